Source: an optimization exercise on an open RTL-to-GDS flow (aim: small area). Production flows keep margins and buffers that such runs may drop.
At most, simulation tests tie the RTL to the original design; equivalence was not proved.
Order is by start time. A run may have started before the one above it ended, and the first run may already hold edits.
Not every run is shown, and edits may drop behaviour that the tests do not exercise.
No functional check of the RTL was part of runs 2, 3 and 6 to 8.
Power is estimated from default activity; no workload was simulated.

[flow/design.v]
module fcps (
    input  wire        clk,
    input  wire        rst,
    input  wire        bus_we,
    input  wire [8:0]  bus_addr,
    input  wire [31:0] bus_wdata,
    output reg  [31:0] bus_rdata,
    output wire        irq,
    input  wire        tick,
    output wire        tp_open_req,
    output wire [31:0] tp_baud,
    input  wire        tp_open_ok,
    input  wire        tp_open_err,
    output wire        rts,
    output wire        dtr,
    input  wire        tp_rts_unsup,
    input  wire        tp_dtr_unsup,
    output wire        tp_flush_in,
    output wire        tp_flush_out,
    output wire        tx_valid,
    output wire [7:0]  tx_data,
    input  wire        tx_ready,
    input  wire        tp_wr_err,
    input  wire        rx_valid,
    input  wire [7:0]  rx_data,
    output wire        tp_close
);
    localparam RXCAP = 256;
    localparam [3:0] PH_IDLE = 4'd0, PH_OPEN = 4'd1, PH_RTS = 4'd2, PH_SETTLE1 = 4'd3,
                     PH_DTR = 4'd4, PH_SETTLE2 = 4'd5, PH_PURGE = 4'd6, PH_TX = 4'd7,
                     PH_AWAIT = 4'd8, PH_NEXT = 4'd9, PH_CLOSE = 4'd10, PH_QUIET = 4'd11;
    localparam [3:0] SS_CREATED = 4'd0, SS_LINECOND = 4'd1, SS_PURGED = 4'd2, SS_SENT = 4'd3,
                     SS_AWAITING = 4'd4, SS_DECODED = 4'd5, SS_TIMEDOUT = 4'd6,
                     SS_FRAMEINVALID = 4'd7, SS_DEVERROR = 4'd8, SS_WRITEFAILED = 4'd9,
                     SS_CLOSED = 4'd10;
    localparam [3:0] R_OK = 4'd0, R_EMPTY = 4'd1, R_TOOSHORT = 4'd2, R_DEVERR = 4'd3,
                     R_MISSINGACK = 4'd4, R_MISSINGEND = 4'd5, R_TIMEOUT = 4'd6,
                     R_WRITEERR = 4'd7, R_OPENERR = 4'd8, R_EXHAUSTED = 4'd9, R_NONE = 4'd15;
    localparam [3:0] OP_NOP = 4'h0, OP_ENCODE = 4'h1, OP_DECODE = 4'h2, OP_WAKE = 4'h3,
                     OP_OPEN = 4'h4, OP_PURGE = 4'h5, OP_SEND = 4'h6, OP_AWAIT = 4'h7,
                     OP_CLOSE = 4'h8, OP_RUN = 4'h9, OP_CANCEL = 4'hA;
    reg [31:0]  op_q;
    reg [3:0]   sstate;
    reg         runf, done, topen;
    reg [3:0]   result;
    reg         lcu_rts, lcu_dtr, rx_ovf, rx_late;
    reg [1:0]   operr;
    reg         cancel_pend, close_pend;
    reg [3:0]   phase;
    reg [7:0]   cmdop;
    reg         req_ck;
    reg [7:0]   wlist;
    reg [2:0]   nwake;
    reg [31:0]  baud0, baud1, baud2, baud3;
    reg [2:0]   nbaud;
    reg [1:0]   linecfg;
    reg [31:0]  t_settle, t_quiet, t_resp, t_idle;
    reg [31:0]  txbuf;
    reg [2:0]   txlen;
    reg [8:0]   rxlen;
    reg [8:0]   plen;
    reg [1:0]   bi, wi;
    reg         vi;
    reg [4:0]   att;
    reg [5:0]   attn;
    reg [127:0] hist;
    reg [31:0]  cnt, icnt;
    reg [1:0]   txi, bsel;
    reg [3:0]   outcome, finres;
    reg         rcont, capen;
    reg         rts_q, dtr_q;
    reg [8*RXCAP-1:0] rxbuf;         
    wire busy = (phase != PH_IDLE) || cancel_pend || close_pend;
    function [17:0] wake_seq;
        input [1:0] id;
        case (id)
            2'd0: wake_seq = {2'd0, 8'h00, 8'h00};
            2'd1: wake_seq = {2'd1, 8'h00, 8'h1B};
            2'd2: wake_seq = {2'd2, 8'hAA, 8'h55};
            default: wake_seq = {2'd2, 8'h10, 8'h10};
        endcase
    endfunction
    function [34:0] enc;
        input [7:0] opb;
        input       var_ck;
        input [1:0] wid;
        reg [17:0] w;
        reg [15:0] base;
        reg [1:0]  blen;
        begin
            w    = wake_seq(wid);
            base = var_ck ? {opb ^ 8'hA5, opb} : {8'h00, opb};
            blen = var_ck ? 2'd2 : 2'd1;
            case (w[17:16])
                2'd0: enc = {1'b0, blen, 16'h0000, base};
                2'd1: enc = {{1'b0, blen} + 3'd1, 8'h00, base, w[7:0]};
                default: enc = {{1'b0, blen} + 3'd2, base, w[15:0]};
            endcase
        end
    endfunction
    function [3:0] dec;
        input [8:0] n;
        input [7:0] b0, b1, blast;
        begin
            if (n == 9'd0)                            dec = R_EMPTY;
            else if (n < 9'd2)                        dec = R_TOOSHORT;
            else if (n == 9'd2 && b0 == 8'h8F && b1 == 8'h02) dec = R_DEVERR;
            else if (b0 != 8'hAA)                     dec = R_MISSINGACK;
            else if (blast != 8'hEA)                  dec = R_MISSINGEND;
            else                                      dec = R_OK;
        end
    endfunction
    function [3:0] state_of;
        input [3:0] r;
        case (r)
            R_OK:      state_of = SS_DECODED;
            R_DEVERR:  state_of = SS_DEVERROR;
            R_TIMEOUT: state_of = SS_TIMEDOUT;
            default:   state_of = SS_FRAMEINVALID;
        endcase
    endfunction
    function [31:0] sat_inc;
        input [31:0] v;
        sat_inc = (v == 32'hFFFFFFFF) ? v : v + 32'd1;
    endfunction
    function [1:0] wsel;
        input [7:0] wl;
        input [1:0] idx;
        case (idx)
            2'd0: wsel = wl[1:0];
            2'd1: wsel = wl[3:2];
            2'd2: wsel = wl[5:4];
            default: wsel = wl[7:6];
        endcase
    endfunction
    wire [7:0] last_idx = rxlen[7:0] - 8'd1;
    wire [7:0] rx_b0    = rxbuf[7:0];
    wire [7:0] rx_b1    = rxbuf[15:8];
    wire [7:0] rx_blast = rxbuf[8*last_idx +: 8];
    wire [3:0] dec_now  = dec(rxlen, rx_b0, rx_b1, rx_blast);
    assign irq          = done;
    assign tp_open_req  = (phase == PH_OPEN);
    assign tp_baud      = (bsel == 2'd0) ? baud0 : (bsel == 2'd1) ? baud1 :
                          (bsel == 2'd2) ? baud2 : baud3;
    assign rts          = rts_q;
    assign dtr          = dtr_q;
    assign tp_flush_in  = (phase == PH_PURGE);
    assign tp_flush_out = (phase == PH_PURGE);
    assign tx_valid     = (phase == PH_TX);
    assign tx_data      = txbuf[8*txi +: 8];
    assign tp_close     = (phase == PH_CLOSE);
    wire [31:0] status = {8'h00, phase, close_pend, cancel_pend, operr, rx_late, rx_ovf,
                          lcu_dtr, lcu_rts, result, topen, done, runf, busy, sstate};
    wire [31:0] runpos = {10'd0, attn, 3'd0, att, 3'd0, vi, wi, bi};
    wire [6:0] rd_w = bus_addr[8:2];
    always @* begin
        case (rd_w)
            7'h00: bus_rdata = op_q;
            7'h01: bus_rdata = status;
            7'h02: bus_rdata = {23'd0, req_ck, cmdop};
            7'h03: bus_rdata = {21'd0, nwake, wlist};
            7'h04: bus_rdata = baud0;
            7'h05: bus_rdata = baud1;
            7'h06: bus_rdata = baud2;
            7'h07: bus_rdata = baud3;
            7'h08: bus_rdata = {29'd0, nbaud};
            7'h09: bus_rdata = {30'd0, linecfg};
            7'h0A: bus_rdata = t_settle;
            7'h0B: bus_rdata = t_quiet;
            7'h0C: bus_rdata = t_resp;
            7'h0D: bus_rdata = t_idle;
            7'h0E: bus_rdata = txbuf;
            7'h0F: bus_rdata = {29'd0, txlen};
            7'h10: bus_rdata = {23'd0, rxlen};
            7'h11: bus_rdata = {23'd0, plen};
            7'h12: bus_rdata = runpos;
            7'h14: bus_rdata = hist[31:0];
            7'h15: bus_rdata = hist[63:32];
            7'h16: bus_rdata = hist[95:64];
            7'h17: bus_rdata = hist[127:96];
            default:
                if (rd_w[6])
                    bus_rdata = rxbuf[32*rd_w[5:0] +: 32];
                else
                    bus_rdata = 32'd0;
        endcase
    end
    wire [6:0] wr_w   = bus_addr[8:2];
    wire [3:0] opc    = bus_wdata[3:0];
    wire       op_wr  = bus_we && (wr_w == 7'h00);
    wire       badop  = (bus_wdata[7:4] != 4'd0) || bus_wdata[19] ||
                        (bus_wdata[31:22] != 10'd0) || (opc >= 4'hB);
    wire       ss_purgeable = (sstate == SS_PURGED) || (sstate == SS_DECODED) ||
                              (sstate == SS_TIMEDOUT) || (sstate == SS_FRAMEINVALID) ||
                              (sstate == SS_DEVERROR) || (sstate == SS_WRITEFAILED);
    reg        legal;
    always @* begin
        case (opc)
            OP_NOP:    legal = 1'b1;
            OP_ENCODE, OP_DECODE, OP_WAKE: legal = !busy;
            OP_OPEN:   legal = !busy && !topen;
            OP_PURGE:  legal = !busy && topen && ss_purgeable;
            OP_SEND:   legal = !busy && topen && (sstate == SS_PURGED || sstate == SS_DECODED);
            OP_AWAIT:  legal = !busy && (sstate == SS_SENT);
            OP_CLOSE:  legal = 1'b1;
            OP_RUN:    legal = !busy && !topen;
            OP_CANCEL: legal = busy;
            default:   legal = 1'b0;
        endcase
    end
    wire op_accept = op_wr && !badop && legal;
    wire [34:0] enc_host = enc(bus_wdata[15:8], bus_wdata[16], bus_wdata[18:17]);
    wire [17:0] wake_host = wake_seq(bus_wdata[18:17]);
    wire [34:0] enc_run  = enc(cmdop, vi, wsel(wlist, wi));
    wire l1_ok = !busy;
    wire l2_ok = !busy && !topen;
    reg cap_we;              
    always @* begin
        cap_we = 1'b0;
        if (rx_valid) begin
            if (phase == PH_AWAIT) begin
                if (!cancel_pend) begin
                    if (rxlen == 9'd0)
                        cap_we = (cnt < t_resp);
                    else
                        cap_we = !(rxlen == RXCAP || icnt >= t_idle);
                end
            end else if (phase != PH_PURGE && capen && rxlen < RXCAP) begin
                cap_we = 1'b1;
            end
        end
    end
    wire win_we = bus_we && wr_w[6] && l2_ok;
    genvar gi;
    generate
        for (gi = 0; gi < RXCAP; gi = gi + 1) begin : g_rxbuf
            always @(posedge clk) begin
                if (!rst) begin
                    if (cap_we && rxlen[7:0] == 8'(gi))
                        rxbuf[8*gi +: 8] <= rx_data;
                    if (win_we && wr_w[5:0] == 6'(gi / 4))
                        rxbuf[8*gi +: 8] <= bus_wdata[8*(gi % 4) +: 8];
                end
            end
        end
    endgenerate
    task do_finish;
        input [3:0] r;
        input       close_pend_next;
        begin
            result      <= r;
            runf        <= 1'b0;
            rcont       <= 1'b0;
            cancel_pend <= 1'b0;
            phase       <= PH_IDLE;
            if (!close_pend_next) done <= 1'b1;
        end
    endtask
    task do_abort;
        begin
            cancel_pend <= 1'b0;
            capen       <= 1'b0;
            if (phase == PH_TX) sstate <= SS_WRITEFAILED;
            if (phase == PH_AWAIT) begin
                sstate <= SS_TIMEDOUT;
                plen   <= 9'd0;
                if (rx_valid) rx_late <= 1'b1;
            end
            if (runf && (phase == PH_TX || phase == PH_AWAIT)) begin
                hist[4*att +: 4] <= R_TIMEOUT;
                attn <= {1'b0, att} + 6'd1;
            end
            if (topen && (runf || close_pend || phase == PH_SETTLE1 || phase == PH_SETTLE2)) begin
                finres <= R_TIMEOUT;
                rcont  <= 1'b0;
                phase  <= PH_CLOSE;
            end else begin
                do_finish(R_TIMEOUT, close_pend);
            end
        end
    endtask
    task do_outcome;
        input [3:0] x;
        begin
            capen <= 1'b0;
            if (rx_valid) rx_late <= 1'b1;
            if (x == R_TIMEOUT) begin
                sstate <= SS_TIMEDOUT;
                plen   <= 9'd0;
            end else begin
                plen   <= (x == R_OK) ? rxlen - 9'd2 : 9'd0;
                sstate <= state_of(x);
            end
            if (runf) begin
                outcome <= x;
                phase   <= PH_NEXT;
            end else begin
                do_finish(x, close_pend);
            end
        end
    endtask
    always @(posedge clk) begin
        if (rst) begin
            op_q <= 32'd0; sstate <= SS_CREATED; runf <= 1'b0; done <= 1'b0; topen <= 1'b0;
            result <= R_NONE; lcu_rts <= 1'b0; lcu_dtr <= 1'b0; rx_ovf <= 1'b0; rx_late <= 1'b0;
            operr <= 2'd0; cancel_pend <= 1'b0; close_pend <= 1'b0; phase <= PH_IDLE;
            cmdop <= 8'hC2; req_ck <= 1'b0; wlist <= 8'hE4; nwake <= 3'd4;
            baud0 <= 32'd9600; baud1 <= 32'd4800; baud2 <= 32'd0; baud3 <= 32'd0;
            nbaud <= 3'd2; linecfg <= 2'b11;
            t_settle <= 32'd500; t_quiet <= 32'd500; t_resp <= 32'd1000; t_idle <= 32'd10;
            txbuf <= 32'd0; txlen <= 3'd0; rxlen <= 9'd0; plen <= 9'd0;
            bi <= 2'd0; wi <= 2'd0; vi <= 1'b0; att <= 5'd0; attn <= 6'd0;
            hist <= {128{1'b1}};
            cnt <= 32'd0; icnt <= 32'd0; txi <= 2'd0; bsel <= 2'd0;
            outcome <= R_NONE; finres <= R_NONE; rcont <= 1'b0; capen <= 1'b0;
            rts_q <= 1'b0; dtr_q <= 1'b0;
        end else begin
            case (phase)
                PH_IDLE: begin
                    if (close_pend) begin
                        cancel_pend <= 1'b0;
                        if (topen) begin
                            finres <= result;
                            done   <= 1'b0;
                            phase  <= PH_CLOSE;
                        end else begin
                            sstate     <= SS_CLOSED;
                            close_pend <= 1'b0;
                            done       <= 1'b1;
                        end
                    end else if (cancel_pend) begin
                        cancel_pend <= 1'b0;
                    end
                end
                PH_OPEN: begin
                    if (tp_open_err) begin
                        sstate <= SS_CLOSED;
                        if (runf) begin
                            hist[4*att +: 4] <= R_OPENERR;
                            attn <= {1'b0, att} + 6'd1;
                        end
                        do_finish(R_OPENERR, close_pend);
                    end else if (tp_open_ok) begin
                        topen <= 1'b1;
                        rts_q <= linecfg[0];
                        dtr_q <= linecfg[1];
                        if (cancel_pend) begin
                            cancel_pend <= 1'b0;
                            finres <= R_TIMEOUT;
                            rcont  <= 1'b0;
                            phase  <= PH_CLOSE;
                        end else begin
                            phase <= PH_RTS;
                        end
                    end
                end
                PH_RTS: begin
                    rts_q   <= 1'b0;
                    lcu_rts <= lcu_rts | tp_rts_unsup;
                    cnt     <= 32'd0;
                    phase   <= PH_SETTLE1;
                end
                PH_SETTLE1: begin
                    if (cancel_pend)            do_abort;
                    else if (cnt >= t_settle)   phase <= PH_DTR;
                    else if (tick)              cnt <= sat_inc(cnt);
                end
                PH_DTR: begin
                    dtr_q   <= 1'b0;
                    lcu_dtr <= lcu_dtr | tp_dtr_unsup;
                    cnt     <= 32'd0;
                    phase   <= PH_SETTLE2;
                end
                PH_SETTLE2: begin
                    if (cancel_pend)            do_abort;
                    else if (cnt >= t_settle) begin
                        sstate <= SS_LINECOND;
                        phase  <= PH_PURGE;
                    end else if (tick)          cnt <= sat_inc(cnt);
                end
                PH_PURGE: begin
                    rxlen   <= 9'd0;
                    rx_ovf  <= 1'b0;
                    rx_late <= 1'b0;
                    capen   <= 1'b1;
                    sstate  <= SS_PURGED;
                    if (runf) begin
                        txbuf <= enc_run[31:0];
                        txlen <= enc_run[34:32];
                        txi   <= 2'd0;
                        phase <= PH_TX;
                    end else begin
                        do_finish(R_OK, close_pend);
                    end
                end
                PH_TX: begin
                    if (cancel_pend) begin
                        do_abort;
                    end else if (tp_wr_err) begin
                        sstate <= SS_WRITEFAILED;
                        capen  <= 1'b0;
                        if (runf) begin
                            outcome <= R_WRITEERR;
                            phase   <= PH_NEXT;
                        end else begin
                            do_finish(R_WRITEERR, close_pend);
                        end
                    end else if (tx_ready) begin
                        if ({1'b0, txi} == txlen - 3'd1) begin
                            if (runf) begin
                                sstate <= SS_AWAITING;
                                cnt    <= 32'd0;
                                phase  <= PH_AWAIT;
                            end else begin
                                sstate <= SS_SENT;
                                do_finish(R_OK, close_pend);
                            end
                        end else begin
                            txi <= txi + 2'd1;
                        end
                    end
                end
                PH_AWAIT: begin
                    if (cancel_pend) begin
                        do_abort;
                    end else if (rxlen == 9'd0) begin
                        if (cnt >= t_resp)      do_outcome(R_TIMEOUT);
                        else if (rx_valid)      rxlen <= 9'd1;
                        else if (tick)          cnt <= sat_inc(cnt);
                    end else begin
                        if (rxlen == RXCAP || icnt >= t_idle)
                            do_outcome(dec_now);
                        else if (rx_valid)
                            rxlen <= rxlen + 9'd1;
                    end
                end
                PH_NEXT: begin
                    hist[4*att +: 4] <= outcome;
                    attn <= {1'b0, att} + 6'd1;
                    if (outcome == R_OK) begin
                        finres <= R_OK;
                        rcont  <= 1'b0;
                        phase  <= PH_CLOSE;
                    end else if (vi == 1'b0) begin
                        vi  <= 1'b1;
                        att <= att + 5'd1;
                        cnt <= 32'd0;
                        phase <= PH_QUIET;
                    end else if ({1'b0, wi} + 3'd1 < nwake) begin
                        wi  <= wi + 2'd1;
                        vi  <= 1'b0;
                        att <= att + 5'd1;
                        cnt <= 32'd0;
                        phase <= PH_QUIET;
                    end else if ({1'b0, bi} + 3'd1 < nbaud) begin
                        bi  <= bi + 2'd1;
                        wi  <= 2'd0;
                        vi  <= 1'b0;
                        att <= att + 5'd1;
                        rcont <= 1'b1;
                        phase <= PH_CLOSE;
                    end else begin
                        finres <= R_EXHAUSTED;
                        rcont  <= 1'b0;
                        phase  <= PH_CLOSE;
                    end
                end
                PH_CLOSE: begin
                    topen      <= 1'b0;
                    capen      <= 1'b0;
                    rts_q      <= 1'b0;
                    dtr_q      <= 1'b0;
                    sstate     <= SS_CLOSED;
                    close_pend <= 1'b0;
                    if (runf && rcont) begin
                        rcont <= 1'b0;
                        cnt   <= 32'd0;
                        phase <= PH_QUIET;
                    end else begin
                        do_finish(finres, 1'b0);
                    end
                end
                PH_QUIET: begin
                    if (cancel_pend) begin
                        do_abort;
                    end else if (cnt >= t_quiet) begin
                        if (topen) begin
                            phase <= PH_PURGE;
                        end else begin
                            sstate <= SS_CREATED;
                            bsel   <= bi;
                            phase  <= PH_OPEN;
                        end
                    end else if (tick) begin
                        cnt <= sat_inc(cnt);
                    end
                end
                default: ;
            endcase
            if (phase != PH_AWAIT && rx_valid && phase != PH_PURGE) begin
                if (capen) begin
                    if (rxlen < RXCAP) rxlen <= rxlen + 9'd1;
                    else               rx_ovf <= 1'b1;
                end else if (topen) begin
                    rx_late <= 1'b1;
                end
            end
            if (cap_we)                  icnt <= 32'd0;
            else if (phase == PH_PURGE)  icnt <= 32'd0;
            else if (tick)               icnt <= sat_inc(icnt);
            if (bus_we) begin
                case (wr_w)
                    7'h00: begin
                        if (badop) begin
                            operr <= 2'd1;
                        end else if (!legal) begin
                            operr <= 2'd2;
                        end else begin
                            op_q  <= bus_wdata;
                            operr <= 2'd0;
                            if (!((opc == OP_NOP || opc == OP_CANCEL || opc == OP_CLOSE) && busy))
                                done <= 1'b0;
                            case (opc)
                                OP_NOP: if (!busy) done <= 1'b1;
                                OP_ENCODE: begin
                                    txlen  <= enc_host[34:32];
                                    txbuf  <= enc_host[31:0];
                                    result <= R_OK;
                                    done   <= 1'b1;
                                end
                                OP_DECODE: begin
                                    result <= dec_now;
                                    plen   <= (dec_now == R_OK) ? rxlen - 9'd2 : 9'd0;
                                    done   <= 1'b1;
                                end
                                OP_WAKE: begin
                                    txlen  <= {1'b0, wake_host[17:16]};
                                    txbuf  <= {16'd0, wake_host[15:0]};
                                    result <= R_OK;
                                    done   <= 1'b1;
                                end
                                OP_OPEN: begin
                                    bsel    <= bus_wdata[21:20];
                                    lcu_rts <= 1'b0;
                                    lcu_dtr <= 1'b0;
                                    sstate  <= SS_CREATED;
                                    phase   <= PH_OPEN;
                                end
                                OP_PURGE: phase <= PH_PURGE;
                                OP_SEND: begin
                                    txbuf <= enc_host[31:0];
                                    txlen <= enc_host[34:32];
                                    txi   <= 2'd0;
                                    if (sstate == SS_DECODED) begin
                                        rxlen   <= 9'd0;
                                        rx_ovf  <= 1'b0;
                                        rx_late <= 1'b0;
                                        icnt    <= 32'd0;
                                        capen   <= 1'b1;
                                    end
                                    phase <= PH_TX;
                                end
                                OP_AWAIT: begin
                                    sstate <= SS_AWAITING;
                                    cnt    <= 32'd0;
                                    phase  <= PH_AWAIT;
                                end
                                OP_CLOSE: begin
                                    if (busy) begin
                                        cancel_pend <= 1'b1;
                                        close_pend  <= 1'b1;
                                    end else if (topen) begin
                                        finres <= R_OK;
                                        phase  <= PH_CLOSE;
                                    end else begin
                                        sstate <= SS_CLOSED;
                                        result <= R_OK;
                                        done   <= 1'b1;
                                    end
                                end
                                OP_RUN: begin
                                    bi <= 2'd0; wi <= 2'd0; vi <= 1'b0;
                                    att <= 5'd0; attn <= 6'd0;
                                    hist <= {128{1'b1}};
                                    lcu_rts <= 1'b0; lcu_dtr <= 1'b0; rcont <= 1'b0;
                                    if (nbaud == 3'd0 || nwake == 3'd0) begin
                                        result <= R_EXHAUSTED;
                                        done   <= 1'b1;
                                    end else begin
                                        runf   <= 1'b1;
                                        sstate <= SS_CREATED;
                                        bsel   <= 2'd0;
                                        phase  <= PH_OPEN;
                                    end
                                end
                                OP_CANCEL: cancel_pend <= 1'b1;
                                default: ;
                            endcase
                        end
                    end
                    7'h02: if (l1_ok) begin cmdop <= bus_wdata[7:0]; req_ck <= bus_wdata[8]; end
                    7'h03: if (l1_ok) begin
                        wlist <= bus_wdata[7:0];
                        nwake <= (bus_wdata[10:8] > 3'd4) ? 3'd4 : bus_wdata[10:8];
                    end
                    7'h04: if (l2_ok) baud0 <= bus_wdata;
                    7'h05: if (l2_ok) baud1 <= bus_wdata;
                    7'h06: if (l2_ok) baud2 <= bus_wdata;
                    7'h07: if (l2_ok) baud3 <= bus_wdata;
                    7'h08: if (l2_ok) nbaud <= (bus_wdata[2:0] > 3'd4) ? 3'd4 : bus_wdata[2:0];
                    7'h09: if (l2_ok) linecfg <= bus_wdata[1:0];
                    7'h0A: if (l1_ok) t_settle <= bus_wdata;
                    7'h0B: if (l1_ok) t_quiet  <= bus_wdata;
                    7'h0C: if (l1_ok) t_resp   <= bus_wdata;
                    7'h0D: if (l1_ok) t_idle   <= bus_wdata;
                    7'h10: if (l2_ok) rxlen <= (bus_wdata[8:0] > RXCAP) ? RXCAP : bus_wdata[8:0];
                    default: ;
                endcase
            end
        end
    end
endmodule
[flow/run.sh]
#!/bin/bash
# synth_recipe.tcl (not shown) runs the flow's synth.tcl, then flattens the netlist and writes it again
# the make line also repeats each setting of config.mk as NAME=value (left out here)
make -C /OpenROAD-flow-scripts/flow DESIGN_CONFIG=/design/flow/config.mk WORK_HOME=/design/flow/orfs CLKGATE_MAP_FILE= SYNTH_SCRIPT=/design/flow/synth_recipe.tcl finish
[flow/config.mk]
export PLATFORM = sky130hd
export DESIGN_NAME = fcps
export DESIGN_NICKNAME = fcps
export VERILOG_FILES = /design/flow/design.v
export SDC_FILE = /design/flow/constraint.sdc
export NUM_CORES = 8
export LEC_CHECK = 0
export CAP_MARGIN = 20
export CORE_MARGIN = 2
export CORE_UTILIZATION = 25
export SLEW_MARGIN = 20
[flow/constraint.sdc]
create_clock -name core_clock -period 20.0 [get_ports {clk}]
set_input_delay 4.0000 -clock core_clock [delete_from_list [all_inputs] [get_ports {clk}]]
set_output_delay 4.0000 -clock core_clock [all_outputs]
set_load 0.01 [all_outputs]
==> results of run 1 <==
-- state kept, by name, summed over array words and instances (netlist names), 9 cells and up --
| signal | flops |
|---|---|
| plen | 9 |
| t_quiet | 32 |
| icnt | 32 |
| baud3 | 32 |
| t_idle | 32 |
| baud1 | 32 |
| t_resp | 32 |
| rxlen | 9 |
| t_settle | 32 |
| hist | 128 |
| txbuf | 32 |
| op_q | 32 |
| baud0 | 32 |
| baud2 | 32 |
| cnt | 32 |
| rxbuf | 2048 |
-- placed cells by master (no fill, tap or decap), types with 156 or more instances in the layout --
| cell | netlist | layout |
|---|---|---|
| a21oi_1 | 614 | 606 |
| a22oi_1 | 187 | 186 |
| a31oi_1 | 216 | 216 |
| buf_4 | 29 | 352 |
| clkbuf_16 | 0 | 303 |
| dfxtp_1 | 613 | 608 |
| edfxtp_1 | 2048 | 2048 |
| ha_1 | 157 | 156 |
| inv_1 | 285 | 280 |
| mux4_2 | 805 | 805 |
| nand2_1 | 5206 | 5203 |
| nand3_1 | 365 | 364 |
| nor2_1 | 679 | 579 |
| o21ai_0 | 582 | 579 |
-- area by class of cell --
type | instances | area [µm²]
Clock inverter | 151 | 1410
Tap cell | 7782 | 9740
Antenna cell | 98 | 245
Timing Repair Buffer | 480 | 4060
Inverter | 289 | 1100
Sequential cell | 2661 | 73800
Clock buffer | 377 | 8010
Multi-Input combinational cell | 10600 | 67300
Fill cell | 60900 | 419000
-- layer usage --
metal / GRT usage / vias up / routed length (µm)
li1: - / 52600 / -
met1: 0.291 / 64500 / 251000
met2: 0.315 / 12900 / 285000
met3: 0.111 / 2665 / 129000
met4: 0.166 / 58 / 61700
met5: 0.00495 / - / 814
-- power by group --
part           internal [mW]  leakage [nW]  switching [mW]
combinational          0.259          28.1           0.796
sequential              5.95          23.4         0.00664
clock                   3.08          4.61            2.51
total                   9.29          56.0            3.31
-- final timing paths --
check                   start       endpoint  slack [ns]
setup / recovery  bus_addr[2]  bus_rdata[28]        6.41
hold / removal        op_q[0]        op_q[0]        0.45
setup reg to reg     rxlen[0]      result[0]       11.67
hold reg to reg       op_q[0]        op_q[0]        0.45
-- cells by family (layout without fill, tap and decap cells) --
| group | after synthesis | count (layout) |
|---|---|---|
| AND/OR/NAND/NOR | 7102 | 7102 |
| other | 0 | 98 |
| AO/OA/AOI/OAI | 2407 | 2407 |
| XOR/XNOR | 69 | 69 |
| multiplexers | 842 | 842 |
| flip-flops | 2661 | 2661 |
| adder cells (fa/ha/maj) | 157 | 157 |
| buffers and inverters | 1593 | 1297 |
-- metrics by stage --
step,instance area (µm²),util
finish,166000,0.283
global route,165000,0.283
CTS,165000,0.282
detailed placement,156000,0.266
global placement,156000,0.266
floorplan,147000,-
-- worst max-delay path: cells and delay by family --
kind          cells  cell delay (ns)
simple gates      2             0.89
buf+inv           4             2.62
mux               3             1.81
==> impl_metrics.json, run 1 <==
{
  "outcome": "finished clean",
  "path_cells": "buf_8 -> buf_4 -> buf_4 -> mux4_2 -> mux4_2 -> mux4_2 -> nand2_1 -> nand4_1 -> clkdlybuf4s50_1",
  "start_util": 0.251,
  "syn_area_mm2": 0.147,
  "worst-slew-pin-transition_ns": 1.38,
  "synthXorXnorAreaFrac": 0.00440,
  "wl_per_cell_um": 32.5,
  "maxSlewViolCount": 0,
  "io_buffer_count": 137,
  "pre_cts_ws_ns": 6.66,
  "hpwlAfterDp_um": 501000,
  "rows": 281,
  "max-vdd-ir-drop_mv": 0.0638,
  "synthFlopType": "edfxtp_1",
  "grt_setup_unrepaired": "false",
  "required_ns": 16.00,
  "hold_ws_ns": 0.454,
  "final_nets": 14500,
  "via_per_inst": 5.92,
  "critPathMaxFanout": 58,
  "antenna_found_initial": 115,
  "cts_resized": 0,
  "cts_buffers": 294,
  "die_area_mm2": 0.593,
  "critPathArrivalTime_ns": 9.59,
  "yosys.area.top_type": "edfxtp_1",
  "die_w_um": 770,
  "final_cells": 22400,
  "finalPower_mw": 12.6,
  "rr_worst_depth": 16,
  "yosys.area_share.simple": 0.203,
  "setup_ws_ns": 6.41,
  "crit_type": "in -> out",
  "max-slew-margin-rel": 0.0800,
  "drive_above_1_share": 0.127,
  "ys_async_sr_fraction": 0,
  "setup_tns_ns": 0,
  "root_buffer": "clkbuf_16",
  "dr.pass1.iters": 12,
  "yosys.area.top_type_share": 0.419,
  "grt_max_degree": 145,
  "cpPeakStageDelay_ns": 0.86,
  "hold_class": "reg -> reg",
  "grt_first_pass_wirelength_um": 979000,
  "first_global_vias": 117000,
  "synth-seq-cells": 2661,
  "setup_viol": 0,
  "skew_ns": 0.126,
  "h-tree-depth": 5,
  "grt_usage": 0.234,
  "synth_comb_area_leader": "simple AND/OR/NAND/NOR gates",
  "post_synth.cell_area_avg_um2": 9.89,
  "clock_latency_ns": 1.06,
  "postCtsSetupBuffers": 0,
  "netlist_instances": 14800,
  "min_path_cells": 2,
  "synth_edf_count": 2048,
  "cts.clk_slew.worst_paths_ns": 0.06,
  "vias": 133000,
  "cap_violations": 0,
  "synth_compound_area_frac": 0.106,
  "cp-end-kind": "output pin",
  "finalCriticalPeriod_ns": 13.59,
  "core_area_mm2": 0.585,
  "synthTopCellsByCount": "nand2_1, edfxtp_1, clkbuf_1, mux4_2, nor2_1",
  "syn_to_final_growth_pct": 12.9,
  "ios": 140,
  "ys_seq_area_frac": 0.503,
  "leakage_nw": 56.0,
  "die_h_um": 770,
  "yosysUniqueCellTypes": 98,
  "wl_um": 729000,
  "cts_sinks": 2661,
  "synth.area.mux_share": 0.127,
  "ant_nets": 0,
  "dp_cells": 21800,
  "path_common_cell": "mux4_2",
  "cp_slowest_cell": "buf_4",
  "cts_tree": "done",
  "synth_fa_ha_area_frac": 0.0134,
  "synthTopCellsByArea": "edfxtp_1, nand2_1, mux4_2",
  "power_density_mw_per_mm2": 76.1,
  "start_kind": "input pin",
  "fmax_mhz": 73.6,
  "drc": 0,
  "synth_warnings": 1,
  "drtIter0Drc": 25600,
  "synth.most_common_cell": "nand2_1",
  "grt_overflow": 0,
  "clockBufferDepth": 4,
  "post-route-period-util": 0.679,
  "hold_buffers": 0,
  "hold_viol_final": 0,
  "gp_congestion": 1.06
}
==> run 2: changes to the inputs <==
--- a/flow/design.v
+++ b/flow/design.v
@@ -135,2 +135,3 @@
     endfunction
+    reg  [7:0] lastb;
     wire [7:0] last_idx = rxlen[7:0] - 8'd1;
@@ -138,4 +139,7 @@
     wire [7:0] rx_b1    = rxbuf[15:8];
-    wire [7:0] rx_blast = rxbuf[8*last_idx +: 8];
-    wire [3:0] dec_now  = dec(rxlen, rx_b0, rx_b1, rx_blast);
+    wire [3:0] dec_now  = dec(rxlen, rx_b0, rx_b1, lastb);
+    wire [8:0] rxlen_host = (bus_wdata[8:0] > RXCAP) ? RXCAP : bus_wdata[8:0];
+    wire [7:0] host_lidx  = rxlen_host[7:0] - 8'd1;
+    wire [5:0]  win_sel  = bus_addr[8] ? bus_addr[7:2] : host_lidx[7:2];
+    wire [31:0] win_word = rxbuf[32*win_sel +: 32];
     assign irq          = done;
@@ -182,3 +186,3 @@
                 if (rd_w[6])
-                    bus_rdata = rxbuf[32*rd_w[5:0] +: 32];
+                    bus_rdata = win_word;
                 else
@@ -233,2 +237,6 @@
     wire win_we = bus_we && wr_w[6] && l2_ok;
+    wire [5:0] wa_word = win_we ? wr_w[5:0] : rxlen[7:2];
+    wire [3:0] wa_lane = win_we ? 4'b1111 : (4'b0001 << rxlen[1:0]);
+    wire       wa_any  = win_we | cap_we;
+    wire [31:0] wa_data = win_we ? bus_wdata : {4{rx_data}};
     genvar gi;
@@ -237,8 +245,4 @@
             always @(posedge clk) begin
-                if (!rst) begin
-                    if (cap_we && rxlen[7:0] == 8'(gi))
-                        rxbuf[8*gi +: 8] <= rx_data;
-                    if (win_we && wr_w[5:0] == 6'(gi / 4))
-                        rxbuf[8*gi +: 8] <= bus_wdata[8*(gi % 4) +: 8];
-                end
+                if (!rst && wa_any && wa_word == 6'(gi / 4) && wa_lane[gi % 4])
+                    rxbuf[8*gi +: 8] <= wa_data[8*(gi % 4) +: 8];
             end
@@ -246,2 +250,13 @@
     endgenerate
+    wire rxlen_wr = bus_we && (wr_w == 7'h10) && l2_ok;
+    always @(posedge clk) begin
+        if (!rst) begin
+            if (rxlen_wr)
+                lastb <= win_word[8*host_lidx[1:0] +: 8];
+            else if (cap_we)
+                lastb <= rx_data;
+            else if (win_we && wr_w[5:0] == last_idx[7:2])
+                lastb <= bus_wdata[8*last_idx[1:0] +: 8];
+        end
+    end
     task do_finish;
@@ -615,3 +630,3 @@
                     7'h0D: if (l1_ok) t_idle   <= bus_wdata;
-                    7'h10: if (l2_ok) rxlen <= (bus_wdata[8:0] > RXCAP) ? RXCAP : bus_wdata[8:0];
+                    7'h10: if (l2_ok) rxlen <= rxlen_host;
                     default: ;
--- a/flow/config.mk
+++ b/flow/config.mk
@@ -9,3 +9,4 @@
 export CORE_MARGIN = 2
-export CORE_UTILIZATION = 25
+export CORE_UTILIZATION = 50
+export CTS_BUF_LIST = sky130_fd_sc_hd__clkbuf_4 sky130_fd_sc_hd__clkbuf_8
 export SLEW_MARGIN = 20
==> impl_metrics.json, run 2 <==
{
  "required_ns": 16.00,
  "grt_max_degree": 157,
  "synthFlopType": "edfxtp_1",
  "synth_warnings": 1,
  "rows": 179,
  "largest-register": "rxbuf",
  "p_seq_frac": 0.500,
  "postCtsSetupBuffers": 0,
  "path_common_cell": "buf_4",
  "met3_usage": 0.0999,
  "root_buffer": "clkbuf_8",
  "crit_family": "buffers and inverters",
  "gp_congestion": 1.02,
  "r2r_start": "rxlen[1]",
  "setup_tns_ns": 0,
  "critPathMaxFanout": 126,
  "skew_ns": 0.120,
  "swShare": 0.266,
  "yosys.area.top_type": "edfxtp_1",
  "cts_tree": "done",
  "cp_slowest_cell": "a41oi_1",
  "cp-end-kind": "output pin",
  "outcome": "finished clean",
  "ios": 140,
  "h-tree-depth": 5,
  "holdCritStartpoint": "t_resp[4]",
  "hold_ws_ns": 0.455,
  "first_global_vias": 87900,
  "drtIter0Drc": 13400,
  "via_per_inst": 6.54,
  "start_util": 0.502,
  "cts_sinks": 2669,
  "power.switching_mw": 3.21,
  "dr.pass1.iters": 7,
  "max-vdd-ir-drop_mv": 0.0755,
  "maxSlewViolCount": 0,
  "ys_seq_area_frac": 0.621,
  "core_area_mm2": 0.237,
  "cpPeakStageDelay_ns": 0.87,
  "vias": 95100,
  "setup_ws_ns": 4.56,
  "cts.clk_slew.worst_paths_ns": 0.05,
  "synthTopCellsByArea": "edfxtp_1, dfxtp_1, nand2_1",
  "clockBufferDepth": 4,
  "path_cells": "buf_2 -> buf_4 -> nor2b_2 -> buf_4 -> inv_2 -> ha_1 -> nor2b_1 -> a221oi_4 -> buf_12 -> buf_4 -> nand2_1 -> and3_1 -> a311oi_1 -> o21ai_0 -> nand3_1 -> nor3_1 -> a41oi_1 -> nand2_1 -> nand4_1 -> clkdlybuf4s50_1",
  "post_synth.cell_area_avg_um2": 10.9,
  "top_usage_layer": "met2",
  "hold_class": "reg -> reg",
  "grtUsageMet1": 0.507,
  "ant_nets": 0,
  "cap_violations": 0,
  "wl_um": 498000,
  "power_density_mw_per_mm2": 90.7,
  "finalPower_mw": 12.0,
  "synth_edf_count": 2056,
  "grt_setup_unrepaired": "false",
  "worst-path-buf-inv": 7,
  "synth.most_common_cell": "nand2_1",
  "hpwlAfterDp_um": 326000,
  "start_kind": "input pin",
  "io_buffer_count": 137,
  "hold_viol_final": 0,
  "syn_area_mm2": 0.119,
  "worst-slew-pin-transition_ns": 1.34,
  "netlist_instances": 10900,
  "grt_first_pass_wirelength_um": 687000,
  "hold_buffers": 0,
  "drc": 0,
  "drive_above_1_share": 0.110,
  "finalCriticalPeriod_ns": 15.44,
  "synth-seq-cells": 2669,
  "die_w_um": 492,
  "yosysUniqueCellTypes": 97,
  "syn_to_final_growth_pct": 11.3,
  "final_nets": 11200,
  "grt_use_met2": 0.604,
  "clock_latency_ns": 1.15,
  "ys_async_sr_fraction": 0,
  "critPathLaunch": "bus_wdata[0]",
  "cts_resized": 0,
  "yosys.area.top_type_share": 0.518,
  "final_common_cell": "nand2_1",
  "crit_type": "in -> out",
  "post-route-util": 0.559,
  "combPwrFrac": 0.104,
  "die_area_mm2": 0.242,
  "top_regs": "rxbuf: 2048 flops, hist: 128 flops",
  "pwr-share-clk": 0.396,
  "largest_reg_flops": 2048,
  "pre_cts_ws_ns": 4.92,
  "post-route-period-util": 0.772,
  "synthTopCellsByCount": "nand2_1, edfxtp_1, nand3_1, nor2_1, a21oi_1",
  "leakage_nw": 46.3,
  "critPathArrivalTime_ns": 11.44,
  "antenna_found_initial": 42,
  "final_cell_mix": "nand2_1, edfxtp_1, nand3_1",
  "grt_overflow": 0,
  "p_int_mw": 8.83,
  "die_h_um": 492,
  "cts_buffers": 449,
  "setup_viol": 0,
  "grt_usage": 0.401,
  "max-slew-margin-rel": 0.104,
  "fmax_mhz": 64.8,
  "wl_per_cell_um": 34.2
}
[run 2: cell types whose count changed in the layout (fill, tap and decap cells not counted), sizes merged, moves of 55 or more]
| cell | previous run | this run |
|---|---|---|
| nand2 | 5207 | 2583 |
| mux4 | 809 | 74 |
| nand3 | 365 | 795 |
| o21ai | 588 | 299 |
| clkbuf | 377 | 641 |
| mux2i | 29 | 272 |
| a31oi | 216 | 105 |
| inv | 300 | 196 |
| nor4bb | 104 | 2 |
| and3 | 67 | 141 |
| diode | 98 | 25 |
| buf | 388 | 316 |
| a22oi | 187 | 117 |
| nor2b | 89 | 34 |
[run 2: kinds of logic after synthesis]
group,share of synthesized area
and+or+nand+nor,0.168
DFF,0.621
AOI/OAI and AO/OA,0.116
buffers and inverters,0.0350
muxes,0.0393
adders and majority gates,0.0166
xor gates and xnor gates,0.00492
[run 2: path summary, 6_finish.rpt]
check	slack, ns	cells after the start	end
max	4.56	20	bus_rdata[24]
min	0.45	2	t_resp[4]
max reg2reg	12.40	14	rxbuf[1341]
min reg2reg	0.45	2	t_resp[4]
[run 2: power groups by stage]
stage	clock network [mW]	logic [mW]	registers, mW
finish	4.77	1.25	6.02
global route	5.02	1.27	6.02
CTS	4.79	1.20	6.02
detailed placement	0	1.20	6.13
global placement	0	1.19	6.13
floorplan	0	0.616	6.14
[run 2: stage by stage]
| stage | instances | cell area (µm²) |
|---|---|---|
| final | 14500 | 133000 |
| after floorplan | 10900 | 119000 |
| after global routing | 14500 | 133000 |
| after detailed placement | 13700 | 124000 |
| after CTS | 14500 | 133000 |
| after global placement | 13700 | 124000 |
[run 2: tightest hold or removal path, cell delays in order (launching register included)]
cell,delay [ns]
dfxtp_1,0.30
nand2_1,0.05
a21oi_1,0.05
[run 2: final cells by class]
type,count,area [µm²]
Antenna cell,25,62.6
Clock inverter,134,709
Timing Repair Buffer,441,3840
Fill cell,20200,105000
Tap cell,3167,3960
Sequential cell,2669,74000
Multi-Input combinational cell,7281,41500
Clock buffer,641,7800
Inverter,189,709
[run 2: metal layers]
| layer | share of wire | routed length, µm | vias to the layer above |
|---|---|---|---|
| met5 | 0.00037 | 186 | - |
| met4 | 0.085 | 42400 | 30 |
| met3 | 0.11 | 54800 | 1462 |
| met2 | 0.44 | 220000 | 6329 |
| met1 | 0.36 | 181000 | 46900 |
| li1 | - | - | 40400 |
==> run 3: changes to the inputs <==
--- a/flow/design.v
+++ b/flow/design.v
@@ -57,4 +57,6 @@
     reg [31:0]  t_settle, t_quiet, t_resp, t_idle;
-    reg [31:0]  txbuf;
-    reg [2:0]   txlen;
+    reg         tx_w;
+    reg [1:0]   tx_wid;
+    reg         tx_ck;
+    reg [7:0]   tx_op;
     reg [8:0]   rxlen;
@@ -66,3 +68,4 @@
     reg [127:0] hist;
-    reg [31:0]  cnt, icnt;
+    reg [31:0]  cnt, icnt;      
+    wire        cnt_z = (cnt == 32'd0);
     reg [1:0]   txi, bsel;
@@ -135,2 +138,6 @@
     endfunction
+    wire [17:0] tx_wseq = wake_seq(tx_wid);
+    wire [34:0] tx_enc  = enc(tx_op, tx_ck, tx_wid);
+    wire [31:0] txbuf   = tx_w ? {16'd0, tx_wseq[15:0]} : tx_enc[31:0];
+    wire [2:0]  txlen   = tx_w ? {1'b0, tx_wseq[17:16]} : tx_enc[34:32];
     reg  [7:0] lastb;
@@ -139,7 +146,14 @@
     wire [7:0] rx_b1    = rxbuf[15:8];
-    wire [3:0] dec_now  = dec(rxlen, rx_b0, rx_b1, lastb);
+    wire [3:0] dec_cap  = dec(rxlen, rx_b0, rx_b1, lastb);       
+    wire [3:0] dec_now;                                         
     wire [8:0] rxlen_host = (bus_wdata[8:0] > RXCAP) ? RXCAP : bus_wdata[8:0];
-    wire [7:0] host_lidx  = rxlen_host[7:0] - 8'd1;
-    wire [5:0]  win_sel  = bus_addr[8] ? bus_addr[7:2] : host_lidx[7:2];
-    wire [31:0] win_word = rxbuf[32*win_sel +: 32];
+    wire [5:0]  win_sel  = bus_addr[8] ? bus_addr[7:2] : last_idx[7:2];
+    wire [63:0] win_oh   = 64'd1 << win_sel;
+    reg  [31:0] win_word;
+    integer wk;
+    always @* begin
+        win_word = 32'd0;
+        for (wk = 0; wk < 64; wk = wk + 1)
+            if (win_oh[wk]) win_word = win_word | rxbuf[32*wk +: 32];
+    end
     assign irq          = done;
@@ -159,33 +173,12 @@
     wire [6:0] rd_w = bus_addr[8:2];
+    wire [32*24-1:0] regw = {hist, 32'd0, runpos, {23'd0, plen}, {23'd0, rxlen},
+                             {29'd0, txlen}, txbuf, t_idle, t_resp, t_quiet, t_settle,
+                             {30'd0, linecfg}, {29'd0, nbaud}, baud3, baud2, baud1, baud0,
+                             {21'd0, nwake, wlist}, {23'd0, req_ck, cmdop}, status, op_q};
+    wire [31:0] reg_oh = (rd_w[6:5] == 2'b00) ? (32'd1 << rd_w[4:0]) : 32'd0;
+    integer rk;
     always @* begin
-        case (rd_w)
-            7'h00: bus_rdata = op_q;
-            7'h01: bus_rdata = status;
-            7'h02: bus_rdata = {23'd0, req_ck, cmdop};
-            7'h03: bus_rdata = {21'd0, nwake, wlist};
-            7'h04: bus_rdata = baud0;
-            7'h05: bus_rdata = baud1;
-            7'h06: bus_rdata = baud2;
-            7'h07: bus_rdata = baud3;
-            7'h08: bus_rdata = {29'd0, nbaud};
-            7'h09: bus_rdata = {30'd0, linecfg};
-            7'h0A: bus_rdata = t_settle;
-            7'h0B: bus_rdata = t_quiet;
-            7'h0C: bus_rdata = t_resp;
-            7'h0D: bus_rdata = t_idle;
-            7'h0E: bus_rdata = txbuf;
-            7'h0F: bus_rdata = {29'd0, txlen};
-            7'h10: bus_rdata = {23'd0, rxlen};
-            7'h11: bus_rdata = {23'd0, plen};
-            7'h12: bus_rdata = runpos;
-            7'h14: bus_rdata = hist[31:0];
-            7'h15: bus_rdata = hist[63:32];
-            7'h16: bus_rdata = hist[95:64];
-            7'h17: bus_rdata = hist[127:96];
-            default:
-                if (rd_w[6])
-                    bus_rdata = win_word;
-                else
-                    bus_rdata = 32'd0;
-        endcase
+        bus_rdata = rd_w[6] ? win_word : 32'd0;
+        for (rk = 0; rk < 24; rk = rk + 1)
+            if (reg_oh[rk]) bus_rdata = bus_rdata | regw[32*rk +: 32];
     end
@@ -215,5 +208,2 @@
     wire op_accept = op_wr && !badop && legal;
-    wire [34:0] enc_host = enc(bus_wdata[15:8], bus_wdata[16], bus_wdata[18:17]);
-    wire [17:0] wake_host = wake_seq(bus_wdata[18:17]);
-    wire [34:0] enc_run  = enc(cmdop, vi, wsel(wlist, wi));
     wire l1_ok = !busy;
@@ -227,3 +217,3 @@
                     if (rxlen == 9'd0)
-                        cap_we = (cnt < t_resp);
+                        cap_we = !cnt_z;
                     else
@@ -250,13 +240,62 @@
     endgenerate
-    wire rxlen_wr = bus_we && (wr_w == 7'h10) && l2_ok;
+    always @(posedge clk)
+        if (cap_we) lastb <= rx_data;
+    assign dec_now = dec(rxlen, rx_b0, rx_b1, win_word[8*last_idx[1:0] +: 8]);
+    wire w_cmd   = bus_we && wr_w == 7'h02 && l1_ok;
+    wire w_wake  = bus_we && wr_w == 7'h03 && l1_ok;
+    wire w_baud0 = bus_we && wr_w == 7'h04 && l2_ok;
+    wire w_baud1 = bus_we && wr_w == 7'h05 && l2_ok;
+    wire w_baud2 = bus_we && wr_w == 7'h06 && l2_ok;
+    wire w_baud3 = bus_we && wr_w == 7'h07 && l2_ok;
+    wire w_nbaud = bus_we && wr_w == 7'h08 && l2_ok;
+    wire w_line  = bus_we && wr_w == 7'h09 && l2_ok;
+    wire w_tset  = bus_we && wr_w == 7'h0A && l1_ok;
+    wire w_tqui  = bus_we && wr_w == 7'h0B && l1_ok;
+    wire w_tresp = bus_we && wr_w == 7'h0C && l1_ok;
+    wire w_tidle = bus_we && wr_w == 7'h0D && l1_ok;
+    wire w_op    = op_accept;
     always @(posedge clk) begin
-        if (!rst) begin
-            if (rxlen_wr)
-                lastb <= win_word[8*host_lidx[1:0] +: 8];
-            else if (cap_we)
-                lastb <= rx_data;
-            else if (win_we && wr_w[5:0] == last_idx[7:2])
-                lastb <= bus_wdata[8*last_idx[1:0] +: 8];
+        if (rst || w_op)    op_q     <= rst ? 32'd0 : (bus_wdata & 32'h0037FF0F);  
+        if (rst || w_cmd)   {req_ck, cmdop} <= rst ? 9'h0C2 : bus_wdata[8:0];
+        if (rst || w_wake) begin
+            wlist <= rst ? 8'hE4 : bus_wdata[7:0];
+            nwake <= rst ? 3'd4 : ((bus_wdata[10:8] > 3'd4) ? 3'd4 : bus_wdata[10:8]);
         end
+        if (rst || w_baud0) baud0    <= rst ? 32'd9600 : bus_wdata;
+        if (rst || w_baud1) baud1    <= rst ? 32'd4800 : bus_wdata;
+        if (rst || w_baud2) baud2    <= rst ? 32'd0 : bus_wdata;
+        if (rst || w_baud3) baud3    <= rst ? 32'd0 : bus_wdata;
+        if (rst || w_nbaud) nbaud    <= rst ? 3'd2 : ((bus_wdata[2:0] > 3'd4) ? 3'd4 : bus_wdata[2:0]);
+        if (rst || w_line)  linecfg  <= rst ? 2'b11 : bus_wdata[1:0];
+        if (rst || w_tset)  t_settle <= rst ? 32'd500 : bus_wdata;
+        if (rst || w_tqui)  t_quiet  <= rst ? 32'd500 : bus_wdata;
+        if (rst || w_tresp) t_resp   <= rst ? 32'd1000 : bus_wdata;
+        if (rst || w_tidle) t_idle   <= rst ? 32'd10 : bus_wdata;
     end
+    wire tx_run  = (phase == PH_PURGE) && runf;
+    wire tx_host = op_accept && (opc == OP_ENCODE || opc == OP_WAKE || opc == OP_SEND);
+    always @(posedge clk) begin
+        if (rst || tx_run || tx_host) begin
+            tx_w   <= rst || (!tx_run && opc == OP_WAKE);
+            tx_wid <= rst ? 2'd0 : tx_run ? wsel(wlist, wi) : bus_wdata[18:17];
+        end
+        if (tx_run || tx_host) begin
+            tx_ck  <= tx_run ? vi : bus_wdata[16];
+            tx_op  <= tx_run ? cmdop : bus_wdata[15:8];
+        end
+    end
+    wire       h_next = (phase == PH_NEXT);
+    wire       h_open = (phase == PH_OPEN) && tp_open_err && runf;
+    wire       h_abrt = cancel_pend && runf && (phase == PH_TX || phase == PH_AWAIT);
+    wire       h_we   = h_next || h_open || h_abrt;
+    wire [3:0] h_val  = h_next ? outcome : h_open ? R_OPENERR : R_TIMEOUT;
+    wire       h_clr  = rst || (op_accept && opc == OP_RUN);
+    genvar hi;
+    generate
+        for (hi = 0; hi < 32; hi = hi + 1) begin : g_hist
+            always @(posedge clk)
+                if (h_clr || (h_we && att == 5'(hi)))
+                    hist[4*hi +: 4] <= h_clr ? 4'hF : h_val;
+        end
+    endgenerate
     task do_finish;
@@ -284,3 +323,2 @@
             if (runf && (phase == PH_TX || phase == PH_AWAIT)) begin
-                hist[4*att +: 4] <= R_TIMEOUT;
                 attn <= {1'b0, att} + 6'd1;
@@ -318,13 +356,8 @@
         if (rst) begin
-            op_q <= 32'd0; sstate <= SS_CREATED; runf <= 1'b0; done <= 1'b0; topen <= 1'b0;
+            sstate <= SS_CREATED; runf <= 1'b0; done <= 1'b0; topen <= 1'b0;
             result <= R_NONE; lcu_rts <= 1'b0; lcu_dtr <= 1'b0; rx_ovf <= 1'b0; rx_late <= 1'b0;
             operr <= 2'd0; cancel_pend <= 1'b0; close_pend <= 1'b0; phase <= PH_IDLE;
-            cmdop <= 8'hC2; req_ck <= 1'b0; wlist <= 8'hE4; nwake <= 3'd4;
-            baud0 <= 32'd9600; baud1 <= 32'd4800; baud2 <= 32'd0; baud3 <= 32'd0;
-            nbaud <= 3'd2; linecfg <= 2'b11;
-            t_settle <= 32'd500; t_quiet <= 32'd500; t_resp <= 32'd1000; t_idle <= 32'd10;
-            txbuf <= 32'd0; txlen <= 3'd0; rxlen <= 9'd0; plen <= 9'd0;
+            rxlen <= 9'd0; plen <= 9'd0;
             bi <= 2'd0; wi <= 2'd0; vi <= 1'b0; att <= 5'd0; attn <= 6'd0;
-            hist <= {128{1'b1}};
-            cnt <= 32'd0; icnt <= 32'd0; txi <= 2'd0; bsel <= 2'd0;
+            icnt <= 32'd0; txi <= 2'd0; bsel <= 2'd0;
             outcome <= R_NONE; finres <= R_NONE; rcont <= 1'b0; capen <= 1'b0;
@@ -353,3 +386,2 @@
                         if (runf) begin
-                            hist[4*att +: 4] <= R_OPENERR;
                             attn <= {1'b0, att} + 6'd1;
@@ -374,3 +406,3 @@
                     lcu_rts <= lcu_rts | tp_rts_unsup;
-                    cnt     <= 32'd0;
+                    cnt     <= t_settle;
                     phase   <= PH_SETTLE1;
@@ -379,4 +411,4 @@
                     if (cancel_pend)            do_abort;
-                    else if (cnt >= t_settle)   phase <= PH_DTR;
-                    else if (tick)              cnt <= sat_inc(cnt);
+                    else if (cnt_z)   phase <= PH_DTR;
+                    else if (tick)              cnt <= cnt - 32'd1;
                 end
@@ -385,3 +417,3 @@
                     lcu_dtr <= lcu_dtr | tp_dtr_unsup;
-                    cnt     <= 32'd0;
+                    cnt     <= t_settle;
                     phase   <= PH_SETTLE2;
@@ -390,6 +422,6 @@
                     if (cancel_pend)            do_abort;
-                    else if (cnt >= t_settle) begin
+                    else if (cnt_z) begin
                         sstate <= SS_LINECOND;
                         phase  <= PH_PURGE;
-                    end else if (tick)          cnt <= sat_inc(cnt);
+                    end else if (tick)          cnt <= cnt - 32'd1;
                 end
@@ -402,4 +434,2 @@
                     if (runf) begin
-                        txbuf <= enc_run[31:0];
-                        txlen <= enc_run[34:32];
                         txi   <= 2'd0;
@@ -426,3 +456,3 @@
                                 sstate <= SS_AWAITING;
-                                cnt    <= 32'd0;
+                                cnt    <= t_resp;
                                 phase  <= PH_AWAIT;
@@ -441,8 +471,8 @@
                     end else if (rxlen == 9'd0) begin
-                        if (cnt >= t_resp)      do_outcome(R_TIMEOUT);
+                        if (cnt_z)      do_outcome(R_TIMEOUT);
                         else if (rx_valid)      rxlen <= 9'd1;
-                        else if (tick)          cnt <= sat_inc(cnt);
+                        else if (tick)          cnt <= cnt - 32'd1;
                     end else begin
                         if (rxlen == RXCAP || icnt >= t_idle)
-                            do_outcome(dec_now);
+                            do_outcome(dec_cap);
                         else if (rx_valid)
@@ -452,3 +482,2 @@
                 PH_NEXT: begin
-                    hist[4*att +: 4] <= outcome;
                     attn <= {1'b0, att} + 6'd1;
@@ -461,3 +490,3 @@
                         att <= att + 5'd1;
-                        cnt <= 32'd0;
+                        cnt <= t_quiet;
                         phase <= PH_QUIET;
@@ -467,3 +496,3 @@
                         att <= att + 5'd1;
-                        cnt <= 32'd0;
+                        cnt <= t_quiet;
                         phase <= PH_QUIET;
@@ -491,3 +520,3 @@
                         rcont <= 1'b0;
-                        cnt   <= 32'd0;
+                        cnt   <= t_quiet;
                         phase <= PH_QUIET;
@@ -500,3 +529,3 @@
                         do_abort;
-                    end else if (cnt >= t_quiet) begin
+                    end else if (cnt_z) begin
                         if (topen) begin
@@ -509,3 +538,3 @@
                     end else if (tick) begin
-                        cnt <= sat_inc(cnt);
+                        cnt <= cnt - 32'd1;
                     end
@@ -533,3 +562,2 @@
                         end else begin
-                            op_q  <= bus_wdata;
                             operr <= 2'd0;
@@ -540,4 +568,2 @@
                                 OP_ENCODE: begin
-                                    txlen  <= enc_host[34:32];
-                                    txbuf  <= enc_host[31:0];
                                     result <= R_OK;
@@ -551,4 +577,2 @@
                                 OP_WAKE: begin
-                                    txlen  <= {1'b0, wake_host[17:16]};
-                                    txbuf  <= {16'd0, wake_host[15:0]};
                                     result <= R_OK;
@@ -565,4 +589,2 @@
                                 OP_SEND: begin
-                                    txbuf <= enc_host[31:0];
-                                    txlen <= enc_host[34:32];
                                     txi   <= 2'd0;
@@ -579,3 +601,3 @@
                                     sstate <= SS_AWAITING;
-                                    cnt    <= 32'd0;
+                                    cnt    <= t_resp;
                                     phase  <= PH_AWAIT;
@@ -598,3 +620,2 @@
                                     att <= 5'd0; attn <= 6'd0;
-                                    hist <= {128{1'b1}};
                                     lcu_rts <= 1'b0; lcu_dtr <= 1'b0; rcont <= 1'b0;
@@ -615,17 +636,2 @@
                     end
-                    7'h02: if (l1_ok) begin cmdop <= bus_wdata[7:0]; req_ck <= bus_wdata[8]; end
-                    7'h03: if (l1_ok) begin
-                        wlist <= bus_wdata[7:0];
-                        nwake <= (bus_wdata[10:8] > 3'd4) ? 3'd4 : bus_wdata[10:8];
-                    end
-                    7'h04: if (l2_ok) baud0 <= bus_wdata;
-                    7'h05: if (l2_ok) baud1 <= bus_wdata;
-                    7'h06: if (l2_ok) baud2 <= bus_wdata;
-                    7'h07: if (l2_ok) baud3 <= bus_wdata;
-                    7'h08: if (l2_ok) nbaud <= (bus_wdata[2:0] > 3'd4) ? 3'd4 : bus_wdata[2:0];
-                    7'h09: if (l2_ok) linecfg <= bus_wdata[1:0];
-                    7'h0A: if (l1_ok) t_settle <= bus_wdata;
-                    7'h0B: if (l1_ok) t_quiet  <= bus_wdata;
-                    7'h0C: if (l1_ok) t_resp   <= bus_wdata;
-                    7'h0D: if (l1_ok) t_idle   <= bus_wdata;
                     7'h10: if (l2_ok) rxlen <= rxlen_host;
--- a/flow/config.mk
+++ b/flow/config.mk
@@ -7,6 +7,8 @@
 export LEC_CHECK = 0
-export CAP_MARGIN = 20
+export CAP_MARGIN = 0
 export CORE_MARGIN = 2
 export CORE_UTILIZATION = 50
-export CTS_BUF_LIST = sky130_fd_sc_hd__clkbuf_4 sky130_fd_sc_hd__clkbuf_8
-export SLEW_MARGIN = 20
+export CTS_BUF_LIST = sky130_fd_sc_hd__clkbuf_16
+export CTS_CLUSTER_DIAMETER = 60
+export CTS_CLUSTER_SIZE = 25
+export SLEW_MARGIN = 0
==> impl_metrics.json, run 3 <==
{
  "synthTopCellsByCount": "edfxtp_1, nand2_1, nor2_1, a22oi_1, clkbuf_1",
  "gp_congestion": 0.992,
  "setup_tns_ns": 0,
  "synth_warnings": 1,
  "syn_to_final_growth_pct": 11.4,
  "worst-slew-pin-transition_ns": 1.52,
  "grt_max_degree": 93,
  "die_w_um": 468,
  "grt_usage": 0.404,
  "ant_nets": 0,
  "dp_cells": 10200,
  "largest_reg_flops": 2048,
  "required_ns": 16.00,
  "final_cells": 10600,
  "hpwlAfterDp_um": 287000,
  "wl_per_cell_um": 42.4,
  "antenna_found_initial": 40,
  "crit_family": "simple AND/OR/NAND/NOR gates",
  "setup_ws_ns": 4.74,
  "final_cell_mix": "edfxtp_1, nand2_1, nor2_1",
  "final_common_cell": "edfxtp_1",
  "clockBufferDepth": 3,
  "dr.pass1.iters": 10,
  "post-route-util": 0.560,
  "syn_area_mm2": 0.108,
  "first_global_vias": 70900,
  "skew_ns": 0.0520,
  "clock_latency_ns": 0.92,
  "synth_edf_count": 2526,
  "path_cells": "buf_2 -> nor2_1 -> a211oi_4 -> buf_4 -> nand3_1 -> nor2_4 -> buf_12 -> a222oi_1 -> a31oi_1 -> nor4_1 -> and4b_1 -> o21ai_0 -> clkdlybuf4s50_1",
  "ios": 140,
  "fill_cells": 17200,
  "outcome": "complete, but fails checks",
  "critPathArrivalTime_ns": 11.26,
  "yosys.area.top_type": "edfxtp_1",
  "grt_overflow": 0,
  "io_buffer_count": 137,
  "start_util": 0.502,
  "leakage_nw": 37.5,
  "synthTopCellsByArea": "edfxtp_1, a22oi_1, nand2_1",
  "post-route-period-util": 0.763,
  "cts.clk_slew.worst_paths_ns": 0.05,
  "cts_buffers": 177,
  "pre_cts_ws_ns": 5.12,
  "ys_seq_area_frac": 0.724,
  "fmax_mhz": 65.5,
  "hold_buffers": 0,
  "die_h_um": 468,
  "synthFlopType": "edfxtp_1",
  "core_area_mm2": 0.214,
  "netlist_instances": 7470,
  "drtIter0Drc": 15600,
  "hold_viol_final": 0,
  "postCtsSetupBuffers": 0,
  "yosysUniqueCellTypes": 100,
  "finalCriticalPeriod_ns": 15.26,
  "cts_resized": 0,
  "cap_violations": 2,
  "start_kind": "input pin",
  "max-vdd-ir-drop_mv": 0.111,
  "maxSlewViolCount": 9,
  "post_synth.cell_area_avg_um2": 14.4,
  "drc": 0,
  "setup_viol": 0,
  "wl_um": 450000,
  "rows": 170,
  "via_per_inst": 7.33,
  "yosys.area.top_type_share": 0.704,
  "cpPeakStageDelay_ns": 0.99,
  "cp-end-kind": "output pin",
  "max-slew-margin-rel": -0.0164,
  "drive_above_1_share": 0.113,
  "top_regs": "rxbuf: 2048 flops, hist: 128 flops",
  "cts_tree": "done",
  "synth-seq-cells": 2631,
  "largest-register": "rxbuf",
  "grt_first_pass_wirelength_um": 604000,
  "power_density_mw_per_mm2": 91.5,
  "root_buffer": "clkbuf_16",
  "critPathMaxFanout": 80,
  "grt_setup_unrepaired": "false",
  "violations": "max-capacitance violations",
  "hold_class": "reg -> reg",
  "vias": 77800,
  "ys_async_sr_fraction": 0,
  "die_area_mm2": 0.219,
  "cp_slowest_cell": "o21ai_0",
  "cts_sinks": 2631,
  "crit_type": "in -> out",
  "synth.most_common_cell": "edfxtp_1",
  "final_nets": 7711,
  "worst-path-buf-inv": 4,
  "h-tree-depth": 4
}
==> run 3: changes by cell type in the layout (fill, tap and decap cells not counted), sizes merged, moves of 94 or more <==
cell and change:
nand2 -1978, a22o +107, a21oi -361, clkbuf -460
a222oi +134, nand3 -595, ha -94, edfxtp +470
a22oi +327, mux2i -224, dfxtp -508
==> run 3: logic make-up after synthesis <==
logic type      share of synthesized area
flops                               0.724
buf+inv                            0.0226
simple gates                       0.0858
mux                                0.0175
compound gates                      0.138
xor+xnor                          0.00472
fa+ha+maj                         0.00743
==> run 3: final cells by class <==
| type | count | area, µm² | share of cell area |
|---|---|---|---|
| Clock buffer | 181 | 4530 | 0.0378 |
| Multi-Input combinational cell | 4247 | 28000 | 0.233 |
| Clock inverter | 146 | 1800 | 0.0150 |
| Sequential cell | 2631 | 78000 | 0.650 |
| Timing Repair Buffer | 434 | 3710 | 0.0309 |
| Antenna cell | 41 | 103 | 0.000855 |
| Inverter | 96 | 362 | 0.00301 |
| Tap cell | 2838 | 3550 | 0.0296 |
==> run 3: worst paths after layout <==
kind | start | endpoint | slack (ns) | cells after the start
worst max-delay path | bus_addr[8] | bus_rdata[22] | 4.74 | 13
worst min-delay path | rts_q | rts_q | 0.49 | 2
worst max register to register | rxlen[5] | rxbuf[1951] | 11.75 | 16
worst min register to register | rts_q | rts_q | 0.49 | 2
==> run 3: worst min-delay path, stage by stage, from the launching register on <==
cell and delay (ns):
dfxtp_1 0.32, nand2b_1 0.07, a21oi_1 0.06
==> run 3: metal layers <==
layer | up-vias | GRT usage | part of all wire
met1 | 39200 | 0.527 | 0.35
met3 | 1445 | 0.108 | 0.14
met5 | - | 0.00285 | 0.00034
met4 | 22 | 0.267 | 0.082
li1 | 30300 | - | -
met2 | 6900 | 0.595 | 0.43
==> run 3: through the flow <==
stage                     hold WS [ns]  power, mW  instance area, µm²
after floorplan                  0.432       6.57              108000
after global placement           0.471       6.96              114000
after detailed placement         0.484       6.97              114000
after CTS                        0.495       10.9              120000
after global routing             0.518       11.2              120000
final                            0.491       11.0              120000
==> run 3: report_power, final <==
part	switching (mW)	internal (mW)
clock	2.17	1.92
sequential	0.0369	6.13
combinational	0.557	0.160
total	2.76	8.21
==> run 4: changes to the inputs <==
--- a/flow/design.v
+++ b/flow/design.v
@@ -41,3 +41,4 @@
                      OP_CLOSE = 4'h8, OP_RUN = 4'h9, OP_CANCEL = 4'hA;
-    reg [31:0]  op_q;
+    reg [16:0]  op_s;       
+    wire [31:0] op_q = {10'd0, op_s[16:15], 1'b0, op_s[14:4], 4'd0, op_s[3:0]};
     reg [3:0]   sstate;
@@ -66,3 +67,3 @@
     reg [4:0]   att;
-    reg [5:0]   attn;
+    reg         attf;           
     reg [127:0] hist;
@@ -150,10 +151,4 @@
     wire [5:0]  win_sel  = bus_addr[8] ? bus_addr[7:2] : last_idx[7:2];
-    wire [63:0] win_oh   = 64'd1 << win_sel;
-    reg  [31:0] win_word;
-    integer wk;
-    always @* begin
-        win_word = 32'd0;
-        for (wk = 0; wk < 64; wk = wk + 1)
-            if (win_oh[wk]) win_word = win_word | rxbuf[32*wk +: 32];
-    end
+    wire [31:0] win_word;
+    fcps_winmux u_winmux (.words(rxbuf), .sel(win_sel), .word(win_word));
     assign irq          = done;
@@ -171,2 +166,3 @@
                           lcu_dtr, lcu_rts, result, topen, done, runf, busy, sstate};
+    wire [5:0]  attn   = {1'b0, att} + {5'd0, attf};
     wire [31:0] runpos = {10'd0, attn, 3'd0, att, 3'd0, vi, wi, bi};
@@ -177,9 +173,6 @@
                              {21'd0, nwake, wlist}, {23'd0, req_ck, cmdop}, status, op_q};
-    wire [31:0] reg_oh = (rd_w[6:5] == 2'b00) ? (32'd1 << rd_w[4:0]) : 32'd0;
-    integer rk;
-    always @* begin
-        bus_rdata = rd_w[6] ? win_word : 32'd0;
-        for (rk = 0; rk < 24; rk = rk + 1)
-            if (reg_oh[rk]) bus_rdata = bus_rdata | regw[32*rk +: 32];
-    end
+    wire [23:0] reg_oh = (rd_w[6:5] == 2'b00) ? (24'd1 << rd_w[4:0]) : 24'd0;
+    wire [31:0] reg_word;
+    fcps_regmux u_regmux (.oh(reg_oh), .regw(regw), .q(reg_word));
+    always @* bus_rdata = ({32{rd_w[6]}} & win_word) | reg_word;
     wire [6:0] wr_w   = bus_addr[8:2];
@@ -231,8 +224,13 @@
     wire [31:0] wa_data = win_we ? bus_wdata : {4{rx_data}};
-    genvar gi;
+    wire [63:0] wa_word_n = ~({64{wa_any & !rst}} & (64'd1 << wa_word));
+    wire [3:0]  wa_lane_n = ~wa_lane;
+    wire [8*RXCAP-1:0] rxbuf_nx;
+    genvar gi, bj;
     generate
         for (gi = 0; gi < RXCAP; gi = gi + 1) begin : g_rxbuf
-            always @(posedge clk) begin
-                if (!rst && wa_any && wa_word == 6'(gi / 4) && wa_lane[gi % 4])
-                    rxbuf[8*gi +: 8] <= wa_data[8*(gi % 4) +: 8];
+            wire en   = ~(wa_word_n[gi / 4] | wa_lane_n[gi % 4]);
+            wire en_n = ~en;
+            for (bj = 0; bj < 8; bj = bj + 1) begin : g_bit
+                fcps_hold u_hold (.en(en), .en_n(en_n), .d(wa_data[8*(gi % 4) + bj]),
+                                  .q(rxbuf[8*gi + bj]), .nx(rxbuf_nx[8*gi + bj]));
             end
@@ -240,2 +238,3 @@
     endgenerate
+    always @(posedge clk) rxbuf <= rxbuf_nx;
     always @(posedge clk)
@@ -256,19 +255,39 @@
     wire w_op    = op_accept;
+    wire [16:0] src_op    = rst ? 17'd0 : {bus_wdata[21:20], bus_wdata[18:8], bus_wdata[3:0]};
+    wire [8:0]  src_cmd   = rst ? 9'h0C2 : bus_wdata[8:0];
+    wire [10:0] src_wake  = rst ? {3'd4, 8'hE4} :
+                            {(bus_wdata[10:8] > 3'd4) ? 3'd4 : bus_wdata[10:8], bus_wdata[7:0]};
+    wire [4:0]  src_nbl   = rst ? {3'd2, 2'b11} :
+                            {(bus_wdata[2:0] > 3'd4) ? 3'd4 : bus_wdata[2:0], bus_wdata[1:0]};
+    wire [31:0] src_b0    = rst ? 32'd9600 : bus_wdata;
+    wire [31:0] src_b1    = rst ? 32'd4800 : bus_wdata;
+    wire [31:0] src_z     = rst ? 32'd0 : bus_wdata;
+    wire [31:0] src_t500  = rst ? 32'd500 : bus_wdata;
+    wire [31:0] src_t1000 = rst ? 32'd1000 : bus_wdata;
+    wire [31:0] src_t10   = rst ? 32'd10 : bus_wdata;
+    wire [16:0] op_nx;
+    wire [31:0] baud0_nx, baud1_nx, baud2_nx, baud3_nx;
+    wire [31:0] tset_nx, tqui_nx, tresp_nx, tidle_nx;
+    wire [8:0]  cmd_nx;
+    wire [10:0] wake_nx;
+    wire [2:0]  nbaud_nx;
+    wire [1:0]  line_nx;
+    fcps_holdv #(17) u_h_op    (.en(rst | w_op),    .d(src_op),        .q(op_s),            .nx(op_nx));
+    fcps_holdv #(9)  u_h_cmd   (.en(rst | w_cmd),   .d(src_cmd),       .q({req_ck, cmdop}), .nx(cmd_nx));
+    fcps_holdv #(11) u_h_wake  (.en(rst | w_wake),  .d(src_wake),      .q({nwake, wlist}),  .nx(wake_nx));
+    fcps_holdv #(32) u_h_baud0 (.en(rst | w_baud0), .d(src_b0),        .q(baud0),           .nx(baud0_nx));
+    fcps_holdv #(32) u_h_baud1 (.en(rst | w_baud1), .d(src_b1),        .q(baud1),           .nx(baud1_nx));
+    fcps_holdv #(32) u_h_baud2 (.en(rst | w_baud2), .d(src_z),         .q(baud2),           .nx(baud2_nx));
+    fcps_holdv #(32) u_h_baud3 (.en(rst | w_baud3), .d(src_z),         .q(baud3),           .nx(baud3_nx));
+    fcps_holdv #(3)  u_h_nbaud (.en(rst | w_nbaud), .d(src_nbl[4:2]),  .q(nbaud),           .nx(nbaud_nx));
+    fcps_holdv #(2)  u_h_line  (.en(rst | w_line),  .d(src_nbl[1:0]),  .q(linecfg),         .nx(line_nx));
+    fcps_holdv #(32) u_h_tset  (.en(rst | w_tset),  .d(src_t500),      .q(t_settle),        .nx(tset_nx));
+    fcps_holdv #(32) u_h_tqui  (.en(rst | w_tqui),  .d(src_t500),      .q(t_quiet),         .nx(tqui_nx));
+    fcps_holdv #(32) u_h_tresp (.en(rst | w_tresp), .d(src_t1000),     .q(t_resp),          .nx(tresp_nx));
+    fcps_holdv #(32) u_h_tidle (.en(rst | w_tidle), .d(src_t10),       .q(t_idle),          .nx(tidle_nx));
     always @(posedge clk) begin
-        if (rst || w_op)    op_q     <= rst ? 32'd0 : (bus_wdata & 32'h0037FF0F);  
-        if (rst || w_cmd)   {req_ck, cmdop} <= rst ? 9'h0C2 : bus_wdata[8:0];
-        if (rst || w_wake) begin
-            wlist <= rst ? 8'hE4 : bus_wdata[7:0];
-            nwake <= rst ? 3'd4 : ((bus_wdata[10:8] > 3'd4) ? 3'd4 : bus_wdata[10:8]);
-        end
-        if (rst || w_baud0) baud0    <= rst ? 32'd9600 : bus_wdata;
-        if (rst || w_baud1) baud1    <= rst ? 32'd4800 : bus_wdata;
-        if (rst || w_baud2) baud2    <= rst ? 32'd0 : bus_wdata;
-        if (rst || w_baud3) baud3    <= rst ? 32'd0 : bus_wdata;
-        if (rst || w_nbaud) nbaud    <= rst ? 3'd2 : ((bus_wdata[2:0] > 3'd4) ? 3'd4 : bus_wdata[2:0]);
-        if (rst || w_line)  linecfg  <= rst ? 2'b11 : bus_wdata[1:0];
-        if (rst || w_tset)  t_settle <= rst ? 32'd500 : bus_wdata;
-        if (rst || w_tqui)  t_quiet  <= rst ? 32'd500 : bus_wdata;
-        if (rst || w_tresp) t_resp   <= rst ? 32'd1000 : bus_wdata;
-        if (rst || w_tidle) t_idle   <= rst ? 32'd10 : bus_wdata;
+        op_s <= op_nx;  {req_ck, cmdop} <= cmd_nx;  {nwake, wlist} <= wake_nx;
+        baud0 <= baud0_nx;  baud1 <= baud1_nx;  baud2 <= baud2_nx;  baud3 <= baud3_nx;
+        nbaud <= nbaud_nx;  linecfg <= line_nx;
+        t_settle <= tset_nx;  t_quiet <= tqui_nx;  t_resp <= tresp_nx;  t_idle <= tidle_nx;
     end
@@ -292,2 +311,3 @@
     wire       h_clr  = rst || (op_accept && opc == OP_RUN);
+    wire [127:0] hist_nx;
     genvar hi;
@@ -295,7 +315,7 @@
         for (hi = 0; hi < 32; hi = hi + 1) begin : g_hist
-            always @(posedge clk)
-                if (h_clr || (h_we && att == 5'(hi)))
-                    hist[4*hi +: 4] <= h_clr ? 4'hF : h_val;
+            fcps_holdv #(4) u_h (.en(h_clr || (h_we && att == 5'(hi))), .d(h_clr ? 4'hF : h_val),
+                                 .q(hist[4*hi +: 4]), .nx(hist_nx[4*hi +: 4]));
         end
     endgenerate
+    always @(posedge clk) hist <= hist_nx;
     task do_finish;
@@ -323,3 +343,3 @@
             if (runf && (phase == PH_TX || phase == PH_AWAIT)) begin
-                attn <= {1'b0, att} + 6'd1;
+                attf <= 1'b1;
             end
@@ -360,3 +380,3 @@
             rxlen <= 9'd0; plen <= 9'd0;
-            bi <= 2'd0; wi <= 2'd0; vi <= 1'b0; att <= 5'd0; attn <= 6'd0;
+            bi <= 2'd0; wi <= 2'd0; vi <= 1'b0; att <= 5'd0; attf <= 1'b0;
             icnt <= 32'd0; txi <= 2'd0; bsel <= 2'd0;
@@ -386,3 +406,3 @@
                         if (runf) begin
-                            attn <= {1'b0, att} + 6'd1;
+                            attf <= 1'b1;
                         end
@@ -482,3 +502,3 @@
                 PH_NEXT: begin
-                    attn <= {1'b0, att} + 6'd1;
+                    attf <= 1'b1;
                     if (outcome == R_OK) begin
@@ -489,3 +509,3 @@
                         vi  <= 1'b1;
-                        att <= att + 5'd1;
+                        att <= att + 5'd1; attf <= 1'b0;
                         cnt <= t_quiet;
@@ -495,3 +515,3 @@
                         vi  <= 1'b0;
-                        att <= att + 5'd1;
+                        att <= att + 5'd1; attf <= 1'b0;
                         cnt <= t_quiet;
@@ -502,3 +522,3 @@
                         vi  <= 1'b0;
-                        att <= att + 5'd1;
+                        att <= att + 5'd1; attf <= 1'b0;
                         rcont <= 1'b1;
@@ -619,3 +639,3 @@
                                     bi <= 2'd0; wi <= 2'd0; vi <= 1'b0;
-                                    att <= 5'd0; attn <= 6'd0;
+                                    att <= 5'd0; attf <= 1'b0;
                                     lcu_rts <= 1'b0; lcu_dtr <= 1'b0; rcont <= 1'b0;
@@ -643 +663,482 @@
 endmodule
+module fcps_winmux (
+    input  wire [2047:0] words,
+    input  wire [5:0]    sel,
+    output wire [31:0]   word
+);
+    wire [65:0]   oh = {2'b00, 64'd1 << sel};
+    wire [2111:0] w  = {64'd0, words};           
+    genvar b, k;
+    generate
+        for (b = 0; b < 32; b = b + 1) begin : g_bit
+            wire [21:0] t;
+            for (k = 0; k < 22; k = k + 1) begin : g_term
+                fcps_aoi222 u_aoi (.a1(oh[3*k]),     .a2(w[32*(3*k) + b]),
+                                   .b1(oh[3*k + 1]), .b2(w[32*(3*k + 1) + b]),
+                                   .c1(oh[3*k + 2]), .c2(w[32*(3*k + 2) + b]),
+                                   .y(t[k]));
+            end
+            assign word[b] = ~&t;
+        end
+    endgenerate
+endmodule
+module fcps_aoi222 (
+    input  wire a1, a2, b1, b2, c1, c2,
+    output wire y
+);
+    assign y = ~((a1 & a2) | (b1 & b2) | (c1 & c2));
+endmodule
+module fcps_hold (
+    input  wire en, en_n, d, q,
+    output wire nx
+);
+    assign nx = (en & d) | (en_n & q);
+endmodule
+module fcps_holdv #(parameter W = 1) (
+    input  wire         en,
+    input  wire [W-1:0] d,
+    input  wire [W-1:0] q,
+    output wire [W-1:0] nx
+);
+    wire en_n = ~en;
+    genvar i;
+    generate
+        for (i = 0; i < W; i = i + 1) begin : g
+            fcps_hold u_hold (.en(en), .en_n(en_n), .d(d[i]), .q(q[i]), .nx(nx[i]));
+        end
+    endgenerate
+endmodule
+module fcps_regmux (
+    input  wire [23:0]  oh,
+    input  wire [767:0] regw,
+    output wire [31:0]  q
+);
+    wire t0_0;
+    fcps_aoi222 u_t0_0 (.a1(oh[0]), .a2(regw[0]), .b1(oh[1]), .b2(regw[32]), .c1(oh[2]), .c2(regw[64]), .y(t0_0));
+    wire t0_1;
+    fcps_aoi222 u_t0_1 (.a1(oh[3]), .a2(regw[96]), .b1(oh[4]), .b2(regw[128]), .c1(oh[5]), .c2(regw[160]), .y(t0_1));
+    wire t0_2;
+    fcps_aoi222 u_t0_2 (.a1(oh[6]), .a2(regw[192]), .b1(oh[7]), .b2(regw[224]), .c1(oh[8]), .c2(regw[256]), .y(t0_2));
+    wire t0_3;
+    fcps_aoi222 u_t0_3 (.a1(oh[9]), .a2(regw[288]), .b1(oh[10]), .b2(regw[320]), .c1(oh[11]), .c2(regw[352]), .y(t0_3));
+    wire t0_4;
+    fcps_aoi222 u_t0_4 (.a1(oh[12]), .a2(regw[384]), .b1(oh[13]), .b2(regw[416]), .c1(oh[14]), .c2(regw[448]), .y(t0_4));
+    wire t0_5;
+    fcps_aoi222 u_t0_5 (.a1(oh[15]), .a2(regw[480]), .b1(oh[16]), .b2(regw[512]), .c1(oh[17]), .c2(regw[544]), .y(t0_5));
+    wire t0_6;
+    fcps_aoi222 u_t0_6 (.a1(oh[18]), .a2(regw[576]), .b1(oh[20]), .b2(regw[640]), .c1(oh[21]), .c2(regw[672]), .y(t0_6));
+    wire t0_7;
+    fcps_nand2 u_t0_7 (.a(oh[22]), .b(regw[704]), .y(t0_7));
+    wire t0_7b;
+    fcps_nand2 u_t0_7b (.a(oh[23]), .b(regw[736]), .y(t0_7b));
+    assign q[0] = ~&{t0_0, t0_1, t0_2, t0_3, t0_4, t0_5, t0_6, t0_7, t0_7b};
+    wire t1_0;
+    fcps_aoi222 u_t1_0 (.a1(oh[0]), .a2(regw[1]), .b1(oh[1]), .b2(regw[33]), .c1(oh[2]), .c2(regw[65]), .y(t1_0));
+    wire t1_1;
+    fcps_aoi222 u_t1_1 (.a1(oh[3]), .a2(regw[97]), .b1(oh[4]), .b2(regw[129]), .c1(oh[5]), .c2(regw[161]), .y(t1_1));
+    wire t1_2;
+    fcps_aoi222 u_t1_2 (.a1(oh[6]), .a2(regw[193]), .b1(oh[7]), .b2(regw[225]), .c1(oh[8]), .c2(regw[257]), .y(t1_2));
+    wire t1_3;
+    fcps_aoi222 u_t1_3 (.a1(oh[9]), .a2(regw[289]), .b1(oh[10]), .b2(regw[321]), .c1(oh[11]), .c2(regw[353]), .y(t1_3));
+    wire t1_4;
+    fcps_aoi222 u_t1_4 (.a1(oh[12]), .a2(regw[385]), .b1(oh[13]), .b2(regw[417]), .c1(oh[14]), .c2(regw[449]), .y(t1_4));
+    wire t1_5;
+    fcps_aoi222 u_t1_5 (.a1(oh[15]), .a2(regw[481]), .b1(oh[16]), .b2(regw[513]), .c1(oh[17]), .c2(regw[545]), .y(t1_5));
+    wire t1_6;
+    fcps_aoi222 u_t1_6 (.a1(oh[18]), .a2(regw[577]), .b1(oh[20]), .b2(regw[641]), .c1(oh[21]), .c2(regw[673]), .y(t1_6));
+    wire t1_7;
+    fcps_nand2 u_t1_7 (.a(oh[22]), .b(regw[705]), .y(t1_7));
+    wire t1_7b;
+    fcps_nand2 u_t1_7b (.a(oh[23]), .b(regw[737]), .y(t1_7b));
+    assign q[1] = ~&{t1_0, t1_1, t1_2, t1_3, t1_4, t1_5, t1_6, t1_7, t1_7b};
+    wire t2_0;
+    fcps_aoi222 u_t2_0 (.a1(oh[0]), .a2(regw[2]), .b1(oh[1]), .b2(regw[34]), .c1(oh[2]), .c2(regw[66]), .y(t2_0));
+    wire t2_1;
+    fcps_aoi222 u_t2_1 (.a1(oh[3]), .a2(regw[98]), .b1(oh[4]), .b2(regw[130]), .c1(oh[5]), .c2(regw[162]), .y(t2_1));
+    wire t2_2;
+    fcps_aoi222 u_t2_2 (.a1(oh[6]), .a2(regw[194]), .b1(oh[7]), .b2(regw[226]), .c1(oh[8]), .c2(regw[258]), .y(t2_2));
+    wire t2_3;
+    fcps_aoi222 u_t2_3 (.a1(oh[10]), .a2(regw[322]), .b1(oh[11]), .b2(regw[354]), .c1(oh[12]), .c2(regw[386]), .y(t2_3));
+    wire t2_4;
+    fcps_aoi222 u_t2_4 (.a1(oh[13]), .a2(regw[418]), .b1(oh[14]), .b2(regw[450]), .c1(oh[15]), .c2(regw[482]), .y(t2_4));
+    wire t2_5;
+    fcps_aoi222 u_t2_5 (.a1(oh[16]), .a2(regw[514]), .b1(oh[17]), .b2(regw[546]), .c1(oh[18]), .c2(regw[578]), .y(t2_5));
+    wire t2_6;
+    fcps_aoi222 u_t2_6 (.a1(oh[20]), .a2(regw[642]), .b1(oh[21]), .b2(regw[674]), .c1(oh[22]), .c2(regw[706]), .y(t2_6));
+    wire t2_7;
+    fcps_nand2 u_t2_7 (.a(oh[23]), .b(regw[738]), .y(t2_7));
+    assign q[2] = ~&{t2_0, t2_1, t2_2, t2_3, t2_4, t2_5, t2_6, t2_7};
+    wire t3_0;
+    fcps_aoi222 u_t3_0 (.a1(oh[0]), .a2(regw[3]), .b1(oh[1]), .b2(regw[35]), .c1(oh[2]), .c2(regw[67]), .y(t3_0));
+    wire t3_1;
+    fcps_aoi222 u_t3_1 (.a1(oh[3]), .a2(regw[99]), .b1(oh[4]), .b2(regw[131]), .c1(oh[5]), .c2(regw[163]), .y(t3_1));
+    wire t3_2;
+    fcps_aoi222 u_t3_2 (.a1(oh[6]), .a2(regw[195]), .b1(oh[7]), .b2(regw[227]), .c1(oh[10]), .c2(regw[323]), .y(t3_2));
+    wire t3_3;
+    fcps_aoi222 u_t3_3 (.a1(oh[11]), .a2(regw[355]), .b1(oh[12]), .b2(regw[387]), .c1(oh[13]), .c2(regw[419]), .y(t3_3));
+    wire t3_4;
+    fcps_aoi222 u_t3_4 (.a1(oh[14]), .a2(regw[451]), .b1(oh[16]), .b2(regw[515]), .c1(oh[17]), .c2(regw[547]), .y(t3_4));
+    wire t3_5;
+    fcps_aoi222 u_t3_5 (.a1(oh[18]), .a2(regw[579]), .b1(oh[20]), .b2(regw[643]), .c1(oh[21]), .c2(regw[675]), .y(t3_5));
+    wire t3_6;
+    fcps_nand2 u_t3_6 (.a(oh[22]), .b(regw[707]), .y(t3_6));
+    wire t3_6b;
+    fcps_nand2 u_t3_6b (.a(oh[23]), .b(regw[739]), .y(t3_6b));
+    assign q[3] = ~&{t3_0, t3_1, t3_2, t3_3, t3_4, t3_5, t3_6, t3_6b};
+    wire t4_0;
+    fcps_aoi222 u_t4_0 (.a1(oh[1]), .a2(regw[36]), .b1(oh[2]), .b2(regw[68]), .c1(oh[3]), .c2(regw[100]), .y(t4_0));
+    wire t4_1;
+    fcps_aoi222 u_t4_1 (.a1(oh[4]), .a2(regw[132]), .b1(oh[5]), .b2(regw[164]), .c1(oh[6]), .c2(regw[196]), .y(t4_1));
+    wire t4_2;
+    fcps_aoi222 u_t4_2 (.a1(oh[7]), .a2(regw[228]), .b1(oh[10]), .b2(regw[324]), .c1(oh[11]), .c2(regw[356]), .y(t4_2));
+    wire t4_3;
+    fcps_aoi222 u_t4_3 (.a1(oh[12]), .a2(regw[388]), .b1(oh[13]), .b2(regw[420]), .c1(oh[14]), .c2(regw[452]), .y(t4_3));
+    wire t4_4;
+    fcps_aoi222 u_t4_4 (.a1(oh[16]), .a2(regw[516]), .b1(oh[17]), .b2(regw[548]), .c1(oh[18]), .c2(regw[580]), .y(t4_4));
+    wire t4_5;
+    fcps_aoi222 u_t4_5 (.a1(oh[20]), .a2(regw[644]), .b1(oh[21]), .b2(regw[676]), .c1(oh[22]), .c2(regw[708]), .y(t4_5));
+    wire t4_6;
+    fcps_nand2 u_t4_6 (.a(oh[23]), .b(regw[740]), .y(t4_6));
+    assign q[4] = ~&{t4_0, t4_1, t4_2, t4_3, t4_4, t4_5, t4_6};
+    wire t5_0;
+    fcps_aoi222 u_t5_0 (.a1(oh[1]), .a2(regw[37]), .b1(oh[2]), .b2(regw[69]), .c1(oh[3]), .c2(regw[101]), .y(t5_0));
+    wire t5_1;
+    fcps_aoi222 u_t5_1 (.a1(oh[4]), .a2(regw[133]), .b1(oh[5]), .b2(regw[165]), .c1(oh[6]), .c2(regw[197]), .y(t5_1));
+    wire t5_2;
+    fcps_aoi222 u_t5_2 (.a1(oh[7]), .a2(regw[229]), .b1(oh[10]), .b2(regw[325]), .c1(oh[11]), .c2(regw[357]), .y(t5_2));
+    wire t5_3;
+    fcps_aoi222 u_t5_3 (.a1(oh[12]), .a2(regw[389]), .b1(oh[13]), .b2(regw[421]), .c1(oh[14]), .c2(regw[453]), .y(t5_3));
+    wire t5_4;
+    fcps_aoi222 u_t5_4 (.a1(oh[16]), .a2(regw[517]), .b1(oh[17]), .b2(regw[549]), .c1(oh[20]), .c2(regw[645]), .y(t5_4));
+    wire t5_5;
+    fcps_aoi222 u_t5_5 (.a1(oh[21]), .a2(regw[677]), .b1(oh[22]), .b2(regw[709]), .c1(oh[23]), .c2(regw[741]), .y(t5_5));
+    assign q[5] = ~&{t5_0, t5_1, t5_2, t5_3, t5_4, t5_5};
+    wire t6_0;
+    fcps_aoi222 u_t6_0 (.a1(oh[1]), .a2(regw[38]), .b1(oh[2]), .b2(regw[70]), .c1(oh[3]), .c2(regw[102]), .y(t6_0));
+    wire t6_1;
+    fcps_aoi222 u_t6_1 (.a1(oh[4]), .a2(regw[134]), .b1(oh[5]), .b2(regw[166]), .c1(oh[6]), .c2(regw[198]), .y(t6_1));
+    wire t6_2;
+    fcps_aoi222 u_t6_2 (.a1(oh[7]), .a2(regw[230]), .b1(oh[10]), .b2(regw[326]), .c1(oh[11]), .c2(regw[358]), .y(t6_2));
+    wire t6_3;
+    fcps_aoi222 u_t6_3 (.a1(oh[12]), .a2(regw[390]), .b1(oh[13]), .b2(regw[422]), .c1(oh[14]), .c2(regw[454]), .y(t6_3));
+    wire t6_4;
+    fcps_aoi222 u_t6_4 (.a1(oh[16]), .a2(regw[518]), .b1(oh[17]), .b2(regw[550]), .c1(oh[20]), .c2(regw[646]), .y(t6_4));
+    wire t6_5;
+    fcps_aoi222 u_t6_5 (.a1(oh[21]), .a2(regw[678]), .b1(oh[22]), .b2(regw[710]), .c1(oh[23]), .c2(regw[742]), .y(t6_5));
+    assign q[6] = ~&{t6_0, t6_1, t6_2, t6_3, t6_4, t6_5};
+    wire t7_0;
+    fcps_aoi222 u_t7_0 (.a1(oh[1]), .a2(regw[39]), .b1(oh[2]), .b2(regw[71]), .c1(oh[3]), .c2(regw[103]), .y(t7_0));
+    wire t7_1;
+    fcps_aoi222 u_t7_1 (.a1(oh[4]), .a2(regw[135]), .b1(oh[5]), .b2(regw[167]), .c1(oh[6]), .c2(regw[199]), .y(t7_1));
+    wire t7_2;
+    fcps_aoi222 u_t7_2 (.a1(oh[7]), .a2(regw[231]), .b1(oh[10]), .b2(regw[327]), .c1(oh[11]), .c2(regw[359]), .y(t7_2));
+    wire t7_3;
+    fcps_aoi222 u_t7_3 (.a1(oh[12]), .a2(regw[391]), .b1(oh[13]), .b2(regw[423]), .c1(oh[14]), .c2(regw[455]), .y(t7_3));
+    wire t7_4;
+    fcps_aoi222 u_t7_4 (.a1(oh[16]), .a2(regw[519]), .b1(oh[17]), .b2(regw[551]), .c1(oh[20]), .c2(regw[647]), .y(t7_4));
+    wire t7_5;
+    fcps_aoi222 u_t7_5 (.a1(oh[21]), .a2(regw[679]), .b1(oh[22]), .b2(regw[711]), .c1(oh[23]), .c2(regw[743]), .y(t7_5));
+    assign q[7] = ~&{t7_0, t7_1, t7_2, t7_3, t7_4, t7_5};
+    wire t8_0;
+    fcps_aoi222 u_t8_0 (.a1(oh[0]), .a2(regw[8]), .b1(oh[1]), .b2(regw[40]), .c1(oh[2]), .c2(regw[72]), .y(t8_0));
+    wire t8_1;
+    fcps_aoi222 u_t8_1 (.a1(oh[3]), .a2(regw[104]), .b1(oh[4]), .b2(regw[136]), .c1(oh[5]), .c2(regw[168]), .y(t8_1));
+    wire t8_2;
+    fcps_aoi222 u_t8_2 (.a1(oh[6]), .a2(regw[200]), .b1(oh[7]), .b2(regw[232]), .c1(oh[10]), .c2(regw[328]), .y(t8_2));
+    wire t8_3;
+    fcps_aoi222 u_t8_3 (.a1(oh[11]), .a2(regw[360]), .b1(oh[12]), .b2(regw[392]), .c1(oh[13]), .c2(regw[424]), .y(t8_3));
+    wire t8_4;
+    fcps_aoi222 u_t8_4 (.a1(oh[14]), .a2(regw[456]), .b1(oh[16]), .b2(regw[520]), .c1(oh[17]), .c2(regw[552]), .y(t8_4));
+    wire t8_5;
+    fcps_aoi222 u_t8_5 (.a1(oh[18]), .a2(regw[584]), .b1(oh[20]), .b2(regw[648]), .c1(oh[21]), .c2(regw[680]), .y(t8_5));
+    wire t8_6;
+    fcps_nand2 u_t8_6 (.a(oh[22]), .b(regw[712]), .y(t8_6));
+    wire t8_6b;
+    fcps_nand2 u_t8_6b (.a(oh[23]), .b(regw[744]), .y(t8_6b));
+    assign q[8] = ~&{t8_0, t8_1, t8_2, t8_3, t8_4, t8_5, t8_6, t8_6b};
+    wire t9_0;
+    fcps_aoi222 u_t9_0 (.a1(oh[0]), .a2(regw[9]), .b1(oh[1]), .b2(regw[41]), .c1(oh[3]), .c2(regw[105]), .y(t9_0));
+    wire t9_1;
+    fcps_aoi222 u_t9_1 (.a1(oh[4]), .a2(regw[137]), .b1(oh[5]), .b2(regw[169]), .c1(oh[6]), .c2(regw[201]), .y(t9_1));
+    wire t9_2;
+    fcps_aoi222 u_t9_2 (.a1(oh[7]), .a2(regw[233]), .b1(oh[10]), .b2(regw[329]), .c1(oh[11]), .c2(regw[361]), .y(t9_2));
+    wire t9_3;
+    fcps_aoi222 u_t9_3 (.a1(oh[12]), .a2(regw[393]), .b1(oh[13]), .b2(regw[425]), .c1(oh[14]), .c2(regw[457]), .y(t9_3));
+    wire t9_4;
+    fcps_aoi222 u_t9_4 (.a1(oh[18]), .a2(regw[585]), .b1(oh[20]), .b2(regw[649]), .c1(oh[21]), .c2(regw[681]), .y(t9_4));
+    wire t9_5;
+    fcps_nand2 u_t9_5 (.a(oh[22]), .b(regw[713]), .y(t9_5));
+    wire t9_5b;
+    fcps_nand2 u_t9_5b (.a(oh[23]), .b(regw[745]), .y(t9_5b));
+    assign q[9] = ~&{t9_0, t9_1, t9_2, t9_3, t9_4, t9_5, t9_5b};
+    wire t10_0;
+    fcps_aoi222 u_t10_0 (.a1(oh[0]), .a2(regw[10]), .b1(oh[1]), .b2(regw[42]), .c1(oh[3]), .c2(regw[106]), .y(t10_0));
+    wire t10_1;
+    fcps_aoi222 u_t10_1 (.a1(oh[4]), .a2(regw[138]), .b1(oh[5]), .b2(regw[170]), .c1(oh[6]), .c2(regw[202]), .y(t10_1));
+    wire t10_2;
+    fcps_aoi222 u_t10_2 (.a1(oh[7]), .a2(regw[234]), .b1(oh[10]), .b2(regw[330]), .c1(oh[11]), .c2(regw[362]), .y(t10_2));
+    wire t10_3;
+    fcps_aoi222 u_t10_3 (.a1(oh[12]), .a2(regw[394]), .b1(oh[13]), .b2(regw[426]), .c1(oh[14]), .c2(regw[458]), .y(t10_3));
+    wire t10_4;
+    fcps_aoi222 u_t10_4 (.a1(oh[18]), .a2(regw[586]), .b1(oh[20]), .b2(regw[650]), .c1(oh[21]), .c2(regw[682]), .y(t10_4));
+    wire t10_5;
+    fcps_nand2 u_t10_5 (.a(oh[22]), .b(regw[714]), .y(t10_5));
+    wire t10_5b;
+    fcps_nand2 u_t10_5b (.a(oh[23]), .b(regw[746]), .y(t10_5b));
+    assign q[10] = ~&{t10_0, t10_1, t10_2, t10_3, t10_4, t10_5, t10_5b};
+    wire t11_0;
+    fcps_aoi222 u_t11_0 (.a1(oh[0]), .a2(regw[11]), .b1(oh[1]), .b2(regw[43]), .c1(oh[4]), .c2(regw[139]), .y(t11_0));
+    wire t11_1;
+    fcps_aoi222 u_t11_1 (.a1(oh[5]), .a2(regw[171]), .b1(oh[6]), .b2(regw[203]), .c1(oh[7]), .c2(regw[235]), .y(t11_1));
+    wire t11_2;
+    fcps_aoi222 u_t11_2 (.a1(oh[10]), .a2(regw[331]), .b1(oh[11]), .b2(regw[363]), .c1(oh[12]), .c2(regw[395]), .y(t11_2));
+    wire t11_3;
+    fcps_aoi222 u_t11_3 (.a1(oh[13]), .a2(regw[427]), .b1(oh[14]), .b2(regw[459]), .c1(oh[18]), .c2(regw[587]), .y(t11_3));
+    wire t11_4;
+    fcps_aoi222 u_t11_4 (.a1(oh[20]), .a2(regw[651]), .b1(oh[21]), .b2(regw[683]), .c1(oh[22]), .c2(regw[715]), .y(t11_4));
+    wire t11_5;
+    fcps_nand2 u_t11_5 (.a(oh[23]), .b(regw[747]), .y(t11_5));
+    assign q[11] = ~&{t11_0, t11_1, t11_2, t11_3, t11_4, t11_5};
+    wire t12_0;
+    fcps_aoi222 u_t12_0 (.a1(oh[0]), .a2(regw[12]), .b1(oh[1]), .b2(regw[44]), .c1(oh[4]), .c2(regw[140]), .y(t12_0));
+    wire t12_1;
+    fcps_aoi222 u_t12_1 (.a1(oh[5]), .a2(regw[172]), .b1(oh[6]), .b2(regw[204]), .c1(oh[7]), .c2(regw[236]), .y(t12_1));
+    wire t12_2;
+    fcps_aoi222 u_t12_2 (.a1(oh[10]), .a2(regw[332]), .b1(oh[11]), .b2(regw[364]), .c1(oh[12]), .c2(regw[396]), .y(t12_2));
+    wire t12_3;
+    fcps_aoi222 u_t12_3 (.a1(oh[13]), .a2(regw[428]), .b1(oh[14]), .b2(regw[460]), .c1(oh[18]), .c2(regw[588]), .y(t12_3));
+    wire t12_4;
+    fcps_aoi222 u_t12_4 (.a1(oh[20]), .a2(regw[652]), .b1(oh[21]), .b2(regw[684]), .c1(oh[22]), .c2(regw[716]), .y(t12_4));
+    wire t12_5;
+    fcps_nand2 u_t12_5 (.a(oh[23]), .b(regw[748]), .y(t12_5));
+    assign q[12] = ~&{t12_0, t12_1, t12_2, t12_3, t12_4, t12_5};
+    wire t13_0;
+    fcps_aoi222 u_t13_0 (.a1(oh[0]), .a2(regw[13]), .b1(oh[1]), .b2(regw[45]), .c1(oh[4]), .c2(regw[141]), .y(t13_0));
+    wire t13_1;
+    fcps_aoi222 u_t13_1 (.a1(oh[5]), .a2(regw[173]), .b1(oh[6]), .b2(regw[205]), .c1(oh[7]), .c2(regw[237]), .y(t13_1));
+    wire t13_2;
+    fcps_aoi222 u_t13_2 (.a1(oh[10]), .a2(regw[333]), .b1(oh[11]), .b2(regw[365]), .c1(oh[12]), .c2(regw[397]), .y(t13_2));
+    wire t13_3;
+    fcps_aoi222 u_t13_3 (.a1(oh[13]), .a2(regw[429]), .b1(oh[14]), .b2(regw[461]), .c1(oh[20]), .c2(regw[653]), .y(t13_3));
+    wire t13_4;
+    fcps_aoi222 u_t13_4 (.a1(oh[21]), .a2(regw[685]), .b1(oh[22]), .b2(regw[717]), .c1(oh[23]), .c2(regw[749]), .y(t13_4));
+    assign q[13] = ~&{t13_0, t13_1, t13_2, t13_3, t13_4};
+    wire t14_0;
+    fcps_aoi222 u_t14_0 (.a1(oh[0]), .a2(regw[14]), .b1(oh[1]), .b2(regw[46]), .c1(oh[4]), .c2(regw[142]), .y(t14_0));
+    wire t14_1;
+    fcps_aoi222 u_t14_1 (.a1(oh[5]), .a2(regw[174]), .b1(oh[6]), .b2(regw[206]), .c1(oh[7]), .c2(regw[238]), .y(t14_1));
+    wire t14_2;
+    fcps_aoi222 u_t14_2 (.a1(oh[10]), .a2(regw[334]), .b1(oh[11]), .b2(regw[366]), .c1(oh[12]), .c2(regw[398]), .y(t14_2));
+    wire t14_3;
+    fcps_aoi222 u_t14_3 (.a1(oh[13]), .a2(regw[430]), .b1(oh[14]), .b2(regw[462]), .c1(oh[20]), .c2(regw[654]), .y(t14_3));
+    wire t14_4;
+    fcps_aoi222 u_t14_4 (.a1(oh[21]), .a2(regw[686]), .b1(oh[22]), .b2(regw[718]), .c1(oh[23]), .c2(regw[750]), .y(t14_4));
+    assign q[14] = ~&{t14_0, t14_1, t14_2, t14_3, t14_4};
+    wire t15_0;
+    fcps_aoi222 u_t15_0 (.a1(oh[0]), .a2(regw[15]), .b1(oh[1]), .b2(regw[47]), .c1(oh[4]), .c2(regw[143]), .y(t15_0));
+    wire t15_1;
+    fcps_aoi222 u_t15_1 (.a1(oh[5]), .a2(regw[175]), .b1(oh[6]), .b2(regw[207]), .c1(oh[7]), .c2(regw[239]), .y(t15_1));
+    wire t15_2;
+    fcps_aoi222 u_t15_2 (.a1(oh[10]), .a2(regw[335]), .b1(oh[11]), .b2(regw[367]), .c1(oh[12]), .c2(regw[399]), .y(t15_2));
+    wire t15_3;
+    fcps_aoi222 u_t15_3 (.a1(oh[13]), .a2(regw[431]), .b1(oh[14]), .b2(regw[463]), .c1(oh[20]), .c2(regw[655]), .y(t15_3));
+    wire t15_4;
+    fcps_aoi222 u_t15_4 (.a1(oh[21]), .a2(regw[687]), .b1(oh[22]), .b2(regw[719]), .c1(oh[23]), .c2(regw[751]), .y(t15_4));
+    assign q[15] = ~&{t15_0, t15_1, t15_2, t15_3, t15_4};
+    wire t16_0;
+    fcps_aoi222 u_t16_0 (.a1(oh[0]), .a2(regw[16]), .b1(oh[1]), .b2(regw[48]), .c1(oh[4]), .c2(regw[144]), .y(t16_0));
+    wire t16_1;
+    fcps_aoi222 u_t16_1 (.a1(oh[5]), .a2(regw[176]), .b1(oh[6]), .b2(regw[208]), .c1(oh[7]), .c2(regw[240]), .y(t16_1));
+    wire t16_2;
+    fcps_aoi222 u_t16_2 (.a1(oh[10]), .a2(regw[336]), .b1(oh[11]), .b2(regw[368]), .c1(oh[12]), .c2(regw[400]), .y(t16_2));
+    wire t16_3;
+    fcps_aoi222 u_t16_3 (.a1(oh[13]), .a2(regw[432]), .b1(oh[14]), .b2(regw[464]), .c1(oh[18]), .c2(regw[592]), .y(t16_3));
+    wire t16_4;
+    fcps_aoi222 u_t16_4 (.a1(oh[20]), .a2(regw[656]), .b1(oh[21]), .b2(regw[688]), .c1(oh[22]), .c2(regw[720]), .y(t16_4));
+    wire t16_5;
+    fcps_nand2 u_t16_5 (.a(oh[23]), .b(regw[752]), .y(t16_5));
+    assign q[16] = ~&{t16_0, t16_1, t16_2, t16_3, t16_4, t16_5};
+    wire t17_0;
+    fcps_aoi222 u_t17_0 (.a1(oh[0]), .a2(regw[17]), .b1(oh[1]), .b2(regw[49]), .c1(oh[4]), .c2(regw[145]), .y(t17_0));
+    wire t17_1;
+    fcps_aoi222 u_t17_1 (.a1(oh[5]), .a2(regw[177]), .b1(oh[6]), .b2(regw[209]), .c1(oh[7]), .c2(regw[241]), .y(t17_1));
+    wire t17_2;
+    fcps_aoi222 u_t17_2 (.a1(oh[10]), .a2(regw[337]), .b1(oh[11]), .b2(regw[369]), .c1(oh[12]), .c2(regw[401]), .y(t17_2));
+    wire t17_3;
+    fcps_aoi222 u_t17_3 (.a1(oh[13]), .a2(regw[433]), .b1(oh[14]), .b2(regw[465]), .c1(oh[18]), .c2(regw[593]), .y(t17_3));
+    wire t17_4;
+    fcps_aoi222 u_t17_4 (.a1(oh[20]), .a2(regw[657]), .b1(oh[21]), .b2(regw[689]), .c1(oh[22]), .c2(regw[721]), .y(t17_4));
+    wire t17_5;
+    fcps_nand2 u_t17_5 (.a(oh[23]), .b(regw[753]), .y(t17_5));
+    assign q[17] = ~&{t17_0, t17_1, t17_2, t17_3, t17_4, t17_5};
+    wire t18_0;
+    fcps_aoi222 u_t18_0 (.a1(oh[0]), .a2(regw[18]), .b1(oh[1]), .b2(regw[50]), .c1(oh[4]), .c2(regw[146]), .y(t18_0));
+    wire t18_1;
+    fcps_aoi222 u_t18_1 (.a1(oh[5]), .a2(regw[178]), .b1(oh[6]), .b2(regw[210]), .c1(oh[7]), .c2(regw[242]), .y(t18_1));
+    wire t18_2;
+    fcps_aoi222 u_t18_2 (.a1(oh[10]), .a2(regw[338]), .b1(oh[11]), .b2(regw[370]), .c1(oh[12]), .c2(regw[402]), .y(t18_2));
+    wire t18_3;
+    fcps_aoi222 u_t18_3 (.a1(oh[13]), .a2(regw[434]), .b1(oh[14]), .b2(regw[466]), .c1(oh[18]), .c2(regw[594]), .y(t18_3));
+    wire t18_4;
+    fcps_aoi222 u_t18_4 (.a1(oh[20]), .a2(regw[658]), .b1(oh[21]), .b2(regw[690]), .c1(oh[22]), .c2(regw[722]), .y(t18_4));
+    wire t18_5;
+    fcps_nand2 u_t18_5 (.a(oh[23]), .b(regw[754]), .y(t18_5));
+    assign q[18] = ~&{t18_0, t18_1, t18_2, t18_3, t18_4, t18_5};
+    wire t19_0;
+    fcps_aoi222 u_t19_0 (.a1(oh[1]), .a2(regw[51]), .b1(oh[4]), .b2(regw[147]), .c1(oh[5]), .c2(regw[179]), .y(t19_0));
+    wire t19_1;
+    fcps_aoi222 u_t19_1 (.a1(oh[6]), .a2(regw[211]), .b1(oh[7]), .b2(regw[243]), .c1(oh[10]), .c2(regw[339]), .y(t19_1));
+    wire t19_2;
+    fcps_aoi222 u_t19_2 (.a1(oh[11]), .a2(regw[371]), .b1(oh[12]), .b2(regw[403]), .c1(oh[13]), .c2(regw[435]), .y(t19_2));
+    wire t19_3;
+    fcps_aoi222 u_t19_3 (.a1(oh[14]), .a2(regw[467]), .b1(oh[18]), .b2(regw[595]), .c1(oh[20]), .c2(regw[659]), .y(t19_3));
+    wire t19_4;
+    fcps_aoi222 u_t19_4 (.a1(oh[21]), .a2(regw[691]), .b1(oh[22]), .b2(regw[723]), .c1(oh[23]), .c2(regw[755]), .y(t19_4));
+    assign q[19] = ~&{t19_0, t19_1, t19_2, t19_3, t19_4};
+    wire t20_0;
+    fcps_aoi222 u_t20_0 (.a1(oh[0]), .a2(regw[20]), .b1(oh[1]), .b2(regw[52]), .c1(oh[4]), .c2(regw[148]), .y(t20_0));
+    wire t20_1;
+    fcps_aoi222 u_t20_1 (.a1(oh[5]), .a2(regw[180]), .b1(oh[6]), .b2(regw[212]), .c1(oh[7]), .c2(regw[244]), .y(t20_1));
+    wire t20_2;
+    fcps_aoi222 u_t20_2 (.a1(oh[10]), .a2(regw[340]), .b1(oh[11]), .b2(regw[372]), .c1(oh[12]), .c2(regw[404]), .y(t20_2));
+    wire t20_3;
+    fcps_aoi222 u_t20_3 (.a1(oh[13]), .a2(regw[436]), .b1(oh[14]), .b2(regw[468]), .c1(oh[18]), .c2(regw[596]), .y(t20_3));
+    wire t20_4;
+    fcps_aoi222 u_t20_4 (.a1(oh[20]), .a2(regw[660]), .b1(oh[21]), .b2(regw[692]), .c1(oh[22]), .c2(regw[724]), .y(t20_4));
+    wire t20_5;
+    fcps_nand2 u_t20_5 (.a(oh[23]), .b(regw[756]), .y(t20_5));
+    assign q[20] = ~&{t20_0, t20_1, t20_2, t20_3, t20_4, t20_5};
+    wire t21_0;
+    fcps_aoi222 u_t21_0 (.a1(oh[0]), .a2(regw[21]), .b1(oh[1]), .b2(regw[53]), .c1(oh[4]), .c2(regw[149]), .y(t21_0));
+    wire t21_1;
+    fcps_aoi222 u_t21_1 (.a1(oh[5]), .a2(regw[181]), .b1(oh[6]), .b2(regw[213]), .c1(oh[7]), .c2(regw[245]), .y(t21_1));
+    wire t21_2;
+    fcps_aoi222 u_t21_2 (.a1(oh[10]), .a2(regw[341]), .b1(oh[11]), .b2(regw[373]), .c1(oh[12]), .c2(regw[405]), .y(t21_2));
+    wire t21_3;
+    fcps_aoi222 u_t21_3 (.a1(oh[13]), .a2(regw[437]), .b1(oh[14]), .b2(regw[469]), .c1(oh[18]), .c2(regw[597]), .y(t21_3));
+    wire t21_4;
+    fcps_aoi222 u_t21_4 (.a1(oh[20]), .a2(regw[661]), .b1(oh[21]), .b2(regw[693]), .c1(oh[22]), .c2(regw[725]), .y(t21_4));
+    wire t21_5;
+    fcps_nand2 u_t21_5 (.a(oh[23]), .b(regw[757]), .y(t21_5));
+    assign q[21] = ~&{t21_0, t21_1, t21_2, t21_3, t21_4, t21_5};
+    wire t22_0;
+    fcps_aoi222 u_t22_0 (.a1(oh[1]), .a2(regw[54]), .b1(oh[4]), .b2(regw[150]), .c1(oh[5]), .c2(regw[182]), .y(t22_0));
+    wire t22_1;
+    fcps_aoi222 u_t22_1 (.a1(oh[6]), .a2(regw[214]), .b1(oh[7]), .b2(regw[246]), .c1(oh[10]), .c2(regw[342]), .y(t22_1));
+    wire t22_2;
+    fcps_aoi222 u_t22_2 (.a1(oh[11]), .a2(regw[374]), .b1(oh[12]), .b2(regw[406]), .c1(oh[13]), .c2(regw[438]), .y(t22_2));
+    wire t22_3;
+    fcps_aoi222 u_t22_3 (.a1(oh[14]), .a2(regw[470]), .b1(oh[20]), .b2(regw[662]), .c1(oh[21]), .c2(regw[694]), .y(t22_3));
+    wire t22_4;
+    fcps_nand2 u_t22_4 (.a(oh[22]), .b(regw[726]), .y(t22_4));
+    wire t22_4b;
+    fcps_nand2 u_t22_4b (.a(oh[23]), .b(regw[758]), .y(t22_4b));
+    assign q[22] = ~&{t22_0, t22_1, t22_2, t22_3, t22_4, t22_4b};
+    wire t23_0;
+    fcps_aoi222 u_t23_0 (.a1(oh[1]), .a2(regw[55]), .b1(oh[4]), .b2(regw[151]), .c1(oh[5]), .c2(regw[183]), .y(t23_0));
+    wire t23_1;
+    fcps_aoi222 u_t23_1 (.a1(oh[6]), .a2(regw[215]), .b1(oh[7]), .b2(regw[247]), .c1(oh[10]), .c2(regw[343]), .y(t23_1));
+    wire t23_2;
+    fcps_aoi222 u_t23_2 (.a1(oh[11]), .a2(regw[375]), .b1(oh[12]), .b2(regw[407]), .c1(oh[13]), .c2(regw[439]), .y(t23_2));
+    wire t23_3;
+    fcps_aoi222 u_t23_3 (.a1(oh[14]), .a2(regw[471]), .b1(oh[20]), .b2(regw[663]), .c1(oh[21]), .c2(regw[695]), .y(t23_3));
+    wire t23_4;
+    fcps_nand2 u_t23_4 (.a(oh[22]), .b(regw[727]), .y(t23_4));
+    wire t23_4b;
+    fcps_nand2 u_t23_4b (.a(oh[23]), .b(regw[759]), .y(t23_4b));
+    assign q[23] = ~&{t23_0, t23_1, t23_2, t23_3, t23_4, t23_4b};
+    wire t24_0;
+    fcps_aoi222 u_t24_0 (.a1(oh[4]), .a2(regw[152]), .b1(oh[5]), .b2(regw[184]), .c1(oh[6]), .c2(regw[216]), .y(t24_0));
+    wire t24_1;
+    fcps_aoi222 u_t24_1 (.a1(oh[7]), .a2(regw[248]), .b1(oh[10]), .b2(regw[344]), .c1(oh[11]), .c2(regw[376]), .y(t24_1));
+    wire t24_2;
+    fcps_aoi222 u_t24_2 (.a1(oh[12]), .a2(regw[408]), .b1(oh[13]), .b2(regw[440]), .c1(oh[14]), .c2(regw[472]), .y(t24_2));
+    wire t24_3;
+    fcps_aoi222 u_t24_3 (.a1(oh[20]), .a2(regw[664]), .b1(oh[21]), .b2(regw[696]), .c1(oh[22]), .c2(regw[728]), .y(t24_3));
+    wire t24_4;
+    fcps_nand2 u_t24_4 (.a(oh[23]), .b(regw[760]), .y(t24_4));
+    assign q[24] = ~&{t24_0, t24_1, t24_2, t24_3, t24_4};
+    wire t25_0;
+    fcps_aoi222 u_t25_0 (.a1(oh[4]), .a2(regw[153]), .b1(oh[5]), .b2(regw[185]), .c1(oh[6]), .c2(regw[217]), .y(t25_0));
+    wire t25_1;
+    fcps_aoi222 u_t25_1 (.a1(oh[7]), .a2(regw[249]), .b1(oh[10]), .b2(regw[345]), .c1(oh[11]), .c2(regw[377]), .y(t25_1));
+    wire t25_2;
+    fcps_aoi222 u_t25_2 (.a1(oh[12]), .a2(regw[409]), .b1(oh[13]), .b2(regw[441]), .c1(oh[14]), .c2(regw[473]), .y(t25_2));
+    wire t25_3;
+    fcps_aoi222 u_t25_3 (.a1(oh[20]), .a2(regw[665]), .b1(oh[21]), .b2(regw[697]), .c1(oh[22]), .c2(regw[729]), .y(t25_3));
+    wire t25_4;
+    fcps_nand2 u_t25_4 (.a(oh[23]), .b(regw[761]), .y(t25_4));
+    assign q[25] = ~&{t25_0, t25_1, t25_2, t25_3, t25_4};
+    wire t26_0;
+    fcps_aoi222 u_t26_0 (.a1(oh[4]), .a2(regw[154]), .b1(oh[5]), .b2(regw[186]), .c1(oh[6]), .c2(regw[218]), .y(t26_0));
+    wire t26_1;
+    fcps_aoi222 u_t26_1 (.a1(oh[7]), .a2(regw[250]), .b1(oh[10]), .b2(regw[346]), .c1(oh[11]), .c2(regw[378]), .y(t26_1));
+    wire t26_2;
+    fcps_aoi222 u_t26_2 (.a1(oh[12]), .a2(regw[410]), .b1(oh[13]), .b2(regw[442]), .c1(oh[14]), .c2(regw[474]), .y(t26_2));
+    wire t26_3;
+    fcps_aoi222 u_t26_3 (.a1(oh[20]), .a2(regw[666]), .b1(oh[21]), .b2(regw[698]), .c1(oh[22]), .c2(regw[730]), .y(t26_3));
+    wire t26_4;
+    fcps_nand2 u_t26_4 (.a(oh[23]), .b(regw[762]), .y(t26_4));
+    assign q[26] = ~&{t26_0, t26_1, t26_2, t26_3, t26_4};
+    wire t27_0;
+    fcps_aoi222 u_t27_0 (.a1(oh[4]), .a2(regw[155]), .b1(oh[5]), .b2(regw[187]), .c1(oh[6]), .c2(regw[219]), .y(t27_0));
+    wire t27_1;
+    fcps_aoi222 u_t27_1 (.a1(oh[7]), .a2(regw[251]), .b1(oh[10]), .b2(regw[347]), .c1(oh[11]), .c2(regw[379]), .y(t27_1));
+    wire t27_2;
+    fcps_aoi222 u_t27_2 (.a1(oh[12]), .a2(regw[411]), .b1(oh[13]), .b2(regw[443]), .c1(oh[14]), .c2(regw[475]), .y(t27_2));
+    wire t27_3;
+    fcps_aoi222 u_t27_3 (.a1(oh[20]), .a2(regw[667]), .b1(oh[21]), .b2(regw[699]), .c1(oh[22]), .c2(regw[731]), .y(t27_3));
+    wire t27_4;
+    fcps_nand2 u_t27_4 (.a(oh[23]), .b(regw[763]), .y(t27_4));
+    assign q[27] = ~&{t27_0, t27_1, t27_2, t27_3, t27_4};
+    wire t28_0;
+    fcps_aoi222 u_t28_0 (.a1(oh[4]), .a2(regw[156]), .b1(oh[5]), .b2(regw[188]), .c1(oh[6]), .c2(regw[220]), .y(t28_0));
+    wire t28_1;
+    fcps_aoi222 u_t28_1 (.a1(oh[7]), .a2(regw[252]), .b1(oh[10]), .b2(regw[348]), .c1(oh[11]), .c2(regw[380]), .y(t28_1));
+    wire t28_2;
+    fcps_aoi222 u_t28_2 (.a1(oh[12]), .a2(regw[412]), .b1(oh[13]), .b2(regw[444]), .c1(oh[14]), .c2(regw[476]), .y(t28_2));
+    wire t28_3;
+    fcps_aoi222 u_t28_3 (.a1(oh[20]), .a2(regw[668]), .b1(oh[21]), .b2(regw[700]), .c1(oh[22]), .c2(regw[732]), .y(t28_3));
+    wire t28_4;
+    fcps_nand2 u_t28_4 (.a(oh[23]), .b(regw[764]), .y(t28_4));
+    assign q[28] = ~&{t28_0, t28_1, t28_2, t28_3, t28_4};
+    wire t29_0;
+    fcps_aoi222 u_t29_0 (.a1(oh[4]), .a2(regw[157]), .b1(oh[5]), .b2(regw[189]), .c1(oh[6]), .c2(regw[221]), .y(t29_0));
+    wire t29_1;
+    fcps_aoi222 u_t29_1 (.a1(oh[7]), .a2(regw[253]), .b1(oh[10]), .b2(regw[349]), .c1(oh[11]), .c2(regw[381]), .y(t29_1));
+    wire t29_2;
+    fcps_aoi222 u_t29_2 (.a1(oh[12]), .a2(regw[413]), .b1(oh[13]), .b2(regw[445]), .c1(oh[14]), .c2(regw[477]), .y(t29_2));
+    wire t29_3;
+    fcps_aoi222 u_t29_3 (.a1(oh[20]), .a2(regw[669]), .b1(oh[21]), .b2(regw[701]), .c1(oh[22]), .c2(regw[733]), .y(t29_3));
+    wire t29_4;
+    fcps_nand2 u_t29_4 (.a(oh[23]), .b(regw[765]), .y(t29_4));
+    assign q[29] = ~&{t29_0, t29_1, t29_2, t29_3, t29_4};
+    wire t30_0;
+    fcps_aoi222 u_t30_0 (.a1(oh[4]), .a2(regw[158]), .b1(oh[5]), .b2(regw[190]), .c1(oh[6]), .c2(regw[222]), .y(t30_0));
+    wire t30_1;
+    fcps_aoi222 u_t30_1 (.a1(oh[7]), .a2(regw[254]), .b1(oh[10]), .b2(regw[350]), .c1(oh[11]), .c2(regw[382]), .y(t30_1));
+    wire t30_2;
+    fcps_aoi222 u_t30_2 (.a1(oh[12]), .a2(regw[414]), .b1(oh[13]), .b2(regw[446]), .c1(oh[14]), .c2(regw[478]), .y(t30_2));
+    wire t30_3;
+    fcps_aoi222 u_t30_3 (.a1(oh[20]), .a2(regw[670]), .b1(oh[21]), .b2(regw[702]), .c1(oh[22]), .c2(regw[734]), .y(t30_3));
+    wire t30_4;
+    fcps_nand2 u_t30_4 (.a(oh[23]), .b(regw[766]), .y(t30_4));
+    assign q[30] = ~&{t30_0, t30_1, t30_2, t30_3, t30_4};
+    wire t31_0;
+    fcps_aoi222 u_t31_0 (.a1(oh[4]), .a2(regw[159]), .b1(oh[5]), .b2(regw[191]), .c1(oh[6]), .c2(regw[223]), .y(t31_0));
+    wire t31_1;
+    fcps_aoi222 u_t31_1 (.a1(oh[7]), .a2(regw[255]), .b1(oh[10]), .b2(regw[351]), .c1(oh[11]), .c2(regw[383]), .y(t31_1));
+    wire t31_2;
+    fcps_aoi222 u_t31_2 (.a1(oh[12]), .a2(regw[415]), .b1(oh[13]), .b2(regw[447]), .c1(oh[14]), .c2(regw[479]), .y(t31_2));
+    wire t31_3;
+    fcps_aoi222 u_t31_3 (.a1(oh[20]), .a2(regw[671]), .b1(oh[21]), .b2(regw[703]), .c1(oh[22]), .c2(regw[735]), .y(t31_3));
+    wire t31_4;
+    fcps_nand2 u_t31_4 (.a(oh[23]), .b(regw[767]), .y(t31_4));
+    assign q[31] = ~&{t31_0, t31_1, t31_2, t31_3, t31_4};
+endmodule
+module fcps_nand2 (
+    input  wire a, b,
+    output wire y
+);
+    assign y = ~(a & b);
+endmodule
==> flow/flow/run.sh (new file) <==
#!/bin/bash
# The standard layout, with the clock tree built without dummy loads from
# clkbuf_8 clusters, and the ports buffered with the smallest buffer.
set -euo pipefail
CTS="-sink_clustering_enable -repair_clock_nets -dont_use_dummy_load"
CTS="$CTS -buf_list sky130_fd_sc_hd__clkbuf_8 -sink_clustering_size 16 -sink_clustering_max_diameter 50"
bash standard.sh "CTS_ARGS=$CTS" "BUFFER_PORTS_ARGS=-buffer_cell sky130_fd_sc_hd__buf_1" finish > flow_make.log 2>&1
==> flow/standard.sh (new file) <==
#!/bin/bash
# synth_recipe.tcl (not shown) runs the flow's synth.tcl, then flattens the netlist and writes it again
# the make line also repeats each setting of config.mk as NAME=value (left out here)
make -C /OpenROAD-flow-scripts/flow DESIGN_CONFIG=/design/flow/config.mk WORK_HOME=/design/flow/orfs CLKGATE_MAP_FILE= SYNTH_SCRIPT=/design/flow/synth_recipe.tcl "${@:-finish}"
==> flow/config.mk (replaced) <==
export PLATFORM = sky130hd
export DESIGN_NAME = fcps
export DESIGN_NICKNAME = fcps
export VERILOG_FILES = /design/flow/design.v
export SDC_FILE = /design/flow/constraint.sdc
export NUM_CORES = 8
export LEC_CHECK = 0
export CAP_MARGIN = 20
export CORE_MARGIN = 2
export CORE_UTILIZATION = 50
export SLEW_MARGIN = 20
export SYNTH_HIERARCHICAL = 1
removed: flow/run.sh
==> impl_metrics.json, run 4 <==
{
  "outcome": "finished clean",
  "cpPeakStageDelay_ns": 1.04,
  "grt_setup_unrepaired": "false",
  "clock_latency_ns": 1.10,
  "hpwlAfterDp_um": 299000,
  "drc": 0,
  "place_area_mm2": 0.107,
  "worst-path-buf-inv": 4,
  "holdCritStartpoint": "hist[97]",
  "worst-slew-pin-transition_ns": 1.33,
  "path_cells": "clkbuf_2 -> buf_4 -> o21ai_0 -> nand2b_1 -> nor2_2 -> buf_4 -> a222oi_1 -> nand4_1 -> nor4_2 -> nand4_1 -> a21o_1 -> buf_1",
  "antenna_found_initial": 33,
  "wl_per_cell_um": 36.3,
  "cts_tree": "done",
  "largest_reg_flops": 2048,
  "syn_area_mm2": 0.101,
  "root_buffer": "clkbuf_8",
  "final_cell_area_mm2": 0.110,
  "dr.pass1.iters": 13,
  "hold_buffers": 0,
  "grt_usage": 0.414,
  "setup_viol": 0,
  "post_synth.cell_area_avg_um2": 11.1,
  "via_per_inst": 7.55,
  "hold_class": "reg -> reg",
  "max-slew-margin-rel": 0.103,
  "critPathArrivalTime_ns": 9.62,
  "first_global_vias": 85500,
  "skew_ns": 0.146,
  "die_area_mm2": 0.205,
  "drtIter0Drc": 16600,
  "rows": 164,
  "gp_congestion": 0.995,
  "netlist_instances": 9070,
  "grt_first_pass_wirelength_um": 626000,
  "regArea_mm2": 0.0531,
  "setup_tns_ns": 0,
  "holdPathEnd": "hist[97]",
  "hold_ws_ns": 0.471,
  "leakage_nw": 40.3,
  "fill_cells": 17600,
  "top_regs": "rxbuf: 2048 flops, hist: 128 flops",
  "cts_buffers": 241,
  "cp_slowest_cell": "nor4_2",
  "final_cell_mix": "dfxtp_1, a22o_1, a222oi_1",
  "cp_num_cells": 12,
  "core_area_mm2": 0.200,
  "hold_viol_final": 0,
  "vias": 92400,
  "start_util": 0.504,
  "cts_resized": 0,
  "start_kind": "input pin",
  "cap_violations": 0,
  "ios": 140,
  "io_buffer_count": 137,
  "r2r_slack_ns": 11.02,
  "die_h_um": 453,
  "max-vdd-ir-drop_mv": 0.0803,
  "power_density_mw_per_mm2": 83.7,
  "ant_nets": 0,
  "clockBufferDepth": 3,
  "largest-register": "rxbuf",
  "syn_to_final_growth_pct": 9.41,
  "r2r_start": "rxlen[2]",
  "finalCriticalPeriod_ns": 13.62,
  "h-tree-depth": 4,
  "required_ns": 16.00,
  "postCtsSetupBuffers": 0,
  "crit_type": "in -> out",
  "finalPower_mw": 9.23,
  "drive_above_1_share": 0.0787,
  "die_w_um": 453,
  "cts_sinks": 2626,
  "post-route-period-util": 0.681,
  "cp-end-kind": "output pin",
  "maxSlewViolCount": 0,
  "wl_um": 445000,
  "grt_max_degree": 65,
  "rr_worst_depth": 23,
  "grt_overflow": 0,
  "final_common_cell": "dfxtp_1",
  "cts.clk_slew.worst_paths_ns": 0.05,
  "synth_warnings": 7,
  "r2r_end": "plen[4]",
  "fmax_mhz": 73.4,
  "multiInputGateArea_mm2": 0.0478,
  "crit_family": "simple AND/OR/NAND/NOR gates",
  "critPathMaxFanout": 49,
  "min_path_cells": 1,
  "final_nets": 9700
}
run 4: per-stage QoR:
| step | cells | utilization | setup WS, ns |
|---|---|---|---|
| CTS | 12200 | 0.549 | 6.38 |
| detailed placement | 12000 | 0.533 | 6.38 |
| global placement | 12000 | 0.533 | 6.48 |
| floorplan | 9197 | - | 8.37 |
| global route | 12200 | 0.551 | 6.33 |
| finish | 12200 | 0.551 | 6.38 |
run 4: cell type report:
class	count	area share
multi-input combinational	6227	0.433
sequential	2626	0.482
inverter	128	0.00437
clock buffer	241	0.0301
tap	2656	0.0301
timing repair buffer	348	0.0201
antenna	18	0.000409
run 4: power breakdown:
| group | switching (mW) | total [mW] | internal (mW) |
|---|---|---|---|
| logic | 0.554 | 0.790 | 0.237 |
| clock network | 1.78 | 2.84 | 1.06 |
| registers | 0.151 | 5.60 | 5.45 |
run 4: per-layer routing:
metal	up-vias	wire length [µm]	track usage
met1	45700	171000	0.543
li1	38700	-	-
met4	24	35600	0.282
met3	1323	55400	0.118
met2	6627	183000	0.587
met5	-	197	0
run 4: how the worst max path moves through the flow:
stage	from	end	slack, ns
6_report	bus_addr[8]	bus_rdata[0]	6.38
5_1_grt	bus_addr[8]	bus_rdata[0]	6.33
4_1_cts	bus_addr[8]	bus_rdata[0]	6.38
3_5_place_dp	bus_addr[8]	bus_rdata[0]	6.38
3_3_place_gp	bus_addr[8]	bus_rdata[0]	6.48
2_1_floorplan	bus_addr[8]	bus_rdata[8]	8.37
==> run 5: changes to the inputs <==
==> flow/run.sh (new file) <==
#!/bin/bash
# synth_recipe.tcl (not shown) runs the flow's synth.tcl, then flattens the netlist and writes it again
# the make line also repeats each setting of config.mk as NAME=value (left out here)
make -C /OpenROAD-flow-scripts/flow DESIGN_CONFIG=/design/flow/config.mk WORK_HOME=/design/flow/orfs CLKGATE_MAP_FILE= SYNTH_SCRIPT=/design/flow/synth_recipe.tcl finish
--- a/flow/config.mk
+++ b/flow/config.mk
@@ -10,2 +10,5 @@
 export CORE_UTILIZATION = 50
+export CTS_BUF_LIST = sky130_fd_sc_hd__clkbuf_16
+export CTS_CLUSTER_DIAMETER = 60
+export CTS_CLUSTER_SIZE = 25
 export SLEW_MARGIN = 20
removed: flow/flow/run.sh
removed: flow/standard.sh
==> impl_metrics.json, run 5 <==
{
  "syn_area_mm2": 0.101,
  "setup_ws_ns": 5.68,
  "final_common_cell": "dfxtp_1",
  "drive_above_1_share": 0.0864,
  "start_util": 0.504,
  "syn_to_final_growth_pct": 13.0,
  "netlist_instances": 9070,
  "die_h_um": 453,
  "postCtsSetupBuffers": 0,
  "grt_overflow": 0,
  "cts.clk_slew.worst_paths_ns": 0.08,
  "top_regs": "rxbuf: 2048 flops, hist: 128 flops",
  "io_buffer_count": 137,
  "largest-register": "rxbuf",
  "dr.max_layer_used": "met5",
  "finalPower_mw": 10.4,
  "cpPeakStageDelay_ns": 1.07,
  "dr.pass1.iters": 11,
  "outcome": "finished clean",
  "required_ns": 16.00,
  "max-slew-margin-rel": 0.114,
  "hold_class": "reg -> reg",
  "gp_congestion": 0.990,
  "setup_tns_ns": 0,
  "place_area_mm2": 0.108,
  "final_nets": 9644,
  "hpwlAfterDp_um": 303000,
  "final_cell_area_mm2": 0.114,
  "cp_slowest_cell": "nor4_2",
  "worst-slew-pin-transition_ns": 1.33,
  "power_density_mw_per_mm2": 91.4,
  "drt-met1-wl_um": 173000,
  "post_synth.cell_area_avg_um2": 11.1,
  "dr_wl_met2_um": 185000,
  "core_area_mm2": 0.200,
  "first_global_vias": 86800,
  "rows": 164,
  "dp_cells": 12000,
  "antenna_found_initial": 18,
  "cap_violations": 0,
  "grt_first_pass_wirelength_um": 636000,
  "ant_nets": 0,
  "grt_setup_unrepaired": "false",
  "start_kind": "input pin",
  "cts_buffers": 174,
  "setup_viol": 0,
  "via_per_inst": 7.55,
  "pre_cts_ws_ns": 6.13,
  "vias": 93100,
  "wl_met3_um": 59700,
  "final_cell_mix": "dfxtp_1, a22o_1, a222oi_1",
  "critPathMaxFanout": 49,
  "cts_resized": 0,
  "root_buffer": "clkbuf_16",
  "clock_latency_ns": 0.88,
  "fill_cells": 17000,
  "hold_buffers": 0,
  "maxSlewViolCount": 0,
  "skew_ns": 0.0384,
  "min_path_cells": 1,
  "drc": 0,
  "grt_usage": 0.420,
  "clockBufferDepth": 3,
  "rr_worst_depth": 23,
  "fmax_mhz": 69.8,
  "wl_um": 451000,
  "largest_reg_flops": 2048,
  "die_area_mm2": 0.205,
  "hold_viol_final": 0,
  "drtIter0Drc": 16200,
  "synth_warnings": 7,
  "finalCriticalPeriod_ns": 14.32,
  "critPathArrivalTime_ns": 10.32,
  "ios": 140,
  "cts_tree": "done",
  "grt_max_degree": 65,
  "final_cells": 12300,
  "post-route-period-util": 0.716,
  "crit_type": "in -> out",
  "leakage_nw": 41.9,
  "path_cells": "buf_2 -> buf_4 -> o21ai_0 -> nand2b_1 -> nor2_2 -> buf_4 -> a222oi_1 -> nand4_1 -> nor4_2 -> nand4_1 -> a21o_1 -> clkdlybuf4s50_1",
  "die_w_um": 453,
  "cts_sinks": 2626,
  "wl_per_cell_um": 36.5,
  "h-tree-depth": 4,
  "cp-end-kind": "output pin",
  "max-vdd-ir-drop_mv": 0.0991
}
-- run 5: worst paths after layout --
check / start / slack, ns / to
min: rxbuf[720] / 0.47 / rxbuf[720]
min reg2reg: rxbuf[720] / 0.47 / rxbuf[720]
max: bus_addr[8] / 5.68 / bus_rdata[3]
max reg2reg: rxlen[2] / 10.74 / plen[5]
-- run 5: area by class of cell --
class / instances / area [µm²] / area share
timing repair buffer: 359 / 3070 / 0.0270
tap: 2656 / 3320 / 0.0292
multi-input combinational: 6227 / 47800 / 0.419
inverter: 128 / 482 / 0.00423
sequential: 2626 / 53100 / 0.466
antenna: 12 / 30.0 / 0.000264
clock inverter: 145 / 1690 / 0.0149
clock buffer: 178 / 4450 / 0.0391
-- run 5: stage by stage --
stage          utilization  hold slack, ns
3_3_place_gp         0.538           0.450
2_1_floorplan            -           0.432
5_1_grt              0.569           0.485
4_1_cts              0.568           0.475
6_report             0.569           0.474
3_5_place_dp         0.538           0.451
-- run 5: routing by layer --
| metal | track usage | vias up |
|---|---|---|
| li1 | - | 38800 |
| met1 | 0.553 | 46200 |
| met2 | 0.591 | 6815 |
| met3 | 0.134 | 1221 |
| met4 | 0.265 | 10 |
| met5 | 0.00280 | - |
-- run 5: critical path, delay by kind of cell --
| family | cells | cell delay [ns] |
|---|---|---|
| and+or+nand+nor | 5 | 2.97 |
| buffers and inverters | 4 | 1.20 |
| AOI/OAI and AO/OA | 3 | 2.01 |
-- run 5: where the power goes --
part | leakage [nW] | switching [mW] | internal, mW
Combinational | 17.5 | 0.561 | 0.258
Clock | 3.00 | 2.16 | 1.83
Sequential | 21.4 | 0.149 | 5.44
==> run 6: changes to the inputs <==
--- a/flow/design.v
+++ b/flow/design.v
@@ -668,4 +668,3 @@
 );
-    wire [65:0]   oh = {2'b00, 64'd1 << sel};
-    wire [2111:0] w  = {64'd0, words};           
+    wire [63:0] oh = 64'd1 << sel;
     genvar b, k;
@@ -674,8 +673,9 @@
             wire [21:0] t;
-            for (k = 0; k < 22; k = k + 1) begin : g_term
-                fcps_aoi222 u_aoi (.a1(oh[3*k]),     .a2(w[32*(3*k) + b]),
-                                   .b1(oh[3*k + 1]), .b2(w[32*(3*k + 1) + b]),
-                                   .c1(oh[3*k + 2]), .c2(w[32*(3*k + 2) + b]),
+            for (k = 0; k < 21; k = k + 1) begin : g_term
+                fcps_aoi222 u_aoi (.a1(oh[3*k]),     .a2(words[32*(3*k) + b]),
+                                   .b1(oh[3*k + 1]), .b2(words[32*(3*k + 1) + b]),
+                                   .c1(oh[3*k + 2]), .c2(words[32*(3*k + 2) + b]),
                                    .y(t[k]));
             end
+            fcps_nand2 u_last (.a(oh[63]), .b(words[32*63 + b]), .y(t[21]));
             assign word[b] = ~&t;
==> flow/flow/run.sh (new file) <==
#!/bin/bash
# The standard layout, with the clock tree built without dummy loads from
# clkbuf_8 clusters, and the ports buffered with the smallest buffer.
set -euo pipefail
CTS="-sink_clustering_enable -repair_clock_nets -dont_use_dummy_load"
CTS="$CTS -buf_list sky130_fd_sc_hd__clkbuf_8 -sink_clustering_size 16 -sink_clustering_max_diameter 50"
bash standard.sh "CTS_ARGS=$CTS" "BUFFER_PORTS_ARGS=-buffer_cell sky130_fd_sc_hd__buf_1" finish > flow_make.log 2>&1
==> flow/standard.sh (new file) <==
#!/bin/bash
# synth_recipe.tcl (not shown) runs the flow's synth.tcl, then flattens the netlist and writes it again
# the make line also repeats each setting of config.mk as NAME=value (left out here)
make -C /OpenROAD-flow-scripts/flow DESIGN_CONFIG=/design/flow/config.mk WORK_HOME=/design/flow/orfs CLKGATE_MAP_FILE= SYNTH_SCRIPT=/design/flow/synth_recipe.tcl "${@:-finish}"
--- a/flow/config.mk
+++ b/flow/config.mk
@@ -9,6 +9,3 @@
 export CORE_MARGIN = 2
-export CORE_UTILIZATION = 50
-export CTS_BUF_LIST = sky130_fd_sc_hd__clkbuf_16
-export CTS_CLUSTER_DIAMETER = 60
-export CTS_CLUSTER_SIZE = 25
+export CORE_UTILIZATION = 65
 export SLEW_MARGIN = 20
removed: flow/run.sh
==> impl_metrics.json, run 6 <==
{
  "outcome": "finished clean",
  "place_area_mm2": 0.105,
  "largest_reg_flops": 2048,
  "final_common_cell": "dfxtp_1",
  "gp_congestion": 1.08,
  "core_area_mm2": 0.154,
  "cts_resized": 0,
  "syn_area_mm2": 0.101,
  "finalCriticalPeriod_ns": 14.00,
  "top_regs": "rxbuf: 2048 flops, hist: 128 flops",
  "finalPower_mw": 8.95,
  "critPathArrivalTime_ns": 10.00,
  "pre_cts_ws_ns": 6.60,
  "final_cell_area_mm2": 0.108,
  "wl_um": 425000,
  "antenna_found_initial": 24,
  "grt_first_pass_wirelength_um": 604000,
  "hpwlAfterDp_um": 278000,
  "ios": 140,
  "skew_ns": 0.158,
  "hold_class": "reg -> reg",
  "cts.clk_slew.worst_paths_ns": 0.07,
  "largest-register": "rxbuf",
  "final_cell_mix": "dfxtp_1, a22o_1, a222oi_1",
  "ant_nets": 0,
  "die_h_um": 397,
  "drive_above_1_share": 0.0751,
  "max-vdd-ir-drop_mv": 0.0808,
  "die_area_mm2": 0.158,
  "critPathMaxFanout": 49,
  "dr.pass1.iters": 13,
  "final_nets": 9544,
  "clock_latency_ns": 1.06,
  "cap_violations": 0,
  "fmax_mhz": 71.4,
  "vias": 95200,
  "crit_type": "in -> out",
  "grt_overflow": 0,
  "required_ns": 16.00,
  "worst-slew-pin-transition_ns": 1.31,
  "dp_cells": 11300,
  "maxSlewViolCount": 0,
  "setup_tns_ns": 0,
  "post-route-period-util": 0.700,
  "grt_setup_unrepaired": "false",
  "hold_viol_final": 0,
  "postCtsSetupBuffers": 0,
  "post_synth.cell_area_avg_um2": 11.1,
  "cts_sinks": 2626,
  "cts_buffers": 205,
  "start_kind": "input pin",
  "via_per_inst": 8.30,
  "die_w_um": 397,
  "hold_ws_ns": 0.471,
  "max-slew-margin-rel": 0.120,
  "netlist_instances": 9069,
  "power_density_mw_per_mm2": 82.7,
  "h-tree-depth": 4,
  "clockBufferDepth": 3,
  "cts_tree": "done",
  "grt_max_degree": 65,
  "setup_viol": 0,
  "wl_per_cell_um": 37.0,
  "root_buffer": "clkbuf_8",
  "drc": 0,
  "final_cells": 11500,
  "grt_usage": 0.512,
  "rows": 144,
  "hold_buffers": 0,
  "drtIter0Drc": 20900,
  "syn_to_final_growth_pct": 7.58,
  "io_buffer_count": 137,
  "first_global_vias": 88800,
  "post-route-util": 0.703,
  "cp-end-kind": "output pin",
  "start_util": 0.653,
  "setup_ws_ns": 6.00,
  "leakage_nw": 39.7,
  "synth_warnings": 7
}
==> run 6: cell type report <==
class | count | area (µm²)
inverter | 128 | 482
clock buffer | 205 | 2820
timing repair buffer | 356 | 2190
antenna | 21 | 52.6
fill | 11600 | 45700
multi-input combinational | 6099 | 47000
tap | 2044 | 2560
sequential | 2626 | 53100
==> run 6: per-layer routing <==
metal  wire length (µm)  up-vias  global-route usage
li1                   -    38400                   -
met1             144000    45700               0.630
met2             167000     9036               0.702
met3              71100     2080               0.211
met4              42800       28               0.411
met5                175        -             0.00363
==> run 6: path summary, 6_finish.rpt <==
check | startpoint | slack [ns] | end | cells after the start
worst min-delay path | rxbuf[999] | 0.47 | rxbuf[999] | 1
worst min register to register | rxbuf[999] | 0.47 | rxbuf[999] | 1
worst max-delay path | bus_addr[8] | 6.00 | bus_rdata[19] | 12
worst max register to register | rxlen[2] | 10.96 | plen[2] | 22
==> run 6: critical path, cell delays in order <==
cell      delay [ns]
clkbuf_2        0.08
buf_4           0.27
o21ai_0         0.97
nand2b_1        1.05
nor2_2          0.07
buf_4           0.30
a222oi_1        0.47
nand4_1         0.65
nor4_2          1.27
nand4_1         0.32
a21o_1          0.30
buf_1           0.14
==> run 6: report_power, final <==
part / internal [mW] / switching (mW)
clock network: 0.911 / 1.70
registers: 5.45 / 0.156
logic: 0.219 / 0.518
total: 6.58 / 2.37
==> run 7: changes to the inputs <==
--- a/flow/design.v
+++ b/flow/design.v
@@ -71,2 +71,3 @@
     wire        cnt_z = (cnt == 32'd0);
+    wire        icnt_ge;        
     reg [1:0]   txi, bsel;
@@ -155,4 +156,4 @@
     assign tp_open_req  = (phase == PH_OPEN);
-    assign tp_baud      = (bsel == 2'd0) ? baud0 : (bsel == 2'd1) ? baud1 :
-                          (bsel == 2'd2) ? baud2 : baud3;
+    wire [3:0]  bsel_oh     = 4'd1 << bsel;
+    fcps_mux4oh u_baudmux (.oh(bsel_oh), .d0(baud0), .d1(baud1), .d2(baud2), .d3(baud3), .q(tp_baud));
     assign rts          = rts_q;
@@ -212,3 +213,3 @@
                     else
-                        cap_we = !(rxlen == RXCAP || icnt >= t_idle);
+                        cap_we = !(rxlen == RXCAP || icnt_ge);
                 end
@@ -320,2 +321,24 @@
     always @(posedge clk) hist <= hist_nx;
+    wire tx_last    = ({1'b0, txi} == txlen - 3'd1);
+    wire ld_settle  = (phase == PH_RTS) || (phase == PH_DTR);
+    wire ld_resp    = ((phase == PH_TX) && !cancel_pend && !tp_wr_err && tx_ready && tx_last && runf) ||
+                      (op_accept && opc == OP_AWAIT);
+    wire ld_quiet   = ((phase == PH_NEXT) && (outcome != R_OK) &&
+                       (!vi || ({1'b0, wi} + 3'd1 < nwake))) ||
+                      ((phase == PH_CLOSE) && runf && rcont);
+    wire cnt_dec    = tick && !cnt_z && !cancel_pend &&
+                      ((phase == PH_SETTLE1) || (phase == PH_SETTLE2) || (phase == PH_QUIET) ||
+                       ((phase == PH_AWAIT) && (rxlen == 9'd0) && !rx_valid));
+    wire icnt_clr   = rst || cap_we || (phase == PH_PURGE) ||
+                      (op_accept && opc == OP_SEND && sstate == SS_DECODED);
+    wire [31:0] cnt_nx;
+    fcps_cntnx  u_cntnx  (.cnt(cnt), .t_settle(t_settle), .t_resp(t_resp), .t_quiet(t_quiet),
+                          .ld_settle(ld_settle), .ld_resp(ld_resp), .ld_quiet(ld_quiet),
+                          .dec(cnt_dec), .nx(cnt_nx));
+    assign icnt_ge = (icnt >= t_idle);
+    always @(posedge clk) begin
+        cnt <= cnt_nx;
+        if (icnt_clr)  icnt <= 32'd0;
+        else if (tick) icnt <= sat_inc(icnt);
+    end
     task do_finish;
@@ -381,3 +404,3 @@
             bi <= 2'd0; wi <= 2'd0; vi <= 1'b0; att <= 5'd0; attf <= 1'b0;
-            icnt <= 32'd0; txi <= 2'd0; bsel <= 2'd0;
+            txi <= 2'd0; bsel <= 2'd0;
             outcome <= R_NONE; finres <= R_NONE; rcont <= 1'b0; capen <= 1'b0;
@@ -426,3 +449,2 @@
                     lcu_rts <= lcu_rts | tp_rts_unsup;
-                    cnt     <= t_settle;
                     phase   <= PH_SETTLE1;
@@ -432,3 +454,3 @@
                     else if (cnt_z)   phase <= PH_DTR;
-                    else if (tick)              cnt <= cnt - 32'd1;
+                    ;
                 end
@@ -437,3 +459,2 @@
                     lcu_dtr <= lcu_dtr | tp_dtr_unsup;
-                    cnt     <= t_settle;
                     phase   <= PH_SETTLE2;
@@ -445,3 +466,3 @@
                         phase  <= PH_PURGE;
-                    end else if (tick)          cnt <= cnt - 32'd1;
+                    end
                 end
@@ -476,3 +497,2 @@
                                 sstate <= SS_AWAITING;
-                                cnt    <= t_resp;
                                 phase  <= PH_AWAIT;
@@ -493,5 +513,4 @@
                         else if (rx_valid)      rxlen <= 9'd1;
-                        else if (tick)          cnt <= cnt - 32'd1;
                     end else begin
-                        if (rxlen == RXCAP || icnt >= t_idle)
+                        if (rxlen == RXCAP || icnt_ge)
                             do_outcome(dec_cap);
@@ -510,3 +529,2 @@
                         att <= att + 5'd1; attf <= 1'b0;
-                        cnt <= t_quiet;
                         phase <= PH_QUIET;
@@ -516,3 +534,2 @@
                         att <= att + 5'd1; attf <= 1'b0;
-                        cnt <= t_quiet;
                         phase <= PH_QUIET;
@@ -540,3 +557,2 @@
                         rcont <= 1'b0;
-                        cnt   <= t_quiet;
                         phase <= PH_QUIET;
@@ -557,4 +573,2 @@
                         end
-                    end else if (tick) begin
-                        cnt <= cnt - 32'd1;
                     end
@@ -571,5 +585,2 @@
             end
-            if (cap_we)                  icnt <= 32'd0;
-            else if (phase == PH_PURGE)  icnt <= 32'd0;
-            else if (tick)               icnt <= sat_inc(icnt);
             if (bus_we) begin
@@ -614,3 +625,2 @@
                                         rx_late <= 1'b0;
-                                        icnt    <= 32'd0;
                                         capen   <= 1'b1;
@@ -621,3 +631,2 @@
                                     sstate <= SS_AWAITING;
-                                    cnt    <= t_resp;
                                     phase  <= PH_AWAIT;
@@ -1144 +1153,33 @@
 endmodule
+module fcps_cntnx (
+    input  wire [31:0] cnt, t_settle, t_resp, t_quiet,
+    input  wire        ld_settle, ld_resp, ld_quiet, dec,
+    output wire [31:0] nx
+);
+    wire [31:0] tsel_n;
+    genvar i;
+    generate
+        for (i = 0; i < 32; i = i + 1) begin : g
+            fcps_aoi222 u_aoi (.a1(ld_settle), .a2(t_settle[i]), .b1(ld_resp), .b2(t_resp[i]),
+                               .c1(ld_quiet), .c2(t_quiet[i]), .y(tsel_n[i]));
+        end
+    endgenerate
+    wire ld = ld_settle | ld_resp | ld_quiet;
+    assign nx = ld ? ~tsel_n : cnt - {31'd0, dec};
+endmodule
+module fcps_mux4oh (
+    input  wire [3:0]  oh,
+    input  wire [31:0] d0, d1, d2, d3,
+    output wire [31:0] q
+);
+    genvar i;
+    generate
+        for (i = 0; i < 32; i = i + 1) begin : g
+            wire t0, t1;
+            fcps_aoi222 u_aoi (.a1(oh[0]), .a2(d0[i]), .b1(oh[1]), .b2(d1[i]), .c1(oh[2]), .c2(d2[i]),
+                               .y(t0));
+            fcps_nand2 u_n3 (.a(oh[3]), .b(d3[i]), .y(t1));
+            fcps_nand2 u_o (.a(t0), .b(t1), .y(q[i]));
+        end
+    endgenerate
+endmodule
==> flow/flow/run.sh (replaced) <==
#!/bin/bash
# The standard layout, with the clock tree built without dummy loads from
# small clkbuf_4 clusters, and the ports buffered with the smallest buffer.
set -euo pipefail
CTS="-sink_clustering_enable -repair_clock_nets -dont_use_dummy_load"
CTS="$CTS -buf_list sky130_fd_sc_hd__clkbuf_4 -sink_clustering_size 10 -sink_clustering_max_diameter 40"
bash standard.sh "CTS_ARGS=$CTS" "BUFFER_PORTS_ARGS=-buffer_cell sky130_fd_sc_hd__buf_1" finish > flow_make.log 2>&1
--- a/flow/config.mk
+++ b/flow/config.mk
@@ -9,3 +9,3 @@
 export CORE_MARGIN = 2
-export CORE_UTILIZATION = 65
+export CORE_UTILIZATION = 50
 export SLEW_MARGIN = 20
==> impl_metrics.json, run 7 <==
{
  "outcome": "finished clean",
  "drtIter0Drc": 18200,
  "cp_slowest_cell": "nor4_2",
  "syn_area_mm2": 0.0999,
  "cts_tree": "done",
  "dr.pass1.iters": 11,
  "core_area_mm2": 0.199,
  "worst-slew-pin-transition_ns": 1.32,
  "die_h_um": 451,
  "final_nets": 9789,
  "max-vdd-ir-drop_mv": 0.0586,
  "via_per_inst": 7.63,
  "antenna_found_initial": 37,
  "cts_buffers": 406,
  "fill_cells": 17800,
  "multiInputGateArea_mm2": 0.0466,
  "max-slew-margin-rel": 0.118,
  "final_cell_mix": "dfxtp_1, a22o_1, a222oi_1",
  "wl_per_cell_um": 37.4,
  "rr_worst_depth": 22,
  "required_ns": 16.00,
  "grt_setup_unrepaired": "false",
  "wl_um": 462000,
  "gp_congestion": 1.03,
  "cpPeakStageDelay_ns": 1.24,
  "die_w_um": 451,
  "grt_first_pass_wirelength_um": 643000,
  "largest-register": "rxbuf",
  "post-route-period-util": 0.708,
  "critPathMaxFanout": 48,
  "vias": 94200,
  "synth_warnings": 7,
  "root_buffer": "clkbuf_4",
  "start_kind": "input pin",
  "ios": 140,
  "netlist_instances": 9090,
  "start_util": 0.502,
  "crit_type": "in -> out",
  "cap_violations": 0,
  "cts_resized": 0,
  "clockBufferDepth": 4,
  "setup_tns_ns": 0,
  "post_synth.cell_area_avg_um2": 11.0,
  "fmax_mhz": 70.6,
  "maxSlewViolCount": 0,
  "leakage_nw": 40.1,
  "clock_latency_ns": 1.49,
  "cts_sinks": 2626,
  "hold_viol_final": 0,
  "syn_to_final_growth_pct": 8.56,
  "cp-end-kind": "output pin",
  "hold_buffers": 0,
  "largest_reg_flops": 2048,
  "grt_max_degree": 65,
  "grt_overflow": 0,
  "ant_nets": 0,
  "final_common_cell": "dfxtp_1",
  "finalCriticalPeriod_ns": 14.16,
  "first_global_vias": 86400,
  "die_area_mm2": 0.203,
  "crit_family": "simple AND/OR/NAND/NOR gates",
  "post-route-util": 0.545,
  "cp_num_cells": 12,
  "drive_above_1_share": 0.0886,
  "io_buffer_count": 137,
  "min_path_cells": 1,
  "hold_class": "reg -> reg",
  "hpwlAfterDp_um": 308000,
  "rows": 164,
  "postCtsSetupBuffers": 0,
  "regArea_mm2": 0.0528,
  "path_cells": "clkbuf_2 -> buf_4 -> o21ai_0 -> nand2b_1 -> nor2_2 -> buf_4 -> a222oi_1 -> nand4_1 -> nor4_2 -> nand4_1 -> a21o_1 -> buf_1",
  "skew_ns": 0.128,
  "worst-path-buf-inv": 4,
  "h-tree-depth": 5,
  "grt_usage": 0.431,
  "cts.clk_slew.worst_paths_ns": 0.06,
  "top_regs": "rxbuf: 2048 flops, hist: 128 flops",
  "setup_viol": 0,
  "drc": 0,
  "power_density_mw_per_mm2": 83.5,
  "critPathArrivalTime_ns": 10.16
}
run 7: routing by layer:
metal	global-route usage	share of wire
met1	0.572	0.38
met3	0.156	0.15
met4	0.281	0.076
met5	0	0.00045
met2	0.584	0.40
run 7: cell type report:
class | count | area share
inverters | 130 | 0.00450
flip-flops and latches | 2626 | 0.486
repair buffers | 351 | 0.0200
clock buffers | 406 | 0.0281
diodes | 34 | 0.000784
multi-input cells | 6145 | 0.430
well taps | 2656 | 0.0306
run 7: through the flow:
stage,instances,setup WS (ns),total power [mW],hold slack (ns),area (µm²)
2_1_floorplan,9090,8.36,6.03,0.432,99900
3_3_place_gp,11900,6.49,6.36,0.450,105000
3_5_place_dp,11900,6.46,6.38,0.451,105000
4_1_cts,12300,6.45,9.03,0.470,108000
5_1_grt,12300,6.06,9.32,0.481,108000
6_report,12300,5.84,9.06,0.472,108000
run 7: final timing paths:
kind               startpoint             to  slack (ns)
hold / removal     rxbuf[504]     rxbuf[504]        0.47
setup / recovery  bus_addr[8]  bus_rdata[28]        5.84
hold reg to reg    rxbuf[504]     rxbuf[504]        0.47
setup reg to reg     rxlen[1]        plen[7]       10.54
run 7: where the power goes:
group / internal, mW / switching (mW) / leakage [nW]
logic: 0.216 / 0.525 / 16.9
registers: 5.42 / 0.146 / 21.4
clock network: 0.927 / 1.82 / 1.87
total: 6.56 / 2.49 / 40.1
==> run 8: changes to the inputs <==
--- a/flow/design.v
+++ b/flow/design.v
@@ -73,3 +73,3 @@
     reg [1:0]   txi, bsel;
-    reg [3:0]   outcome, finres;
+    reg [3:0]   outcome;
     reg         rcont, capen;
@@ -144,3 +144,3 @@
     wire [2:0]  txlen   = tx_w ? {1'b0, tx_wseq[17:16]} : tx_enc[34:32];
-    reg  [7:0] lastb;
+    reg        last_ea;      
     wire [7:0] last_idx = rxlen[7:0] - 8'd1;
@@ -148,3 +148,3 @@
     wire [7:0] rx_b1    = rxbuf[15:8];
-    wire [3:0] dec_cap  = dec(rxlen, rx_b0, rx_b1, lastb);       
+    wire [3:0] dec_cap  = dec(rxlen, rx_b0, rx_b1, last_ea ? 8'hEA : 8'h00);       
     wire [3:0] dec_now;                                         
@@ -241,3 +241,3 @@
     always @(posedge clk)
-        if (cap_we) lastb <= rx_data;
+        if (cap_we) last_ea <= (rx_data == 8'hEA);
     assign dec_now = dec(rxlen, rx_b0, rx_b1, win_word[8*last_idx[1:0] +: 8]);
@@ -369,3 +369,3 @@
             if (topen && (runf || close_pend || phase == PH_SETTLE1 || phase == PH_SETTLE2)) begin
-                finres <= R_TIMEOUT;
+                outcome <= R_TIMEOUT;
                 rcont  <= 1'b0;
@@ -405,3 +405,3 @@
             txi <= 2'd0; bsel <= 2'd0;
-            outcome <= R_NONE; finres <= R_NONE; rcont <= 1'b0; capen <= 1'b0;
+            outcome <= R_NONE; rcont <= 1'b0; capen <= 1'b0;
             rts_q <= 1'b0; dtr_q <= 1'b0;
@@ -413,3 +413,3 @@
                         if (topen) begin
-                            finres <= result;
+                            outcome <= result;
                             done   <= 1'b0;
@@ -438,3 +438,3 @@
                             cancel_pend <= 1'b0;
-                            finres <= R_TIMEOUT;
+                            outcome <= R_TIMEOUT;
                             rcont  <= 1'b0;
@@ -523,3 +523,3 @@
                     if (outcome == R_OK) begin
-                        finres <= R_OK;
+                        outcome <= R_OK;
                         rcont  <= 1'b0;
@@ -543,3 +543,3 @@
                     end else begin
-                        finres <= R_EXHAUSTED;
+                        outcome <= R_EXHAUSTED;
                         rcont  <= 1'b0;
@@ -559,3 +559,3 @@
                     end else begin
-                        do_finish(finres, 1'b0);
+                        do_finish(outcome, 1'b0);
                     end
@@ -638,3 +638,3 @@
                                     end else if (topen) begin
-                                        finres <= R_OK;
+                                        outcome <= R_OK;
                                         phase  <= PH_CLOSE;
--- a/flow/config.mk
+++ b/flow/config.mk
@@ -9,3 +9,3 @@
 export CORE_MARGIN = 2
-export CORE_UTILIZATION = 50
+export CORE_UTILIZATION = 65
 export SLEW_MARGIN = 20
==> impl_metrics.json, run 8 <==
{
  "outcome": "finished clean",
  "crit_type": "in -> out",
  "grt_overflow": 0,
  "drive_above_1_share": 0.0864,
  "setup_viol": 0,
  "largest_reg_flops": 2048,
  "clock_latency_ns": 1.37,
  "final_cells": 11600,
  "cap_violations": 0,
  "final_cell_mix": "dfxtp_1, a22o_1, a222oi_1",
  "clockBufferDepth": 4,
  "fmax_mhz": 71.7,
  "critPathLaunch": "bus_addr[8]",
  "r2r_slack_ns": 10.86,
  "rr_worst_depth": 21,
  "grt_max_degree": 65,
  "setup_tns_ns": 0,
  "cts.clk_slew.worst_paths_ns": 0.07,
  "wl_per_cell_um": 35.4,
  "die_h_um": 396,
  "largest-register": "rxbuf",
  "hold_buffers": 0,
  "final_nets": 9698,
  "io_buffer_count": 137,
  "vias": 95300,
  "antenna_found_initial": 33,
  "grt_first_pass_wirelength_um": 591000,
  "cp-end-kind": "output pin",
  "hold_viol_final": 0,
  "required_ns": 16.00,
  "r2r_start": "rxlen[2]",
  "leakage_nw": 39.5,
  "grt_usage": 0.498,
  "syn_to_final_growth_pct": 7.25,
  "die_area_mm2": 0.157,
  "min_path_cells": 1,
  "dr.pass1.iters": 14,
  "worst-slew-pin-transition_ns": 1.36,
  "rows": 143,
  "ios": 140,
  "first_global_vias": 88700,
  "post-route-period-util": 0.698,
  "r2r_end": "plen[0]",
  "hold_class": "reg -> reg",
  "place_area_mm2": 0.104,
  "critPathArrivalTime_ns": 9.95,
  "max-slew-margin-rel": 0.0843,
  "post_synth.cell_area_avg_um2": 11.0,
  "skew_ns": 0.127,
  "die_w_um": 396,
  "netlist_instances": 9074,
  "top_regs": "rxbuf: 2048 flops, hist: 128 flops",
  "dp_cells": 11200,
  "max-vdd-ir-drop_mv": 0.0618,
  "start_util": 0.656,
  "critPathMaxFanout": 49,
  "syn_area_mm2": 0.0998,
  "cts_sinks": 2615,
  "maxSlewViolCount": 0,
  "final_common_cell": "dfxtp_1",
  "grt_setup_unrepaired": "false",
  "fill_cells": 11700,
  "cts_buffers": 354,
  "ant_nets": 0,
  "wl_um": 411000,
  "gp_congestion": 1.09,
  "cts_resized": 0,
  "drc": 0,
  "hpwlAfterDp_um": 275000,
  "core_area_mm2": 0.152,
  "holdCritStartpoint": "rxbuf[1884]",
  "start_kind": "input pin",
  "drtIter0Drc": 20200,
  "root_buffer": "clkbuf_4",
  "via_per_inst": 8.20,
  "synth_warnings": 7,
  "postCtsSetupBuffers": 0,
  "holdPathEnd": "rxbuf[1884]",
  "cts_tree": "done",
  "power_density_mw_per_mm2": 81.7,
  "h-tree-depth": 5,
  "final_cell_area_mm2": 0.107,
  "finalCriticalPeriod_ns": 13.95
}
## run 8: where the power goes
group          total, mW  internal [mW]  switching (mW)
Combinational      0.691          0.211           0.481
Clock               2.53          0.814            1.72
Sequential          5.52           5.38           0.145
Total               8.75           6.40            2.34
## run 8: routing by layer
layer / track usage / part of all wire
met5: 0.00862 / 0.0019
met4: 0.325 / 0.080
met3: 0.208 / 0.17
met2: 0.689 / 0.40
met1: 0.633 / 0.35
## run 8: metrics by stage
stage / setup slack [ns] / total power, mW / utilization / hold WS (ns)
2_1_floorplan: 8.37 / 5.99 / - / 0.437
3_3_place_gp: 6.82 / 6.25 / 0.684 / 0.451
3_5_place_dp: 6.77 / 6.28 / 0.684 / 0.452
4_1_cts: 6.77 / 8.68 / 0.702 / 0.471
5_1_grt: 6.46 / 8.96 / 0.703 / 0.483
6_report: 6.05 / 8.75 / 0.703 / 0.474
## run 8: worst max-delay path: stages
cell and delay (ns):
clkbuf_2 0.08, buf_4 0.32, o21ai_0 0.81, or2_1 0.73
nor2_2 0.45, buf_4 0.36, a222oi_1 0.60, nand4_1 0.23
nor4_1 1.07, nand4_1 0.73, a21o_1 0.38, buf_1 0.13
## run 8: worst max path at each step
stage	end	slack [ns]	cells past startpoint
after floorplan	bus_rdata[8]	8.37	10
after global placement	bus_rdata[20]	6.82	13
after detailed placement	bus_rdata[17]	6.77	12
after CTS	bus_rdata[17]	6.77	12
after global routing	bus_rdata[11]	6.46	13
final	bus_rdata[20]	6.05	12
## run 8: area by class of cell
cell class	count	area, µm²	share of cell area
Tap cell	2030	2540	0.0237
Clock buffer	354	2660	0.0248
Sequential cell	2615	52500	0.490
Inverter	126	473	0.00442
Multi-Input combinational cell	6127	46700	0.436
Antenna cell	25	62.6	0.000584
Timing Repair Buffer	345	2160	0.0202
==> run 9: changes to the inputs <==
--- a/flow/design.v
+++ b/flow/design.v
@@ -719,2 +719,34 @@
 endmodule
+module fcps_cntnx (
+    input  wire [31:0] cnt, t_settle, t_resp, t_quiet,
+    input  wire        ld_settle, ld_resp, ld_quiet, dec,
+    output wire [31:0] nx
+);
+    wire [31:0] tsel_n;
+    genvar i;
+    generate
+        for (i = 0; i < 32; i = i + 1) begin : g
+            fcps_aoi222 u_aoi (.a1(ld_settle), .a2(t_settle[i]), .b1(ld_resp), .b2(t_resp[i]),
+                               .c1(ld_quiet), .c2(t_quiet[i]), .y(tsel_n[i]));
+        end
+    endgenerate
+    wire ld = ld_settle | ld_resp | ld_quiet;
+    assign nx = ld ? ~tsel_n : cnt - {31'd0, dec};
+endmodule
+module fcps_mux4oh (
+    input  wire [3:0]  oh,
+    input  wire [31:0] d0, d1, d2, d3,
+    output wire [31:0] q
+);
+    genvar i;
+    generate
+        for (i = 0; i < 32; i = i + 1) begin : g
+            wire t0, t1;
+            fcps_aoi222 u_aoi (.a1(oh[0]), .a2(d0[i]), .b1(oh[1]), .b2(d1[i]), .c1(oh[2]), .c2(d2[i]),
+                               .y(t0));
+            fcps_nand2 u_n3 (.a(oh[3]), .b(d3[i]), .y(t1));
+            fcps_nand2 u_o (.a(t0), .b(t1), .y(q[i]));
+        end
+    endgenerate
+endmodule
 module fcps_regmux (
@@ -1153,33 +1185 @@
 endmodule
-module fcps_cntnx (
-    input  wire [31:0] cnt, t_settle, t_resp, t_quiet,
-    input  wire        ld_settle, ld_resp, ld_quiet, dec,
-    output wire [31:0] nx
-);
-    wire [31:0] tsel_n;
-    genvar i;
-    generate
-        for (i = 0; i < 32; i = i + 1) begin : g
-            fcps_aoi222 u_aoi (.a1(ld_settle), .a2(t_settle[i]), .b1(ld_resp), .b2(t_resp[i]),
-                               .c1(ld_quiet), .c2(t_quiet[i]), .y(tsel_n[i]));
-        end
-    endgenerate
-    wire ld = ld_settle | ld_resp | ld_quiet;
-    assign nx = ld ? ~tsel_n : cnt - {31'd0, dec};
-endmodule
-module fcps_mux4oh (
-    input  wire [3:0]  oh,
-    input  wire [31:0] d0, d1, d2, d3,
-    output wire [31:0] q
-);
-    genvar i;
-    generate
-        for (i = 0; i < 32; i = i + 1) begin : g
-            wire t0, t1;
-            fcps_aoi222 u_aoi (.a1(oh[0]), .a2(d0[i]), .b1(oh[1]), .b2(d1[i]), .c1(oh[2]), .c2(d2[i]),
-                               .y(t0));
-            fcps_nand2 u_n3 (.a(oh[3]), .b(d3[i]), .y(t1));
-            fcps_nand2 u_o (.a(t0), .b(t1), .y(q[i]));
-        end
-    endgenerate
-endmodule
==> flow/flow/run.sh (replaced) <==
#!/bin/bash
# The standard layout, with the clock tree built without dummy loads from
# clkbuf_8 clusters, and the ports buffered with the smallest buffer.
set -euo pipefail
CTS="-sink_clustering_enable -repair_clock_nets -dont_use_dummy_load"
CTS="$CTS -buf_list sky130_fd_sc_hd__clkbuf_8 -sink_clustering_size 16 -sink_clustering_max_diameter 50"
bash standard.sh "CTS_ARGS=$CTS" "BUFFER_PORTS_ARGS=-buffer_cell sky130_fd_sc_hd__buf_1" finish > flow_make.log 2>&1
==> impl_metrics.json, run 9 <==
{
  "maxSlewViolCount": 0,
  "finalCriticalPeriod_ns": 13.90,
  "via_per_inst": 8.22,
  "pre_cts_ws_ns": 6.65,
  "grt_overflow": 0,
  "cts_buffers": 208,
  "largest-register": "rxbuf",
  "root_buffer": "clkbuf_8",
  "die_w_um": 396,
  "max-slew-margin-rel": 0.0952,
  "post-route-period-util": 0.695,
  "drive_above_1_share": 0.0721,
  "critPathLaunch": "bus_addr[8]",
  "start_util": 0.656,
  "wl_per_cell_um": 36.0,
  "max-vdd-ir-drop_mv": 0.0695,
  "drc": 0,
  "fmax_mhz": 71.9,
  "final_cells": 11500,
  "ant_nets": 0,
  "leakage_nw": 39.4,
  "path_cells": "clkbuf_2 -> buf_4 -> o21ai_0 -> nand2b_1 -> or2_2 -> nor2_4 -> buf_4 -> a222oi_1 -> nand4_1 -> nor4_1 -> nand4_1 -> a21o_1 -> buf_1",
  "power_density_mw_per_mm2": 82.1,
  "setup_ws_ns": 6.10,
  "h-tree-depth": 4,
  "setup_viol": 0,
  "endpoint": "bus_rdata[24]",
  "vias": 94200,
  "cts_tree": "done",
  "netlist_instances": 9074,
  "syn_area_mm2": 0.0998,
  "post-route-util": 0.705,
  "postCtsSetupBuffers": 0,
  "cpPeakStageDelay_ns": 1.06,
  "grt_max_degree": 65,
  "worst-slew-pin-transition_ns": 1.34,
  "drtIter0Drc": 20000,
  "final_common_cell": "dfxtp_1",
  "top_regs": "rxbuf: 2048 flops, hist: 128 flops",
  "hold_viol_final": 0,
  "skew_ns": 0.124,
  "gp_congestion": 1.10,
  "synth_warnings": 7,
  "dr.pass1.iters": 16,
  "die_h_um": 396,
  "rows": 143,
  "grt_usage": 0.499,
  "largest_reg_flops": 2048,
  "hold_class": "reg -> reg",
  "hold_buffers": 0,
  "critPathMaxFanout": 49,
  "cap_violations": 0,
  "grt_first_pass_wirelength_um": 589000,
  "cts.clk_slew.worst_paths_ns": 0.07,
  "r2r_slack_ns": 10.52,
  "rr_worst_depth": 22,
  "r2r_start": "rxlen[2]",
  "antenna_found_initial": 33,
  "cp_slowest_cell": "nor4_1",
  "cts_resized": 0,
  "core_area_mm2": 0.152,
  "io_buffer_count": 137,
  "ios": 140,
  "cp-end-kind": "output pin",
  "syn_to_final_growth_pct": 7.54,
  "post_synth.cell_area_avg_um2": 11.0,
  "dp_cells": 11200,
  "grt_setup_unrepaired": "false",
  "die_area_mm2": 0.157,
  "hpwlAfterDp_um": 277000,
  "final_cell_mix": "dfxtp_1, a22o_1, a222oi_1",
  "clock_latency_ns": 1.01,
  "setup_tns_ns": 0,
  "r2r_end": "plen[3]",
  "crit_type": "in -> out",
  "start_kind": "input pin",
  "required_ns": 16.00,
  "final_nets": 9547,
  "outcome": "finished clean",
  "wl_um": 413000,
  "first_global_vias": 86900,
  "cts_sinks": 2615,
  "clockBufferDepth": 3,
  "critPathArrivalTime_ns": 9.90
}
run 9: metal layers:
metal	vias to the layer above	GRT usage	share of wire
li1	38500	-	-
met1	45300	0.632	0.35
met2	8421	0.677	0.39
met3	1943	0.224	0.17
met4	36	0.335	0.084
met5	-	0.0105	0.00096
run 9: stage by stage:
step	hold WS [ns]	total power [mW]	instance area (µm²)
4_1_cts	0.472	8.74	107000
5_1_grt	0.485	9.02	107000
3_5_place_dp	0.451	6.28	104000
6_report	0.473	8.82	107000
3_3_place_gp	0.450	6.25	104000
2_1_floorplan	0.437	5.99	99800
run 9: worst min path at each step:
stage | start | to | cells past startpoint
3_5_place_dp | rxbuf[1071] | rxbuf[1071] | 1
3_3_place_gp | rxbuf[1174] | rxbuf[1174] | 1
5_1_grt | rxbuf[1775] | rxbuf[1775] | 1
6_report | rxbuf[1094] | rxbuf[1094] | 1
4_1_cts | hist[0] | hist[0] | 1
2_1_floorplan | lcu_dtr | lcu_dtr | 2
run 9: report_power, final:
part	internal (mW)	switching, mW	leakage [nW]	total (mW)
clock network	0.924	1.68	1.50	2.60
registers	5.38	0.148	21.2	5.52
logic	0.210	0.482	16.7	0.693
run 9: cell type report:
class / instances / area [µm²]
flip-flops and latches: 2615 / 52500
multi-input cells: 6127 / 46800
fillers: 11600 / 44900
clock buffers: 208 / 2860
well taps: 2030 / 2540
repair buffers: 340 / 2170
inverters: 126 / 473
diodes: 16 / 40.0
run 9: critical path, delay by kind of cell:
family | cells | cell delay [ns]
AO/OA/AOI/OAI | 3 | 1.38
AND/OR/NAND/NOR | 6 | 3.24
buffers and inverters | 4 | 1.14
==> run 10: changes to the inputs <==
--- a/flow/design.v
+++ b/flow/design.v
@@ -69,5 +69,4 @@
     reg [127:0] hist;
-    reg [31:0]  cnt, icnt;      
-    wire        cnt_z = (cnt == 32'd0);
-    wire        icnt_ge;        
+    reg [31:0]  tcnt;           
+    wire        tge;            
     reg [1:0]   txi, bsel;
@@ -211,5 +210,5 @@
                     if (rxlen == 9'd0)
-                        cap_we = !cnt_z;
+                        cap_we = !tge;
                     else
-                        cap_we = !(rxlen == RXCAP || icnt_ge);
+                        cap_we = !(rxlen == RXCAP || tge);
                 end
@@ -322,23 +321,21 @@
     wire tx_last    = ({1'b0, txi} == txlen - 3'd1);
-    wire ld_settle  = (phase == PH_RTS) || (phase == PH_DTR);
-    wire ld_resp    = ((phase == PH_TX) && !cancel_pend && !tp_wr_err && tx_ready && tx_last && runf) ||
+    wire aw_entry   = ((phase == PH_TX) && !cancel_pend && !tp_wr_err && tx_ready && tx_last && runf) ||
                       (op_accept && opc == OP_AWAIT);
-    wire ld_quiet   = ((phase == PH_NEXT) && (outcome != R_OK) &&
+    wire to_quiet   = ((phase == PH_NEXT) && (outcome != R_OK) &&
                        (!vi || ({1'b0, wi} + 3'd1 < nwake))) ||
                       ((phase == PH_CLOSE) && runf && rcont);
-    wire cnt_dec    = tick && !cnt_z && !cancel_pend &&
-                      ((phase == PH_SETTLE1) || (phase == PH_SETTLE2) || (phase == PH_QUIET) ||
-                       ((phase == PH_AWAIT) && (rxlen == 9'd0) && !rx_valid));
-    wire icnt_clr   = rst || cap_we || (phase == PH_PURGE) ||
-                      (op_accept && opc == OP_SEND && sstate == SS_DECODED);
-    wire [31:0] cnt_nx;
-    fcps_cntnx  u_cntnx  (.cnt(cnt), .t_settle(t_settle), .t_resp(t_resp), .t_quiet(t_quiet),
-                          .ld_settle(ld_settle), .ld_resp(ld_resp), .ld_quiet(ld_quiet),
-                          .dec(cnt_dec), .nx(cnt_nx));
-    assign icnt_ge = (icnt >= t_idle);
-    always @(posedge clk) begin
-        cnt <= cnt_nx;
-        if (icnt_clr)  icnt <= 32'd0;
-        else if (tick) icnt <= sat_inc(icnt);
-    end
+    wire tcnt_clr   = rst || cap_we || (phase == PH_PURGE) ||
+                      (op_accept && opc == OP_SEND && sstate == SS_DECODED) ||
+                      (phase == PH_RTS) || (phase == PH_DTR) || to_quiet ||
+                      (aw_entry && rxlen == 9'd0);
+    wire        aw0     = (phase == PH_AWAIT) && (rxlen == 9'd0);
+    wire [3:0]  tlim_oh = {(phase == PH_AWAIT) && !aw0, (phase == PH_QUIET), aw0,
+                           (phase == PH_SETTLE1) || (phase == PH_SETTLE2)};
+    wire [31:0] tlim;
+    wire [31:0] tcnt_nx;
+    fcps_mux4oh u_tlim (.oh(tlim_oh), .d0(t_settle), .d1(t_resp), .d2(t_quiet), .d3(t_idle), .q(tlim));
+    assign tge     = (tcnt >= tlim);
+    assign tcnt_nx = tcnt_clr ? 32'd0 : tick ? sat_inc(tcnt) : tcnt;
+    always @(posedge clk)
+        tcnt <= tcnt_nx;
     task do_finish;
@@ -453,3 +450,3 @@
                     if (cancel_pend)            do_abort;
-                    else if (cnt_z)   phase <= PH_DTR;
+                    else if (tge)   phase <= PH_DTR;
                     ;
@@ -463,3 +460,3 @@
                     if (cancel_pend)            do_abort;
-                    else if (cnt_z) begin
+                    else if (tge) begin
                         sstate <= SS_LINECOND;
@@ -511,6 +508,6 @@
                     end else if (rxlen == 9'd0) begin
-                        if (cnt_z)      do_outcome(R_TIMEOUT);
+                        if (tge)      do_outcome(R_TIMEOUT);
                         else if (rx_valid)      rxlen <= 9'd1;
                     end else begin
-                        if (rxlen == RXCAP || icnt_ge)
+                        if (rxlen == RXCAP || tge)
                             do_outcome(dec_cap);
@@ -565,3 +562,3 @@
                         do_abort;
-                    end else if (cnt_z) begin
+                    end else if (tge) begin
                         if (topen) begin
@@ -719,18 +716,2 @@
 endmodule
-module fcps_cntnx (
-    input  wire [31:0] cnt, t_settle, t_resp, t_quiet,
-    input  wire        ld_settle, ld_resp, ld_quiet, dec,
-    output wire [31:0] nx
-);
-    wire [31:0] tsel_n;
-    genvar i;
-    generate
-        for (i = 0; i < 32; i = i + 1) begin : g
-            fcps_aoi222 u_aoi (.a1(ld_settle), .a2(t_settle[i]), .b1(ld_resp), .b2(t_resp[i]),
-                               .c1(ld_quiet), .c2(t_quiet[i]), .y(tsel_n[i]));
-        end
-    endgenerate
-    wire ld = ld_settle | ld_resp | ld_quiet;
-    assign nx = ld ? ~tsel_n : cnt - {31'd0, dec};
-endmodule
 module fcps_mux4oh (
--- a/flow/config.mk
+++ b/flow/config.mk
@@ -7,3 +7,3 @@
 export LEC_CHECK = 0
-export CAP_MARGIN = 20
+export CAP_MARGIN = 30
 export CORE_MARGIN = 2
==> impl_metrics.json, run 10 <==
{
  "clockBufferDepth": 3,
  "rows": 142,
  "ant_nets": 0,
  "largest-register": "rxbuf",
  "gp_congestion": 1.09,
  "cp-end-kind": "output pin",
  "worst-slew-pin-transition_ns": 1.36,
  "required_ns": 16.00,
  "leakage_nw": 39.7,
  "wl_um": 421000,
  "syn_to_final_growth_pct": 8.30,
  "top_regs": "rxbuf: 2048 flops, hist: 128 flops",
  "final_cell_mix": "dfxtp_1, a22o_1, a222oi_1",
  "root_buffer": "clkbuf_8",
  "hpwlAfterDp_um": 277000,
  "finalCriticalPeriod_ns": 13.78,
  "ios": 140,
  "regArea_mm2": 0.0518,
  "core_area_mm2": 0.150,
  "dp_cells": 11100,
  "grt_max_degree": 65,
  "grt_usage": 0.513,
  "swShare": 0.261,
  "p_int_mw": 6.44,
  "post_synth.cell_area_avg_um2": 11.0,
  "synth_warnings": 7,
  "power.switching_mw": 2.28,
  "vias": 94300,
  "cts_tree": "done",
  "combPwrFrac": 0.081,
  "maxSlewViolCount": 0,
  "p_seq_frac": 0.625,
  "start_util": 0.657,
  "grt_setup_unrepaired": "false",
  "hold_viol_final": 0,
  "h-tree-depth": 4,
  "via_per_inst": 8.27,
  "holdPathEnd": "rxbuf[1435]",
  "final_nets": 9499,
  "setup_viol": 0,
  "largest_reg_flops": 2048,
  "multiInputGateArea_mm2": 0.0460,
  "setup_tns_ns": 0,
  "setup_ws_ns": 6.22,
  "crit_type": "in -> out",
  "outcome": "finished clean",
  "drive_above_1_share": 0.0748,
  "critPathMaxFanout": 48,
  "fmax_mhz": 72.6,
  "clock_latency_ns": 1.03,
  "drtIter0Drc": 20300,
  "post-route-period-util": 0.689,
  "r2r_slack_ns": 10.77,
  "wl_per_cell_um": 36.9,
  "cap_violations": 0,
  "pwr-share-clk": 0.295,
  "r2r_start": "rxlen[2]",
  "die_w_um": 393,
  "hold_buffers": 0,
  "hold_ws_ns": 0.472,
  "r2r_end": "plen[2]",
  "cts.clk_slew.worst_paths_ns": 0.07,
  "final_common_cell": "dfxtp_1",
  "die_area_mm2": 0.155,
  "power_density_mw_per_mm2": 81.7,
  "grt_first_pass_wirelength_um": 599000,
  "post-route-util": 0.711,
  "holdCritStartpoint": "rxbuf[1435]",
  "grt_overflow": 0,
  "fill_cells": 11200,
  "critPathArrivalTime_ns": 9.78,
  "min_path_cells": 1,
  "cts_sinks": 2583,
  "cts_resized": 0,
  "cts_buffers": 205,
  "syn_area_mm2": 0.0986,
  "io_buffer_count": 137,
  "start_kind": "input pin",
  "max-slew-margin-rel": 0.0854,
  "postCtsSetupBuffers": 0,
  "antenna_found_initial": 27,
  "drc": 0,
  "dr.pass1.iters": 14,
  "max-vdd-ir-drop_mv": 0.0737,
  "pre_cts_ws_ns": 6.73,
  "netlist_instances": 8957,
  "die_h_um": 393,
  "hold_class": "reg -> reg",
  "rr_worst_depth": 23,
  "skew_ns": 0.149,
  "first_global_vias": 87100,
  "final_cells": 11400
}
-- run 10: power groups by stage --
stage               clock [mW]  combinational, mW  sequential [mW]
floorplan                    0              0.362             5.51
global placement             0              0.601             5.55
detailed placement           0              0.626             5.56
CTS                       2.53              0.628             5.44
global route              2.72              0.703             5.46
finish                    2.57              0.704             5.45
-- run 10: final cells by class --
type | count | area share
tap | 2016 | 0.0236
inverter | 125 | 0.00442
timing repair buffer | 406 | 0.0285
multi-input combinational | 6051 | 0.431
antenna | 18 | 0.000422
clock buffer | 205 | 0.0264
sequential | 2583 | 0.486
-- run 10: worst max-delay path by stage --
stage / cells past startpoint / slack (ns) / from / end
after floorplan: 10 / 8.36 / bus_addr[8] / bus_rdata[8]
after global placement: 13 / 6.79 / bus_addr[8] / bus_rdata[19]
after detailed placement: 13 / 6.73 / bus_addr[8] / bus_rdata[26]
after CTS: 13 / 6.73 / bus_addr[8] / bus_rdata[26]
after global routing: 13 / 6.59 / bus_addr[8] / bus_rdata[24]
final: 13 / 6.22 / bus_addr[8] / bus_rdata[24]
-- run 10: per-layer routing --
layer	track usage	share of wire	vias to the layer above
met2	0.705	0.39	8817
li1	-	-	38100
met5	0.00893	0.0010	-
met4	0.385	0.094	34
met3	0.209	0.17	2073
met1	0.640	0.34	45300
-- run 10: critical path, cell delays in order --
cell,delay [ns]
clkbuf_2,0.08
buf_4,0.28
o21ai_0,0.61
or2_1,0.81
or3_4,0.30
nor2_2,0.04
buf_4,0.26
a222oi_1,0.67
nand4_1,0.53
nor4_1,1.13
nand4_1,0.40
a21o_1,0.42
buf_1,0.18
-- run 10: stage by stage --
stage	area, µm²	power [mW]
floorplan	98600	5.88
global placement	103000	6.15
detailed placement	103000	6.18
CTS	106000	8.60
global route	107000	8.89
finish	107000	8.73
==> run 11: changes to the inputs <==
--- a/flow/config.mk
+++ b/flow/config.mk
@@ -9,3 +9,3 @@
 export CORE_MARGIN = 2
-export CORE_UTILIZATION = 65
+export CORE_UTILIZATION = 60
 export SLEW_MARGIN = 20
==> impl_metrics.json, run 11 <==
{
  "outcome": "finished clean",
  "p_int_mw": 6.45,
  "grt_overflow": 0,
  "synth_warnings": 7,
  "root_buffer": "clkbuf_8",
  "gp_congestion": 1.09,
  "final_cell_area_mm2": 0.107,
  "start_kind": "input pin",
  "regArea_mm2": 0.0518,
  "io_buffer_count": 137,
  "cts_resized": 0,
  "skew_ns": 0.141,
  "crit_family": "simple AND/OR/NAND/NOR gates",
  "cts_tree": "done",
  "swShare": 0.261,
  "path_cells": "clkbuf_2 -> buf_4 -> o21ai_0 -> or2_1 -> or3_4 -> nor2_2 -> buf_4 -> a222oi_1 -> nand4_1 -> nor4_4 -> nand4_1 -> a21o_1 -> buf_1",
  "leakage_nw": 39.8,
  "netlist_instances": 8957,
  "post_synth.cell_area_avg_um2": 11.0,
  "die_w_um": 409,
  "hpwlAfterDp_um": 283000,
  "hold_buffers": 0,
  "clockBufferDepth": 3,
  "postCtsSetupBuffers": 0,
  "worst-slew-pin-transition_ns": 1.30,
  "first_global_vias": 85900,
  "grt_first_pass_wirelength_um": 604000,
  "fill_cells": 13000,
  "dr_wl_met2_um": 170000,
  "start_util": 0.605,
  "grt_setup_unrepaired": "false",
  "cts_buffers": 207,
  "place_area_mm2": 0.104,
  "grt_usage": 0.482,
  "drive_above_1_share": 0.0761,
  "critPathMaxFanout": 48,
  "required_ns": 16.00,
  "antenna_found_initial": 21,
  "crit_type": "in -> out",
  "cap_violations": 0,
  "fmax_mhz": 73.2,
  "dp_cells": 11300,
  "finalCriticalPeriod_ns": 13.65,
  "finalPower_mw": 8.72,
  "clock_latency_ns": 1.06,
  "cts.clk_slew.worst_paths_ns": 0.08,
  "p_seq_frac": 0.625,
  "syn_to_final_growth_pct": 8.61,
  "post-route-period-util": 0.683,
  "power_density_mw_per_mm2": 81.5,
  "cp_slowest_cell": "nor4_4",
  "drt-met1-wl_um": 152000,
  "hold_viol_final": 0,
  "die_h_um": 409,
  "drc": 0,
  "wl_met3_um": 66900,
  "largest-register": "rxbuf",
  "final_cell_mix": "dfxtp_1, a22o_1, a222oi_1",
  "cp-end-kind": "output pin",
  "maxSlewViolCount": 0,
  "post-route-util": 0.657,
  "via_per_inst": 8.04,
  "drtIter0Drc": 19700,
  "h-tree-depth": 4,
  "cts_sinks": 2583,
  "dr.pass1.iters": 14,
  "dr.max_layer_used": "met5",
  "rows": 148,
  "wl_per_cell_um": 36.7,
  "final_cells": 11600,
  "ios": 140,
  "critPathArrivalTime_ns": 9.65,
  "syn_area_mm2": 0.0986,
  "largest_reg_flops": 2048,
  "hold_class": "reg -> reg",
  "ant_nets": 0,
  "power.switching_mw": 2.27,
  "pwr-share-clk": 0.296,
  "final_nets": 9509,
  "grt_max_degree": 65,
  "setup_tns_ns": 0,
  "core_area_mm2": 0.163,
  "max-vdd-ir-drop_mv": 0.0964,
  "worst-path-buf-inv": 4,
  "cpPeakStageDelay_ns": 0.91,
  "vias": 93100,
  "max-slew-margin-rel": 0.133,
  "combPwrFrac": 0.080,
  "wl_um": 425000,
  "final_common_cell": "dfxtp_1",
  "multiInputGateArea_mm2": 0.0461,
  "setup_viol": 0,
  "die_area_mm2": 0.168,
  "top_regs": "rxbuf: 2048 flops, hist: 128 flops"
}
run 11: cell types whose count changed in the layout (fill, tap and decap cells not counted), moves of 4 or more:
cell	before	now
buf_16	26	21
buf_2	20	25
diode_2	18	13
buf_4	207	211
nor4_4	3	7
run 11: worst register-to-register path, stage by stage, from the launching register on:
cell and delay (ns):
dfxtp_1 0.50, inv_1 0.41, ha_1 0.28, nor3b_1 0.63, nor3b_1 0.38, nand2_1 0.11, xor2_1 0.15, o21ai_0 0.48
or2_1 0.88, or3_4 0.31, nor2_2 0.04, buf_4 0.26, a222oi_1 0.67, nand4_1 0.61, nor4_4 0.92, nand4_1 0.40
nor3b_1 0.32, nand4_1 0.12, o311ai_0 0.22, nand3_1 0.22, nor3_1 0.37, a21o_1 0.17, nand2_1 0.15, o21ai_0 0.27
run 11: final timing paths:
kind                                 endpoint  cells past startpoint  slack (ns)        start
worst max-delay path            bus_rdata[14]                     13        6.35  bus_addr[8]
worst min-delay path              rxbuf[1296]                      1        0.47  rxbuf[1296]
worst max register to register        plen[3]                     23       11.00     rxlen[2]
worst min register to register    rxbuf[1296]                      1        0.47  rxbuf[1296]
run 11: per-layer routing:
| metal | track usage | up-vias |
|---|---|---|
| met1 | 0.618 | 45100 |
| met2 | 0.664 | 8141 |
| met5 | 0.00374 | - |
| met3 | 0.190 | 1665 |
| met4 | 0.327 | 26 |
| li1 | - | 38100 |
run 11: stage by stage:
step,worst slack [ns],hold slack [ns]
after CTS,6.52,0.472
after floorplan,8.36,0.425
after global routing,6.54,0.482
final,6.35,0.473
after global placement,6.50,0.450
after detailed placement,6.53,0.451
run 11: layout make-up:
type	instances	area share
timing repair buffer	414	0.0283
clock buffer	207	0.0266
tap	2175	0.0254
antenna	13	0.000304
inverter	125	0.00441
sequential	2583	0.484
multi-input combinational	6051	0.431
run 11: power groups by stage:
stage | registers (mW) | clock network, mW | logic [mW]
2_1_floorplan | 5.51 | 0 | 0.362
3_3_place_gp | 5.55 | 0 | 0.607
3_5_place_dp | 5.55 | 0 | 0.632
4_1_cts | 5.44 | 2.57 | 0.634
5_1_grt | 5.46 | 2.75 | 0.701
6_report | 5.45 | 2.58 | 0.695
==> run 12: changes to the inputs <==
--- a/flow/config.mk
+++ b/flow/config.mk
@@ -7,5 +7,5 @@
 export LEC_CHECK = 0
-export CAP_MARGIN = 30
+export CAP_MARGIN = 25
 export CORE_MARGIN = 2
-export CORE_UTILIZATION = 60
+export CORE_UTILIZATION = 65
 export SLEW_MARGIN = 20
==> impl_metrics.json, run 12 <==
{
  "cts_resized": 0,
  "cts.clk_slew.worst_paths_ns": 0.08,
  "cp_slowest_cell": "nor4_1",
  "largest-register": "rxbuf",
  "drive_above_1_share": 0.0704,
  "fmax_mhz": 73.5,
  "dr.max_layer_used": "met5",
  "setup_viol": 0,
  "core_area_mm2": 0.150,
  "place_area_mm2": 0.103,
  "worst-path-buf-inv": 4,
  "cp_num_cells": 13,
  "critPathArrivalTime_ns": 9.61,
  "die_area_mm2": 0.155,
  "postCtsSetupBuffers": 0,
  "syn_to_final_growth_pct": 7.66,
  "wl_per_cell_um": 36.9,
  "skew_ns": 0.139,
  "drc": 0,
  "synth_warnings": 7,
  "hpwlAfterDp_um": 275000,
  "ant_nets": 0,
  "wl_um": 419000,
  "dr.pass1.iters": 15,
  "gp_congestion": 1.09,
  "largest_reg_flops": 2048,
  "drtIter0Drc": 20200,
  "die_h_um": 393,
  "finalCriticalPeriod_ns": 13.61,
  "dr_wl_met2_um": 165000,
  "drt-met1-wl_um": 144000,
  "final_common_cell": "dfxtp_1",
  "clock_latency_ns": 1.00,
  "setup_tns_ns": 0,
  "grt_first_pass_wirelength_um": 596000,
  "io_buffer_count": 137,
  "netlist_instances": 8957,
  "cap_violations": 0,
  "ios": 140,
  "worst-slew-pin-transition_ns": 1.38,
  "path_cells": "clkbuf_2 -> buf_4 -> o21ai_0 -> nand2b_1 -> or2_2 -> nor2_2 -> buf_4 -> a222oi_1 -> nand4_1 -> nor4_1 -> nand4_1 -> a21o_1 -> buf_1",
  "start_kind": "input pin",
  "setup_ws_ns": 6.39,
  "cts_tree": "done",
  "crit_family": "simple AND/OR/NAND/NOR gates",
  "leakage_nw": 39.4,
  "hold_viol_final": 0,
  "crit_type": "in -> out",
  "pre_cts_ws_ns": 6.75,
  "die_w_um": 393,
  "rows": 142,
  "grt_max_degree": 65,
  "rr_worst_depth": 23,
  "critPathMaxFanout": 48,
  "cts_buffers": 207,
  "antenna_found_initial": 36,
  "grt_setup_unrepaired": "false",
  "post-route-period-util": 0.680,
  "vias": 94300,
  "hold_buffers": 0,
  "h-tree-depth": 4,
  "post_synth.cell_area_avg_um2": 11.0,
  "final_nets": 9453,
  "cp-end-kind": "output pin",
  "power_density_mw_per_mm2": 82.0,
  "outcome": "finished clean",
  "final_cell_mix": "dfxtp_1, a22o_1, a222oi_1",
  "grt_usage": 0.511,
  "max-vdd-ir-drop_mv": 0.0787,
  "clockBufferDepth": 3,
  "cpPeakStageDelay_ns": 1.21,
  "top_regs": "rxbuf: 2048 flops, hist: 128 flops",
  "required_ns": 16.00,
  "min_path_cells": 1,
  "via_per_inst": 8.30,
  "cts_sinks": 2583,
  "start_util": 0.657,
  "max-slew-margin-rel": 0.0731,
  "first_global_vias": 86400,
  "wl_met3_um": 70600,
  "final_cell_area_mm2": 0.106,
  "syn_area_mm2": 0.0986,
  "grt_overflow": 0,
  "root_buffer": "clkbuf_8",
  "hold_class": "reg -> reg",
  "maxSlewViolCount": 0
}
[run 12: area by class of cell]
class,count,area (µm²)
flip-flops and latches,2583,51800
multi-input cells,6051,46100
fillers,11200,44000
clock buffers,207,2850
well taps,2016,2520
repair buffers,358,2330
inverters,125,472
diodes,18,45.0
[run 12: worst register-to-register path, delay by kind of cell, from the launching register on]
kind	cells	cell delay, ns
compound gates	5	1.83
xor+xnor	1	0.14
fa+ha+maj	1	0.30
buf+inv	2	0.60
flops	1	0.49
simple gates	14	5.57
[run 12: path summary, 6_finish.rpt]
path | start | end | slack, ns
hold / removal | rxbuf[1236] | rxbuf[1236] | 0.48
setup / recovery | bus_addr[8] | bus_rdata[24] | 6.39
setup reg to reg | rxlen[2] | plen[2] | 10.96
hold reg to reg | rxbuf[1236] | rxbuf[1236] | 0.48
[run 12: per-layer routing]
| metal | up-vias | global-route usage |
|---|---|---|
| li1 | 38000 | - |
| met1 | 45400 | 0.637 |
| met2 | 8871 | 0.702 |
| met3 | 2045 | 0.215 |
| met4 | 38 | 0.375 |
| met5 | - | 0.00277 |
[run 12: per-stage QoR]
stage,cells,hold slack [ns],utilization,power (mW)
2_1_floorplan,8957,0.425,-,5.88
3_3_place_gp,11100,0.450,0.685,6.15
3_5_place_dp,11100,0.451,0.685,6.18
4_1_cts,11300,0.475,0.704,8.60
5_1_grt,11300,0.486,0.707,8.88
6_report,11400,0.475,0.707,8.70
[run 12: power by group]
part | leakage [nW] | switching (mW) | total (mW) | internal (mW)
clock | 1.49 | 1.65 | 2.57 | 0.919
combinational | 16.9 | 0.485 | 0.681 | 0.196
sequential | 21.0 | 0.129 | 5.45 | 5.32
==> run 13: changes to the inputs <==
--- a/flow/config.mk
+++ b/flow/config.mk
@@ -7,5 +7,5 @@
 export LEC_CHECK = 0
-export CAP_MARGIN = 25
+export CAP_MARGIN = 30
 export CORE_MARGIN = 2
-export CORE_UTILIZATION = 65
+export CORE_UTILIZATION = 68
 export SLEW_MARGIN = 20
==> impl_metrics.json, run 13 <==
{
  "final_nets": 9493,
  "crit_type": "in -> out",
  "max-slew-margin-rel": 0.170,
  "cts_sinks": 2583,
  "drtIter0Drc": 21500,
  "hold_buffers": 0,
  "post-route-util": 0.741,
  "combPwrFrac": 0.081,
  "postCtsSetupBuffers": 0,
  "grt_max_degree": 65,
  "cap_violations": 0,
  "netlist_instances": 8957,
  "start_kind": "input pin",
  "die_w_um": 385,
  "hold_viol_final": 0,
  "critPathMaxFanout": 48,
  "syn_to_final_growth_pct": 8.12,
  "setup_ws_ns": 6.46,
  "cp-end-kind": "output pin",
  "max-vdd-ir-drop_mv": 0.0765,
  "place_area_mm2": 0.103,
  "wl_per_cell_um": 36.5,
  "post_synth.cell_area_avg_um2": 11.0,
  "start_util": 0.685,
  "setup_viol": 0,
  "grt_first_pass_wirelength_um": 584000,
  "grt_use_met2": 0.707,
  "pwr-share-clk": 0.290,
  "cts_resized": 0,
  "post-route-period-util": 0.677,
  "dp_cells": 11000,
  "die_area_mm2": 0.148,
  "ios": 140,
  "worst-slew-pin-transition_ns": 1.23,
  "finalCriticalPeriod_ns": 13.54,
  "grt_setup_unrepaired": "false",
  "grt_overflow": 0,
  "final_cell_area_mm2": 0.107,
  "clock_latency_ns": 1.01,
  "drc": 0,
  "power.switching_mw": 2.25,
  "critPathArrivalTime_ns": 9.54,
  "swShare": 0.260,
  "dr.pass1.iters": 17,
  "top_regs": "rxbuf: 2048 flops, hist: 128 flops",
  "leakage_nw": 39.7,
  "hold_class": "reg -> reg",
  "io_buffer_count": 137,
  "core_area_mm2": 0.144,
  "finalPower_mw": 8.66,
  "p_int_mw": 6.41,
  "rows": 139,
  "hold_ws_ns": 0.473,
  "ant_nets": 0,
  "wl_um": 412000,
  "cts_buffers": 198,
  "cts.clk_slew.worst_paths_ns": 0.07,
  "drive_above_1_share": 0.0738,
  "syn_area_mm2": 0.0986,
  "grt_usage": 0.528,
  "synth_warnings": 7,
  "skew_ns": 0.115,
  "pre_cts_ws_ns": 6.76,
  "required_ns": 16.00,
  "cts_tree": "done",
  "final_cells": 11300,
  "maxSlewViolCount": 0,
  "fmax_mhz": 73.8,
  "final_common_cell": "dfxtp_1",
  "final_cell_mix": "dfxtp_1, a22o_1, a222oi_1",
  "largest-register": "rxbuf",
  "met3_usage": 0.265,
  "die_h_um": 385,
  "gp_congestion": 1.13,
  "largest_reg_flops": 2048,
  "grtUsageMet1": 0.649,
  "vias": 94300,
  "clockBufferDepth": 3,
  "hpwlAfterDp_um": 270000,
  "antenna_found_initial": 32,
  "h-tree-depth": 4,
  "outcome": "finished clean",
  "p_seq_frac": 0.629,
  "root_buffer": "clkbuf_8",
  "setup_tns_ns": 0,
  "top_usage_layer": "met2",
  "first_global_vias": 86900,
  "via_per_inst": 8.35,
  "power_density_mw_per_mm2": 81.3
}
[run 13: worst paths after layout]
| check | start | endpoint | slack (ns) | cells past startpoint |
|---|---|---|---|---|
| max reg2reg | rxlen[2] | plen[4] | 11.41 | 24 |
| max | bus_addr[8] | bus_rdata[28] | 6.46 | 13 |
| min reg2reg | rxbuf[1768] | rxbuf[1768] | 0.47 | 1 |
| min | rxbuf[1768] | rxbuf[1768] | 0.47 | 1 |
[run 13: worst max-delay path, cell delays in order]
cell      delay [ns]
clkbuf_2        0.08
buf_4           0.29
o21ai_0         0.61
nand2b_1        0.83
or2_2           0.40
nor2_2          0.06
buf_4           0.30
a222oi_1        0.43
nand4_1         0.58
nor4_1          1.09
nand4_1         0.30
a21o_1          0.32
buf_1           0.16
[run 13: power groups by stage]
stage / Clock [mW] / Sequential [mW] / Combinational [mW]
floorplan: 0 / 5.51 / 0.362
global placement: 0 / 5.55 / 0.597
detailed placement: 0 / 5.56 / 0.621
CTS: 2.48 / 5.44 / 0.623
global route: 2.65 / 5.46 / 0.700
finish: 2.51 / 5.45 / 0.702
[run 13: final cells by class]
cell class              instances  area [µm²]
inverters                     125         472
clock buffers                 198        2730
repair buffers                407        3080
multi-input cells            6051       46000
flip-flops and latches       2583       51800
well taps                    1903        2380
diodes                         24        60.1
fillers                     10100       37200
[run 13: per-layer routing]
metal | routed length, µm | share of wire | vias up
met3 | 76900 | 0.19 | 2123
met1 | 140000 | 0.34 | 45100
met5 | 505 | 0.0012 | -
met2 | 159000 | 0.39 | 9009
met4 | 35700 | 0.087 | 42
li1 | - | - | 38100

==> afterwards: timing with drivers on the ports <==
In the flow no input, the clock included, has a driving cell. The finished layouts below were timed again as built, in two steps.
Step 1: set_driving_cell puts a clkbuf_16 on clk and a buf_2 on each other input, an assumption about the parent block.
Step 2, shift: input delay + t, output delay - t, t = (earliest + latest rising clock arrival at the registers) / 2. This alone moves slack from input paths to output paths.
Three values: no drivers, after step 1, after step 2; two values: the first two.
| run | t (ns) | setup slack, ns | clock arrival spread, ns |
|---|---|---|---|
| run 1 | 1.139 | 6.411 / 6.317 / 6.317 | 0.128 / 0.128 |
| run 2 | 1.189 | 4.560 / 4.539 / 4.539 | 0.120 / 0.120 |
| run 3 | 0.981 | 4.736 / 4.543 / 4.543 | 0.054 / 0.054 |
| run 4 | 1.123 | 6.382 / 6.360 / 6.360 | 0.152 / 0.152 |
| run 5 | 0.962 | 5.681 / 5.662 / 5.662 | 0.039 / 0.040 |
| run 6 | 1.065 | 5.995 / 5.973 / 5.973 | 0.166 / 0.166 |
| run 7 | 1.524 | 5.837 / 5.817 / 5.817 | 0.128 / 0.128 |
| run 8 | 1.398 | 6.046 / 6.020 / 6.020 | 0.127 / 0.127 |
| run 9 | 1.044 | 6.098 / 6.069 / 6.069 | 0.124 / 0.124 |
| run 10 | 1.043 | 6.217 / 6.195 / 6.195 | 0.151 / 0.152 |
| run 11 | 1.081 | 6.347 / 6.324 / 6.324 | 0.141 / 0.141 |
| run 12 | 1.026 | 6.390 / 6.364 / 6.364 | 0.140 / 0.139 |
| run 13 | 1.042 | 6.456 / 6.432 / 6.432 | 0.116 / 0.116 |
The setup slack of run 3, which loses most, moves by -0.193 ns with the drivers and by -0.193 ns with both steps.
